This design comes from an exercise in tuning for small area, a short achievable clock period and few clock cycles on the open sky130 flow, not from production work.
At most, simulation tests tie the RTL to the original design; equivalence was not proved.
Runs are listed by start time; runs that overlapped did not see each other's results, and the first one shown may already differ from the original design.
The series may have gaps, and a smaller design here may also do less where the tests do not look.
Only the layout flow was run in runs 4 to 7, 10 to 14 and 17; the RTL was not checked for function there.
Power figures rest on the tool's default switching activity, not on a simulated workload.

`flow/config.mk`:
```
export PLATFORM = sky130hd
export DESIGN_NAME = sfla
export DESIGN_NICKNAME = sfla
export VERILOG_FILES = /design/flow/design.v
export SDC_FILE = /design/flow/constraint.sdc
export NUM_CORES = 4
export LEC_CHECK = 0
export CAP_MARGIN = 20
export CORE_MARGIN = 2
export CORE_UTILIZATION = 40
export SLEW_MARGIN = 20
```
`flow/constraint.sdc`:
```
create_clock -name core_clock -period 10.0 [get_ports {clk}]
set_input_delay 2.0000 -clock core_clock [delete_from_list [all_inputs] [get_ports {clk}]]
set_output_delay 2.0000 -clock core_clock [all_outputs]
set_load 0.01 [all_outputs]
```
`flow/design.v`:
```
module sfla (
    input  wire       clk,
    input  wire       rst,         
    input  wire       cmd_valid,
    output wire       cmd_ready,
    input  wire [7:0] cmd_data,
    input  wire       cmd_last,
    output wire       rsp_valid,
    input  wire       rsp_ready,
    output reg  [7:0] rsp_data,
    output reg        rsp_last
);
    localparam MASK_MAX = 32;    
    localparam EPC_MAX  = 62;    
    localparam TEXT_MAX = 84;    
    localparam [7:0] OP_FLOAD  = 8'h01, OP_FREAD = 8'h02, OP_MATCH = 8'h03,
                     OP_LCLR   = 8'h10, OP_LACC  = 8'h11, OP_LGET  = 8'h12,
                     OP_LPARSE = 8'h13, OP_LFMT  = 8'h14;
    localparam [7:0] ST_OK = 8'h00, ST_INVALID_BANK = 8'h01, ST_UNSUP_BANK = 8'h02,
                     ST_UNKNOWN_NAME = 8'h03, ST_NULL_INPUT = 8'h04,
                     ST_MASK_SHORT = 8'h05, ST_NO_FILTER = 8'h06, ST_ILLEGAL = 8'h07;
    localparam [1:0] S_CMD = 2'd0, S_EXEC = 2'd1, S_RSP = 2'd2;
    function [4:0] field_len(input [2:0] f);
        case (f)
            3'd0: field_len = 5'd4;    
            3'd1: field_len = 5'd6;    
            3'd2: field_len = 5'd3;    
            3'd3: field_len = 5'd3;    
            default: field_len = 5'd4;  
        endcase
    endfunction
    function [4:0] op_len(input [1:0] o);
        case (o)
            2'd0: op_len = 5'd4;       
            2'd1: op_len = 5'd6;       
            2'd2: op_len = 5'd9;       
            default: op_len = 5'd11;   
        endcase
    endfunction
    function [7:0] field_char(input [2:0] f, input [4:0] p);
        reg [8*6-1:0] s;
        begin
            case (f)
                3'd0: s = "KILL  ";
                3'd1: s = "ACCESS";
                3'd2: s = "EPC   ";
                3'd3: s = "TID   ";
                default: s = "USER  ";
            endcase
            field_char = (p < 6) ? s[8*(5-p) +: 8] : 8'h00;
        end
    endfunction
    function [7:0] op_char(input [1:0] o, input [4:0] p);
        reg [8*11-1:0] s;
        begin
            case (o)
                2'd0: s = "LOCK       ";
                2'd1: s = "UNLOCK     ";
                2'd2: s = "PERMALOCK  ";
                default: s = "PERMAUNLOCK";
            endcase
            op_char = (p < 11) ? s[8*(10-p) +: 8] : 8'h00;
        end
    endfunction
    function [4:0] name_len(input [4:0] k);
        name_len = field_len(k[4:2]) + 5'd1 + op_len(k[1:0]);
    endfunction
    function [7:0] name_char(input [4:0] k, input [4:0] p);
        reg [4:0] fl;
        begin
            fl = field_len(k[4:2]);
            if (p < fl)       name_char = field_char(k[4:2], p);
            else if (p == fl) name_char = "_";
            else              name_char = op_char(k[1:0], p - fl - 5'd1);
        end
    endfunction
    function [15:0] pair_mask(input [2:0] f);
        case (f)
            3'd0: pair_mask = 16'h0300;
            3'd1: pair_mask = 16'h00C0;
            3'd2: pair_mask = 16'h0030;
            3'd3: pair_mask = 16'h000C;
            default: pair_mask = 16'h0003;
        endcase
    endfunction
    function [1:0] op_lane(input [1:0] o);
        case (o)
            2'd0: op_lane = 2'b10;     
            2'd1: op_lane = 2'b00;     
            2'd2: op_lane = 2'b11;     
            default: op_lane = 2'b01;  
        endcase
    endfunction
    function [1:0] lane_op(input [1:0] v);
        case (v)
            2'b10: lane_op = 2'd0;
            2'b00: lane_op = 2'd1;
            2'b11: lane_op = 2'd2;
            default: lane_op = 2'd3;
        endcase
    endfunction
    function [15:0] entry_action(input [4:0] k);
        reg [1:0] v;
        begin
            v = op_lane(k[1:0]);
            case (k[4:2])
                3'd0: entry_action = {6'd0, v, 8'd0};
                3'd1: entry_action = {8'd0, v, 6'd0};
                3'd2: entry_action = {10'd0, v, 4'd0};
                3'd3: entry_action = {12'd0, v, 2'd0};
                default: entry_action = {14'd0, v};
            endcase
        end
    endfunction
    function [7:0] upcase(input [7:0] b);
        upcase = (b >= 8'h61 && b <= 8'h7A) ? b - 8'h20 : b;
    endfunction
    reg                 f_valid;
    reg                 f_invert;
    reg  [1:0]          f_bank;
    reg  [31:0]         f_bitptr;
    reg  [15:0]         f_bitlen;
    reg  [5:0]          f_masklen;
    reg  [7:0]          f_mask [0:MASK_MAX-1];
    reg  [15:0]         a_mask;
    reg  [15:0]         a_action;
    reg  [1:0]          state;
    reg  [6:0]          cnt;         
    reg  [6:0]          nbytes;      
    reg  [7:0]          op;
    reg  [7:0]          stg_flags;
    reg  [31:0]         stg_ptr;
    reg  [15:0]         stg_blen;
    reg  [7:0]          stg_mask [0:MASK_MAX-1];
    reg  [15:0]         lacc_mask;
    reg  [15:0]         lacc_act;
    reg                 mismatch;
    reg  [19:0]         name_ok;     
    reg  [6:0]          toklen;
    reg  [7:0]          tokbuf [0:TEXT_MAX-1];
    reg                 perr;        
    reg  [15:0]         pm;          
    reg  [15:0]         pa;
    reg  [7:0]          status;
    reg  [6:0]          rsp_len;     
    wire                cmd_fire = cmd_valid && cmd_ready;
    assign cmd_ready = (state == S_CMD);
    wire [8*MASK_MAX-1:0] mvec;
    genvar gi, gb;
    generate
        for (gi = 0; gi < MASK_MAX; gi = gi + 1) begin : g_mvec
            for (gb = 0; gb < 8; gb = gb + 1) begin : g_bit
                assign mvec[8*gi + gb] = f_mask[gi][7-gb];
            end
        end
    endgenerate
    function byte_mismatch(input [5:0] j, input [7:0] e,
                           input [31:0] ptr, input [15:0] blen,
                           input [8*MASK_MAX-1:0] m);
        reg [33:0] idx;
        reg        bad;
        integer    b;
        begin
            bad = 1'b0;
            for (b = 0; b < 8; b = b + 1) begin
                idx = {25'd0, j, 3'b000} + {31'd0, b[2:0]} + 34'd32 - {2'b00, ptr};
                if (!idx[33] && idx < {18'd0, blen})
                    if (e[7-b] != m[idx[7:0]])
                        bad = 1'b1;
            end
            byte_mismatch = bad;
        end
    endfunction
    reg        tok_hit;
    reg  [4:0] tok_k;
    integer    k;
    always @(*) begin
        tok_hit = 1'b0;
        tok_k   = 5'd0;
        for (k = 0; k < 20; k = k + 1)
            if (name_ok[k] && toklen == {2'b00, name_len(k[4:0])}) begin
                tok_hit = 1'b1;
                tok_k   = k[4:0];
            end
    end
    wire [15:0] tok_mask = pair_mask(tok_k[4:2]);
    wire [15:0] tok_act  = entry_action(tok_k);
    integer i;
    always @(posedge clk) begin
        if (rst) begin
            state    <= S_CMD;
            cnt      <= 7'd0;
            f_valid  <= 1'b0;
            a_mask   <= 16'h0000;
            a_action <= 16'h0000;
        end else if (state == S_CMD && cmd_fire) begin
            if (cnt != 7'd127)
                cnt <= cnt + 7'd1;
            if (cnt == 7'd0) begin
                op        <= cmd_data;
                mismatch  <= 1'b0;
                name_ok   <= {20{1'b1}};
                toklen    <= 7'd0;
                perr      <= 1'b0;
                pm        <= 16'h0000;
                pa        <= 16'h0000;
            end else begin
                case (op)
                    OP_FLOAD: begin
                        case (cnt)
                            7'd1: stg_flags <= cmd_data;
                            7'd2: stg_ptr[31:24] <= cmd_data;
                            7'd3: stg_ptr[23:16] <= cmd_data;
                            7'd4: stg_ptr[15:8]  <= cmd_data;
                            7'd5: stg_ptr[7:0]   <= cmd_data;
                            7'd6: stg_blen[15:8] <= cmd_data;
                            7'd7: stg_blen[7:0]  <= cmd_data;
                            default:
                                if (cnt < 8 + MASK_MAX)
                                    stg_mask[cnt[4:0] - 5'd8] <= cmd_data;
                        endcase
                    end
                    OP_MATCH: begin
                        if (cnt <= EPC_MAX &&
                            byte_mismatch(cnt[5:0] - 6'd1, cmd_data, f_bitptr, f_bitlen, mvec))
                            mismatch <= 1'b1;
                    end
                    OP_LACC: begin
                        case (cnt)
                            7'd1: lacc_mask[15:8] <= cmd_data;
                            7'd2: lacc_mask[7:0]  <= cmd_data;
                            7'd3: lacc_act[15:8]  <= cmd_data;
                            7'd4: lacc_act[7:0]   <= cmd_data;
                            default: ;
                        endcase
                    end
                    OP_LPARSE: begin
                        if (cnt <= TEXT_MAX && !perr) begin
                            if (cmd_data == ",") begin
                                if (tok_hit) begin
                                    pm      <= pm | tok_mask;
                                    pa      <= (pa & ~tok_mask) | tok_act;
                                    name_ok <= {20{1'b1}};
                                    toklen  <= 7'd0;
                                end else begin
                                    perr    <= 1'b1;
                                end
                            end else begin
                                tokbuf[toklen] <= cmd_data;
                                toklen <= toklen + 7'd1;
                                for (i = 0; i < 20; i = i + 1)
                                    if (toklen >= {2'b00, name_len(i[4:0])} ||
                                        upcase(cmd_data) != name_char(i[4:0], toklen[4:0]))
                                        name_ok[i] <= 1'b0;
                            end
                        end
                    end
                    default: ;
                endcase
            end
            if (cmd_last) begin
                nbytes <= (cnt == 7'd127) ? 7'd127 : cnt + 7'd1;
                state  <= S_EXEC;
            end
        end else if (state == S_EXEC) begin
            state <= S_RSP;
        end else if (state == S_RSP && rsp_ready && rsp_last) begin
            state <= S_CMD;
            cnt   <= 7'd0;
        end
        if (!rst && state == S_EXEC && status == ST_OK) begin
            case (op)
                OP_FLOAD: begin
                    f_valid   <= 1'b1;
                    f_invert  <= stg_flags[2];
                    f_bank    <= stg_flags[1:0];
                    f_bitptr  <= stg_ptr;
                    f_bitlen  <= stg_blen;
                    f_masklen <= nbytes[5:0] - 6'd8;
                    for (i = 0; i < MASK_MAX; i = i + 1)
                        f_mask[i] <= stg_mask[i];
                end
                OP_LCLR: begin
                    a_mask   <= 16'h0000;
                    a_action <= 16'h0000;
                end
                OP_LACC: begin
                    a_mask   <= a_mask | lacc_mask;
                    a_action <= (a_action & ~lacc_mask) | (lacc_act & lacc_mask);
                end
                OP_LPARSE: begin
                    a_mask   <= pm | tok_mask;
                    a_action <= (pa & ~tok_mask) | tok_act;
                end
                default: ;
            endcase
        end
    end
    wire [16:0] need_bytes = ({1'b0, stg_blen} + 17'd7) >> 3;
    wire [33:0] match_end  = {2'b00, f_bitptr} + {18'd0, f_bitlen};
    wire [33:0] epc_end    = 34'd32 + {24'd0, nbytes - 7'd1, 3'b000};
    wire        match_raw  = !mismatch && (f_bitlen == 16'd0 || match_end <= epc_end);
    always @(*) begin
        status  = ST_OK;
        rsp_len = 7'd1;
        case (op)
            OP_FLOAD:
                if (nbytes < 8 || nbytes > 8 + MASK_MAX || stg_flags[7:3] != 5'd0)
                    status = ST_ILLEGAL;
                else if (stg_flags[1:0] == 2'd0)
                    status = ST_INVALID_BANK;
                else if ({10'd0, nbytes} - 17'd8 < need_bytes)
                    status = ST_MASK_SHORT;
            OP_FREAD:
                if (nbytes != 1)       status = ST_ILLEGAL;
                else if (!f_valid)     status = ST_NO_FILTER;
                else                   rsp_len = 7'd8 + {1'b0, f_masklen};
            OP_MATCH:
                if (nbytes > 1 + EPC_MAX) status = ST_ILLEGAL;
                else if (!f_valid)        status = ST_NO_FILTER;
                else if (f_bank != 2'd1)  status = ST_UNSUP_BANK;
                else                      rsp_len = 7'd2;
            OP_LCLR:
                if (nbytes != 1) status = ST_ILLEGAL;
            OP_LACC:
                if (nbytes != 5) status = ST_ILLEGAL;
            OP_LGET:
                if (nbytes != 1) status = ST_ILLEGAL;
                else             rsp_len = 7'd5;
            OP_LPARSE:
                if (nbytes > 1 + TEXT_MAX)  status = ST_ILLEGAL;
                else if (nbytes == 1)       status = ST_NULL_INPUT;
                else if (perr || !tok_hit) begin
                    status  = ST_UNKNOWN_NAME;
                    rsp_len = 7'd1 + toklen;
                end else
                    rsp_len = 7'd5;
            OP_LFMT:
                if (nbytes != 1) status = ST_ILLEGAL;
            default:
                status = ST_ILLEGAL;
        endcase
    end
    reg  [7:0]  r_status;
    reg  [6:0]  r_len;
    reg  [6:0]  r_idx;
    reg         r_match;
    reg  [2:0]  fmt_f;
    reg  [4:0]  fmt_p;
    reg         fmt_comma;
    wire [4:0]  lane_full;
    genvar gf;
    generate
        for (gf = 0; gf < 5; gf = gf + 1) begin : g_lane
            assign lane_full[gf] = (a_mask & pair_mask(gf)) == pair_mask(gf);
        end
    endgenerate
    function [2:0] next_lane(input [4:0] full, input [2:0] f);
        integer n;
        begin
            next_lane = 3'd5;
            for (n = 4; n >= 0; n = n - 1)
                if (full[n] && n >= f)
                    next_lane = n[2:0];
        end
    endfunction
    function [1:0] lane_value(input [15:0] act, input [2:0] f);
        case (f)
            3'd0: lane_value = act[9:8];
            3'd1: lane_value = act[7:6];
            3'd2: lane_value = act[5:4];
            3'd3: lane_value = act[3:2];
            default: lane_value = act[1:0];
        endcase
    endfunction
    wire [4:0] fmt_k   = {fmt_f[2:0], lane_op(lane_value(a_action, fmt_f))};
    wire [2:0] fmt_nxt = next_lane(lane_full, fmt_f + 3'd1);
    wire       fmt_end = !fmt_comma && (fmt_p == name_len(fmt_k) - 5'd1) && (fmt_nxt == 3'd5);
    wire       is_fmt  = (op == OP_LFMT) && (r_status == ST_OK);
    assign rsp_valid = (state == S_RSP);
    always @(*) begin
        rsp_data = 8'h00;
        if (r_idx == 7'd0)
            rsp_data = r_status;
        else if (r_status == ST_UNKNOWN_NAME)
            rsp_data = tokbuf[r_idx - 7'd1];
        else case (op)
            OP_FREAD:
                case (r_idx)
                    7'd1: rsp_data = {5'd0, f_invert, f_bank};
                    7'd2: rsp_data = f_bitptr[31:24];
                    7'd3: rsp_data = f_bitptr[23:16];
                    7'd4: rsp_data = f_bitptr[15:8];
                    7'd5: rsp_data = f_bitptr[7:0];
                    7'd6: rsp_data = f_bitlen[15:8];
                    7'd7: rsp_data = f_bitlen[7:0];
                    default: rsp_data = f_mask[r_idx[4:0] - 5'd8];
                endcase
            OP_MATCH:
                rsp_data = {7'd0, r_match};
            OP_LGET, OP_LPARSE:
                case (r_idx)
                    7'd1: rsp_data = a_mask[15:8];
                    7'd2: rsp_data = a_mask[7:0];
                    7'd3: rsp_data = a_action[15:8];
                    default: rsp_data = a_action[7:0];
                endcase
            OP_LFMT:
                rsp_data = fmt_comma ? "," : name_char(fmt_k, fmt_p);
            default: ;
        endcase
        if (is_fmt)
            rsp_last = (r_idx == 7'd0) ? (lane_full == 5'd0) : fmt_end;
        else
            rsp_last = (r_idx == r_len - 7'd1);
    end
    always @(posedge clk) begin
        if (state == S_EXEC) begin
            r_status  <= status;
            r_len     <= rsp_len;
            r_idx     <= 7'd0;
            r_match   <= match_raw ^ f_invert;
            fmt_f     <= next_lane(lane_full, 3'd0);
            fmt_p     <= 5'd0;
            fmt_comma <= 1'b0;
        end else if (state == S_RSP && rsp_ready) begin
            r_idx <= r_idx + 7'd1;
            if (is_fmt && r_idx != 7'd0) begin
                if (fmt_comma) begin
                    fmt_comma <= 1'b0;
                    fmt_f     <= fmt_nxt;
                    fmt_p     <= 5'd0;
                end else if (fmt_p == name_len(fmt_k) - 5'd1) begin
                    fmt_comma <= 1'b1;
                end else begin
                    fmt_p <= fmt_p + 5'd1;
                end
            end
        end
    end
endmodule
```
`flow/run.sh`:
```
#!/bin/bash
# synth_recipe.tcl (not shown) runs the flow's synth.tcl, then flattens the netlist and writes it again
# the make line also repeats each setting of config.mk as NAME=value (left out here)
make -C /OpenROAD-flow-scripts/flow DESIGN_CONFIG=/design/flow/config.mk WORK_HOME=/design/flow/orfs CLKGATE_MAP_FILE= SYNTH_SCRIPT=/design/flow/synth_recipe.tcl finish
```
==> impl_metrics.toml, run 1 <==
[synthesis]
syn_inst = 5907
syn-mean-instance-area_um2 = 13.6
ys_async_sr_fraction_pct = 0
ys_ff_latch = 1462
synth_compound_area_share_pct = 10.2
synthAdderAreaFrac_pct = 3.92
syn-cell-area_mm2 = 0.0806
yosysWarnings = 2
synth_comb_area_leader = "multiplexers"
seq_area_frac_synth_pct = 53.8
yosysMostFrequentCell = "edfxtp_1"
synth_top_area_share_pct = 52.4
ys_types = 103
ys.flop_type = "edfxtp_1"
ys_top_cells_by_area = "edfxtp_1 52%, mux4_2 15%, ha_1 3.7%, nor2_1 2.1%, xnor2_1 2.1%"
synthTopCellsByCount = "1,407 x edfxtp_1, 521 x mux4_2, 461 x nor2_1, 335 x nand2_1, 294 x a21oi_1"
yosys.area.top_type = "edfxtp_1"
synth_nets = 6166
synth_mux_area_share_pct = 17.1
synth-edff-count = 1407
synth_xor_area_share_pct = 3.50
synth_simple_gate_area_share_pct = 8.85

[detailed_routing]
vias = 57200
drt_iter0_drc = 9103
wirelength_mm = 295
firstDrtPassIters = 9
wl_per_cell_um = 34.0
via_per_inst = 6.61
ant_nets = 0
drc_errors = 0

[setup_path]
path_class = "reg2out"
cp.required_ns = 8.00
path_max_fanout = 8
endpoint_kind = "output pin"
cp_data_arrival_time_ns = 6.05
setup.worst_path.start_class = "register"

[die]
io_pins = 24
die_x_um = 453
fp-row-count = 164
coreArea_mm2 = 0.200
dieArea_mm2 = 0.205
initial_core_util_pct = 40.3
die_y_um = 453

[placement]
place_inst = 8360
port_buffers = 23
place_ws_ns = 2.82
dpl-instance-area_mm2 = 0.0838
dpl.hpwl_mm = 209
gp_congestion = 1.12

[global_routing]
antenna_found_initial = 19
grt_pass1_vias = 54700
grt_max_degree = 146
grt.total_usage_pct = 28.3
grt_overflow = 0
grt_pass1_wl_mm = 417

[sta]
fin_crit_sh_pct = 80.5
hold_violations = 0
tightest_slew_ns = 1.16
finalSetupViolations = 0
setup_tns_ns = 0
grt_setup_unrepaired = "no"
finalClockSkew_ns = 0.0711
fmax_mhz = 124
finalMaxSlewViolations = 0
fin_ws_ns = 1.95
slew_headroom_pct = 22.2
min_period_ns = 8.05

[final_layout]
area_growth_pct = 10.4
layoutNonFillerInstCount = 8656
final-seq-area_mm2 = 0.0434
layout-drive-gt1-share_pct = 17.0
nFillCells = 18000
design_area_mm2 = 0.0889
multi_input_area_mm2 = 0.0353
fin_nets = 6122

[cts]
numClockSinks = 1462
cts_buffers = 155
cts_tree = "built"
path_clk_slew_ns = 0.06
cts_resized = 0
cts_max_level = 4
post_cts_buffers = 0
clk_latency_ns = 0.84
cts_root_buffer = "clkbuf_16"
cts_buffer_depth = 3
hold_buffers = 0

[status]
outcome = "complete, no violations"

[job]
cap_violations = 0

[pwr]
vdd_drop_max_mv = 0.204
powerDensity_mw_per_mm2 = 180
leakage_uw = 0.0290

[hold_path]
holdCritPathClass = "reg2reg"
[cell usage in the layout, fill, tap and decap left out, types with 50 or more instances in the layout]
cell type / count
nor2_1: 457
mux2i_1: 144
a22o_1: 50
o21ai_0: 192
nand3_1: 120
xor2_1: 116
a211oi_1: 82
nand4_1: 68
a31oi_1: 73
inv_1: 118
xnor2_1: 192
mux4_2: 521
edfxtp_1: 1407
a221oi_1: 57
clkbuf_16: 155
ha_1: 234
a22oi_1: 93
nor3_1: 83
a21oi_1: 294
buf_4: 134
nand2_1: 335
nor2b_1: 95
dfxtp_1: 54
nor4_1: 54
[sequential cells by signal (all words and copies together) (netlist names), 8 cells and up]
name	flops
a_mask	16
f_bitlen	16
f_mask	256
stg_ptr	32
a_action	16
stg_flags	8
tokbuf	672
stg_mask	256
name_ok	20
lacc_mask	16
pa	10
pm	10
f_bitptr	32
op	8
lacc_act	16
stg_blen	16
[worst paths after layout]
| check | start | endpoint | slack (ns) | depth (start not counted) |
|---|---|---|---|---|
| hold / removal | stg_mask[16][1] | f_mask[16][1] | 0.38 | 0 |
| setup / recovery | fmt_f[0] | rsp_data[3] | 1.95 | 16 |
| setup reg to reg | cnt[0] | mismatch | 3.18 | 16 |
| hold reg to reg | stg_mask[16][1] | f_mask[16][1] | 0.38 | 0 |
[through the flow]
step	util, %	power (µW)	hold slack [ns]
floorplan	-	8970	0.400
global placement	41.9	10300	0.400
detailed placement	41.9	10300	0.405
CTS	44.5	16000	0.370
global route	44.5	16500	0.382
finish	44.5	16000	0.375
[where the power goes]
group	internal [µW]	switching (µW)	total [µW]
Combinational	1290	2290	3570
Sequential	6710	31.9	6740
Clock	3200	2490	5690
[cells by family (layout without fill, tap and decap cells)]
logic type | after synthesis | in the layout
flip-flops | 1462 | 1462
XOR/XNOR | 319 | 319
adder cells (fa/ha/maj) | 247 | 247
AND/OR/NAND/NOR | 1456 | 1456
AO/OA/AOI/OAI | 1214 | 1214
multiplexers | 711 | 711
other | 0 | 8
buffers and inverters | 498 | 583
[routing by layer]
metal	vias up	part of all wire, %	track usage, %
li1	23600	-	-
met1	29100	39	38.2
met2	3716	44	42.3
met3	789	10	7.07
met4	6	6.0	14.8
met5	-	0.012	0
[critical path: stages, from the launching register on]
cell	delay, ns
edfxtp_1	0.51
inv_1	0.14
ha_1	0.24
nor2b_1	0.38
nor2_1	0.12
inv_1	0.19
nand2_1	0.14
inv_1	0.09
ha_1	0.28
xor2_1	0.35
a21oi_1	0.16
xnor2_1	0.60
o2111ai_1	0.32
a21o_1	0.25
a221o_1	0.35
a221oi_1	0.48
clkdlybuf4s50_1	0.63
[area by class of cell]
cell class | count | share of cell area [%]
clock inverters | 100 | 1.17
well taps | 2656 | 3.74
repair buffers | 167 | 1.60
diodes | 8 | 0.0225
flip-flops and latches | 1462 | 48.8
inverters | 130 | 0.549
clock buffers | 186 | 4.49
multi-input cells | 3947 | 39.7
Testbench counts, summed over its fixed seeds: cycles 27,209.
==> inputs of run 2 (changes only) <==
==> flow/design.v (replaced) <==
module sfla (
    input  wire       clk,
    input  wire       rst,         
    input  wire       cmd_valid,
    output wire       cmd_ready,
    input  wire [7:0] cmd_data,
    input  wire       cmd_last,
    output wire       rsp_valid,
    input  wire       rsp_ready,
    output wire [7:0] rsp_data,
    output wire       rsp_last
);
    localparam [2:0] ST_OK = 3'd0, ST_INVALID_BANK = 3'd1, ST_UNSUP_BANK = 3'd2,
                     ST_UNKNOWN_NAME = 3'd3, ST_NULL_INPUT = 3'd4,
                     ST_MASK_SHORT = 3'd5, ST_NO_FILTER = 3'd6, ST_ILLEGAL = 3'd7;
    localparam [2:0] T_STATUS = 3'd0, T_MATCH = 3'd1, T_FREAD = 3'd2, T_AREAD = 3'd3,
                     T_APPLY = 3'd4, T_LFMT = 3'd5, T_UNK = 3'd6;
    localparam QD = 4;             
    integer i;
    function [7:0] pchar(input [2:0] s, input [2:0] q);
        reg [8*7-1:0] t;
        begin
            case (s)
                3'd0: t = "KILL_  ";
                3'd1: t = "ACCESS_";
                3'd2: t = "EPC_   ";
                3'd3: t = "TID_   ";
                3'd4: t = "USER_  ";
                3'd5: t = "LOCK   ";
                3'd6: t = "UNLOCK ";
                default: t = "PERMA  ";
            endcase
            pchar = t[8*(6-q) +: 8];
        end
    endfunction
    function [2:0] plast(input [2:0] s);    
        case (s)
            3'd0: plast = 3'd4;
            3'd1: plast = 3'd6;
            3'd2: plast = 3'd3;
            3'd3: plast = 3'd3;
            3'd4: plast = 3'd4;
            3'd5: plast = 3'd3;
            3'd6: plast = 3'd5;
            default: plast = 3'd4;
        endcase
    endfunction
    function [7:0] fchar(input [2:0] f, input [3:0] q);
        reg [8*6-1:0] t;
        begin
            case (f)
                3'd0: t = "KILL  ";
                3'd1: t = "ACCESS";
                3'd2: t = "EPC   ";
                3'd3: t = "TID   ";
                default: t = "USER  ";
            endcase
            fchar = t[8*(5-q[2:0]) +: 8];
        end
    endfunction
    function [3:0] flast(input [2:0] f);
        case (f)
            3'd0: flast = 4'd3;
            3'd1: flast = 4'd5;
            3'd2: flast = 4'd2;
            3'd3: flast = 4'd2;
            default: flast = 4'd3;
        endcase
    endfunction
    function [7:0] ochar(input [1:0] o, input [3:0] q);
        reg [8*11-1:0] t;
        begin
            case (o)
                2'd0: t = "LOCK       ";
                2'd1: t = "UNLOCK     ";
                2'd2: t = "PERMALOCK  ";
                default: t = "PERMAUNLOCK";
            endcase
            ochar = t[8*(10-q) +: 8];
        end
    endfunction
    function [3:0] olast(input [1:0] o);
        case (o)
            2'd0: olast = 4'd3;
            2'd1: olast = 4'd5;
            2'd2: olast = 4'd8;
            default: olast = 4'd10;
        endcase
    endfunction
    function [7:0] upcase(input [7:0] b);
        upcase = (b >= 8'h61 && b <= 8'h7A) ? {b[7:6], 1'b0, b[4:0]} : b;
    endfunction
    function [5:0] anext(input [5:0] a);
        anext = (a == 6'd6) ? 6'd32 : a + 6'd1;
    endfunction
    reg rst_q;
    always @(posedge clk) rst_q <= rst;
    wire rs = rst_q;
    reg        cr_q;
    reg        in_v, sk_v;
    reg  [7:0] in_d, sk_d;
    reg        in_l, sk_l;
    wire       consume;
    wire       in_free = ~in_v | consume;
    wire       fire    = cmd_valid & cr_q;
    assign cmd_ready = cr_q;
    always @(posedge clk) begin
        if (rs) begin
            in_v <= 1'b0;
            sk_v <= 1'b0;
        end else if (in_free) begin
            if (sk_v) begin
                in_v <= 1'b1;
                sk_v <= 1'b0;
            end else
                in_v <= fire;
        end else if (fire)
            sk_v <= 1'b1;
        cr_q <= ~rst & (rs | (in_free ? 1'b1 : ~(sk_v | fire)));
        if (in_free) begin
            if (sk_v) begin
                in_d <= sk_d;
                in_l <= sk_l;
            end else begin
                in_d <= cmd_data;
                in_l <= cmd_last;
            end
        end
        if (cr_q) begin
            sk_d <= cmd_data;
            sk_l <= cmd_last;
        end
    end
    reg  [7:0]  fmh [0:6];
    reg  [7:0]  fmm [0:31];
    reg         f_valid;
    reg  [5:0]  f_masklen;
    reg  [9:0]  d_U0, d_V0;
    reg  [2:0]  d_ur, d_vr;
    reg         d_nz;
    reg  [15:0] a_mask, a_act;
    reg  [8*84-1:0] ring;
    reg  [6:0]  ph;
    wire [7:0]  ring_tap = ring[8*84-1 -: 8];
    wire [6:0]  ph_n = (ph == 7'd83) ? 7'd0 : ph + 7'd1;
    reg  [6:0]  pos;
    reg         o_fload, o_fread, o_match, o_lclr, o_lacc, o_lget, o_lparse, o_lfmt;
    reg         written;
    reg  [7:0]  hb1, hb2, hb3;         
    reg         fl_resv, fl_bank0, fl_ok;
    reg  [5:0]  fl_req;
    reg         fl_big;
    reg  [5:0]  fa;                    
    reg         restoring;
    reg  [5:0]  ra;
    reg         fresh;
    reg         rs_any;
    reg  [6:0]  rs_next, s0, tl, rsl;
    reg  [2:0]  dm;                    
    reg  [2:0]  dsid, dq, dfield;
    reg         dperm;
    reg         perr;
    reg  [4:0]  pm;
    reg  [9:0]  pa;
    reg  [7:0]  mA, mB;
    reg  [9:0]  mU, mV;
    reg  [4:0]  midx;
    reg  [1:0]  pf;
    reg         mism;
    reg  [2:0]  qt [0:QD-1];
    reg  [2:0]  qd [0:QD-1];
    reg  [1:0]  qw, qr;
    reg  [2:0]  qn;
    reg         ov, ol;
    reg  [7:0]  od;
    reg         cm;
    reg  [2:0]  ct, cd;
    reg  [6:0]  ci;
    reg  [2:0]  ff;
    reg  [1:0]  fseg;
    reg  [3:0]  fq;
    assign rsp_valid = ov;
    assign rsp_data  = od;
    assign rsp_last  = ol;
    reg busy_fread, busy_unk, busy_a, pend_apply;
    always @(*) begin
        busy_fread = cm && ct == T_FREAD;
        busy_unk   = cm && ct == T_UNK;
        busy_a     = cm && (ct == T_AREAD || ct == T_APPLY || ct == T_LFMT);
        pend_apply = 1'b0;
        for (i = 0; i < QD; i = i + 1)
            if (qn > i) begin
                if (qt[(qr + i) % QD] == T_FREAD) busy_fread = 1'b1;
                if (qt[(qr + i) % QD] == T_UNK)   busy_unk   = 1'b1;
                if (qt[(qr + i) % QD] == T_AREAD || qt[(qr + i) % QD] == T_APPLY ||
                    qt[(qr + i) % QD] == T_LFMT)  busy_a     = 1'b1;
                if (qt[(qr + i) % QD] == T_APPLY) pend_apply = 1'b1;
            end
    end
    wire q_full = (qn == QD);
    wire p0 = (pos == 7'd0);
    wire d_fload  = in_d == 8'h01, d_fread = in_d == 8'h02, d_match = in_d == 8'h03,
         d_lclr   = in_d == 8'h10, d_lacc  = in_d == 8'h11, d_lget  = in_d == 8'h12,
         d_lparse = in_d == 8'h13, d_lfmt  = in_d == 8'h14;
    wire is_fload  = p0 ? d_fload  : o_fload;
    wire is_fread  = p0 ? d_fread  : o_fread;
    wire is_match  = p0 ? d_match  : o_match;
    wire is_lclr   = p0 ? d_lclr   : o_lclr;
    wire is_lacc   = p0 ? d_lacc   : o_lacc;
    wire is_lget   = p0 ? d_lget   : o_lget;
    wire is_lparse = p0 ? d_lparse : o_lparse;
    wire is_lfmt   = p0 ? d_lfmt   : o_lfmt;
    wire f_bank_epc = (fmh[0][1:0] == 2'd1);
    wire f_inv      = fmh[0][2];
    wire        fread_act = cm && ct == T_FREAD;
    wire        sel_fa    = fread_act || (o_fload && !p0) || restoring;
    wire        e_epc     = in_v && o_match && !p0 && pos <= 7'd62;
    wire        stream    = e_epc && !in_l && pf == 2'd2;
    wire        addr_u0   = !stream && (pf == 2'd0 ||
                            (in_v && in_l && !(pf == 2'd1 && e_epc && pos == 7'd1)));
    wire [4:0]  midx_sel  = stream ? midx :
                            addr_u0 ? d_U0[4:0] : d_U0[4:0] + 5'd1;
    wire [5:0]  paddr     = sel_fa ? fa : {1'b1, midx_sel};
    wire [7:0]  port      = paddr[5] ? fmm[paddr[4:0]] : fmh[paddr[2:0]];
    wire fl_ok_cur = (pos == 7'd1) ? (in_d[7:3] == 5'd0 && in_d[1:0] != 2'd0) : fl_ok;
    wire rn_fl = o_fload && !p0 && pos <= 7'd39 && fl_ok_cur;
    wire rn_lp = o_lparse && !p0 && pos <= 7'd84 && in_d != 8'h2C && !perr;
    wire ring_need = in_v && !written && (rn_fl || rn_lp);
    wire ring_ok   = rs_any || (ph == rs_next);
    wire rw        = ring_need && ring_ok;
    wire [7:0] rwd = o_fload ? port : in_d;
    wire [7:0] uc = upcase(in_d);
    reg  [2:0] n_dm, n_dsid, n_dq, n_dfield;
    reg        n_dperm;
    always @(*) begin
        n_dm = 3'd5; n_dsid = dsid; n_dq = dq + 3'd1; n_dfield = dfield; n_dperm = dperm;
        case (dm)
            3'd0: begin
                n_dm = 3'd1; n_dq = 3'd1;
                case (uc)
                    "K": begin n_dsid = 3'd0; n_dfield = 3'd0; end
                    "A": begin n_dsid = 3'd1; n_dfield = 3'd1; end
                    "E": begin n_dsid = 3'd2; n_dfield = 3'd2; end
                    "T": begin n_dsid = 3'd3; n_dfield = 3'd3; end
                    "U": begin n_dsid = 3'd4; n_dfield = 3'd4; end
                    default: n_dm = 3'd5;
                endcase
            end
            3'd1: begin
                if (uc == pchar(dsid, dq)) begin
                    if (dq == plast(dsid))
                        n_dm = (dsid == 3'd7) ? 3'd3 : (dsid[2] && dsid != 3'd4) ? 3'd4 : 3'd2;
                    else
                        n_dm = 3'd1;
                end
            end
            3'd2: begin
                n_dm = 3'd1; n_dq = 3'd1; n_dperm = 1'b0;
                case (uc)
                    "L": n_dsid = 3'd5;
                    "U": n_dsid = 3'd6;
                    "P": n_dsid = 3'd7;
                    default: n_dm = 3'd5;
                endcase
            end
            3'd3: begin
                n_dm = 3'd1; n_dq = 3'd1; n_dperm = 1'b1;
                case (uc)
                    "L": n_dsid = 3'd5;
                    "U": n_dsid = 3'd6;
                    default: n_dm = 3'd5;
                endcase
            end
            default: n_dm = 3'd5;
        endcase
    end
    reg [4:0] f_pm;
    reg [9:0] f_pa;
    always @(*) begin
        f_pm = pm;
        f_pa = pa;
        f_pm[dfield] = 1'b1;
        f_pa[2*dfield +: 2] = {dsid != 3'd6, dperm};
    end
    wire [15:0] mwin = {mA, mB};
    reg  [7:0]  mvalid, mbit;
    integer b;
    always @(*) begin
        for (b = 0; b < 8; b = b + 1) begin
            mbit[b]   = mwin[15 - (d_ur + b)];
            mvalid[b] = (!mU[9] || (mU == 10'h3FF && ({1'b0, d_ur} + b >= 8))) &&
                        ((!mV[9] && mV != 10'd0) || (mV == 10'd0 && b < d_vr));
        end
    end
    wire [7:0] erev = {in_d[0], in_d[1], in_d[2], in_d[3], in_d[4], in_d[5], in_d[6], in_d[7]};
    wire       mism_byte = |(mvalid & (erev ^ mbit));
    wire       end_ok_e  = !d_nz || mV[9] || mV == 10'd0 || (mV == 10'd1 && d_vr == 3'd0);
    wire       end_ok_0  = !d_nz || d_V0[9] || (d_V0 == 10'd0 && d_vr == 3'd0);
    wire       m_r       = p0 ? (end_ok_0 ^ f_inv)
                              : ((!(mism || mism_byte) && end_ok_e) ^ f_inv);
    wire [15:0] nfull = {fmh[5], in_d};
    wire fl_short = (pos == 7'd7) ? (nfull != 16'd0)
                                  : (fl_big || ({1'b0, pos[5:0]} - 7'd7 < {1'b0, fl_req}));
    wire lp_tok_acc = (in_d == 8'h2C) ? 1'b0 : (n_dm == 3'd4);
    reg  [2:0] c_st, c_t;
    reg        c_modA;
    always @(*) begin
        c_st = ST_OK; c_t = T_STATUS; c_modA = 1'b0;
        if (is_fload) begin
            if (pos < 7'd7 || pos > 7'd39 || fl_resv) c_st = ST_ILLEGAL;
            else if (fl_bank0)                        c_st = ST_INVALID_BANK;
            else if (fl_short)                        c_st = ST_MASK_SHORT;
        end else if (is_fread) begin
            if (!p0)            c_st = ST_ILLEGAL;
            else if (!f_valid)  c_st = ST_NO_FILTER;
            else                c_t  = T_FREAD;
        end else if (is_match) begin
            if (pos > 7'd62)      c_st = ST_ILLEGAL;
            else if (!f_valid)    c_st = ST_NO_FILTER;
            else if (!f_bank_epc) c_st = ST_UNSUP_BANK;
            else                  c_t  = T_MATCH;
        end else if (is_lclr) begin
            if (!p0) c_st = ST_ILLEGAL; else c_modA = 1'b1;
        end else if (is_lacc) begin
            if (pos != 7'd4) c_st = ST_ILLEGAL; else c_modA = 1'b1;
        end else if (is_lget) begin
            if (!p0) c_st = ST_ILLEGAL; else c_t = T_AREAD;
        end else if (is_lparse) begin
            if (pos > 7'd84)                          c_st = ST_ILLEGAL;
            else if (p0)                              c_st = ST_NULL_INPUT;
            else if (perr || !lp_tok_acc) begin c_st = ST_UNKNOWN_NAME; c_t = T_UNK; end
            else                                      c_t  = T_APPLY;
        end else if (is_lfmt) begin
            if (!p0) c_st = ST_ILLEGAL; else c_t = T_LFMT;
        end else
            c_st = ST_ILLEGAL;
    end
    wire [2:0] c_d = (c_t == T_MATCH) ? {2'b00, m_r} : c_st;
    wire stall =
        (p0 && d_fload  && (busy_fread || busy_unk)) ||
        (p0 && d_lparse && (pend_apply || busy_unk)) ||
        (ring_need && !ring_ok) ||
        (e_epc && (busy_fread || (pos == 7'd1 && pf != 2'd2))) ||
        (in_l && (q_full || (c_modA && busy_a))) ||
        restoring || fresh;
    assign consume = in_v && !stall;
    wire commit = consume && in_l;
    wire fl_fail_restore = is_fload && !p0 && fl_ok_cur && c_st != ST_OK;
    wire       load = !ov || rsp_ready;
    wire [4:0] lf;
    assign lf[0] = &a_mask[9:8];
    assign lf[1] = &a_mask[7:6];
    assign lf[2] = &a_mask[5:4];
    assign lf[3] = &a_mask[3:2];
    assign lf[4] = &a_mask[1:0];
    function [1:0] lop(input [1:0] v);       
        case (v)
            2'b10: lop = 2'd0;
            2'b00: lop = 2'd1;
            2'b11: lop = 2'd2;
            default: lop = 2'd3;
        endcase
    endfunction
    reg  [1:0] fop;
    always @(*) begin
        case (ff)
            3'd0: fop = lop(a_act[9:8]);
            3'd1: fop = lop(a_act[7:6]);
            3'd2: fop = lop(a_act[5:4]);
            3'd3: fop = lop(a_act[3:2]);
            default: fop = lop(a_act[1:0]);
        endcase
    end
    reg  [2:0] lane_first, lane_next;
    always @(*) begin
        lane_first = 3'd5;
        lane_next  = 3'd5;
        for (i = 4; i >= 0; i = i - 1) begin
            if (lf[i]) lane_first = i[2:0];
            if (lf[i] && i > ff) lane_next = i[2:0];
        end
    end
    wire [7:0] fmt_c = (fseg == 2'd0) ? fchar(ff, fq) :
                       (fseg == 2'd1) ? 8'h5F :
                       (fseg == 2'd2) ? ochar(fop, fq) : 8'h2C;
    wire       fmt_oend = (fseg == 2'd2) && (fq == olast(fop));
    wire       fmt_end  = fmt_oend && lane_next == 3'd5;
    reg  [7:0] nb;
    reg        nl;
    always @(*) begin
        nb = 8'h00; nl = 1'b1;
        case (ct)
            T_MATCH: begin nb = {7'd0, cd[0]}; nl = 1'b1; end
            T_FREAD: begin nb = port; nl = (ci == 7'd7 + {1'b0, f_masklen}); end
            T_AREAD, T_APPLY: begin
                case (ci[2:0])
                    3'd1: nb = a_mask[15:8];
                    3'd2: nb = a_mask[7:0];
                    3'd3: nb = a_act[15:8];
                    default: nb = a_act[7:0];
                endcase
                nl = (ci[2:0] == 3'd4);
            end
            T_LFMT: begin nb = fmt_c; nl = fmt_end; end
            default: begin nb = ring_tap; nl = (ci == tl); end
        endcase
    end
    wire [2:0] ht = qt[qr];
    wire [2:0] hd = qd[qr];
    wire       pop = load && !cm && qn != 3'd0;
    wire       adv = load && cm && !(ct == T_UNK && ph != rsl);
    wire       do_apply = pop && ht == T_APPLY;
    wire [31:0] fP = {fmh[1], fmh[2], fmh[3], fmh[4]};
    wire [15:0] fN = {fmh[5], fmh[6]};
    wire [11:0] du  = 12'd32 - {1'b0, fP[10:0]};
    wire [12:0] dv  = {4'd0, fN[8:0]} + {2'd0, fP[10:0]} - 13'd32;
    always @(posedge clk) begin
        d_U0 <= (|fP[31:11]) ? 10'h300 : {{1{du[11]}}, du[11:3]};
        d_ur <= du[2:0];
        d_V0 <= ((|fP[31:11]) || (|fN[15:9])) ? 10'd511 : dv[12:3];
        d_vr <= dv[2:0];
        d_nz <= (fN != 16'd0);
        ring <= {ring[8*83-1:0], rw ? rwd : ring_tap};
        ph   <= rs ? 7'd0 : ph_n;
    end
    always @(posedge clk) begin
        if (rs) begin
            pos       <= 7'd0;
            written   <= 1'b0;
            restoring <= 1'b0;
            fresh     <= 1'b0;
            pf        <= 2'd0;
            f_valid   <= 1'b0;
            rs_any    <= 1'b1;
        end else begin
            fresh <= 1'b0;
            written <= consume ? 1'b0 : (written | rw);
            if (rw) begin
                if (rs_any) begin
                    s0 <= ph;
                    tl <= 7'd1;
                end else
                    tl <= tl + 7'd1;
                rs_next <= ph_n;
                rs_any  <= 1'b0;
            end
            if (consume) begin
                if (in_l) pos <= 7'd0;
                else if (pos != 7'd127) pos <= pos + 7'd1;
            end
            if (consume && p0) begin
                o_fload  <= d_fload;  o_fread <= d_fread; o_match <= d_match;
                o_lclr   <= d_lclr;   o_lacc  <= d_lacc;  o_lget  <= d_lget;
                o_lparse <= d_lparse; o_lfmt  <= d_lfmt;
                if (d_lparse || d_fload) begin
                    rs_any <= 1'b1;
                    tl     <= 7'd0;
                end
                if (d_lparse) begin
                    dm   <= 3'd0;
                    perr <= 1'b0;
                    pm   <= 5'd0;
                    pa   <= 10'd0;
                end
                mism     <= 1'b0;
                mU       <= d_U0;
                mV       <= d_V0;
                midx     <= d_U0[4:0] + 5'd2;
            end
            if (in_v && o_fload && pos == 7'd1) begin
                fl_resv  <= |in_d[7:3];
                fl_bank0 <= in_d[1:0] == 2'd0;
                fl_ok    <= fl_ok_cur;
            end
            if (in_v && o_fload && pos == 7'd7) begin
                fl_big <= nfull > 16'd256;
                fl_req <= ({1'b0, fmh[5][0], in_d} + 10'd7) >> 3;
            end
            if (in_v && o_lacc && pos == 7'd1) hb1 <= in_d;
            if (in_v && o_lacc && pos == 7'd2) hb2 <= in_d;
            if (in_v && o_lacc && pos == 7'd3) hb3 <= in_d;
            if (consume && o_lparse && !p0 && pos <= 7'd84 && !perr) begin
                if (in_d == 8'h2C) begin
                    if (dm == 3'd4) begin
                        pm     <= f_pm;
                        pa     <= f_pa;
                        dm     <= 3'd0;
                        rs_any <= 1'b1;
                        tl     <= 7'd0;
                    end else
                        perr <= 1'b1;
                end else begin
                    dm <= n_dm; dsid <= n_dsid; dq <= n_dq; dfield <= n_dfield; dperm <= n_dperm;
                end
            end
            if (consume && e_epc) begin
                mism <= mism | mism_byte;
                mU   <= mU + 10'd1;
                mV   <= mV - 10'd1;
            end
            if (commit) begin
                if (is_fload || sel_fa) pf <= 2'd0;
                else begin
                    pf <= 2'd1;
                    mA <= port;
                end
            end else if (consume && e_epc) begin
                mA   <= mB;
                mB   <= port;
                midx <= midx + 5'd1;
            end else if (!sel_fa && !fresh) begin
                if (pf == 2'd0) begin
                    mA <= port;
                    pf <= 2'd1;
                end else if (pf == 2'd1 && !addr_u0) begin
                    mB <= port;
                    pf <= 2'd2;
                end
            end
            if (commit) begin
                if (is_fload && c_st == ST_OK) begin
                    f_valid   <= 1'b1;
                    f_masklen <= pos[5:0] - 6'd7;
                    if (pos == 7'd7) fresh <= 1'b1;
                end
                if (fl_fail_restore) begin
                    restoring <= 1'b1;
                    ra        <= 6'd0;
                end
                if (is_lparse && c_t == T_APPLY) begin
                    pm <= f_pm;
                    pa <= f_pa;
                end
            end
            if (restoring && ph == rsl) begin
                ra <= anext(ra);
                if (anext(ra) == fa) begin
                    restoring <= 1'b0;
                    fresh     <= 1'b1;
                end
            end
        end
    end
    wire       fm_we = restoring ? (ph == rsl) : (rw && o_fload);
    wire [5:0] fm_wa = restoring ? ra : fa;
    wire [7:0] fm_wd = restoring ? ring_tap : in_d;
    genvar gk;
    generate
        for (gk = 0; gk < 7; gk = gk + 1) begin : g_fmh
            always @(posedge clk)
                if (fm_we && fm_wa == gk) fmh[gk] <= fm_wd;
        end
        for (gk = 0; gk < 32; gk = gk + 1) begin : g_fmm
            always @(posedge clk)
                if (fm_we && fm_wa == 32 + gk) fmm[gk] <= fm_wd;
        end
    endgenerate
    always @(posedge clk) begin
        if (rs) begin
            a_mask <= 16'd0;
            a_act  <= 16'd0;
        end else if (commit && c_modA && c_st == ST_OK) begin
            if (is_lclr) begin
                a_mask <= 16'd0;
                a_act  <= 16'd0;
            end else begin
                a_mask <= a_mask | {hb1, hb2};
                a_act  <= (a_act & ~{hb1, hb2}) | ({hb3, in_d} & {hb1, hb2});
            end
        end else if (do_apply) begin
            a_mask <= {6'd0, {2{pm[0]}}, {2{pm[1]}}, {2{pm[2]}}, {2{pm[3]}}, {2{pm[4]}}};
            a_act  <= {6'd0, pa[1:0], pa[3:2], pa[5:4], pa[7:6], pa[9:8]};
        end
    end
    always @(posedge clk) begin
        if (rs) begin
            qw <= 2'd0;
            qr <= 2'd0;
            qn <= 3'd0;
        end else begin
            if (commit) begin
                qt[qw] <= c_t;
                qd[qw] <= c_d;
                qw     <= qw + 2'd1;
            end
            if (pop) qr <= qr + 2'd1;
            qn <= qn + {2'd0, commit} - {2'd0, pop};
        end
    end
    always @(posedge clk) begin
        if (rst || rs) begin
            ov <= 1'b0;
            cm <= 1'b0;
        end else if (load) begin
            if (cm) begin
                if (ct == T_UNK && ph != rsl)
                    ov <= 1'b0;
                else begin
                    ov <= 1'b1;
                    od <= nb;
                    ol <= nl;
                    ci <= ci + 7'd1;
                    if (nl) cm <= 1'b0;
                    if (ct == T_LFMT) begin
                        case (fseg)
                            2'd0: if (fq == flast(ff)) fseg <= 2'd1; else fq <= fq + 4'd1;
                            2'd1: begin fseg <= 2'd2; fq <= 4'd0; end
                            2'd2: if (fmt_oend) fseg <= 2'd3; else fq <= fq + 4'd1;
                            default: begin fseg <= 2'd0; fq <= 4'd0; ff <= lane_next; end
                        endcase
                    end
                end
            end else if (qn != 3'd0) begin
                ov <= 1'b1;
                ct <= ht;
                cd <= hd;
                ci <= 7'd1;
                case (ht)
                    T_STATUS: begin od <= {5'd0, hd}; ol <= 1'b1; cm <= 1'b0; end
                    T_UNK:    begin od <= 8'h03; ol <= (tl == 7'd0); cm <= (tl != 7'd0); end
                    T_LFMT:   begin od <= 8'h00; ol <= (lf == 5'd0); cm <= (lf != 5'd0); end
                    default:  begin od <= 8'h00; ol <= 1'b0; cm <= 1'b1; end
                endcase
                ff   <= lane_first;
                fseg <= 2'd0;
                fq   <= 4'd0;
            end else
                ov <= 1'b0;
        end
    end
    always @(posedge clk) begin
        if (consume && p0 && d_fload)
            fa <= 6'd0;
        else if (rw && o_fload)
            fa <= anext(fa);
        else if (pop && ht == T_FREAD)
            fa <= 6'd0;
        else if (adv && ct == T_FREAD)
            fa <= anext(fa);
    end
    always @(posedge clk) begin
        if (commit && fl_fail_restore)
            rsl <= (rw && rs_any) ? ph : s0;
        else if (restoring && ph == rsl)
            rsl <= (rsl == 7'd83) ? 7'd0 : rsl + 7'd1;
        else if (pop && ht == T_UNK)
            rsl <= s0;
        else if (adv && ct == T_UNK)
            rsl <= (rsl == 7'd83) ? 7'd0 : rsl + 7'd1;
    end
endmodule
==> run 2 against run 1 <==
  * Core utilization increased by 1.6 points
  * Fmax is 46% higher
  * Critical path depth down 4
  * Die area fell by 41%
  * Clock-buffer cell count up 2
  * Total power shrank 23%
  * Still clean on timing, DRC and antenna
  * Via count shrank 45%
  * Register-to-register slack improved by 1.3 ns
  * First-iteration DRC count decreased by 64%
==> impl_metrics.toml, run 2 <==
[setup_path]
cp.required_ns = 10.46
path_max_fanout = 20
rr_worst_depth = 12
path_class = "reg2reg"
endpoint_kind = "register"
slowest_stage = "o21ba_2"
cp_common_cell = "buf_4"
setup.worst_path.start_class = "register"
r2r-end = "od[4]"
crit_chain = "nor3b_2 -> a21oi_1 -> o21ai_0 -> o21ba_2 -> nor2_2 -> buf_4 -> mux2_2 -> a311oi_1 -> o211ai_1 -> nor4_1 -> buf_4 -> o32ai_1"
rr_startpoint = "ct[1]"
max_stage_delay_ns = 0.78
regToRegSetupSlack_ns = 4.48
cp_data_arrival_time_ns = 5.98

[synthesis]
syn-mean-instance-area_um2 = 12.5
yosysWarnings = 3
synth-edff-count = 535
ys_types = 116
ys_async_sr_fraction_pct = 0
ys_top_cells_by_area = "edfxtp_1 34%, dfxtp_1 32%, ha_1 2.4%, nand2_1 2.0%, nor2_1 1.9%"
synth_top_area_share_pct = 33.7
synth_nets = 3929
ys.flop_type = "dfxtp_1"
yosys.area.top_type = "edfxtp_1"
yosysMostFrequentCell = "dfxtp_1"
syn_inst = 3824
ys_ff_latch = 1307
syn-cell-area_mm2 = 0.0476
synthTopCellsByCount = "772 x dfxtp_1, 535 x edfxtp_1, 251 x nand2_1, 246 x nor2_1, 183 x a21oi_1"
seq_area_frac_synth_pct = 66.2

[detailed_routing]
ant_nets = 0
wl_per_cell_um = 23.4
wirelength_mm = 129
firstDrtPassIters = 6
drc_errors = 0
top_layer = "met5"
wl_met2_mm = 57.2
route.met3.wl_mm = 9.83
drt-met1-wl_mm = 56.7
drt_iter0_drc = 3320
via_per_inst = 5.65
vias = 31200

[final_layout]
largest_reg_flops = 672
multi_input_area_mm2 = 0.0151
nFillCells = 10500
mostFrequentLayoutCells = "771 x dfxtp_1, 535 x edfxtp_1, 251 x nand2_1"
largest_register = "ring"
area_growth_pct = 14.2
design_area_mm2 = 0.0544
layout_commonest_cell = "dfxtp_1"
final-seq-area_mm2 = 0.0315
layout-drive-gt1-share_pct = 11.8
fin_nets = 3978

[sta]
tightest_slew_ns = 1.16
finalSetupViolations = 0
whs_ns = 0.306
finalClockSkew_ns = 0.0341
setup_tns_ns = 0
hold_violations = 0
fmax_mhz = 181
finalMaxSlewViolations = 0
min_period_ns = 5.52
fin_crit_sh_pct = 55.2
grt_setup_unrepaired = "no"
slew_headroom_pct = 22.8

[cts]
post_cts_buffers = 0
cts_tree = "built"
path_clk_slew_ns = 0.06
cts_buffer_depth = 3
numClockSinks = 1307
cts_resized = 0
hold_buffers = 0
cts_buffers = 136
cts_max_level = 4
clk_latency_ns = 0.74
cts_root_buffer = "clkbuf_16"

[global_routing]
grt_overflow = 0
grt_pass1_wl_mm = 192
antenna_found_initial = 5
grt.total_usage_pct = 21.0
grt_pass1_vias = 29800
grt_max_degree = 40

[die]
die_x_um = 349
initial_core_util_pct = 40.4
coreArea_mm2 = 0.118
die_y_um = 349
dieArea_mm2 = 0.122
fp-row-count = 126
io_pins = 24

[pwr]
vdd_drop_max_mv = 0.193
switchingPower_uw = 3210
powerDensity_mw_per_mm2 = 227
p_int_uw = 9150
leakage_uw = 0.0196
comb_power_share_pct = 11.6
power_frac_seq_pct = 47.3
clock_power_share_pct = 41.0
netSwitchingFraction_pct = 25.9
total_power_uw = 12400

[placement]
dpl-instance-area_mm2 = 0.0497
dpl.hpwl_mm = 88.0
port_buffers = 23
gp_congestion = 0.967

[status]
outcome = "complete, no violations"

[job]
cap_violations = 0

[hold_path]
hp-start = "ring[654]"
whs_endpoint = "ring[662]"
whs_path_depth = 0
holdCritPathClass = "reg2reg"
run 2: cell types whose count changed after synthesis, moves of 118 or more:
cell      delta
nor2_1     -215
mux4_2     -484
ha_1       -147
edfxtp_1   -872
xnor2_1    -118
dfxtp_1    +717
run 2: critical path, delay by kind of cell, from the launching register on:
kind,cells,cell delay [ns]
multiplexers,1,0.36
buffers and inverters,2,0.56
flip-flops,1,0.57
AND/OR/NAND/NOR,3,1.06
AO/OA/AOI/OAI,6,2.65
run 2: power by group through the flow:
stage | Sequential, µW | Combinational (µW) | Clock (µW)
floorplan | 5860 | 973 | 0
global placement | 5960 | 1380 | 0
detailed placement | 5960 | 1390 | 0
CTS | 5840 | 1400 | 5190
global route | 5860 | 1530 | 5410
finish | 5850 | 1440 | 5070
run 2: worst max-delay path by stage:
stage,start,endpoint,slack (ns),cells past startpoint
2_1_floorplan,qr[0],mU[0],5.53,9
3_3_place_gp,pos[3],od[0],4.67,11
3_5_place_dp,pos[3],ra[3],4.64,10
4_1_cts,in_d[6],fmm[3][5],4.62,11
5_1_grt,pos[3],mA[4],4.30,12
6_report,ct[1],od[4],4.48,12
run 2: layout make-up:
class,count,area share (%)
Sequential cell,1307,57.9
Multi-Input combinational cell,2200,27.7
Clock buffer,188,7.28
Tap cell,1536,3.53
Timing Repair Buffer,91,1.36
Clock inverter,64,1.21
Inverter,137,0.945
Antenna cell,2,0.00920
run 2: metal layers:
metal / global-route usage [%] / vias up
met4: 9.34 / 6
met3: 4.06 / 324
met2: 31.7 / 1336
met1: 29.1 / 15300
met5: 0 / -
li1: - / 14200
run 2: through the flow:
step                std cells  worst slack [ns]  util, %
CTS                      5523              4.62     46.0
floorplan                3824              5.53        -
global route             5523              4.30     46.1
global placement         5268              4.67     42.0
detailed placement       5271              4.64     42.1
finish                   5525              4.48     46.1
run 2: logic make-up after synthesis:
logic type | after synthesis | synth area share [%]
AOI/OAI and AO/OA | 821 | 12.0
xor gates and xnor gates | 123 | 2.26
adders and majority gates | 92 | 2.45
buffers and inverters | 317 | 2.67
DFF | 1307 | 66.2
muxes | 114 | 3.46
and+or+nand+nor | 1050 | 11.0
Testbench counts for the RTL of run 2, summed over its fixed seeds: cycles 17,920.
==> inputs of run 3 (changes only) <==
--- a/flow/config.mk
+++ b/flow/config.mk
@@ -5,7 +5,9 @@
 export SDC_FILE = /design/flow/constraint.sdc
 export NUM_CORES = 4
 export LEC_CHECK = 0
+export ABC_CLOCK_PERIOD_IN_PS = 3500
 export CAP_MARGIN = 20
 export CORE_MARGIN = 2
-export CORE_UTILIZATION = 40
+export CORE_UTILIZATION = 50
+export SETUP_SLACK_MARGIN = 5
 export SLEW_MARGIN = 20
==> run 3 against run 2 <==
  * Highest routed layer is now met4
  * First-iteration DRC count grew 13%
  * Design area is 0.37% lower
  * Synthesized cell count did not move
  * Via count is 0.38% higher
  * Largest cell class unchanged
  * Worst hold slack lost 0.0055 ns
  * Critical endpoint is now fmh[5][7]
  * Combinational power up 3%
  * Critical path type unchanged
  * Clock power fell by 4%
  * Die area decreased by 20%
  * Flip-flop and latch count did not move
==> impl_metrics.toml, run 3 <==
[status]
outcome = "complete, no violations"

[synthesis]
syn-cell-area_mm2 = 0.0476
synth_top_area_share_pct = 33.7
syn-mean-instance-area_um2 = 12.5
ys_types = 116
synthTopCellsByCount = "772 x dfxtp_1, 535 x edfxtp_1, 251 x nand2_1, 246 x nor2_1, 183 x a21oi_1"
ys_ff_latch = 1307
ys_top_cells_by_area = "edfxtp_1 34%, dfxtp_1 32%, ha_1 2.4%, nand2_1 2.0%, nor2_1 1.9%"
yosysMostFrequentCell = "dfxtp_1"
yosys.area.top_type = "edfxtp_1"
yosysWarnings = 3
seq_area_frac_synth_pct = 66.2
ys.flop_type = "dfxtp_1"
synth-edff-count = 535
syn_inst = 3824
ys_async_sr_fraction_pct = 0
synth_nets = 3929

[detailed_routing]
via_per_inst = 5.96
drt_iter0_drc = 3765
firstDrtPassIters = 6
ant_nets = 0
drc_errors = 0
vias = 31300
wirelength_mm = 129
wl_per_cell_um = 24.6

[hold_path]
whs_path_depth = 0
hp-start = "ring[637]"
holdCritPathClass = "reg2reg"
whs_endpoint = "ring[645]"

[cts]
cts_buffers = 131
clk_latency_ns = 0.77
cts_max_level = 4
path_clk_slew_ns = 0.06
cts_tree = "built"
numClockSinks = 1307
cts_root_buffer = "clkbuf_16"
cts_buffer_depth = 3

[pwr]
clock_power_share_pct = 40.0
leakage_uw = 0.0196
netSwitchingFraction_pct = 26.3
total_power_uw = 12200
p_int_uw = 9000
powerDensity_mw_per_mm2 = 225
power_frac_seq_pct = 47.9
vdd_drop_max_mv = 0.230
switchingPower_uw = 3210
comb_power_share_pct = 12.1

[placement]
dpl.hpwl_mm = 87.9
dpl-instance-area_mm2 = 0.0493
port_buffers = 23
gp_congestion = 0.994

[global_routing]
globalRouteMet3Util_pct = 4.85
grt_max_degree = 40
globalRouteMet2Util_pct = 38.9
busiest_layer = "met2"
grt_overflow = 0
grt.total_usage_pct = 26.2
grt_use_met1_pct = 38.3
grt_pass1_wl_mm = 192
grt_pass1_vias = 29500
antenna_found_initial = 4

[sta]
grt_setup_unrepaired = "yes"
setup_tns_ns = 0
finalMaxSlewViolations = 0
hold_violations = 0
whs_ns = 0.301
min_period_ns = 4.95
fin_crit_sh_pct = 49.5
finalClockSkew_ns = 0.0346
slew_headroom_pct = 23.5
finalSetupViolations = 0
tightest_slew_ns = 1.15
fmax_mhz = 202

[setup_path]
rr_worst_depth = 11
endpoint_kind = "register"
path_max_fanout = 27
r2r-end = "fmh[5][7]"
cp.required_ns = 10.36
regToRegSetupSlack_ns = 5.05
path_class = "reg2reg"
cp_data_arrival_time_ns = 5.31
rr_startpoint = "in_d[4]"
setup.worst_path.start_class = "register"

[die]
die_y_um = 313
io_pins = 24
fp-row-count = 113
die_x_um = 313
initial_core_util_pct = 50.3
coreArea_mm2 = 0.0947
dieArea_mm2 = 0.0978

[job]
cap_violations = 0

[final_layout]
antenna_cells = 0
nFillCells = 7837
design_area_mm2 = 0.0542
fin_nets = 3990
layout_commonest_cell = "dfxtp_1"
largest_register = "ring"
final_core_util_pct = 57.2
multi_input_area_mm2 = 0.0153
layout-drive-gt1-share_pct = 12.6
largest_reg_flops = 672
final-seq-area_mm2 = 0.0315
area_growth_pct = 13.7
mostFrequentLayoutCells = "771 x dfxtp_1, 535 x edfxtp_1, 247 x nand2_1"
run 3: cell types whose count changed in the layout (fill, tap and decap cells not counted), moves of 4 or more:
cell / delta
clkinv_8: -5
clkbuf_16: -11
nor2_2: +4
clkbuf_1: +8
nor2_4: +9
nor2_1: -13
nand2_1: -4
buf_4: +15
clkinv_2: -7
clkinv_16: +6
nor3_2: +4
run 3: layout make-up:
| cell class | instances | area share (%) |
|---|---|---|
| flip-flops and latches | 1307 | 58.2 |
| multi-input cells | 2200 | 28.2 |
| clock buffers | 184 | 6.84 |
| well taps | 1265 | 2.92 |
| repair buffers | 108 | 1.63 |
| clock inverters | 54 | 1.31 |
| inverters | 137 | 0.956 |
run 3: kinds of logic after synthesis:
| logic type | Yosys count | synth area share [%] |
|---|---|---|
| flip-flops | 1307 | 66.2 |
| AND/OR/NAND/NOR | 1050 | 11.0 |
| AO/OA/AOI/OAI | 821 | 12.0 |
| buffers and inverters | 317 | 2.67 |
| XOR/XNOR | 123 | 2.26 |
| multiplexers | 114 | 3.46 |
| adder cells (fa/ha/maj) | 92 | 2.45 |
run 3: worst max-delay path, cell delays in order (launching register included):
cell and delay (ns):
edfxtp_1 0.36, buf_4 0.27, or4_1 0.70, or2_1 0.28, a2bb2oi_1 0.18, or3_1 0.46
a211oi_4 0.25, buf_4 0.35, nand2_2 0.23, o31ai_2 0.35, nand2b_1 0.36, nor2_1 0.70
run 3: routing by layer:
metal	up-vias	share of wire (%)
met2	1533	44
met1	15300	44
li1	14200	-
met5	-	0
met3	273	8.8
met4	0	3.7
run 3: power by group through the flow:
stage,Clock (µW),Sequential (µW),Combinational [µW]
final,4890,5840,1480
after global routing,5210,5860,1570
after CTS,4990,5840,1420
after detailed placement,0,5960,1390
after global placement,0,5960,1380
after floorplan,0,5860,973
run 3: worst max-delay path by stage:
stage / start / to / slack, ns / cells past startpoint
2_1_floorplan: qr[0] / mU[0] / 5.53 / 9
3_3_place_gp: ct[1] / mA[7] / 4.61 / 11
3_5_place_dp: ct[1] / mA[7] / 4.46 / 11
4_1_cts: ct[1] / mA[7] / 4.96 / 11
5_1_grt: in_d[4] / fmh[6][1] / 4.85 / 11
6_report: in_d[4] / fmh[5][7] / 5.05 / 11
run 3: per-stage QoR:
| stage | worst slack, ns | instances |
|---|---|---|
| 2_1_floorplan | 5.53 | 3824 |
| 3_3_place_gp | 4.61 | 4992 |
| 3_5_place_dp | 4.46 | 4993 |
| 4_1_cts | 4.96 | 5233 |
| 5_1_grt | 4.85 | 5255 |
| 6_report | 5.05 | 5255 |
run 3: what timing repair did:
action                                  4_1_cts  5_1_grt
hold buffers                                  0        0
pin swaps                                     1        4
gates resized for setup                      28       27
endpoints found under the setup margin      220      223
setup buffers                                 2       22
==> inputs of run 4 (changes only) <==
--- a/flow/design.v
+++ b/flow/design.v
@@ -16,6 +16,7 @@
     localparam [2:0] T_STATUS = 3'd0, T_MATCH = 3'd1, T_FREAD = 3'd2, T_AREAD = 3'd3,
                      T_APPLY = 3'd4, T_LFMT = 3'd5, T_UNK = 3'd6;
     localparam QD = 4;             
+    localparam QB = 2;             
     integer i;
     function [7:0] pchar(input [2:0] s, input [2:0] q);
         reg [8*7-1:0] t;
@@ -93,16 +94,23 @@
     function [5:0] anext(input [5:0] a);
         anext = (a == 6'd6) ? 6'd32 : a + 6'd1;
     endfunction
+    function [QB-1:0] qinc(input [QB-1:0] p);
+        qinc = (p == QD - 1) ? {QB{1'b0}} : p + 1'b1;
+    endfunction
     reg rst_q;
     always @(posedge clk) rst_q <= rst;
     wire rs = rst_q;
     reg        cr_q;
     reg        in_v, sk_v;
-    reg  [7:0] in_d, sk_d;
+    reg  [7:0] in_d, sk_d, in_uc;
     reg        in_l, sk_l;
+    reg        in_fload, in_fread, in_match, in_lclr, in_lacc, in_lget, in_lparse, in_lfmt;
+    reg        in_comma, in_flok, in_resv, in_bank0;
     wire       consume;
     wire       in_free = ~in_v | consume;
     wire       fire    = cmd_valid & cr_q;
+    wire [7:0] nx_d    = sk_v ? sk_d : cmd_data;
+    wire       nx_l    = sk_v ? sk_l : cmd_last;
     assign cmd_ready = cr_q;
     always @(posedge clk) begin
         if (rs) begin
@@ -118,13 +126,21 @@
             sk_v <= 1'b1;
         cr_q <= ~rst & (rs | (in_free ? 1'b1 : ~(sk_v | fire)));
         if (in_free) begin
-            if (sk_v) begin
-                in_d <= sk_d;
-                in_l <= sk_l;
-            end else begin
-                in_d <= cmd_data;
-                in_l <= cmd_last;
-            end
+            in_d      <= nx_d;
+            in_l      <= nx_l;
+            in_uc     <= upcase(nx_d);
+            in_fload  <= nx_d == 8'h01;
+            in_fread  <= nx_d == 8'h02;
+            in_match  <= nx_d == 8'h03;
+            in_lclr   <= nx_d == 8'h10;
+            in_lacc   <= nx_d == 8'h11;
+            in_lget   <= nx_d == 8'h12;
+            in_lparse <= nx_d == 8'h13;
+            in_lfmt   <= nx_d == 8'h14;
+            in_comma  <= nx_d == 8'h2C;
+            in_resv   <= nx_d[7:3] != 5'd0;
+            in_bank0  <= nx_d[1:0] == 2'd0;
+            in_flok   <= nx_d[7:3] == 5'd0 && nx_d[1:0] != 2'd0;
         end
         if (cr_q) begin
             sk_d <= cmd_data;
@@ -134,16 +150,18 @@
     reg  [7:0]  fmh [0:6];
     reg  [7:0]  fmm [0:31];
     reg         f_valid;
-    reg  [5:0]  f_masklen;
+    reg  [5:0]  f_rl;                  
     reg  [9:0]  d_U0, d_V0;
     reg  [2:0]  d_ur, d_vr;
     reg         d_nz;
+    reg         d_end0;                
     reg  [15:0] a_mask, a_act;
     reg  [8*84-1:0] ring;
     reg  [6:0]  ph;
     wire [7:0]  ring_tap = ring[8*84-1 -: 8];
     wire [6:0]  ph_n = (ph == 7'd83) ? 7'd0 : ph + 7'd1;
     reg  [6:0]  pos;
+    reg         p0, p1, p4, p7, plt7, ple39, ple62, ple84;
     reg         o_fload, o_fread, o_match, o_lclr, o_lacc, o_lget, o_lparse, o_lfmt;
     reg         written;
     reg  [7:0]  hb1, hb2, hb3;         
@@ -154,7 +172,7 @@
     reg         restoring;
     reg  [5:0]  ra;
     reg         fresh;
-    reg         rs_any;
+    reg         rs_any, slot_hit;
     reg  [6:0]  rs_next, s0, tl, rsl;
     reg  [2:0]  dm;                    
     reg  [2:0]  dsid, dq, dfield;
@@ -169,12 +187,15 @@
     reg         mism;
     reg  [2:0]  qt [0:QD-1];
     reg  [2:0]  qd [0:QD-1];
-    reg  [1:0]  qw, qr;
-    reg  [2:0]  qn;
+    reg  [QB-1:0] qw, qr;
+    reg  [QB:0] qn;
+    reg         q_full, q_any;
+    reg  [QB:0] n_fr, n_unk, n_a, n_ap;
     reg         ov, ol;
     reg  [7:0]  od;
     reg         cm;
     reg  [2:0]  ct, cd;
+    reg         c_mt, c_fr, c_ar, c_lf, c_uk;    
     reg  [6:0]  ci;
     reg  [2:0]  ff;
     reg  [1:0]  fseg;
@@ -182,54 +203,38 @@
     assign rsp_valid = ov;
     assign rsp_data  = od;
     assign rsp_last  = ol;
-    reg busy_fread, busy_unk, busy_a, pend_apply;
-    always @(*) begin
-        busy_fread = cm && ct == T_FREAD;
-        busy_unk   = cm && ct == T_UNK;
-        busy_a     = cm && (ct == T_AREAD || ct == T_APPLY || ct == T_LFMT);
-        pend_apply = 1'b0;
-        for (i = 0; i < QD; i = i + 1)
-            if (qn > i) begin
-                if (qt[(qr + i) % QD] == T_FREAD) busy_fread = 1'b1;
-                if (qt[(qr + i) % QD] == T_UNK)   busy_unk   = 1'b1;
-                if (qt[(qr + i) % QD] == T_AREAD || qt[(qr + i) % QD] == T_APPLY ||
-                    qt[(qr + i) % QD] == T_LFMT)  busy_a     = 1'b1;
-                if (qt[(qr + i) % QD] == T_APPLY) pend_apply = 1'b1;
-            end
-    end
-    wire q_full = (qn == QD);
-    wire p0 = (pos == 7'd0);
-    wire d_fload  = in_d == 8'h01, d_fread = in_d == 8'h02, d_match = in_d == 8'h03,
-         d_lclr   = in_d == 8'h10, d_lacc  = in_d == 8'h11, d_lget  = in_d == 8'h12,
-         d_lparse = in_d == 8'h13, d_lfmt  = in_d == 8'h14;
-    wire is_fload  = p0 ? d_fload  : o_fload;
-    wire is_fread  = p0 ? d_fread  : o_fread;
-    wire is_match  = p0 ? d_match  : o_match;
-    wire is_lclr   = p0 ? d_lclr   : o_lclr;
-    wire is_lacc   = p0 ? d_lacc   : o_lacc;
-    wire is_lget   = p0 ? d_lget   : o_lget;
-    wire is_lparse = p0 ? d_lparse : o_lparse;
-    wire is_lfmt   = p0 ? d_lfmt   : o_lfmt;
+    wire busy_fread = n_fr != 0;
+    wire busy_unk   = n_unk != 0;
+    wire busy_a     = n_a != 0;
+    wire pend_apply = n_ap != 0;
+    wire is_fload  = p0 ? in_fload  : o_fload;
+    wire is_fread  = p0 ? in_fread  : o_fread;
+    wire is_match  = p0 ? in_match  : o_match;
+    wire is_lclr   = p0 ? in_lclr   : o_lclr;
+    wire is_lacc   = p0 ? in_lacc   : o_lacc;
+    wire is_lget   = p0 ? in_lget   : o_lget;
+    wire is_lparse = p0 ? in_lparse : o_lparse;
+    wire is_lfmt   = p0 ? in_lfmt   : o_lfmt;
     wire f_bank_epc = (fmh[0][1:0] == 2'd1);
     wire f_inv      = fmh[0][2];
-    wire        fread_act = cm && ct == T_FREAD;
+    wire        fread_act = cm && c_fr;
     wire        sel_fa    = fread_act || (o_fload && !p0) || restoring;
-    wire        e_epc     = in_v && o_match && !p0 && pos <= 7'd62;
+    wire        e_epc     = in_v && o_match && !p0 && ple62;
     wire        stream    = e_epc && !in_l && pf == 2'd2;
     wire        addr_u0   = !stream && (pf == 2'd0 ||
-                            (in_v && in_l && !(pf == 2'd1 && e_epc && pos == 7'd1)));
+                            (in_v && in_l && !(pf == 2'd1 && e_epc && p1)));
     wire [4:0]  midx_sel  = stream ? midx :
                             addr_u0 ? d_U0[4:0] : d_U0[4:0] + 5'd1;
     wire [5:0]  paddr     = sel_fa ? fa : {1'b1, midx_sel};
     wire [7:0]  port      = paddr[5] ? fmm[paddr[4:0]] : fmh[paddr[2:0]];
-    wire fl_ok_cur = (pos == 7'd1) ? (in_d[7:3] == 5'd0 && in_d[1:0] != 2'd0) : fl_ok;
-    wire rn_fl = o_fload && !p0 && pos <= 7'd39 && fl_ok_cur;
-    wire rn_lp = o_lparse && !p0 && pos <= 7'd84 && in_d != 8'h2C && !perr;
+    wire fl_ok_cur = p1 ? in_flok : fl_ok;
+    wire rn_fl = o_fload && !p0 && ple39 && fl_ok_cur;
+    wire rn_lp = o_lparse && !p0 && ple84 && !in_comma && !perr;
     wire ring_need = in_v && !written && (rn_fl || rn_lp);
-    wire ring_ok   = rs_any || (ph == rs_next);
+    wire ring_ok   = rs_any || slot_hit;
     wire rw        = ring_need && ring_ok;
     wire [7:0] rwd = o_fload ? port : in_d;
-    wire [7:0] uc = upcase(in_d);
+    wire [7:0] uc = in_uc;
     reg  [2:0] n_dm, n_dsid, n_dq, n_dfield;
     reg        n_dperm;
     always @(*) begin
@@ -295,38 +300,36 @@
     wire [7:0] erev = {in_d[0], in_d[1], in_d[2], in_d[3], in_d[4], in_d[5], in_d[6], in_d[7]};
     wire       mism_byte = |(mvalid & (erev ^ mbit));
     wire       end_ok_e  = !d_nz || mV[9] || mV == 10'd0 || (mV == 10'd1 && d_vr == 3'd0);
-    wire       end_ok_0  = !d_nz || d_V0[9] || (d_V0 == 10'd0 && d_vr == 3'd0);
-    wire       m_r       = p0 ? (end_ok_0 ^ f_inv)
+    wire       m_r       = p0 ? (d_end0 ^ f_inv)
                               : ((!(mism || mism_byte) && end_ok_e) ^ f_inv);
     wire [15:0] nfull = {fmh[5], in_d};
-    wire fl_short = (pos == 7'd7) ? (nfull != 16'd0)
-                                  : (fl_big || ({1'b0, pos[5:0]} - 7'd7 < {1'b0, fl_req}));
-    wire lp_tok_acc = (in_d == 8'h2C) ? 1'b0 : (n_dm == 3'd4);
+    wire fl_short = p7 ? (nfull != 16'd0)
+                       : (fl_big || ({1'b0, pos[5:0]} - 7'd7 < {1'b0, fl_req}));
+    wire lp_tok_acc = !in_comma && (n_dm == 3'd4);
     reg  [2:0] c_st, c_t;
-    reg        c_modA;
     always @(*) begin
-        c_st = ST_OK; c_t = T_STATUS; c_modA = 1'b0;
+        c_st = ST_OK; c_t = T_STATUS;
         if (is_fload) begin
-            if (pos < 7'd7 || pos > 7'd39 || fl_resv) c_st = ST_ILLEGAL;
-            else if (fl_bank0)                        c_st = ST_INVALID_BANK;
-            else if (fl_short)                        c_st = ST_MASK_SHORT;
+            if (plt7 || !ple39 || fl_resv) c_st = ST_ILLEGAL;
+            else if (fl_bank0)             c_st = ST_INVALID_BANK;
+            else if (fl_short)             c_st = ST_MASK_SHORT;
         end else if (is_fread) begin
             if (!p0)            c_st = ST_ILLEGAL;
             else if (!f_valid)  c_st = ST_NO_FILTER;
             else                c_t  = T_FREAD;
         end else if (is_match) begin
-            if (pos > 7'd62)      c_st = ST_ILLEGAL;
+            if (!ple62)           c_st = ST_ILLEGAL;
             else if (!f_valid)    c_st = ST_NO_FILTER;
             else if (!f_bank_epc) c_st = ST_UNSUP_BANK;
             else                  c_t  = T_MATCH;
         end else if (is_lclr) begin
-            if (!p0) c_st = ST_ILLEGAL; else c_modA = 1'b1;
+            if (!p0) c_st = ST_ILLEGAL;
         end else if (is_lacc) begin
-            if (pos != 7'd4) c_st = ST_ILLEGAL; else c_modA = 1'b1;
+            if (!p4) c_st = ST_ILLEGAL;
         end else if (is_lget) begin
             if (!p0) c_st = ST_ILLEGAL; else c_t = T_AREAD;
         end else if (is_lparse) begin
-            if (pos > 7'd84)                          c_st = ST_ILLEGAL;
+            if (!ple84)                               c_st = ST_ILLEGAL;
             else if (p0)                              c_st = ST_NULL_INPUT;
             else if (perr || !lp_tok_acc) begin c_st = ST_UNKNOWN_NAME; c_t = T_UNK; end
             else                                      c_t  = T_APPLY;
@@ -336,11 +339,12 @@
             c_st = ST_ILLEGAL;
     end
     wire [2:0] c_d = (c_t == T_MATCH) ? {2'b00, m_r} : c_st;
+    wire c_modA = (p0 && in_lclr) || (!p0 && o_lacc && p4);
     wire stall =
-        (p0 && d_fload  && (busy_fread || busy_unk)) ||
-        (p0 && d_lparse && (pend_apply || busy_unk)) ||
+        (p0 && in_fload  && (busy_fread || busy_unk)) ||
+        (p0 && in_lparse && (pend_apply || busy_unk)) ||
         (ring_need && !ring_ok) ||
-        (e_epc && (busy_fread || (pos == 7'd1 && pf != 2'd2))) ||
+        (e_epc && (busy_fread || (p1 && pf != 2'd2))) ||
         (in_l && (q_full || (c_modA && busy_a))) ||
         restoring || fresh;
     assign consume = in_v && !stall;
@@ -385,47 +389,55 @@
                        (fseg == 2'd2) ? ochar(fop, fq) : 8'h2C;
     wire       fmt_oend = (fseg == 2'd2) && (fq == olast(fop));
     wire       fmt_end  = fmt_oend && lane_next == 3'd5;
-    reg  [7:0] nb;
-    reg        nl;
+    reg  [7:0] abyte;
     always @(*) begin
-        nb = 8'h00; nl = 1'b1;
-        case (ct)
-            T_MATCH: begin nb = {7'd0, cd[0]}; nl = 1'b1; end
-            T_FREAD: begin nb = port; nl = (ci == 7'd7 + {1'b0, f_masklen}); end
-            T_AREAD, T_APPLY: begin
-                case (ci[2:0])
-                    3'd1: nb = a_mask[15:8];
-                    3'd2: nb = a_mask[7:0];
-                    3'd3: nb = a_act[15:8];
-                    default: nb = a_act[7:0];
-                endcase
-                nl = (ci[2:0] == 3'd4);
-            end
-            T_LFMT: begin nb = fmt_c; nl = fmt_end; end
-            default: begin nb = ring_tap; nl = (ci == tl); end
+        case (ci[1:0])
+            2'd1: abyte = a_mask[15:8];
+            2'd2: abyte = a_mask[7:0];
+            2'd3: abyte = a_act[15:8];
+            default: abyte = a_act[7:0];
         endcase
     end
+    wire [7:0] nb = ({8{c_mt}} & {7'd0, cd[0]}) |
+                    ({8{c_fr}} & port) |
+                    ({8{c_ar}} & abyte) |
+                    ({8{c_lf}} & fmt_c) |
+                    ({8{c_uk}} & ring_tap);
+    wire       nl = c_mt | (c_fr & (ci[5:0] == f_rl)) | (c_ar & ci[2]) |
+                    (c_lf & fmt_end) | (c_uk & (ci == tl));
     wire [2:0] ht = qt[qr];
     wire [2:0] hd = qd[qr];
-    wire       pop = load && !cm && qn != 3'd0;
-    wire       adv = load && cm && !(ct == T_UNK && ph != rsl);
+    wire       unk_wait = c_uk && ph != rsl;
+    wire       pop = load && !cm && q_any;
+    wire       adv = load && cm && !unk_wait;
     wire       do_apply = pop && ht == T_APPLY;
+    wire       a_done = (adv && nl && (c_ar || c_lf)) || (pop && ht == T_LFMT && lf == 5'd0);
     wire [31:0] fP = {fmh[1], fmh[2], fmh[3], fmh[4]};
     wire [15:0] fN = {fmh[5], fmh[6]};
     wire [11:0] du  = 12'd32 - {1'b0, fP[10:0]};
     wire [12:0] dv  = {4'd0, fN[8:0]} + {2'd0, fP[10:0]} - 13'd32;
+    wire [9:0]  nV0 = ((|fP[31:11]) || (|fN[15:9])) ? 10'd511 : dv[12:3];
     always @(posedge clk) begin
-        d_U0 <= (|fP[31:11]) ? 10'h300 : {{1{du[11]}}, du[11:3]};
-        d_ur <= du[2:0];
-        d_V0 <= ((|fP[31:11]) || (|fN[15:9])) ? 10'd511 : dv[12:3];
-        d_vr <= dv[2:0];
-        d_nz <= (fN != 16'd0);
+        d_U0   <= (|fP[31:11]) ? 10'h300 : {{1{du[11]}}, du[11:3]};
+        d_ur   <= du[2:0];
+        d_V0   <= nV0;
+        d_vr   <= dv[2:0];
+        d_nz   <= (fN != 16'd0);
+        d_end0 <= (fN == 16'd0) || nV0[9] || (nV0 == 10'd0 && dv[2:0] == 3'd0);
         ring <= {ring[8*83-1:0], rw ? rwd : ring_tap};
         ph   <= rs ? 7'd0 : ph_n;
     end
     always @(posedge clk) begin
         if (rs) begin
             pos       <= 7'd0;
+            p0        <= 1'b1;
+            p1        <= 1'b0;
+            p4        <= 1'b0;
+            p7        <= 1'b0;
+            plt7      <= 1'b1;
+            ple39     <= 1'b1;
+            ple62     <= 1'b1;
+            ple84     <= 1'b1;
             written   <= 1'b0;
             restoring <= 1'b0;
             fresh     <= 1'b0;
@@ -435,6 +447,7 @@
         end else begin
             fresh <= 1'b0;
             written <= consume ? 1'b0 : (written | rw);
+            slot_hit <= rw || (ph_n == rs_next);
             if (rw) begin
                 if (rs_any) begin
                     s0 <= ph;
@@ -445,18 +458,37 @@
                 rs_any  <= 1'b0;
             end
             if (consume) begin
-                if (in_l) pos <= 7'd0;
-                else if (pos != 7'd127) pos <= pos + 7'd1;
+                if (in_l) begin
+                    pos   <= 7'd0;
+                    p0    <= 1'b1;
+                    p1    <= 1'b0;
+                    p4    <= 1'b0;
+                    p7    <= 1'b0;
+                    plt7  <= 1'b1;
+                    ple39 <= 1'b1;
+                    ple62 <= 1'b1;
+                    ple84 <= 1'b1;
+                end else begin
+                    if (pos != 7'd127) pos <= pos + 7'd1;
+                    p0    <= 1'b0;
+                    p1    <= pos == 7'd0;
+                    p4    <= pos == 7'd3;
+                    p7    <= pos == 7'd6;
+                    plt7  <= pos < 7'd6;
+                    ple39 <= pos < 7'd39;
+                    ple62 <= pos < 7'd62;
+                    ple84 <= pos < 7'd84;
+                end
             end
             if (consume && p0) begin
-                o_fload  <= d_fload;  o_fread <= d_fread; o_match <= d_match;
-                o_lclr   <= d_lclr;   o_lacc  <= d_lacc;  o_lget  <= d_lget;
-                o_lparse <= d_lparse; o_lfmt  <= d_lfmt;
-                if (d_lparse || d_fload) begin
+                o_fload  <= in_fload;  o_fread <= in_fread; o_match <= in_match;
+                o_lclr   <= in_lclr;   o_lacc  <= in_lacc;  o_lget  <= in_lget;
+                o_lparse <= in_lparse; o_lfmt  <= in_lfmt;
+                if (in_lparse || in_fload) begin
                     rs_any <= 1'b1;
                     tl     <= 7'd0;
                 end
-                if (d_lparse) begin
+                if (in_lparse) begin
                     dm   <= 3'd0;
                     perr <= 1'b0;
                     pm   <= 5'd0;
@@ -467,20 +499,20 @@
                 mV       <= d_V0;
                 midx     <= d_U0[4:0] + 5'd2;
             end
-            if (in_v && o_fload && pos == 7'd1) begin
-                fl_resv  <= |in_d[7:3];
-                fl_bank0 <= in_d[1:0] == 2'd0;
-                fl_ok    <= fl_ok_cur;
+            if (in_v && o_fload && p1) begin
+                fl_resv  <= in_resv;
+                fl_bank0 <= in_bank0;
+                fl_ok    <= in_flok;
             end
-            if (in_v && o_fload && pos == 7'd7) begin
+            if (in_v && o_fload && p7) begin
                 fl_big <= nfull > 16'd256;
                 fl_req <= ({1'b0, fmh[5][0], in_d} + 10'd7) >> 3;
             end
-            if (in_v && o_lacc && pos == 7'd1) hb1 <= in_d;
+            if (in_v && o_lacc && p1)        hb1 <= in_d;
             if (in_v && o_lacc && pos == 7'd2) hb2 <= in_d;
             if (in_v && o_lacc && pos == 7'd3) hb3 <= in_d;
-            if (consume && o_lparse && !p0 && pos <= 7'd84 && !perr) begin
-                if (in_d == 8'h2C) begin
+            if (consume && o_lparse && !p0 && ple84 && !perr) begin
+                if (in_comma) begin
                     if (dm == 3'd4) begin
                         pm     <= f_pm;
                         pa     <= f_pa;
@@ -519,9 +551,9 @@
             end
             if (commit) begin
                 if (is_fload && c_st == ST_OK) begin
-                    f_valid   <= 1'b1;
-                    f_masklen <= pos[5:0] - 6'd7;
-                    if (pos == 7'd7) fresh <= 1'b1;
+                    f_valid <= 1'b1;
+                    f_rl    <= pos[5:0];
+                    if (p7) fresh <= 1'b1;
                 end
                 if (fl_fail_restore) begin
                     restoring <= 1'b1;
@@ -559,8 +591,8 @@
         if (rs) begin
             a_mask <= 16'd0;
             a_act  <= 16'd0;
-        end else if (commit && c_modA && c_st == ST_OK) begin
-            if (is_lclr) begin
+        end else if (commit && c_modA) begin
+            if (p0) begin
                 a_mask <= 16'd0;
                 a_act  <= 16'd0;
             end else begin
@@ -572,19 +604,39 @@
             a_act  <= {6'd0, pa[1:0], pa[3:2], pa[5:4], pa[7:6], pa[9:8]};
         end
     end
+    wire c_isa = (c_t == T_AREAD) || (c_t == T_APPLY) || (c_t == T_LFMT);
     always @(posedge clk) begin
         if (rs) begin
-            qw <= 2'd0;
-            qr <= 2'd0;
-            qn <= 3'd0;
+            qw    <= {QB{1'b0}};
+            qr    <= {QB{1'b0}};
+            qn    <= {(QB+1){1'b0}};
+            q_full <= 1'b0;
+            q_any  <= 1'b0;
+            n_fr  <= 0;
+            n_unk <= 0;
+            n_a   <= 0;
+            n_ap  <= 0;
         end else begin
             if (commit) begin
                 qt[qw] <= c_t;
                 qd[qw] <= c_d;
-                qw     <= qw + 2'd1;
+                qw     <= qinc(qw);
             end
-            if (pop) qr <= qr + 2'd1;
-            qn <= qn + {2'd0, commit} - {2'd0, pop};
+            if (pop) qr <= qinc(qr);
+            if (commit && !pop) begin
+                qn     <= qn + 1'b1;
+                q_full <= qn == QD - 1;
+                q_any  <= 1'b1;
+            end else if (pop && !commit) begin
+                qn     <= qn - 1'b1;
+                q_full <= 1'b0;
+                q_any  <= qn != 1;
+            end
+            n_fr  <= n_fr  + (commit && c_t == T_FREAD) - (adv && nl && c_fr);
+            n_unk <= n_unk + (commit && c_t == T_UNK)
+                           - ((adv && nl && c_uk) || (pop && ht == T_UNK && tl == 7'd0));
+            n_a   <= n_a   + (commit && c_isa) - a_done;
+            n_ap  <= n_ap  + (commit && c_t == T_APPLY) - do_apply;
         end
     end
     always @(posedge clk) begin
@@ -593,7 +645,7 @@
             cm <= 1'b0;
         end else if (load) begin
             if (cm) begin
-                if (ct == T_UNK && ph != rsl)
+                if (unk_wait)
                     ov <= 1'b0;
                 else begin
                     ov <= 1'b1;
@@ -601,7 +653,7 @@
                     ol <= nl;
                     ci <= ci + 7'd1;
                     if (nl) cm <= 1'b0;
-                    if (ct == T_LFMT) begin
+                    if (c_lf) begin
                         case (fseg)
                             2'd0: if (fq == flast(ff)) fseg <= 2'd1; else fq <= fq + 4'd1;
                             2'd1: begin fseg <= 2'd2; fq <= 4'd0; end
@@ -610,10 +662,15 @@
                         endcase
                     end
                 end
-            end else if (qn != 3'd0) begin
+            end else if (q_any) begin
                 ov <= 1'b1;
                 ct <= ht;
                 cd <= hd;
+                c_mt <= ht == T_MATCH;
+                c_fr <= ht == T_FREAD;
+                c_ar <= ht == T_AREAD || ht == T_APPLY;
+                c_lf <= ht == T_LFMT;
+                c_uk <= ht == T_UNK;
                 ci <= 7'd1;
                 case (ht)
                     T_STATUS: begin od <= {5'd0, hd}; ol <= 1'b1; cm <= 1'b0; end
@@ -629,13 +686,13 @@
         end
     end
     always @(posedge clk) begin
-        if (consume && p0 && d_fload)
+        if (consume && p0 && in_fload)
             fa <= 6'd0;
         else if (rw && o_fload)
             fa <= anext(fa);
         else if (pop && ht == T_FREAD)
             fa <= 6'd0;
-        else if (adv && ct == T_FREAD)
+        else if (adv && c_fr)
             fa <= anext(fa);
     end
     always @(posedge clk) begin
@@ -645,7 +702,7 @@
             rsl <= (rsl == 7'd83) ? 7'd0 : rsl + 7'd1;
         else if (pop && ht == T_UNK)
             rsl <= s0;
-        else if (adv && ct == T_UNK)
+        else if (adv && c_uk)
             rsl <= (rsl == 7'd83) ? 7'd0 : rsl + 7'd1;
     end
 endmodule
--- a/flow/config.mk
+++ b/flow/config.mk
@@ -5,7 +5,6 @@
 export SDC_FILE = /design/flow/constraint.sdc
 export NUM_CORES = 4
 export LEC_CHECK = 0
-export ABC_CLOCK_PERIOD_IN_PS = 3500
 export CAP_MARGIN = 20
 export CORE_MARGIN = 2
 export CORE_UTILIZATION = 50
==> run 4 against run 3 <==
  * Sequential power rose by 0.7%
  * Flip-flop and latch count up 39
  * Register-to-register slack better by 0.11 ns
  * Critical endpoint is now od[7]
  * Largest power group unchanged
  * Highest routed layer is now met5
==> impl_metrics.toml, run 4 <==
[status]
outcome = "complete, no violations"

[cts]
clk_latency_ns = 0.75
cts_tree = "built"
cts_max_level = 4
cts_buffers = 136
numClockSinks = 1346
path_clk_slew_ns = 0.06
cts_root_buffer = "clkbuf_16"
cts_buffer_depth = 3

[pwr]
comb_power_share_pct = 7.4
clock_power_share_pct = 42.7
netSwitchingFraction_pct = 23.7
leakage_uw = 0.0200
switchingPower_uw = 2790
vdd_drop_max_mv = 0.172
power_frac_seq_pct = 50.0
powerDensity_mw_per_mm2 = 217
p_int_uw = 8970

[final_layout]
design_area_mm2 = 0.0541
mostFrequentLayoutCells = "794 x dfxtp_1, 551 x edfxtp_1, 252 x nor2_1"
area_growth_pct = 12.8
nFillCells = 7772
layout-drive-gt1-share_pct = 10.9
layout_commonest_cell = "dfxtp_1"
antenna_cells = 0
multi_input_area_mm2 = 0.0143
largest_reg_flops = 672
fin_nets = 3924
largest_register = "ring"
final-seq-area_mm2 = 0.0325

[setup_path]
path_max_fanout = 31
setup.worst_path.start_class = "register"
path_class = "reg2reg"
cp_data_arrival_time_ns = 5.30
cp.required_ns = 10.46
regToRegSetupSlack_ns = 5.17
endpoint_kind = "register"

[die]
coreArea_mm2 = 0.0950
dieArea_mm2 = 0.0984
die_x_um = 314
io_pins = 24
die_y_um = 314
initial_core_util_pct = 50.5
fp-row-count = 113

[synthesis]
seq_area_frac_synth_pct = 67.7
ys_ff_latch = 1346
syn-mean-instance-area_um2 = 12.8
yosys.area.top_type = "edfxtp_1"
synth_top_area_share_pct = 34.5
ys.flop_type = "dfxtp_1"
ys_types = 107
synthTopCellsByCount = "795 x dfxtp_1, 551 x edfxtp_1, 267 x nor2_1, 240 x nand2_1, 169 x a21oi_1"
yosysWarnings = 3
syn_inst = 3758
synth-edff-count = 551
yosysMostFrequentCell = "dfxtp_1"
synth_nets = 3871
syn-cell-area_mm2 = 0.0480
ys_top_cells_by_area = "edfxtp_1 34%, dfxtp_1 33%, ha_1 2.5%, nor2_1 2.1%, nand2_1 1.9%"
ys_async_sr_fraction_pct = 0

[placement]
gp_congestion = 0.944
port_buffers = 23
dpl-instance-area_mm2 = 0.0495
dpl.hpwl_mm = 78.7
place_ws_ns = 4.86

[global_routing]
grt.total_usage_pct = 24.1
grt_use_met1_pct = 33.1
grt_overflow = 0
grt_pass1_vias = 28600
busiest_layer = "met2"
globalRouteMet2Util_pct = 36.2
antenna_found_initial = 4
grt_pass1_wl_mm = 179
globalRouteMet3Util_pct = 5.29
grt_max_degree = 57

[detailed_routing]
wl_per_cell_um = 22.9
drt_iter0_drc = 3622
ant_nets = 0
firstDrtPassIters = 7
wirelength_mm = 119
drc_errors = 0
vias = 30000
via_per_inst = 5.79

[sta]
grt_setup_unrepaired = "no"
finalSetupViolations = 0
tightest_slew_ns = 1.21
fmax_mhz = 207
slew_headroom_pct = 16.9
finalMaxSlewViolations = 0
setup_tns_ns = 0
hold_violations = 0
fin_ws_ns = 5.17
fin_crit_sh_pct = 48.3
min_period_ns = 4.83
finalClockSkew_ns = 0.0226

[job]
cap_violations = 0

[hold_path]
holdCritPathClass = "reg2reg"
## run 4: cell types whose count changed after synthesis, moves of 13 or more
cell      change
a21oi_1      -14
inv_1        +13
dfxtp_1      +23
a22oi_1      -19
mux2i_1      +19
xor2_1       +14
edfxtp_1     +16
nor3_1       -31
a221oi_1     +17
nor2_1       +21
o211ai_1     -14
clkbuf_1     -24
## run 4: final cells by class
class | count | share of cell area (%)
flip-flops and latches | 1346 | 60.0
clock buffers | 185 | 7.07
multi-input cells | 2097 | 26.5
repair buffers | 83 | 1.26
inverters | 147 | 1.02
well taps | 1265 | 2.93
clock inverters | 61 | 1.24
## run 4: path summary, 6_finish.rpt
path                                 from        end  cells after the start
worst max-delay path              o_fload      od[7]                     12
worst min-delay path            ring[558]  ring[566]                      0
worst max register to register    o_fload      od[7]                     12
worst min register to register  ring[558]  ring[566]                      0
## run 4: worst max-delay path: stages, from the launching register on
cell       delay (ns)
edfxtp_1         0.71
nand2b_1         0.19
nand2_2          0.39
a21oi_1          0.18
a22oi_4          0.44
buf_4            0.57
nor3_4           0.08
buf_4            0.23
and3_1           0.18
a2111oi_0        0.77
nand4_1          0.14
and4bb_1         0.52
o32ai_1          0.14
## run 4: power by group through the flow
stage	logic, µW	registers [µW]	clock network (µW)
5_1_grt	910	5890	5350
3_5_place_dp	826	5990	0
4_1_cts	831	5880	5130
3_3_place_gp	820	5990	0
6_report	865	5880	5020
2_1_floorplan	564	5940	0
## run 4: kinds of logic after synthesis
family | count (synthesis) | share of synthesized area [%]
adder cells (fa/ha/maj) | 100 | 2.69
multiplexers | 112 | 3.09
buffers and inverters | 315 | 2.87
AO/OA/AOI/OAI | 739 | 10.7
XOR/XNOR | 141 | 2.57
flip-flops | 1346 | 67.7
AND/OR/NAND/NOR | 1005 | 10.4
## run 4: what timing repair did
action	CTS	global route
resized for setup	4	17
hold buffers	0	0
setup buffers	0	4
pin swaps	0	0
setup endpoints to repair	18	137
hold endpoints to repair	0	0
## run 4: layer usage
layer / part of all wire [%] / up-vias / wire length [µm]
met5: 0.010 / - / 12
met4: 4.9 / 2 / 5810
met3: 8.4 / 322 / 9980
met2: 44 / 1394 / 52300
met1: 43 / 14500 / 50700
li1: - / 13800 / -
## run 4: metrics by stage
step	cells	total power, µW	util [%]	hold slack (ns)
floorplan	3758	6500	-	0.310
global route	5184	12100	56.9	0.308
CTS	5178	11800	56.8	0.308
global placement	4932	6810	52.0	0.310
finish	5184	11800	56.9	0.308
detailed placement	4932	6820	52.0	0.312
==> inputs of run 5 (changes only) <==
==> flow/flow/run.sh (new file) <==
#!/bin/bash
# Standard ORFS layout, with repair_timing aiming well past the clock period
# (a larger setup slack margin); the clock and constraints are unchanged.
set -euo pipefail
bash standard.sh SETUP_SLACK_MARGIN=7 finish > orfs_make.log 2>&1
==> flow/standard.sh (new file) <==
#!/bin/bash
# synth_recipe.tcl (not shown) runs the flow's synth.tcl, then flattens the netlist and writes it again
# the make line also repeats each setting of config.mk as NAME=value (left out here)
make -C /OpenROAD-flow-scripts/flow DESIGN_CONFIG=/design/flow/config.mk WORK_HOME=/design/flow/orfs CLKGATE_MAP_FILE= SYNTH_SCRIPT=/design/flow/synth_recipe.tcl "${@:-finish}"
--- a/flow/config.mk
+++ b/flow/config.mk
@@ -8,5 +8,4 @@
 export CAP_MARGIN = 20
 export CORE_MARGIN = 2
 export CORE_UTILIZATION = 50
-export SETUP_SLACK_MARGIN = 5
 export SLEW_MARGIN = 20
removed: flow/run.sh
==> run 5 against run 4 <==
  * Synthesized cell count is the same
  * Global-route usage rose by 1.7 points
  * Final cell count increased by 5.2%
  * Via count grew 7.2%
  * Total power increased by 3.8%
  * Still clean on timing, DRC and antenna
  * Clock-buffer cell count up 12
  * Combinational power increased by 48%
  * Wire length up 12%
  * Fmax rose by 21%
  * Largest cell class unchanged
  * Die area did not move
  * Worst setup slack better by 0.85 ns
  * Register-to-register slack gained 0.85 ns
==> impl_metrics.toml, run 5 <==
[status]
outcome = "complete, no violations"

[pwr]
leakage_uw = 0.0222
netSwitchingFraction_pct = 25.0
vdd_drop_max_mv = 0.165
p_int_uw = 9160
comb_power_share_pct = 10.5
clock_power_share_pct = 41.4
switchingPower_uw = 3050
power_frac_seq_pct = 48.2
powerDensity_mw_per_mm2 = 205

[sta]
whs_ns = 0.296
hold_violations = 0
tightest_slew_ns = 1.16
slew_headroom_pct = 22.7
finalSetupViolations = 0
fin_crit_sh_pct = 39.9
finalClockSkew_ns = 0.0392
min_period_ns = 3.99
finalMaxSlewViolations = 0
fin_ws_ns = 6.01
setup_tns_ns = 0
fmax_mhz = 251
grt_setup_unrepaired = "yes"

[die]
io_pins = 24
die_x_um = 314
die_y_um = 314
initial_core_util_pct = 50.5
dieArea_mm2 = 0.0984
fp-row-count = 113
coreArea_mm2 = 0.0950

[job]
cap_violations = 0

[synthesis]
ys_ff_latch = 1346
ys_top_cells_by_area = "edfxtp_1 34%, dfxtp_1 33%, ha_1 2.5%, nor2_1 2.1%, nand2_1 1.9%"
yosysWarnings = 3
syn-cell-area_mm2 = 0.0480
yosysMostFrequentCell = "dfxtp_1"
synthTopCellsByCount = "795 x dfxtp_1, 551 x edfxtp_1, 267 x nor2_1, 240 x nand2_1, 169 x a21oi_1"
yosys.area.top_type = "edfxtp_1"
ys_types = 107
synth_top_area_share_pct = 34.5
ys_async_sr_fraction_pct = 0
synth_nets = 3871
syn_inst = 3758
synth-edff-count = 551
syn-mean-instance-area_um2 = 12.8
seq_area_frac_synth_pct = 67.7
ys.flop_type = "dfxtp_1"

[hold_path]
holdCritPathClass = "reg2reg"

[setup_path]
slowest_stage = "mux4_2"
cp_data_arrival_time_ns = 4.59
cp_common_cell = "ha_4"
path_max_fanout = 4
cp.required_ns = 10.61
setup.worst_path.start_class = "register"
crit_chain = "mux4_2 -> mux2i_4 -> buf_12 -> ha_4 -> xor2_1 -> nand3_1 -> nor4b_4 -> buf_4 -> a31oi_4 -> nor2b_4 -> a32o_2 -> ha_4 -> inv_2 -> ha_4 -> inv_2 -> fa_2 -> xor2_2 -> xnor2_1 -> nor2_1"
path_class = "reg2reg"
max_stage_delay_ns = 0.55
regToRegSetupSlack_ns = 6.01
endpoint_kind = "register"

[final_layout]
nFillCells = 7258
layout-drive-gt1-share_pct = 24.4
largest_register = "ring"
final_core_util_pct = 62.7
fin_nets = 4190
largest_reg_flops = 672
area_growth_pct = 24.2
design_area_mm2 = 0.0596
layout_commonest_cell = "dfxtp_1"
mostFrequentLayoutCells = "775 x dfxtp_1, 551 x edfxtp_1, 219 x nand2_1"

[detailed_routing]
firstDrtPassIters = 8
wl_per_cell_um = 24.5
wirelength_mm = 134
vias = 32200
via_per_inst = 5.90
ant_nets = 0
drt_iter0_drc = 3968
drc_errors = 0

[global_routing]
grt_pass1_wl_mm = 190
grt.total_usage_pct = 25.7
grt_pass1_vias = 30000
grt_overflow = 0
antenna_found_initial = 2
grt_max_degree = 57

[cts]
cts_root_buffer = "clkbuf_16"
cts_max_level = 4
clk_latency_ns = 0.76
cts_buffer_depth = 3
path_clk_slew_ns = 0.06
cts_buffers = 136
numClockSinks = 1346
hold_buffers = 0
cts_tree = "built"

[placement]
dpl-instance-area_mm2 = 0.0496
dpl.hpwl_mm = 80.9
port_buffers = 23
gp_congestion = 0.965
place_ws_ns = 5.07
[run 5: power groups by stage]
stage          Combinational [µW]  Sequential (µW)  Clock (µW)
2_1_floorplan                 585             5940           0
3_3_place_gp                  861             6000           0
3_5_place_dp                  860             6000           0
4_1_cts                       999             5880        5150
5_1_grt                      1300             5890        5380
6_report                     1280             5880        5050
[run 5: repair_timing]
| item | in CTS | in global routing |
|---|---|---|
| gates cloned | 10 | 18 |
| pin swaps | 73 | 124 |
| setup buffers | 128 | 123 |
| endpoints found under the setup margin | 588 | 539 |
| endpoints found under the hold margin | 0 | 0 |
| resized for setup | 379 | 256 |
[run 5: area by class of cell]
cell class                 instances  area [µm²]  share of cell area [%]
sequential                      1346       32500                    54.6
multi-input combinational       2107       16700                    28.0
clock buffer                     197        4070                    6.83
timing repair buffer             339        3650                    6.13
tap                             1265        1580                    2.66
inverter                         147         573                   0.962
clock inverter                    53         485                   0.815
antenna                            1        2.50                 0.00420
[run 5: cell families (layout without fill, tap and decap cells)]
kind of cell | count (synthesis) | in the layout | synth area share, %
AO/OA/AOI/OAI | 739 | 741 | 10.7
XOR/XNOR | 141 | 141 | 2.57
adder cells (fa/ha/maj) | 100 | 100 | 2.69
buffers and inverters | 315 | 736 | 2.87
flip-flops | 1346 | 1346 | 67.7
multiplexers | 112 | 112 | 3.09
other | 0 | 1 | 0
AND/OR/NAND/NOR | 1005 | 1013 | 10.4
[run 5: worst paths after layout]
path / from / to / cells after the start
worst min register to register: ring[109] / ring[117] / 0
worst max register to register: ff[0] / n_unk[2] / 19
worst min-delay path: ring[109] / ring[117] / 0
worst max-delay path: ff[0] / n_unk[2] / 19
[run 5: stage by stage]
stage / cells / power (µW)
floorplan: 3758 / 6520
global placement: 4925 / 6860
detailed placement: 4925 / 6860
CTS: 5313 / 12000
global route: 5454 / 12600
finish: 5455 / 12200
[run 5: worst max-delay path: cells and delay by family (launching register included)]
kind | cells | cell delay, ns
buffers and inverters | 4 | 0.42
adder cells (fa/ha/maj) | 4 | 0.88
multiplexers | 2 | 0.79
flip-flops | 1 | 0.39
XOR/XNOR | 3 | 0.48
AO/OA/AOI/OAI | 2 | 0.28
AND/OR/NAND/NOR | 4 | 0.59
[run 5: layer usage]
metal	global-route usage, %	share of wire (%)
met5	0	0.0067
met4	11.4	4.8
met3	5.98	10
met2	38.5	44
met1	35.8	41
==> inputs of run 6 (changes only) <==
==> flow/run.sh (new file) <==
#!/bin/bash
# synth_recipe.tcl (not shown) runs the flow's synth.tcl, then flattens the netlist and writes it again
# the make line also repeats each setting of config.mk as NAME=value (left out here)
make -C /OpenROAD-flow-scripts/flow DESIGN_CONFIG=/design/flow/config.mk WORK_HOME=/design/flow/orfs CLKGATE_MAP_FILE= SYNTH_SCRIPT=/design/flow/synth_recipe.tcl finish
--- a/flow/config.mk
+++ b/flow/config.mk
@@ -8,4 +8,7 @@
 export CAP_MARGIN = 20
 export CORE_MARGIN = 2
 export CORE_UTILIZATION = 50
+export CTS_CLUSTER_DIAMETER = 70
+export CTS_CLUSTER_SIZE = 25
+export SETUP_SLACK_MARGIN = 5
 export SLEW_MARGIN = 20
removed: flow/flow/run.sh
removed: flow/standard.sh
==> run 6 against run 5 <==
  * Sequential share of layout area up 7.8 points
  * Worst hold slack better by 0.025 ns
  * Die area unchanged
  * Total power down 17%
  * Clock power down 32%
  * Fmax down 19%
  * Combinational power down 33%
  * Flip-flop and latch count unchanged
  * First-iteration DRC count down 8.1%
  * Global-route usage down 2.2 points
  * Critical endpoint is now od[7]
  * Highest routed layer unchanged
  * Still clean on timing, DRC and antenna
  * Wire length down 12%
==> impl_metrics.toml, run 6 <==
[setup_path]
path_max_fanout = 33
cp.required_ns = 10.41
setup.worst_path.start_class = "register"
cp_data_arrival_time_ns = 5.30
path_class = "reg2reg"
endpoint_kind = "register"

[sta]
min_period_ns = 4.89
setup_tns_ns = 0
tightest_slew_ns = 1.20
slew_headroom_pct = 20.0
finalMaxSlewViolations = 0
fmax_mhz = 204
hold_violations = 0
finalSetupViolations = 0
fin_crit_sh_pct = 48.9
grt_setup_unrepaired = "no"
finalClockSkew_ns = 0.0264

[synthesis]
ys_types = 107
synth_mux_area_share_pct = 3.09
synthAdderAreaFrac_pct = 2.69
syn-cell-area_mm2 = 0.0480
synth_compound_area_share_pct = 10.7
ys.flop_type = "dfxtp_1"
yosysMostFrequentCell = "dfxtp_1"
syn-mean-instance-area_um2 = 12.8
ys_ff_latch = 1346
synth-edff-count = 551
yosys.area.top_type = "edfxtp_1"
synthTopCellsByCount = "795 x dfxtp_1, 551 x edfxtp_1, 267 x nor2_1, 240 x nand2_1, 169 x a21oi_1"
syn_inst = 3758
synth_simple_gate_area_share_pct = 10.4
synth_top_area_share_pct = 34.5
synth_xor_area_share_pct = 2.57
synth_comb_area_leader = "compound AO/OA/AOI/OAI gates"
seq_area_frac_synth_pct = 67.7
synth_nets = 3871
yosysWarnings = 3
ys_async_sr_fraction_pct = 0
ys_top_cells_by_area = "edfxtp_1 34%, dfxtp_1 33%, ha_1 2.5%, nor2_1 2.1%, nand2_1 1.9%"

[hold_path]
holdCritPathClass = "reg2reg"

[pwr]
netSwitchingFraction_pct = 24.9
p_int_uw = 7620
leakage_uw = 0.0190
vdd_drop_max_mv = 0.146
power_frac_seq_pct = 57.8
comb_power_share_pct = 8.5
powerDensity_mw_per_mm2 = 195
clock_power_share_pct = 33.7
switchingPower_uw = 2530

[global_routing]
globalRouteMet3Util_pct = 4.50
grt_pass1_wl_mm = 176
busiest_layer = "met2"
globalRouteMet2Util_pct = 35.7
grt_max_degree = 57
antenna_found_initial = 3
grt_pass1_vias = 27800
grt.total_usage_pct = 23.6
grt_use_met1_pct = 32.9
grt_overflow = 0

[placement]
port_buffers = 23
place_inst = 4932
dpl.hpwl_mm = 78.7
gp_congestion = 0.944

[cts]
cts_buffer_depth = 3
path_clk_slew_ns = 0.09
hold_buffers = 0
clk_latency_ns = 0.68
cts_buffers = 74
cts_root_buffer = "clkbuf_16"
cts_max_level = 3
numClockSinks = 1346
cts_tree = "built"

[detailed_routing]
drt_iter0_drc = 3646
ant_nets = 0
wl_per_cell_um = 23.1
wirelength_mm = 117
via_per_inst = 5.83
firstDrtPassIters = 7
vias = 29500
drc_errors = 0

[final_layout]
fin_nets = 3861
nFillCells = 7931
area_growth_pct = 8.56
largest_register = "ring"
layoutNonFillerInstCount = 5063
largest_reg_flops = 672
layout_commonest_cell = "dfxtp_1"
layout-drive-gt1-share_pct = 8.82
mostFrequentLayoutCells = "794 x dfxtp_1, 551 x edfxtp_1, 252 x nor2_1"

[die]
die_y_um = 314
initial_core_util_pct = 50.5
io_pins = 24
fp-row-count = 113
coreArea_mm2 = 0.0950
die_x_um = 314
dieArea_mm2 = 0.0984

[status]
outcome = "complete, no violations"

[job]
cap_violations = 0
==> run 6: cell counts after synthesis <==
Identical to the previous run, type by type.
==> run 6: cells by family after synthesis <==
kind of cell | Yosys count
compound gates | 739
buf+inv | 315
fa+ha+maj | 100
simple gates | 1005
mux | 112
flops | 1346
xor+xnor | 141
==> run 6: path summary, 6_finish.rpt <==
kind / startpoint / to / slack (ns) / cells after the start
setup / recovery: cm / od[7] / 5.11 / 12
hold / removal: ring[425] / ring[433] / 0.32 / 0
setup reg to reg: cm / od[7] / 5.11 / 12
hold reg to reg: ring[425] / ring[433] / 0.32 / 0
==> run 6: layout make-up <==
| cell class | count | area (µm²) | share of cell area [%] |
|---|---|---|---|
| well taps | 1265 | 1580 | 3.04 |
| inverters | 147 | 556 | 1.07 |
| diodes | 1 | 2.50 | 0.00481 |
| clock buffers | 92 | 2010 | 3.87 |
| repair buffers | 82 | 673 | 1.29 |
| clock inverters | 33 | 460 | 0.884 |
| flip-flops and latches | 1346 | 32500 | 62.3 |
| multi-input cells | 2097 | 14300 | 27.5 |
==> run 6: stage by stage <==
step	power [µW]	instance area (µm²)	setup WS [ns]	utilization (%)	hold slack [ns]
final	10200	52100	5.11	54.8	0.321
after CTS	10200	51900	4.99	54.7	0.322
after global placement	6810	49400	4.82	52.0	0.310
after floorplan	6500	48000	5.74	-	0.310
after detailed placement	6820	49500	4.86	52.0	0.312
after global routing	10500	52100	5.01	54.8	0.319
==> run 6: repair_timing <==
item,4_1_cts,5_1_grt
setup buffers,0,4
endpoints found under the setup margin,24,142
pin swaps,0,0
gates resized for setup,5,19
hold endpoints to repair,0,0
==> run 6: power groups by stage <==
stage | clock network (µW) | logic, µW | registers [µW]
finish | 3420 | 862 | 5870
global route | 3710 | 908 | 5880
floorplan | 0 | 564 | 5940
global placement | 0 | 820 | 5990
detailed placement | 0 | 826 | 5990
CTS | 3510 | 831 | 5870
==> run 6: routing by layer <==
metal	wire length (µm)	part of all wire, %
met1	50300	43
met2	51300	44
met3	9540	8.1
met4	5990	5.1
met5	12	0.010
==> run 6: worst max-delay path, cell delays in order, from the launching register on <==
cell,delay (ns)
dfxtp_1,0.31
buf_4,0.21
a21oi_1,0.48
nand2_2,0.40
a221oi_4,0.38
buf_4,0.50
nor2_2,0.24
buf_4,0.27
and3_1,0.19
a2111oi_0,0.83
nand4_1,0.14
and4bb_1,0.50
o32ai_1,0.14
==> inputs of run 7 (changes only) <==
--- a/flow/design.v
+++ b/flow/design.v
@@ -15,8 +15,8 @@
                      ST_MASK_SHORT = 3'd5, ST_NO_FILTER = 3'd6, ST_ILLEGAL = 3'd7;
     localparam [2:0] T_STATUS = 3'd0, T_MATCH = 3'd1, T_FREAD = 3'd2, T_AREAD = 3'd3,
                      T_APPLY = 3'd4, T_LFMT = 3'd5, T_UNK = 3'd6;
-    localparam QD = 4;             
-    localparam QB = 2;             
+    localparam QD = 6;             
+    localparam QB = 3;             
     integer i;
     function [7:0] pchar(input [2:0] s, input [2:0] q);
         reg [8*7-1:0] t;
@@ -168,6 +168,7 @@
     reg         fl_resv, fl_bank0, fl_ok;
     reg  [5:0]  fl_req;
     reg         fl_big;
+    reg  [7:0]  frb;
     reg  [5:0]  fa;                    
     reg         restoring;
     reg  [5:0]  ra;
@@ -176,12 +177,16 @@
     reg  [6:0]  rs_next, s0, tl, rsl;
     reg  [2:0]  dm;                    
     reg  [2:0]  dsid, dq, dfield;
+    reg  [7:0]  dexp;                  
+    reg         dlast;                 
     reg         dperm;
     reg         perr;
     reg  [4:0]  pm;
     reg  [9:0]  pa;
     reg  [7:0]  mA, mB;
     reg  [9:0]  mU, mV;
+    reg         uge0, um1, vge1, v0, v1;    
+    reg         d_uge0, d_um1, d_vge1, d_v0, d_v1;
     reg  [4:0]  midx;
     reg  [1:0]  pf;
     reg         mism;
@@ -197,7 +202,9 @@
     reg  [2:0]  ct, cd;
     reg         c_mt, c_fr, c_ar, c_lf, c_uk;    
     reg  [6:0]  ci;
-    reg  [2:0]  ff;
+    reg  [2:0]  ff, fln;
+    reg  [1:0]  fop;
+    reg  [3:0]  ffl, fol;
     reg  [1:0]  fseg;
     reg  [3:0]  fq;
     assign rsp_valid = ov;
@@ -252,8 +259,8 @@
                 endcase
             end
             3'd1: begin
-                if (uc == pchar(dsid, dq)) begin
-                    if (dq == plast(dsid))
+                if (uc == dexp) begin
+                    if (dlast)
                         n_dm = (dsid == 3'd7) ? 3'd3 : (dsid[2] && dsid != 3'd4) ? 3'd4 : 3'd2;
                     else
                         n_dm = 3'd1;
@@ -293,19 +300,20 @@
     always @(*) begin
         for (b = 0; b < 8; b = b + 1) begin
             mbit[b]   = mwin[15 - (d_ur + b)];
-            mvalid[b] = (!mU[9] || (mU == 10'h3FF && ({1'b0, d_ur} + b >= 8))) &&
-                        ((!mV[9] && mV != 10'd0) || (mV == 10'd0 && b < d_vr));
+            mvalid[b] = (uge0 || (um1 && ({1'b0, d_ur} + b >= 8))) &&
+                        (vge1 || (v0 && b < d_vr));
         end
     end
     wire [7:0] erev = {in_d[0], in_d[1], in_d[2], in_d[3], in_d[4], in_d[5], in_d[6], in_d[7]};
     wire       mism_byte = |(mvalid & (erev ^ mbit));
-    wire       end_ok_e  = !d_nz || mV[9] || mV == 10'd0 || (mV == 10'd1 && d_vr == 3'd0);
+    wire       end_ok_e  = !d_nz || !vge1 || (v1 && d_vr == 3'd0);
     wire       m_r       = p0 ? (d_end0 ^ f_inv)
                               : ((!(mism || mism_byte) && end_ok_e) ^ f_inv);
     wire [15:0] nfull = {fmh[5], in_d};
     wire fl_short = p7 ? (nfull != 16'd0)
                        : (fl_big || ({1'b0, pos[5:0]} - 7'd7 < {1'b0, fl_req}));
-    wire lp_tok_acc = !in_comma && (n_dm == 3'd4);
+    wire lp_tok_acc = !in_comma && dm == 3'd1 && (dsid == 3'd5 || dsid == 3'd6) &&
+                      dlast && uc == dexp;
     reg  [2:0] c_st, c_t;
     always @(*) begin
         c_st = ST_OK; c_t = T_STATUS;
@@ -365,30 +373,30 @@
             default: lop = 2'd3;
         endcase
     endfunction
-    reg  [1:0] fop;
-    always @(*) begin
-        case (ff)
-            3'd0: fop = lop(a_act[9:8]);
-            3'd1: fop = lop(a_act[7:6]);
-            3'd2: fop = lop(a_act[5:4]);
-            3'd3: fop = lop(a_act[3:2]);
-            default: fop = lop(a_act[1:0]);
+    function [1:0] fopf(input [2:0] f);
+        case (f)
+            3'd0: fopf = lop(a_act[9:8]);
+            3'd1: fopf = lop(a_act[7:6]);
+            3'd2: fopf = lop(a_act[5:4]);
+            3'd3: fopf = lop(a_act[3:2]);
+            default: fopf = lop(a_act[1:0]);
         endcase
-    end
-    reg  [2:0] lane_first, lane_next;
-    always @(*) begin
-        lane_first = 3'd5;
-        lane_next  = 3'd5;
-        for (i = 4; i >= 0; i = i - 1) begin
-            if (lf[i]) lane_first = i[2:0];
-            if (lf[i] && i > ff) lane_next = i[2:0];
+    endfunction
+    function [2:0] lnext(input [2:0] f);
+        integer j;
+        begin
+            lnext = 3'd5;
+            for (j = 4; j >= 0; j = j - 1)
+                if (lf[j] && (f == 3'd7 || j > f)) lnext = j[2:0];
         end
-    end
+    endfunction
+    wire [2:0] lane_first = lnext(3'd7);
+    wire [2:0] fnew  = cm ? fln : lane_first;
     wire [7:0] fmt_c = (fseg == 2'd0) ? fchar(ff, fq) :
                        (fseg == 2'd1) ? 8'h5F :
                        (fseg == 2'd2) ? ochar(fop, fq) : 8'h2C;
-    wire       fmt_oend = (fseg == 2'd2) && (fq == olast(fop));
-    wire       fmt_end  = fmt_oend && lane_next == 3'd5;
+    wire       fmt_oend = (fseg == 2'd2) && (fq == fol);
+    wire       fmt_end  = fmt_oend && fln == 3'd5;
     reg  [7:0] abyte;
     always @(*) begin
         case (ci[1:0])
@@ -399,7 +407,7 @@
         endcase
     end
     wire [7:0] nb = ({8{c_mt}} & {7'd0, cd[0]}) |
-                    ({8{c_fr}} & port) |
+                    ({8{c_fr}} & frb) |
                     ({8{c_ar}} & abyte) |
                     ({8{c_lf}} & fmt_c) |
                     ({8{c_uk}} & ring_tap);
@@ -411,19 +419,24 @@
     wire       pop = load && !cm && q_any;
     wire       adv = load && cm && !unk_wait;
     wire       do_apply = pop && ht == T_APPLY;
-    wire       a_done = (adv && nl && (c_ar || c_lf)) || (pop && ht == T_LFMT && lf == 5'd0);
     wire [31:0] fP = {fmh[1], fmh[2], fmh[3], fmh[4]};
     wire [15:0] fN = {fmh[5], fmh[6]};
     wire [11:0] du  = 12'd32 - {1'b0, fP[10:0]};
     wire [12:0] dv  = {4'd0, fN[8:0]} + {2'd0, fP[10:0]} - 13'd32;
+    wire [9:0]  nU0 = (|fP[31:11]) ? 10'h300 : {{1{du[11]}}, du[11:3]};
     wire [9:0]  nV0 = ((|fP[31:11]) || (|fN[15:9])) ? 10'd511 : dv[12:3];
     always @(posedge clk) begin
-        d_U0   <= (|fP[31:11]) ? 10'h300 : {{1{du[11]}}, du[11:3]};
+        d_U0   <= nU0;
         d_ur   <= du[2:0];
         d_V0   <= nV0;
         d_vr   <= dv[2:0];
         d_nz   <= (fN != 16'd0);
         d_end0 <= (fN == 16'd0) || nV0[9] || (nV0 == 10'd0 && dv[2:0] == 3'd0);
+        d_uge0 <= !nU0[9];
+        d_um1  <= nU0 == 10'h3FF;
+        d_vge1 <= !nV0[9] && nV0 != 10'd0;
+        d_v0   <= nV0 == 10'd0;
+        d_v1   <= nV0 == 10'd1;
         ring <= {ring[8*83-1:0], rw ? rwd : ring_tap};
         ph   <= rs ? 7'd0 : ph_n;
     end
@@ -497,6 +510,11 @@
                 mism     <= 1'b0;
                 mU       <= d_U0;
                 mV       <= d_V0;
+                uge0     <= d_uge0;
+                um1      <= d_um1;
+                vge1     <= d_vge1;
+                v0       <= d_v0;
+                v1       <= d_v1;
                 midx     <= d_U0[4:0] + 5'd2;
             end
             if (in_v && o_fload && p1) begin
@@ -523,12 +541,19 @@
                         perr <= 1'b1;
                 end else begin
                     dm <= n_dm; dsid <= n_dsid; dq <= n_dq; dfield <= n_dfield; dperm <= n_dperm;
+                    dexp  <= pchar(n_dsid, n_dq);
+                    dlast <= n_dq == plast(n_dsid);
                 end
             end
             if (consume && e_epc) begin
                 mism <= mism | mism_byte;
                 mU   <= mU + 10'd1;
                 mV   <= mV - 10'd1;
+                uge0 <= uge0 | um1;
+                um1  <= mU == 10'h3FE;
+                vge1 <= vge1 & ~v1;
+                v0   <= v1;
+                v1   <= mV == 10'd2;
             end
             if (commit) begin
                 if (is_fload || sel_fa) pf <= 2'd0;
@@ -604,7 +629,15 @@
             a_act  <= {6'd0, pa[1:0], pa[3:2], pa[5:4], pa[7:6], pa[9:8]};
         end
     end
-    wire c_isa = (c_t == T_AREAD) || (c_t == T_APPLY) || (c_t == T_LFMT);
+    function [QB:0] cnt(input [QB:0] n, input up, input dn);
+        cnt = (up && !dn) ? n + 1'b1 : (dn && !up) ? n - 1'b1 : n;
+    endfunction
+    wire taken_last = ov && ol && rsp_ready;
+    wire lp_body = !p0 && o_lparse && ple84;
+    wire inc_fr  = p0 && in_fread && f_valid;
+    wire inc_unk = lp_body && (perr || !lp_tok_acc);
+    wire inc_ap  = lp_body && !perr && lp_tok_acc;
+    wire inc_a   = p0 && (in_lget || in_lfmt);
     always @(posedge clk) begin
         if (rs) begin
             qw    <= {QB{1'b0}};
@@ -632,11 +665,10 @@
                 q_full <= 1'b0;
                 q_any  <= qn != 1;
             end
-            n_fr  <= n_fr  + (commit && c_t == T_FREAD) - (adv && nl && c_fr);
-            n_unk <= n_unk + (commit && c_t == T_UNK)
-                           - ((adv && nl && c_uk) || (pop && ht == T_UNK && tl == 7'd0));
-            n_a   <= n_a   + (commit && c_isa) - a_done;
-            n_ap  <= n_ap  + (commit && c_t == T_APPLY) - do_apply;
+            n_fr  <= cnt(n_fr,  commit && inc_fr,            taken_last && c_fr);
+            n_unk <= cnt(n_unk, commit && inc_unk,           taken_last && c_uk);
+            n_a   <= cnt(n_a,   commit && (inc_a || inc_ap), taken_last && (c_ar || c_lf));
+            n_ap  <= cnt(n_ap,  commit && inc_ap,            do_apply);
         end
     end
     always @(posedge clk) begin
@@ -655,10 +687,14 @@
                     if (nl) cm <= 1'b0;
                     if (c_lf) begin
                         case (fseg)
-                            2'd0: if (fq == flast(ff)) fseg <= 2'd1; else fq <= fq + 4'd1;
+                            2'd0: if (fq == ffl) fseg <= 2'd1; else fq <= fq + 4'd1;
                             2'd1: begin fseg <= 2'd2; fq <= 4'd0; end
                             2'd2: if (fmt_oend) fseg <= 2'd3; else fq <= fq + 4'd1;
-                            default: begin fseg <= 2'd0; fq <= 4'd0; ff <= lane_next; end
+                            default: begin
+                                fseg <= 2'd0; fq <= 4'd0;
+                                ff <= fnew; fop <= fopf(fnew); ffl <= flast(fnew);
+                                fol <= olast(fopf(fnew)); fln <= lnext(fnew);
+                            end
                         endcase
                     end
                 end
@@ -678,7 +714,8 @@
                     T_LFMT:   begin od <= 8'h00; ol <= (lf == 5'd0); cm <= (lf != 5'd0); end
                     default:  begin od <= 8'h00; ol <= 1'b0; cm <= 1'b1; end
                 endcase
-                ff   <= lane_first;
+                ff <= fnew; fop <= fopf(fnew); ffl <= flast(fnew);
+                fol <= olast(fopf(fnew)); fln <= lnext(fnew);
                 fseg <= 2'd0;
                 fq   <= 4'd0;
             end else
@@ -691,9 +728,13 @@
         else if (rw && o_fload)
             fa <= anext(fa);
         else if (pop && ht == T_FREAD)
-            fa <= 6'd0;
+            fa <= 6'd1;
         else if (adv && c_fr)
             fa <= anext(fa);
+        if (pop && ht == T_FREAD)
+            frb <= fmh[0];
+        else if (adv && c_fr)
+            frb <= port;
     end
     always @(posedge clk) begin
         if (commit && fl_fail_restore)
==> flow/flow/run.sh (new file) <==
#!/bin/bash
# Standard ORFS layout, with repair_timing aiming well past the clock period
# (a larger setup slack margin); the clock and constraints are unchanged.
set -euo pipefail
bash standard.sh SETUP_SLACK_MARGIN=7 finish > orfs_make.log 2>&1
==> flow/standard.sh (new file) <==
#!/bin/bash
# synth_recipe.tcl (not shown) runs the flow's synth.tcl, then flattens the netlist and writes it again
# the make line also repeats each setting of config.mk as NAME=value (left out here)
make -C /OpenROAD-flow-scripts/flow DESIGN_CONFIG=/design/flow/config.mk WORK_HOME=/design/flow/orfs CLKGATE_MAP_FILE= SYNTH_SCRIPT=/design/flow/synth_recipe.tcl "${@:-finish}"
--- a/flow/config.mk
+++ b/flow/config.mk
@@ -10,5 +10,4 @@
 export CORE_UTILIZATION = 50
 export CTS_CLUSTER_DIAMETER = 70
 export CTS_CLUSTER_SIZE = 25
-export SETUP_SLACK_MARGIN = 5
 export SLEW_MARGIN = 20
removed: flow/run.sh
==> run 7 against run 6 <==
  * Still clean
  * Worst hold slack got worse by 0.0070 ns
  * Global-route usage rose by 2.9 points
  * Die area rose by 5.2%
  * Core utilization rose by 7.3 points
  * Clock power rose by 5%
  * Final cell count rose by 13%
  * Combinational power rose by 25%
  * Sequential share of layout area fell by 7.5 points
  * Worst setup slack improved by 1.1 ns
  * Critical endpoint is now ring[1]
  * Largest cell class unchanged
  * Highest routed layer unchanged
==> impl_metrics.toml, run 7 <==
[setup_path]
endpoint_kind = "register"
setup.worst_path.start_class = "register"
cp_num_buf_inv = 7
cp_top_family = "compound AO/OA/AOI/OAI gates"
cp_data_arrival_time_ns = 4.45
crit_chain = "buf_12 -> nand4b_1 -> buf_6 -> o22a_4 -> mux2i_4 -> a21oi_4 -> buf_12 -> buf_8 -> nor2_1 -> o21ai_0 -> a311o_1 -> buf_4 -> buf_4 -> nand2_2 -> o21ai_4 -> buf_4 -> o21ai_1"
path_max_fanout = 6
path_class = "reg2reg"
slowest_stage = "nor2_1"
max_stage_delay_ns = 0.48
cp_common_cell = "buf_4"
cp.required_ns = 10.63

[detailed_routing]
vias = 34300
wirelength_mm = 142
drt_iter0_drc = 3985
firstDrtPassIters = 6
drc_errors = 0
ant_nets = 0
via_per_inst = 5.99
wl_per_cell_um = 24.8

[placement]
port_buffers = 23
gp_congestion = 0.946
dpl.hpwl_mm = 86.5

[synthesis]
synth_compound_area_share_pct = 10.5
syn-cell-area_mm2 = 0.0505
synth_comb_area_leader = "simple AND/OR/NAND/NOR gates"
synthAdderAreaFrac_pct = 2.77
syn_inst = 4009
ys.flop_type = "dfxtp_1"
synthTopCellsByCount = "808 x dfxtp_1, 596 x edfxtp_1, 303 x nor2_1, 282 x nand2_1, 205 x a21oi_1"
seq_area_frac_synth_pct = 67.5
synth_nets = 4130
ys_ff_latch = 1404
ys_top_cells_by_area = "edfxtp_1 35%, dfxtp_1 32%, ha_1 2.6%, nor2_1 2.3%, nand2_1 2.1%"
yosys.area.top_type = "edfxtp_1"
synth_simple_gate_area_share_pct = 10.7
synth_xor_area_share_pct = 2.52
ys_async_sr_fraction_pct = 0
synth-edff-count = 596
yosysMostFrequentCell = "dfxtp_1"
yosysWarnings = 3
syn-mean-instance-area_um2 = 12.6
synth_top_area_share_pct = 35.5
ys_types = 104
synth_mux_area_share_pct = 3.57

[sta]
whs_ns = 0.314
finalClockSkew_ns = 0.0484
tightest_slew_ns = 1.16
finalSetupViolations = 0
grt_setup_unrepaired = "yes"
min_period_ns = 3.82
hold_violations = 0
slew_headroom_pct = 22.5
setup_tns_ns = 0
fin_crit_sh_pct = 38.2
finalMaxSlewViolations = 0
fmax_mhz = 262

[global_routing]
grt_pass1_wl_mm = 205
grt.total_usage_pct = 26.4
grt_max_degree = 57
grt_pass1_vias = 31900
antenna_found_initial = 6
grt_overflow = 0

[die]
coreArea_mm2 = 0.100
initial_core_util_pct = 50.4
dieArea_mm2 = 0.104
die_y_um = 322
fp-row-count = 116
die_x_um = 322
io_pins = 24

[final_layout]
layout_commonest_cell = "dfxtp_1"
layout-drive-gt1-share_pct = 25.8
area_growth_pct = 23.2
fin_nets = 4486
largest_reg_flops = 672
mostFrequentLayoutCells = "780 x dfxtp_1, 596 x edfxtp_1, 247 x nor2_1"
largest_register = "ring"
nFillCells = 7670

[pwr]
vdd_drop_max_mv = 0.179
powerDensity_mw_per_mm2 = 174
leakage_uw = 0.0227

[cts]
cts_buffer_depth = 3
cts_tree = "built"
cts_max_level = 3
clk_latency_ns = 0.71
path_clk_slew_ns = 0.09
numClockSinks = 1404
cts_root_buffer = "clkbuf_16"
cts_buffers = 78

[status]
outcome = "complete, no violations"

[job]
cap_violations = 0

[hold_path]
holdCritPathClass = "reg2reg"
-- run 7: layout make-up --
| type | count | area [µm²] | share of cell area (%) |
|---|---|---|---|
| diodes | 4 | 10.0 | 0.0161 |
| clock buffers | 98 | 2070 | 3.33 |
| clock inverters | 39 | 573 | 0.921 |
| inverters | 133 | 534 | 0.859 |
| multi-input cells | 2300 | 18100 | 29.1 |
| flip-flops and latches | 1404 | 34100 | 54.9 |
| well taps | 1298 | 1620 | 2.61 |
| repair buffers | 448 | 5130 | 8.25 |
-- run 7: path summary, 6_finish.rpt --
check	start	end	slack, ns	cells past startpoint
worst max-delay path	p0	ring[1]	6.18	17
worst min-delay path	ring[231]	ring[239]	0.31	0
worst max register to register	p0	ring[1]	6.18	17
worst min register to register	ring[231]	ring[239]	0.31	0
-- run 7: metrics by stage --
| step | worst slack, ns | cell area [µm²] | total power, µW | instances | util [%] |
|---|---|---|---|---|---|
| floorplan | 5.76 | 51100 | 6730 | 4009 | - |
| detailed placement | 5.17 | 52500 | 7010 | 5207 | 52.5 |
| CTS | 6.19 | 59700 | 10800 | 5591 | 59.6 |
| global route | 6.11 | 62200 | 11200 | 5720 | 62.1 |
| finish | 6.18 | 62200 | 10800 | 5724 | 62.1 |
| global placement | 5.19 | 52500 | 7000 | 5206 | 52.4 |
-- run 7: report_power, final --
part | switching (µW) | total, µW | leakage, µW | internal (µW)
logic | 652 | 1080 | 0.00949 | 424
clock network | 1960 | 3600 | 0.00128 | 1640
registers | 92.2 | 6130 | 0.0120 | 6040
total | 2710 | 10800 | 0.0227 | 8110
-- run 7: layer usage --
layer	share of wire [%]	GRT usage (%)	wire (µm)
met2	43	39.0	61400
met5	0.0077	0	11
met4	3.5	8.83	4900
met1	42	38.0	59900
met3	11	6.68	15800
-- run 7: what timing repair did --
action,CTS,global route
resized for setup,502,291
setup buffers,230,121
cloned,17,8
setup endpoints to repair,716,578
hold buffers,0,0
pin swaps,152,161
-- run 7: cell families after synthesis --
logic type	count (synthesis)
and+or+nand+nor	1115
muxes	140
AOI/OAI and AO/OA	788
adders and majority gates	109
buffers and inverters	308
xor gates and xnor gates	145
DFF	1404
==> inputs of run 8 (changes only) <==
--- a/flow/design.v
+++ b/flow/design.v
@@ -188,7 +188,9 @@
     reg         uge0, um1, vge1, v0, v1;    
     reg         d_uge0, d_um1, d_vge1, d_v0, d_v1;
     reg  [4:0]  midx;
-    reg  [1:0]  pf;
+    reg  [1:0]  hv;                    
+    reg  [7:0]  h0, h1;                
+    reg  [4:0]  d_U0p1;
     reg         mism;
     reg  [2:0]  qt [0:QD-1];
     reg  [2:0]  qd [0:QD-1];
@@ -227,11 +229,7 @@
     wire        fread_act = cm && c_fr;
     wire        sel_fa    = fread_act || (o_fload && !p0) || restoring;
     wire        e_epc     = in_v && o_match && !p0 && ple62;
-    wire        stream    = e_epc && !in_l && pf == 2'd2;
-    wire        addr_u0   = !stream && (pf == 2'd0 ||
-                            (in_v && in_l && !(pf == 2'd1 && e_epc && p1)));
-    wire [4:0]  midx_sel  = stream ? midx :
-                            addr_u0 ? d_U0[4:0] : d_U0[4:0] + 5'd1;
+    wire [4:0]  midx_sel  = (hv == 2'd2) ? midx : (hv == 2'd0) ? d_U0[4:0] : d_U0p1;
     wire [5:0]  paddr     = sel_fa ? fa : {1'b1, midx_sel};
     wire [7:0]  port      = paddr[5] ? fmm[paddr[4:0]] : fmh[paddr[2:0]];
     wire fl_ok_cur = p1 ? in_flok : fl_ok;
@@ -294,7 +292,7 @@
         f_pm[dfield] = 1'b1;
         f_pa[2*dfield +: 2] = {dsid != 3'd6, dperm};
     end
-    wire [15:0] mwin = {mA, mB};
+    wire [15:0] mwin = p1 ? {h0, h1} : {mA, mB};
     reg  [7:0]  mvalid, mbit;
     integer b;
     always @(*) begin
@@ -352,7 +350,7 @@
         (p0 && in_fload  && (busy_fread || busy_unk)) ||
         (p0 && in_lparse && (pend_apply || busy_unk)) ||
         (ring_need && !ring_ok) ||
-        (e_epc && (busy_fread || (p1 && pf != 2'd2))) ||
+        (e_epc && (busy_fread || (p1 && hv != 2'd2))) ||
         (in_l && (q_full || (c_modA && busy_a))) ||
         restoring || fresh;
     assign consume = in_v && !stall;
@@ -427,6 +425,7 @@
     wire [9:0]  nV0 = ((|fP[31:11]) || (|fN[15:9])) ? 10'd511 : dv[12:3];
     always @(posedge clk) begin
         d_U0   <= nU0;
+        d_U0p1 <= nU0[4:0] + 5'd1;
         d_ur   <= du[2:0];
         d_V0   <= nV0;
         d_vr   <= dv[2:0];
@@ -454,7 +453,7 @@
             written   <= 1'b0;
             restoring <= 1'b0;
             fresh     <= 1'b0;
-            pf        <= 2'd0;
+            hv        <= 2'd0;
             f_valid   <= 1'b0;
             rs_any    <= 1'b1;
         end else begin
@@ -555,23 +554,22 @@
                 v0   <= v1;
                 v1   <= mV == 10'd2;
             end
-            if (commit) begin
-                if (is_fload || sel_fa) pf <= 2'd0;
-                else begin
-                    pf <= 2'd1;
-                    mA <= port;
-                end
-            end else if (consume && e_epc) begin
-                mA   <= mB;
+            if (consume && e_epc) begin
+                mA   <= p1 ? h1 : mB;
                 mB   <= port;
                 midx <= midx + 5'd1;
-            end else if (!sel_fa && !fresh) begin
-                if (pf == 2'd0) begin
-                    mA <= port;
-                    pf <= 2'd1;
-                end else if (pf == 2'd1 && !addr_u0) begin
-                    mB <= port;
-                    pf <= 2'd2;
+            end
+            if (rw && o_fload && fa == {1'b1, d_U0[4:0]}) h0 <= in_d;
+            if (rw && o_fload && fa == {1'b1, d_U0p1})    h1 <= in_d;
+            if (commit && is_fload)
+                hv <= (c_st == ST_OK) ? 2'd2 : 2'd0;
+            else if (!sel_fa && !fresh) begin
+                if (hv == 2'd0) begin
+                    h0 <= port;
+                    hv <= 2'd1;
+                end else if (hv == 2'd1) begin
+                    h1 <= port;
+                    hv <= 2'd2;
                 end
             end
             if (commit) begin
==> flow/flow/run.sh (replaced) <==
#!/bin/bash
# Standard ORFS layout, with repair_timing aiming well past the clock period
# (a larger setup slack margin); the clock and constraints are unchanged.
set -euo pipefail
bash standard.sh SETUP_SLACK_MARGIN=6 finish > orfs_make.log 2>&1
==> run 8 against run 7 <==
  * Still clean
  * Synthesized cell count increased by 4.5%
  * Sequential share of layout area rose by 4.5 points
  * Non-clock buffer count decreased by 311
  * Via count decreased by 0.79%
  * Worst setup slack worse by 0.11 ns
  * Worst hold slack worse by 0.012 ns
  * Clock skew is 0.016 ns higher
  * Final cell count down 1.3%
  * Clock-buffer cell count decreased by 4
  * Design area fell by 6.2%
  * Critical path type unchanged
==> impl_metrics.toml, run 8 <==
[final_layout]
area_growth_pct = 10.5
mostFrequentLayoutCells = "804 x dfxtp_1, 611 x edfxtp_1, 290 x nor2_1"
layout_commonest_cell = "dfxtp_1"
largest_register = "ring"
largest_reg_flops = 672
layout-drive-gt1-share_pct = 11.9
design_area_mm2 = 0.0583
fin_nets = 4327
antenna_cells = 0
nFillCells = 8697

[global_routing]
grt_overflow = 0
antenna_found_initial = 1
grt_max_degree = 64
grt_pass1_vias = 32100
grt.total_usage_pct = 24.7
grt_pass1_wl_mm = 203

[synthesis]
synth-edff-count = 611
ys_ff_latch = 1424
synthTopCellsByCount = "813 x dfxtp_1, 611 x edfxtp_1, 311 x nor2_1, 222 x nand2_1, 215 x a21oi_1"
syn_inst = 4189
synth_top_area_share_pct = 34.8
ys_top_cells_by_area = "edfxtp_1 35%, dfxtp_1 31%, ha_1 2.5%, nor2_1 2.2%, a21oi_1 2.0%"
yosys.area.top_type = "edfxtp_1"
yosysMostFrequentCell = "dfxtp_1"
ys_types = 108
ys.flop_type = "dfxtp_1"
syn-mean-instance-area_um2 = 12.6
seq_area_frac_synth_pct = 65.6
yosysWarnings = 3
ys_async_sr_fraction_pct = 0
synth_nets = 4311
syn-cell-area_mm2 = 0.0528

[detailed_routing]
drc_errors = 0
via_per_inst = 6.03
wirelength_mm = 135
top_layer = "met4"
wl_per_cell_um = 24.0
drt_iter0_drc = 4044
vias = 34000
drt-met1-wl_mm = 58.2
firstDrtPassIters = 6
route.met3.wl_mm = 11.4
ant_nets = 0
wl_met2_mm = 61.1

[setup_path]
setup.worst_path.start_class = "register"
cp_data_arrival_time_ns = 4.38
cp.required_ns = 10.45
r2r-end = "h0[0]"
rr_startpoint = "p0"
path_max_fanout = 38
rr_worst_depth = 13
crit_chain = "buf_12 -> nor2b_4 -> buf_4 -> nor2_4 -> buf_4 -> a41o_1 -> buf_4 -> a22oi_1 -> nor2_1 -> a2111oi_2 -> nand4_1 -> a21boi_4 -> mux2i_1"
critPathCapture = "h0[0]"
cp-startpoint = "p0"
regToRegSetupSlack_ns = 6.07
path_class = "reg2reg"
endpoint_kind = "register"
max_stage_delay_ns = 0.40
cp_common_cell = "buf_4"
cp_num_buf_inv = 4
path_depth = 13
slowest_stage = "a2111oi_2"
cp_top_family = "compound AO/OA/AOI/OAI gates"

[cts]
clk_latency_ns = 0.72
cts_root_buffer = "clkbuf_16"
cts_max_level = 3
cts_buffers = 82
cts_tree = "built"
cts_buffer_depth = 3
path_clk_slew_ns = 0.09
numClockSinks = 1424

[sta]
fmax_mhz = 255
hold_violations = 0
finalMaxSlewViolations = 0
finalSetupViolations = 0
slew_headroom_pct = 15.4
fin_crit_sh_pct = 39.3
setup_tns_ns = 0
grt_setup_unrepaired = "yes"
tightest_slew_ns = 1.26
finalClockSkew_ns = 0.0646
min_period_ns = 3.93

[placement]
port_buffers = 23
dpl.hpwl_mm = 91.5
dpl-instance-area_mm2 = 0.0545
gp_congestion = 0.977

[pwr]
vdd_drop_max_mv = 0.187
powerDensity_mw_per_mm2 = 197
leakage_uw = 0.0208

[die]
initial_core_util_pct = 50.3
coreArea_mm2 = 0.105
fp-row-count = 119
dieArea_mm2 = 0.108
die_x_um = 329
io_pins = 24
die_y_um = 329

[hold_path]
hp-start = "ring[61]"
holdCritPathClass = "reg2reg"

[status]
outcome = "complete, no violations"

[job]
cap_violations = 0
-- run 8: layer usage --
layer / up-vias / track usage (%)
met5: - / 0
met4: 0 / 8.09
met3: 285 / 3.76
met2: 1569 / 38.6
met1: 16700 / 35.5
li1: 15400 / -
-- run 8: worst min path at each step --
| stage | to | slack [ns] | cells past startpoint |
|---|---|---|---|
| floorplan | ring[100] | 0.31 | 0 |
| global placement | ring[287] | 0.31 | 0 |
| detailed placement | ring[184] | 0.31 | 0 |
| CTS | ring[69] | 0.30 | 0 |
| global route | ring[69] | 0.31 | 0 |
| finish | ring[69] | 0.30 | 0 |
-- run 8: cell families after synthesis --
family,share of synthesized area (%)
AO/OA/AOI/OAI,11.8
XOR/XNOR,2.62
adder cells (fa/ha/maj),2.65
buffers and inverters,2.82
flip-flops,65.6
multiplexers,4.64
AND/OR/NAND/NOR,9.87
-- run 8: area by class of cell --
class	count	area, µm²	share of cell area, %
clock buffer	94	2150	3.68
clock inverter	42	687	1.18
inverter	157	609	1.04
multi-input combinational	2403	17300	29.7
sequential	1424	34600	59.4
tap	1391	1740	2.98
timing repair buffer	137	1200	2.06
-- run 8: timing repair --
item	in CTS	in global routing
cloned	1	1
setup buffers	12	36
resized for setup	74	51
pin swaps	3	15
hold buffers	0	0
endpoints found under the setup margin	411	258
-- run 8: through the flow --
stage          hold WS [ns]  utilization (%)  cells  power (µW)  setup slack, ns
2_1_floorplan         0.310                -   4189        7220             5.79
3_3_place_gp          0.310             51.9   5458        7700             4.95
5_1_grt               0.307             55.6   5648       11900             5.98
6_report              0.302             55.6   5648       11500             6.07
4_1_cts               0.298             55.0   5610       11500             5.97
3_5_place_dp          0.312             52.0   5461        7710             4.84
-- run 8: where the power goes --
group	total, µW	switching, µW	internal, µW
Sequential	6330	160	6170
Clock	3780	2080	1690
Combinational	1400	912	485
Total	11500	3150	8350
Testbench counts for the RTL of run 8, summed over its fixed seeds: cycles 17,576.
==> inputs of run 9 (changes only) <==
==> flow/flow/run.sh (replaced) <==
#!/bin/bash
# Standard ORFS layout, with repair_timing aiming well past the clock period
# (a larger setup slack margin); the clock and constraints are unchanged.
set -euo pipefail
bash standard.sh SETUP_SLACK_MARGIN=6.5 finish > orfs_make.log 2>&1
==> run 9 against run 8 <==
  * First-iteration DRC count rose by 10%
  * Sequential power about the same
  * Wire length is 4.6% higher
  * Die area unchanged
  * Register-to-register slack improved by 0.24 ns
  * Global-route usage rose by 0.92 points
  * Critical path depth shrank 1
  * Fmax is 6.4% higher
  * Core utilization increased by 1.7 points
  * Area after synthesis unchanged
  * Critical endpoint is now qd[5][0]
  * Largest cell class unchanged
  * Highest routed layer unchanged
==> impl_metrics.toml, run 9 <==
[status]
outcome = "complete, no violations"

[global_routing]
grt_max_degree = 46
grt_pass1_wl_mm = 209
grt_pass1_vias = 32400
grt.total_usage_pct = 25.6
grt_overflow = 0
antenna_found_initial = 6

[setup_path]
cp_data_arrival_time_ns = 4.10
rr_startpoint = "d_ur[0]"
critPathCapture = "qd[5][0]"
endpoint_kind = "register"
cp-startpoint = "d_ur[0]"
setup.worst_path.start_class = "register"
r2r-end = "qd[5][0]"
path_max_fanout = 7
path_class = "reg2reg"
crit_chain = "buf_12 -> clkinvlp_4 -> ha_4 -> buf_12 -> mux4_2 -> mux4_2 -> mux2i_1 -> xnor2_1 -> a2111oi_2 -> nand3_1 -> mux2i_1 -> a211o_1"
slowest_stage = "mux4_2"
rr_worst_depth = 12
cp.required_ns = 10.41
regToRegSetupSlack_ns = 6.31
max_stage_delay_ns = 0.52

[detailed_routing]
wl_met2_mm = 63.3
wl_per_cell_um = 24.6
drt-met1-wl_mm = 60.5
drt_iter0_drc = 4467
route.met3.wl_mm = 12.4
drc_errors = 0
via_per_inst = 6.05
top_layer = "met4"
wirelength_mm = 142
firstDrtPassIters = 6
ant_nets = 0
vias = 34800

[placement]
place_inst = 5467
gp_congestion = 0.958
port_buffers = 23
dpl.hpwl_mm = 93.1

[sta]
fmax_mhz = 271
hold_violations = 0
min_period_ns = 3.69
tightest_slew_ns = 1.15
grt_setup_unrepaired = "yes"
slew_headroom_pct = 23.5
finalMaxSlewViolations = 0
fin_crit_sh_pct = 36.9
finalClockSkew_ns = 0.0365
whs_ns = 0.315
finalSetupViolations = 0
setup_tns_ns = 0

[synthesis]
ys_async_sr_fraction_pct = 0
ys_types = 108
yosysMostFrequentCell = "dfxtp_1"
synth_top_area_share_pct = 34.8
syn-mean-instance-area_um2 = 12.6
yosysWarnings = 3
yosys.area.top_type = "edfxtp_1"
synth-edff-count = 611
syn-cell-area_mm2 = 0.0528
syn_inst = 4189
synthTopCellsByCount = "813 x dfxtp_1, 611 x edfxtp_1, 311 x nor2_1, 222 x nand2_1, 215 x a21oi_1"
ys_ff_latch = 1424
synth_nets = 4311
seq_area_frac_synth_pct = 65.6
ys_top_cells_by_area = "edfxtp_1 35%, dfxtp_1 31%, ha_1 2.5%, nor2_1 2.2%, a21oi_1 2.0%"
ys.flop_type = "dfxtp_1"

[final_layout]
largest_register = "ring"
layoutNonFillerInstCount = 5750
layout_commonest_cell = "dfxtp_1"
final-seq-area_mm2 = 0.0347
fin_nets = 4427
mostFrequentLayoutCells = "795 x dfxtp_1, 611 x edfxtp_1, 273 x nor2_1"
nFillCells = 8539
layout-drive-gt1-share_pct = 16.3
largest_reg_flops = 672
area_growth_pct = 14.0
multi_input_area_mm2 = 0.0181

[die]
die_x_um = 329
io_pins = 24
coreArea_mm2 = 0.105
initial_core_util_pct = 50.3
fp-row-count = 119
dieArea_mm2 = 0.108
die_y_um = 329

[pwr]
p_int_uw = 8400
leakage_uw = 0.0215
clock_power_share_pct = 32.4
vdd_drop_max_mv = 0.183
powerDensity_mw_per_mm2 = 193
switchingPower_uw = 3240
comb_power_share_pct = 13.1
netSwitchingFraction_pct = 27.8
power_frac_seq_pct = 54.4

[cts]
cts_root_buffer = "clkbuf_16"
cts_buffer_depth = 3
cts_buffers = 83
hold_buffers = 0
cts_max_level = 3
clk_latency_ns = 0.71
numClockSinks = 1424
path_clk_slew_ns = 0.10
cts_tree = "built"

[job]
cap_violations = 0

[hold_path]
holdCritPathClass = "reg2reg"
-- run 9: what timing repair did --
| action | 4_1_cts | 5_1_grt |
|---|---|---|
| endpoints found under the hold margin | 0 | 0 |
| setup endpoints to repair | 649 | 428 |
| pin swaps | 34 | 59 |
| setup buffers | 57 | 70 |
| gates resized for setup | 200 | 124 |
| cloned | 10 | 6 |
-- run 9: worst min-delay path by stage --
stage | start | endpoint | slack, ns | depth (start not counted)
2_1_floorplan | ring[92] | ring[100] | 0.31 | 0
3_3_place_gp | ring[330] | ring[338] | 0.31 | 0
3_5_place_dp | ring[303] | ring[311] | 0.31 | 0
4_1_cts | ring[645] | ring[653] | 0.31 | 0
5_1_grt | ring[645] | ring[653] | 0.31 | 0
6_report | ring[240] | ring[248] | 0.31 | 0
-- run 9: critical path, delay by kind of cell (launching register included) --
| kind | cells | cell delay, ns |
|---|---|---|
| compound gates | 2 | 0.64 |
| xor+xnor | 1 | 0.12 |
| fa+ha+maj | 1 | 0.36 |
| buf+inv | 3 | 0.33 |
| flops | 1 | 0.37 |
| mux | 4 | 1.34 |
| simple gates | 1 | 0.22 |
-- run 9: power groups by stage --
stage	Combinational (µW)	Clock (µW)	Sequential, µW
2_1_floorplan	871	0	6350
3_3_place_gp	1270	0	6460
3_5_place_dp	1280	0	6460
4_1_cts	1400	3860	6330
5_1_grt	1590	4070	6350
6_report	1530	3770	6340
-- run 9: area by class of cell --
class                           count  area share [%]
Antenna cell                        1         0.00416
Clock buffer                       95            3.60
Clock inverter                     43            1.11
Inverter                          157            1.04
Multi-Input combinational cell   2409            30.1
Sequential cell                  1424            57.6
Tap cell                         1391            2.89
Timing Repair Buffer              229            3.65
Timing Repair inverter              1          0.0125
-- run 9: routing by layer --
layer,track usage [%],vias to the layer above
met5,0,-
met4,10.1,0
met3,4.19,331
met2,39.0,1714
met1,36.8,17000
li1,-,15700
-- run 9: logic make-up (layout without fill, tap and decap cells) --
group / after synthesis / after routing / share of synthesized area [%]
and+or+nand+nor: 1063 / 1067 / 9.87
xor gates and xnor gates: 158 / 158 / 2.62
AOI/OAI and AO/OA: 893 / 895 / 11.8
DFF: 1424 / 1424 / 65.6
other: 0 / 1 / 0
muxes: 180 / 180 / 4.64
buffers and inverters: 362 / 525 / 2.82
adders and majority gates: 109 / 109 / 2.65
-- run 9: metrics by stage --
stage | utilization, % | total power [µW] | worst slack [ns] | cell area, µm²
after floorplan | - | 7230 | 5.82 | 53000
after detailed placement | 52.0 | 7740 | 5.22 | 54600
final | 57.3 | 11600 | 6.31 | 60200
after CTS | 56.1 | 11600 | 6.28 | 58900
after global placement | 52.0 | 7730 | 5.24 | 54600
after global routing | 57.3 | 12000 | 6.14 | 60200
==> inputs of run 10 (changes only) <==
--- a/flow/design.v
+++ b/flow/design.v
@@ -227,14 +227,14 @@
     wire f_bank_epc = (fmh[0][1:0] == 2'd1);
     wire f_inv      = fmh[0][2];
     wire        fread_act = cm && c_fr;
-    wire        sel_fa    = fread_act || (o_fload && !p0) || restoring;
-    wire        e_epc     = in_v && o_match && !p0 && ple62;
+    wire        sel_fa    = fread_act || o_fload || restoring;
+    wire        e_epc     = in_v && o_match && ple62;
     wire [4:0]  midx_sel  = (hv == 2'd2) ? midx : (hv == 2'd0) ? d_U0[4:0] : d_U0p1;
     wire [5:0]  paddr     = sel_fa ? fa : {1'b1, midx_sel};
     wire [7:0]  port      = paddr[5] ? fmm[paddr[4:0]] : fmh[paddr[2:0]];
     wire fl_ok_cur = p1 ? in_flok : fl_ok;
-    wire rn_fl = o_fload && !p0 && ple39 && fl_ok_cur;
-    wire rn_lp = o_lparse && !p0 && ple84 && !in_comma && !perr;
+    wire rn_fl = o_fload && ple39 && fl_ok_cur;
+    wire rn_lp = o_lparse && ple84 && !in_comma && !perr;
     wire ring_need = in_v && !written && (rn_fl || rn_lp);
     wire ring_ok   = rs_any || slot_hit;
     wire rw        = ring_need && ring_ok;
@@ -293,11 +293,12 @@
         f_pa[2*dfield +: 2] = {dsid != 3'd6, dperm};
     end
     wire [15:0] mwin = p1 ? {h0, h1} : {mA, mB};
+    wire [15:0] mshl = mwin << d_ur;
     reg  [7:0]  mvalid, mbit;
     integer b;
     always @(*) begin
         for (b = 0; b < 8; b = b + 1) begin
-            mbit[b]   = mwin[15 - (d_ur + b)];
+            mbit[b]   = mshl[15 - b];
             mvalid[b] = (uge0 || (um1 && ({1'b0, d_ur} + b >= 8))) &&
                         (vge1 || (v0 && b < d_vr));
         end
@@ -345,7 +346,7 @@
             c_st = ST_ILLEGAL;
     end
     wire [2:0] c_d = (c_t == T_MATCH) ? {2'b00, m_r} : c_st;
-    wire c_modA = (p0 && in_lclr) || (!p0 && o_lacc && p4);
+    wire c_modA = (p0 && in_lclr) || (o_lacc && p4);
     wire stall =
         (p0 && in_fload  && (busy_fread || busy_unk)) ||
         (p0 && in_lparse && (pend_apply || busy_unk)) ||
@@ -442,6 +443,7 @@
     always @(posedge clk) begin
         if (rs) begin
             pos       <= 7'd0;
+            {o_fload, o_fread, o_match, o_lclr, o_lacc, o_lget, o_lparse, o_lfmt} <= 8'd0;
             p0        <= 1'b1;
             p1        <= 1'b0;
             p4        <= 1'b0;
@@ -471,6 +473,15 @@
             end
             if (consume) begin
                 if (in_l) begin
+                    {o_fload, o_fread, o_match, o_lclr, o_lacc, o_lget, o_lparse, o_lfmt} <= 8'd0;
+                end else if (p0) begin
+                    o_fload  <= in_fload;  o_fread <= in_fread; o_match <= in_match;
+                    o_lclr   <= in_lclr;   o_lacc  <= in_lacc;  o_lget  <= in_lget;
+                    o_lparse <= in_lparse; o_lfmt  <= in_lfmt;
+                end
+            end
+            if (consume) begin
+                if (in_l) begin
                     pos   <= 7'd0;
                     p0    <= 1'b1;
                     p1    <= 1'b0;
@@ -493,9 +504,6 @@
                 end
             end
             if (consume && p0) begin
-                o_fload  <= in_fload;  o_fread <= in_fread; o_match <= in_match;
-                o_lclr   <= in_lclr;   o_lacc  <= in_lacc;  o_lget  <= in_lget;
-                o_lparse <= in_lparse; o_lfmt  <= in_lfmt;
                 if (in_lparse || in_fload) begin
                     rs_any <= 1'b1;
                     tl     <= 7'd0;
@@ -528,7 +536,7 @@
             if (in_v && o_lacc && p1)        hb1 <= in_d;
             if (in_v && o_lacc && pos == 7'd2) hb2 <= in_d;
             if (in_v && o_lacc && pos == 7'd3) hb3 <= in_d;
-            if (consume && o_lparse && !p0 && ple84 && !perr) begin
+            if (consume && o_lparse && ple84 && !perr) begin
                 if (in_comma) begin
                     if (dm == 3'd4) begin
                         pm     <= f_pm;
@@ -631,7 +639,7 @@
         cnt = (up && !dn) ? n + 1'b1 : (dn && !up) ? n - 1'b1 : n;
     endfunction
     wire taken_last = ov && ol && rsp_ready;
-    wire lp_body = !p0 && o_lparse && ple84;
+    wire lp_body = o_lparse && ple84;
     wire inc_fr  = p0 && in_fread && f_valid;
     wire inc_unk = lp_body && (perr || !lp_tok_acc);
     wire inc_ap  = lp_body && !perr && lp_tok_acc;
==> run 10 against run 9 <==
  * Still clean
  * Sequential share of layout area rose by 0.83 points
  * Fmax fell by 0.77%
  * Total power rose by 2.0%
  * Sequential power fell by 1%
  * First-iteration DRC count fell by 7.0%
  * Worst setup slack got worse by 0.029 ns
  * Non-clock buffer count rose by 19
  * Design area fell by 1.6%
  * Register-to-register slack got worse by 0.03 ns
  * Via count fell by 2.5%
  * Area after synthesis fell by 2.0%
  * Critical path type unchanged
  * Highest routed layer is now met5
==> impl_metrics.toml, run 10 <==
[final_layout]
layout_commonest_cell = "dfxtp_1"
largest_reg_flops = 672
fin_nets = 4405
final-seq-area_mm2 = 0.0346
mostFrequentLayoutCells = "802 x dfxtp_1, 604 x edfxtp_1, 280 x nor2_1"
multi_input_area_mm2 = 0.0172
area_growth_pct = 14.4
largest_register = "ring"
design_area_mm2 = 0.0592
nFillCells = 8499
layout-drive-gt1-share_pct = 16.7
antenna_cells = 0

[setup_path]
slowest_stage = "edfxtp_1"
rr_worst_depth = 12
path_depth = 12
cp_num_buf_inv = 4
max_stage_delay_ns = 0.58
setup.worst_path.start_class = "register"
cp_top_family = "compound AO/OA/AOI/OAI gates"
crit_chain = "a211oi_4 -> buf_4 -> buf_12 -> nor4_4 -> a41o_4 -> a22oi_2 -> a21oi_2 -> nor4_2 -> o211ai_1 -> a21oi_2 -> buf_4 -> inv_1"
endpoint_kind = "register"
path_max_fanout = 8
cp_data_arrival_time_ns = 4.21
path_class = "reg2reg"
cp.required_ns = 10.49

[detailed_routing]
wl_per_cell_um = 23.5
via_per_inst = 5.91
drt_iter0_drc = 4153
ant_nets = 0
drc_errors = 0
wirelength_mm = 135
vias = 33900
firstDrtPassIters = 8

[die]
fp-row-count = 118
die_x_um = 326
coreArea_mm2 = 0.103
die_y_um = 326
io_pins = 24
dieArea_mm2 = 0.106
initial_core_util_pct = 50.2

[placement]
gp_congestion = 0.906
dpl.hpwl_mm = 86.1
port_buffers = 23
dpl-instance-area_mm2 = 0.0536

[cts]
cts_max_level = 3
hold_buffers = 0
cts_buffer_depth = 3
cts_buffers = 84
cts_root_buffer = "clkbuf_16"
path_clk_slew_ns = 0.09
cts_tree = "built"
numClockSinks = 1424
clk_latency_ns = 0.74

[synthesis]
ys_ff_latch = 1424
yosysWarnings = 3
syn-cell-area_mm2 = 0.0517
ys_async_sr_fraction_pct = 0
syn-mean-instance-area_um2 = 12.4
yosys.area.top_type = "edfxtp_1"
syn_inst = 4157
synth-edff-count = 604
synthTopCellsByCount = "820 x dfxtp_1, 604 x edfxtp_1, 309 x nor2_1, 247 x nand2_1, 233 x a21oi_1"
synth_top_area_share_pct = 35.1
synth_nets = 4270
ys.flop_type = "dfxtp_1"
yosysMostFrequentCell = "dfxtp_1"
ys_top_cells_by_area = "edfxtp_1 35%, dfxtp_1 32%, ha_1 2.3%, a21oi_1 2.3%, nor2_1 2.2%"
ys_types = 106
seq_area_frac_synth_pct = 66.8

[pwr]
vdd_drop_max_mv = 0.141
powerDensity_mw_per_mm2 = 201
leakage_uw = 0.0211

[global_routing]
grt.total_usage_pct = 24.5
grt_max_degree = 57
antenna_found_initial = 3
grt_pass1_vias = 31800
grt_overflow = 0
grt_pass1_wl_mm = 199

[sta]
slew_headroom_pct = 26.1
finalClockSkew_ns = 0.0949
grt_setup_unrepaired = "yes"
finalSetupViolations = 0
tightest_slew_ns = 1.11
hold_violations = 0
fmax_mhz = 269
fin_crit_sh_pct = 37.2
min_period_ns = 3.72
finalMaxSlewViolations = 0
setup_tns_ns = 0

[job]
cap_violations = 0

[hold_path]
whs_path_depth = 0
holdCritPathClass = "reg2reg"

[status]
outcome = "complete, no violations"
## run 10: changes by cell type after synthesis, moves of 14 or more
cell / change
a21oi_1: +18
a22oi_1: -14
a31oi_1: +14
mux2_2: +20
mux2i_1: -34
mux4_2: -21
nand2_1: +25
nand3_1: +41
nor3_1: +22
o21ai_0: +17
## run 10: repair_timing
action	4_1_cts	5_1_grt
setup buffers	56	80
pin swaps	39	59
hold endpoints to repair	0	0
gates resized for setup	177	156
endpoints found under the setup margin	554	275
cloned	7	9
## run 10: final timing paths
check | startpoint | end | slack, ns
setup / recovery | c_fr | mB[0] | 6.28
setup reg to reg | c_fr | mB[0] | 6.28
hold reg to reg | ring[643] | ring[651] | 0.31
hold / removal | ring[643] | ring[651] | 0.31
## run 10: layer usage
metal	vias up	track usage, %	routed length (µm)
met2	1651	36.9	58700
li1	15500	-	-
met4	2	9.87	5800
met5	-	0	13
met3	338	4.06	12600
met1	16400	35.3	57700
## run 10: cell families (layout without fill, tap and decap cells)
kind of cell | count (synthesis) | count (layout) | synth area share, %
buf+inv | 348 | 535 | 2.80
xor+xnor | 164 | 164 | 2.80
simple gates | 1129 | 1130 | 10.6
fa+ha+maj | 101 | 101 | 2.51
mux | 146 | 146 | 3.63
compound gates | 845 | 850 | 10.8
flops | 1424 | 1424 | 66.8
## run 10: layout make-up
class,count,share of cell area (%)
Clock buffer,99,3.70
Clock inverter,45,1.08
Inverter,142,0.930
Multi-Input combinational cell,2391,29.0
Sequential cell,1424,58.4
Tap cell,1380,2.92
Timing Repair Buffer,248,3.92
Timing Repair inverter,1,0.00846
## run 10: where the power goes
| group | internal (µW) | leakage [µW] | switching, µW | total, µW |
|---|---|---|---|---|
| clock | 1710 | 0.00136 | 2070 | 3770 |
| combinational | 688 | 0.00764 | 1160 | 1850 |
| sequential | 6150 | 0.0121 | 108 | 6250 |
## run 10: through the flow
stage | total power [µW] | hold slack (ns) | util, % | instances | setup slack (ns)
after floorplan | 7240 | 0.310 | - | 4157 | 5.76
after global placement | 7740 | 0.310 | 52.0 | 5432 | 5.16
after detailed placement | 7750 | 0.312 | 52.0 | 5433 | 5.16
after CTS | 11600 | 0.300 | 56.0 | 5640 | 6.31
after global routing | 12300 | 0.302 | 57.4 | 5730 | 6.31
final | 11900 | 0.310 | 57.4 | 5730 | 6.28
==> inputs of run 11 (changes only) <==
--- a/flow/design.v
+++ b/flow/design.v
@@ -151,7 +151,8 @@
     reg  [7:0]  fmm [0:31];
     reg         f_valid;
     reg  [5:0]  f_rl;                  
-    reg  [9:0]  d_U0, d_V0;
+    reg  [9:0]  d_U0;
+    reg  [7:0]  d_m8U, d_m8V;          
     reg  [2:0]  d_ur, d_vr;
     reg         d_nz;
     reg         d_end0;                
@@ -184,7 +185,7 @@
     reg  [4:0]  pm;
     reg  [9:0]  pa;
     reg  [7:0]  mA, mB;
-    reg  [9:0]  mU, mV;
+    reg  [7:0]  mU, mV;
     reg         uge0, um1, vge1, v0, v1;    
     reg         d_uge0, d_um1, d_vge1, d_v0, d_v1;
     reg  [4:0]  midx;
@@ -192,8 +193,7 @@
     reg  [7:0]  h0, h1;                
     reg  [4:0]  d_U0p1;
     reg         mism;
-    reg  [2:0]  qt [0:QD-1];
-    reg  [2:0]  qd [0:QD-1];
+    reg  [3:0]  qq [0:QD-1];
     reg  [QB-1:0] qw, qr;
     reg  [QB:0] qn;
     reg         q_full, q_any;
@@ -345,7 +345,8 @@
         end else
             c_st = ST_ILLEGAL;
     end
-    wire [2:0] c_d = (c_t == T_MATCH) ? {2'b00, m_r} : c_st;
+    wire [3:0] c_q = (c_t == T_STATUS) ? {1'b0, c_st} :
+                     (c_t == T_MATCH)  ? {1'b1, m_r ? 3'd7 : 3'd1} : {1'b1, c_t};
     wire c_modA = (p0 && in_lclr) || (o_lacc && p4);
     wire stall =
         (p0 && in_fload  && (busy_fread || busy_unk)) ||
@@ -412,8 +413,9 @@
                     ({8{c_uk}} & ring_tap);
     wire       nl = c_mt | (c_fr & (ci[5:0] == f_rl)) | (c_ar & ci[2]) |
                     (c_lf & fmt_end) | (c_uk & (ci == tl));
-    wire [2:0] ht = qt[qr];
-    wire [2:0] hd = qd[qr];
+    wire [3:0] hq = qq[qr];
+    wire [2:0] ht = !hq[3] ? T_STATUS : (hq[2:0] == 3'd7) ? T_MATCH : hq[2:0];
+    wire [2:0] hd = !hq[3] ? hq[2:0] : {2'b00, hq[2:0] == 3'd7};
     wire       unk_wait = c_uk && ph != rsl;
     wire       pop = load && !cm && q_any;
     wire       adv = load && cm && !unk_wait;
@@ -428,7 +430,8 @@
         d_U0   <= nU0;
         d_U0p1 <= nU0[4:0] + 5'd1;
         d_ur   <= du[2:0];
-        d_V0   <= nV0;
+        d_m8U  <= (nU0[9] && nU0[8:7] != 2'b11) ? 8'h80 : nU0[7:0];
+        d_m8V  <= (!nV0[9] && nV0[8:7] != 2'b00) ? 8'h7F : nV0[7:0];
         d_vr   <= dv[2:0];
         d_nz   <= (fN != 16'd0);
         d_end0 <= (fN == 16'd0) || nV0[9] || (nV0 == 10'd0 && dv[2:0] == 3'd0);
@@ -515,8 +518,8 @@
                     pa   <= 10'd0;
                 end
                 mism     <= 1'b0;
-                mU       <= d_U0;
-                mV       <= d_V0;
+                mU       <= d_m8U;
+                mV       <= d_m8V;
                 uge0     <= d_uge0;
                 um1      <= d_um1;
                 vge1     <= d_vge1;
@@ -554,13 +557,13 @@
             end
             if (consume && e_epc) begin
                 mism <= mism | mism_byte;
-                mU   <= mU + 10'd1;
-                mV   <= mV - 10'd1;
+                mU   <= mU + 8'd1;
+                mV   <= mV - 8'd1;
                 uge0 <= uge0 | um1;
-                um1  <= mU == 10'h3FE;
+                um1  <= mU == 8'hFE;
                 vge1 <= vge1 & ~v1;
                 v0   <= v1;
-                v1   <= mV == 10'd2;
+                v1   <= mV == 8'd2;
             end
             if (consume && e_epc) begin
                 mA   <= p1 ? h1 : mB;
@@ -657,8 +660,7 @@
             n_ap  <= 0;
         end else begin
             if (commit) begin
-                qt[qw] <= c_t;
-                qd[qw] <= c_d;
+                qq[qw] <= c_q;
                 qw     <= qinc(qw);
             end
             if (pop) qr <= qinc(qr);
==> run 11 against run 10 <==
  * Sequential share of layout area shrank 0.36 points
  * Largest cell class unchanged
  * Global-route usage grew 0.32 points
  * Critical endpoint is now n_ap[3]
  * Largest power group unchanged
  * Worst hold slack lost 0.0024 ns
==> impl_metrics.toml, run 11 <==
[cts]
hold_buffers = 0
cts_max_level = 3
cts_root_buffer = "clkbuf_16"
clk_latency_ns = 0.68
path_clk_slew_ns = 0.09
cts_buffers = 79
cts_buffer_depth = 3
cts_tree = "built"
numClockSinks = 1410

[detailed_routing]
vias = 33500
drc_errors = 0
via_per_inst = 5.88
wirelength_mm = 132
ant_nets = 0
wl_per_cell_um = 23.1
drt_iter0_drc = 3600
firstDrtPassIters = 6

[sta]
setup_tns_ns = 0
grt_setup_unrepaired = "yes"
min_period_ns = 3.64
fin_crit_sh_pct = 36.4
fmax_mhz = 275
finalSetupViolations = 0
finalClockSkew_ns = 0.0385
finalMaxSlewViolations = 0
slew_headroom_pct = 23.1
whs_ns = 0.308
tightest_slew_ns = 1.15
hold_violations = 0

[synthesis]
synth-edff-count = 588
ys_top_cells_by_area = "edfxtp_1 34%, dfxtp_1 32%, ha_1 2.2%, nor2_1 2.2%, a21oi_1 2.0%"
ys_ff_latch = 1410
synth_nets = 4242
syn_inst = 4134
seq_area_frac_synth_pct = 66.6
ys_types = 95
synth_top_area_share_pct = 34.5
ys_async_sr_fraction_pct = 0
yosysWarnings = 3
syn-cell-area_mm2 = 0.0512
synthTopCellsByCount = "822 x dfxtp_1, 588 x edfxtp_1, 299 x nor2_1, 257 x nand2_1, 209 x a21oi_1"
yosys.area.top_type = "edfxtp_1"
ys.flop_type = "dfxtp_1"
yosysMostFrequentCell = "dfxtp_1"
syn-mean-instance-area_um2 = 12.4

[die]
coreArea_mm2 = 0.102
die_y_um = 324
die_x_um = 324
dieArea_mm2 = 0.105
initial_core_util_pct = 50.4
io_pins = 24
fp-row-count = 117

[pwr]
vdd_drop_max_mv = 0.189
total_power_uw = 11600
powerDensity_mw_per_mm2 = 197
leakage_uw = 0.0211

[final_layout]
fin_nets = 4379
mostFrequentLayoutCells = "802 x dfxtp_1, 588 x edfxtp_1, 270 x nor2_1"
area_growth_pct = 14.9
layout_commonest_cell = "dfxtp_1"
layout-drive-gt1-share_pct = 16.9
largest_reg_flops = 672
largest_register = "ring"
antenna_cells = 0

[setup_path]
cp.required_ns = 10.60
path_class = "in2reg"
r2r-end = "frb[7]"
setup.worst_path.start_class = "input pin"
cp_data_arrival_time_ns = 4.24
path_max_fanout = 3
endpoint_kind = "register"
regToRegSetupSlack_ns = 6.38
rr_worst_depth = 14
rr_startpoint = "c_fr"

[hold_path]
hp-start = "ring[569]"
whs_path_depth = 0
whs_endpoint = "ring[577]"
holdCritPathClass = "reg2reg"

[global_routing]
grt_max_degree = 50
antenna_found_initial = 8
grt_overflow = 0
grt_pass1_wl_mm = 196
grt_pass1_vias = 31300
grt.total_usage_pct = 24.8

[placement]
gp_congestion = 0.960
dpl.hpwl_mm = 86.7
port_buffers = 23

[status]
outcome = "complete, no violations"

[job]
cap_violations = 0
## run 11: worst max-delay path by stage
stage	endpoint	start	cells after the start
2_1_floorplan	n_ap[3]	rsp_ready	15
3_3_place_gp	n_ap[3]	rsp_ready	14
3_5_place_dp	n_ap[3]	rsp_ready	14
4_1_cts	n_ap[3]	register	14
5_1_grt	n_ap[3]	rsp_ready	15
6_report	n_ap[3]	rsp_ready	15
## run 11: what timing repair did
item / CTS / global route
gates resized for setup: 229 / 174
endpoints found under the setup margin: 573 / 314
setup buffers: 61 / 82
pin swaps: 40 / 64
gates cloned: 3 / 4
## run 11: cells by family after synthesis
group | count (synthesis) | synth area share, %
buffers and inverters | 341 | 2.59
AOI/OAI and AO/OA | 832 | 11.0
muxes | 153 | 3.79
DFF | 1410 | 66.6
xor gates and xnor gates | 157 | 2.69
adders and majority gates | 95 | 2.40
and+or+nand+nor | 1146 | 10.9
## run 11: where the power goes
group,total [µW],leakage [µW],internal [µW],switching [µW]
registers,6160,0.0120,6070,89.3
clock network,3600,0.00127,1680,1920
logic,1810,0.00788,674,1130
total,11600,0.0211,8430,3140
## run 11: final cells by class
cell class	count	area, µm²
Fill cell	8361	42800
Tap cell	1368	1710
Timing Repair Buffer	246	2330
Inverter	150	589
Sequential cell	1410	34200
Clock buffer	100	2150
Multi-Input combinational cell	2383	17400
Timing Repair inverter	1	5.00
Clock inverter	36	465
## run 11: routing by layer
metal	up-vias	GRT usage (%)	share of wire, %
met3	343	4.96	9.1
li1	15400	-	-
met5	-	0	0.031
met2	1395	36.8	43
met1	16400	35.5	43
met4	6	10.5	4.5
## run 11: critical path, cell delays in order
cell,delay [ns]
clkbuf_2,0.09
nand2b_4,0.11
and3b_2,0.23
inv_4,0.05
nor4_4,0.21
buf_6,0.17
clkinv_8,0.06
ha_4,0.17
inv_4,0.06
ha_4,0.18
a21o_1,0.18
a21oi_2,0.14
xnor2_1,0.09
or3_1,0.35
a21oi_1,0.13
## run 11: per-stage QoR
stage | cells | instance area [µm²] | setup slack (ns) | util, %
3_3_place_gp | 5408 | 53100 | 4.60 | 52.3
6_report | 5694 | 58800 | 6.36 | 57.9
5_1_grt | 5694 | 58800 | 6.27 | 57.9
4_1_cts | 5608 | 57300 | 6.31 | 56.4
3_5_place_dp | 5408 | 53100 | 4.58 | 52.3
2_1_floorplan | 4134 | 51300 | 5.62 | -
==> inputs of run 12 (changes only) <==
--- a/flow/design.v
+++ b/flow/design.v
@@ -227,7 +227,7 @@
     wire f_bank_epc = (fmh[0][1:0] == 2'd1);
     wire f_inv      = fmh[0][2];
     wire        fread_act = cm && c_fr;
-    wire        sel_fa    = fread_act || o_fload || restoring;
+    reg         sel_fa;
     wire        e_epc     = in_v && o_match && ple62;
     wire [4:0]  midx_sel  = (hv == 2'd2) ? midx : (hv == 2'd0) ? d_U0[4:0] : d_U0p1;
     wire [5:0]  paddr     = sel_fa ? fa : {1'b1, midx_sel};
@@ -420,6 +420,12 @@
     wire       pop = load && !cm && q_any;
     wire       adv = load && cm && !unk_wait;
     wire       do_apply = pop && ht == T_APPLY;
+    wire nx_o_fload   = consume ? (!in_l && (p0 ? in_fload : o_fload)) : o_fload;
+    wire nx_restoring = (commit && fl_fail_restore) ||
+                        (restoring && !(ph == rsl && anext(ra) == fa));
+    wire nx_fread_act = (pop && ht == T_FREAD) || (fread_act && !(adv && nl));
+    always @(posedge clk)
+        sel_fa <= !rs && ((!rst && nx_fread_act) || nx_o_fload || nx_restoring);
     wire [31:0] fP = {fmh[1], fmh[2], fmh[3], fmh[4]};
     wire [15:0] fN = {fmh[5], fmh[6]};
     wire [11:0] du  = 12'd32 - {1'b0, fP[10:0]};
==> run 12 against run 11 <==
  * Total power shrank 1.2%
  * Combinational power fell by 8%
  * Sequential power barely moved
  * Critical endpoint is now n_a[3]
==> impl_metrics.toml, run 12 <==
[global_routing]
antenna_found_initial = 7
grt_overflow = 0
grt.total_usage_pct = 24.1
grt_max_degree = 55
grt_pass1_vias = 30400
grt_pass1_wl_mm = 191

[cts]
cts_root_buffer = "clkbuf_16"
cts_buffer_depth = 3
path_clk_slew_ns = 0.09
cts_tree = "built"
cts_max_level = 3
numClockSinks = 1412
clk_latency_ns = 0.71
cts_buffers = 80

[setup_path]
crit_chain = "or4_4 -> o21ai_4 -> and4bb_2 -> and4b_2 -> buf_12 -> nand2_8 -> buf_12 -> clkinv_8 -> nand2_8 -> o21bai_4 -> ha_4 -> inv_4 -> ha_4 -> a21o_1 -> a21oi_2 -> xnor2_1 -> or3_1 -> a21oi_2"
path_max_fanout = 5
path_class = "reg2reg"
cp_data_arrival_time_ns = 4.29
endpoint_kind = "register"
cp.required_ns = 10.63
max_stage_delay_ns = 0.58
setup.worst_path.start_class = "register"
regToRegSetupSlack_ns = 6.34
slowest_stage = "or4_4"

[die]
fp-row-count = 117
coreArea_mm2 = 0.102
die_y_um = 324
initial_core_util_pct = 50.3
io_pins = 24
die_x_um = 324
dieArea_mm2 = 0.105

[status]
outcome = "complete, no violations"

[sta]
finalSetupViolations = 0
min_period_ns = 3.66
finalMaxSlewViolations = 0
fmax_mhz = 274
setup_tns_ns = 0
grt_setup_unrepaired = "yes"
whs_ns = 0.296
tightest_slew_ns = 1.13
hold_violations = 0
finalClockSkew_ns = 0.0576
fin_crit_sh_pct = 36.6
slew_headroom_pct = 24.2

[hold_path]
holdCritPathClass = "reg2reg"

[detailed_routing]
wl_per_cell_um = 22.8
wirelength_mm = 128
ant_nets = 0
vias = 32800
firstDrtPassIters = 8
drc_errors = 0
drt_iter0_drc = 3762
via_per_inst = 5.85

[placement]
port_buffers = 23
dpl.hpwl_mm = 82.1
place_inst = 5324
gp_congestion = 0.898

[final_layout]
mostFrequentLayoutCells = "800 x dfxtp_1, 589 x edfxtp_1, 274 x nor2_1"
layoutNonFillerInstCount = 5604
nFillCells = 8364
largest_register = "ring"
layout-drive-gt1-share_pct = 16.3
area_growth_pct = 14.2
layout_commonest_cell = "dfxtp_1"
fin_nets = 4297
largest_reg_flops = 672

[synthesis]
ys_async_sr_fraction_pct = 0
syn-cell-area_mm2 = 0.0511
syn_inst = 4054
yosysWarnings = 3
ys.flop_type = "dfxtp_1"
synthTopCellsByCount = "823 x dfxtp_1, 589 x edfxtp_1, 298 x nor2_1, 264 x nand2_1, 201 x a21oi_1"
yosys.area.top_type = "edfxtp_1"
ys_top_cells_by_area = "edfxtp_1 35%, dfxtp_1 32%, ha_1 2.4%, nor2_1 2.2%, a21oi_1 2.0%"
ys_types = 111
ys_ff_latch = 1412
synth_top_area_share_pct = 34.6
yosysMostFrequentCell = "dfxtp_1"
seq_area_frac_synth_pct = 66.9
synth_nets = 4169
synth-edff-count = 589
syn-mean-instance-area_um2 = 12.6

[pwr]
vdd_drop_max_mv = 0.147
powerDensity_mw_per_mm2 = 196
leakage_uw = 0.0209

[job]
cap_violations = 0
## run 12: cell types whose count changed in the layout (fill, tap and decap cells not counted), moves of 13 or more
cell | before | now
a21boi_0 | 16 | 3
and3_1 | 36 | 19
inv_1 | 135 | 114
nand2_1 | 245 | 259
nand3_1 | 139 | 106
nand4_1 | 40 | 26
nor3_1 | 103 | 80
o21ai_0 | 146 | 159
## run 12: worst max-delay path: cells and delay by family (launching register included)
family | cells | cell delay [ns]
adder cells (fa/ha/maj) | 2 | 0.37
flip-flops | 1 | 0.33
AO/OA/AOI/OAI | 5 | 0.80
XOR/XNOR | 1 | 0.10
buffers and inverters | 4 | 0.38
AND/OR/NAND/NOR | 6 | 1.60
## run 12: timing repair
item                       CTS  global route
cloned                       8             4
setup endpoints to repair  501           378
hold buffers                 0             0
resized for setup          213           114
pin swaps                   30            64
setup buffers               61            71
## run 12: kinds of logic after synthesis
family          count (synthesis)  share of synthesized area (%)
simple gates                 1061                           10.1
xor+xnor                      170                           2.92
mux                           175                           4.17
buf+inv                       317                           2.47
flops                        1412                           66.9
fa+ha+maj                     102                           2.57
compound gates                817                           10.9
## run 12: final cells by class
cell class	count	area, µm²	area share, %
Clock inverter	41	577	0.989
Inverter	132	532	0.912
Antenna cell	1	2.50	0.00429
Sequential cell	1412	34200	58.7
Timing Repair Buffer	228	2270	3.88
Tap cell	1368	1710	2.93
Multi-Input combinational cell	2326	16900	29.0
Timing Repair inverter	2	12.5	0.0215
Clock buffer	94	2080	3.56
## run 12: per-stage QoR
stage                     power [µW]  cell area [µm²]  setup WS, ns  utilization (%)
after global placement          7550            53000          4.59             52.1
after global routing           11800            58300          6.23             57.4
after floorplan                 7050            51200          5.52                -
final                          11400            58300          6.34             57.4
after CTS                      11300            57100          6.24             56.2
after detailed placement        7550            53000          4.60             52.1
## run 12: where the power goes
group / internal (µW) / total (µW) / switching, µW
Sequential: 6080 / 6160 / 81.7
Clock: 1590 / 3600 / 2010
Combinational: 637 / 1670 / 1030
Total: 8310 / 11400 / 3120
## run 12: final timing paths
path / from / end / depth (start not counted)
setup / recovery: n_unk[3] / n_a[3] / 18
hold / removal: ring[15] / ring[23] / 0
setup reg to reg: n_unk[3] / n_a[3] / 18
hold reg to reg: ring[15] / ring[23] / 0
## run 12: routing by layer
metal	up-vias	global-route usage, %	part of all wire (%)
met2	1443	35.4	43
met1	15900	35.3	45
met4	12	8.79	3.5
met3	277	4.83	8.9
met5	-	0	0.063
li1	15100	-	-
==> inputs of run 13 (changes only) <==
--- a/flow/design.v
+++ b/flow/design.v
@@ -212,10 +212,7 @@
     assign rsp_valid = ov;
     assign rsp_data  = od;
     assign rsp_last  = ol;
-    wire busy_fread = n_fr != 0;
-    wire busy_unk   = n_unk != 0;
-    wire busy_a     = n_a != 0;
-    wire pend_apply = n_ap != 0;
+    reg  busy_fread, busy_unk, busy_a, pend_apply;    
     wire is_fload  = p0 ? in_fload  : o_fload;
     wire is_fread  = p0 ? in_fread  : o_fread;
     wire is_match  = p0 ? in_match  : o_match;
@@ -648,6 +645,10 @@
         cnt = (up && !dn) ? n + 1'b1 : (dn && !up) ? n - 1'b1 : n;
     endfunction
     wire taken_last = ov && ol && rsp_ready;
+    wire [QB:0] nx_fr  = cnt(n_fr,  commit && inc_fr,            taken_last && c_fr);
+    wire [QB:0] nx_unk = cnt(n_unk, commit && inc_unk,           taken_last && c_uk);
+    wire [QB:0] nx_a   = cnt(n_a,   commit && (inc_a || inc_ap), taken_last && (c_ar || c_lf));
+    wire [QB:0] nx_ap  = cnt(n_ap,  commit && inc_ap,            do_apply);
     wire lp_body = o_lparse && ple84;
     wire inc_fr  = p0 && in_fread && f_valid;
     wire inc_unk = lp_body && (perr || !lp_tok_acc);
@@ -664,6 +665,10 @@
             n_unk <= 0;
             n_a   <= 0;
             n_ap  <= 0;
+            busy_fread <= 1'b0;
+            busy_unk   <= 1'b0;
+            busy_a     <= 1'b0;
+            pend_apply <= 1'b0;
         end else begin
             if (commit) begin
                 qq[qw] <= c_q;
@@ -679,10 +684,14 @@
                 q_full <= 1'b0;
                 q_any  <= qn != 1;
             end
-            n_fr  <= cnt(n_fr,  commit && inc_fr,            taken_last && c_fr);
-            n_unk <= cnt(n_unk, commit && inc_unk,           taken_last && c_uk);
-            n_a   <= cnt(n_a,   commit && (inc_a || inc_ap), taken_last && (c_ar || c_lf));
-            n_ap  <= cnt(n_ap,  commit && inc_ap,            do_apply);
+            n_fr  <= nx_fr;
+            n_unk <= nx_unk;
+            n_a   <= nx_a;
+            n_ap  <= nx_ap;
+            busy_fread <= nx_fr  != 0;
+            busy_unk   <= nx_unk != 0;
+            busy_a     <= nx_a   != 0;
+            pend_apply <= nx_ap  != 0;
         end
     end
     always @(posedge clk) begin
==> flow/flow/run.sh (replaced) <==
#!/bin/bash
# Standard ORFS layout, with repair_timing aiming well past the clock period
# (a larger setup slack margin); the clock and constraints are unchanged.
set -euo pipefail
bash standard.sh SETUP_SLACK_MARGIN=7 finish > orfs_make.log 2>&1
==> run 13 against run 12 <==
  * Still clean on timing, DRC and antenna
  * Core utilization is 3.4 points higher
  * Critical path depth is 3 lower
  * Combinational power is 35% higher
  * Non-clock buffer count is 177 higher
  * Final cell count is 5.0% higher
  * Clock skew is 0.0040 ns higher
  * First-iteration DRC count is 18% higher
  * Sequential share of layout area is 4.1 points lower
  * Critical path type unchanged
  * Critical endpoint is now h0[3]
==> impl_metrics.toml, run 13 <==
[status]
outcome = "complete, no violations"

[global_routing]
antenna_found_initial = 1
grt_overflow = 0
grt.total_usage_pct = 25.5
grt_max_degree = 53
grt_pass1_vias = 32800
grt_pass1_wl_mm = 208

[detailed_routing]
ant_nets = 0
drc_errors = 0
wirelength_mm = 142
drt_iter0_drc = 4445
vias = 35400
via_per_inst = 6.01
firstDrtPassIters = 8
wl_per_cell_um = 24.1

[synthesis]
ys_async_sr_fraction_pct = 0
synthTopCellsByCount = "827 x dfxtp_1, 588 x edfxtp_1, 278 x nor2_1, 260 x nand2_1, 178 x o21ai_0"
synth_nets = 4256
syn-mean-instance-area_um2 = 12.5
synth_top_area_share_pct = 33.9
syn-cell-area_mm2 = 0.0521
ys_ff_latch = 1415
ys_types = 115
syn_inst = 4156
ys_top_cells_by_area = "edfxtp_1 34%, dfxtp_1 32%, ha_1 2.1%, nor2_1 2.0%, mux2_2 1.9%"
synth-edff-count = 588
seq_area_frac_synth_pct = 65.7
yosys.area.top_type = "edfxtp_1"
yosysWarnings = 3
ys.flop_type = "dfxtp_1"
yosysMostFrequentCell = "dfxtp_1"

[cts]
cts_root_buffer = "clkbuf_16"
hold_buffers = 0
cts_tree = "built"
numClockSinks = 1415
cts_max_level = 3
cts_buffers = 82
cts_buffer_depth = 3
path_clk_slew_ns = 0.10
clk_latency_ns = 0.73

[pwr]
powerDensity_mw_per_mm2 = 194
vdd_drop_max_mv = 0.169
leakage_uw = 0.0228

[setup_path]
cp.required_ns = 10.53
path_max_fanout = 8
regToRegSetupSlack_ns = 6.64
rr_worst_depth = 15
cp-startpoint = "sel_fa"
setup.worst_path.start_class = "register"
cp_data_arrival_time_ns = 3.89
path_class = "reg2reg"
endpoint_kind = "register"
rr_startpoint = "sel_fa"
r2r-end = "h0[3]"

[sta]
slew_headroom_pct = 27.7
tightest_slew_ns = 1.08
finalMaxSlewViolations = 0
finalSetupViolations = 0
hold_violations = 0
grt_setup_unrepaired = "yes"
min_period_ns = 3.36
fin_ws_ns = 6.64
fmax_mhz = 297
setup_tns_ns = 0
finalClockSkew_ns = 0.0616
fin_crit_sh_pct = 33.6

[die]
io_pins = 24
fp-row-count = 118
coreArea_mm2 = 0.103
die_x_um = 327
initial_core_util_pct = 50.4
die_y_um = 327
dieArea_mm2 = 0.107

[hold_path]
holdCritPathClass = "reg2reg"
whs_path_depth = 0
hp-start = "ring[122]"
whs_endpoint = "ring[130]"

[final_layout]
area_growth_pct = 20.6
largest_register = "ring"
fin_nets = 4553
final_core_util_pct = 60.8
design_area_mm2 = 0.0628
layout_commonest_cell = "dfxtp_1"
layoutNonFillerInstCount = 5886
largest_reg_flops = 672
layout-drive-gt1-share_pct = 24.1
mostFrequentLayoutCells = "803 x dfxtp_1, 588 x edfxtp_1, 245 x nand2_1"

[placement]
gp_congestion = 0.969
place_inst = 5434
dpl-instance-area_mm2 = 0.0542
place_ws_ns = 5.09
port_buffers = 23
dpl.hpwl_mm = 85.8

[job]
cap_violations = 0
==> run 13: cell count changes after synthesis, moves of 18 or more <==
cell and change:
nor3_1 +39, a21oi_1 -29, and3_1 +25, inv_1 +23
nor2_1 -20, nand3_1 +19, nor2b_1 +18
==> run 13: area by class of cell <==
cell class              count  area (µm²)
repair inverters            1        6.26
fillers                  7931       40500
flip-flops and latches   1415       34300
repair buffers            405        4360
clock buffers              93        2180
clock inverters            42         644
inverters                 153         616
multi-input cells        2395       19000
diodes                      2        5.00
well taps                1380        1730
==> run 13: what timing repair did <==
item | 4_1_cts | 5_1_grt
gates cloned | 22 | 7
setup buffers | 179 | 107
endpoints found under the setup margin | 681 | 217
pin swaps | 97 | 128
resized for setup | 444 | 247
==> run 13: power by group <==
part	internal, µW	leakage, µW	switching, µW
logic	973	0.00939	1270
registers	6100	0.0120	95.1
clock network	1710	0.00135	2060
==> run 13: cells by family after synthesis <==
group | synth area share (%)
compound gates | 10.9
simple gates | 10.6
xor+xnor | 2.67
fa+ha+maj | 2.12
flops | 65.7
buf+inv | 2.73
mux | 5.27
==> run 13: worst max path at each step <==
stage | cells after the start | slack, ns | endpoint
finish | 15 | 6.64 | h0[3]
global route | 16 | 6.62 | h0[3]
CTS | 1 | 6.71 | rsp_last
detailed placement | 8 | 5.09 | pend_apply
global placement | 8 | 5.14 | pend_apply
floorplan | 7 | 6.20 | pend_apply
==> run 13: metal layers <==
metal / track usage, % / part of all wire, % / vias up
met2: 39.5 / 45 / 1831
met4: 11.2 / 4.9 / 2
met3: 5.42 / 9.5 / 477
met1: 34.8 / 41 / 17200
met5: 0 / 0.019 / -
li1: - / - / 15900
==> run 13: critical path, cell delays in order (launching register included) <==
cell and delay (ns):
dfxtp_4 0.41, buf_12 0.14, nor2_4 0.05, buf_12 0.14
buf_6 0.11, a211o_4 0.43, buf_6 0.17, nor3_4 0.52
buf_4 0.23, a22oi_2 0.07, o211a_1 0.16, o211ai_1 0.19
buf_4 0.18, o21ai_4 0.07, buf_12 0.15, o21ai_2 0.11
==> run 13: through the flow <==
stage / total power (µW) / hold slack [ns]
floorplan: 7140 / 0.310
global placement: 7600 / 0.311
detailed placement: 7620 / 0.312
CTS: 11900 / 0.309
global route: 12500 / 0.322
finish: 12200 / 0.311
==> inputs of run 14 (changes only) <==
--- a/flow/design.v
+++ b/flow/design.v
@@ -641,14 +641,22 @@
             a_act  <= {6'd0, pa[1:0], pa[3:2], pa[5:4], pa[7:6], pa[9:8]};
         end
     end
-    function [QB:0] cnt(input [QB:0] n, input up, input dn);
-        cnt = (up && !dn) ? n + 1'b1 : (dn && !up) ? n - 1'b1 : n;
+    function [QB:0] cnt(input [QB:0] n, input [QB:0] np1, input [QB:0] nm1,
+                        input up, input dn);
+        cnt = (up && !dn) ? np1 : (dn && !up) ? nm1 : n;
+    endfunction
+    function cnz(input nz, input n1, input up, input dn);
+        cnz = (up && !dn) ? 1'b1 : (dn && !up) ? !n1 : nz;
     endfunction
     wire taken_last = ov && ol && rsp_ready;
-    wire [QB:0] nx_fr  = cnt(n_fr,  commit && inc_fr,            taken_last && c_fr);
-    wire [QB:0] nx_unk = cnt(n_unk, commit && inc_unk,           taken_last && c_uk);
-    wire [QB:0] nx_a   = cnt(n_a,   commit && (inc_a || inc_ap), taken_last && (c_ar || c_lf));
-    wire [QB:0] nx_ap  = cnt(n_ap,  commit && inc_ap,            do_apply);
+    wire up_fr = commit && inc_fr,            dn_fr = taken_last && c_fr;
+    wire up_uk = commit && inc_unk,           dn_uk = taken_last && c_uk;
+    wire up_a  = commit && (inc_a || inc_ap), dn_a  = taken_last && (c_ar || c_lf);
+    wire up_ap = commit && inc_ap,            dn_ap = do_apply;
+    wire [QB:0] nx_fr  = cnt(n_fr,  n_fr  + 1'b1, n_fr  - 1'b1, up_fr, dn_fr);
+    wire [QB:0] nx_unk = cnt(n_unk, n_unk + 1'b1, n_unk - 1'b1, up_uk, dn_uk);
+    wire [QB:0] nx_a   = cnt(n_a,   n_a   + 1'b1, n_a   - 1'b1, up_a,  dn_a);
+    wire [QB:0] nx_ap  = cnt(n_ap,  n_ap  + 1'b1, n_ap  - 1'b1, up_ap, dn_ap);
     wire lp_body = o_lparse && ple84;
     wire inc_fr  = p0 && in_fread && f_valid;
     wire inc_unk = lp_body && (perr || !lp_tok_acc);
@@ -688,10 +696,10 @@
             n_unk <= nx_unk;
             n_a   <= nx_a;
             n_ap  <= nx_ap;
-            busy_fread <= nx_fr  != 0;
-            busy_unk   <= nx_unk != 0;
-            busy_a     <= nx_a   != 0;
-            pend_apply <= nx_ap  != 0;
+            busy_fread <= cnz(busy_fread, n_fr  == 1, up_fr, dn_fr);
+            busy_unk   <= cnz(busy_unk,   n_unk == 1, up_uk, dn_uk);
+            busy_a     <= cnz(busy_a,     n_a   == 1, up_a,  dn_a);
+            pend_apply <= cnz(pend_apply, n_ap  == 1, up_ap, dn_ap);
         end
     end
     always @(posedge clk) begin
==> flow/flow/run.sh (replaced) <==
#!/bin/bash
# Standard ORFS layout, with repair_timing aiming well past the clock period
# (a larger setup slack margin); the clock and constraints are unchanged.
set -euo pipefail
bash standard.sh SETUP_SLACK_MARGIN=6.5 finish > orfs_make.log 2>&1
==> run 14 against run 13 <==
  * Register-to-register slack lost 0.24 ns
  * Largest cell class unchanged
  * Worst setup slack lost 0.24 ns
  * Die area shrank 0.79%
  * Clock power shrank 2%
  * First-iteration DRC count shrank 8.7%
  * Clock skew shrank 0.0055 ns
  * Critical endpoint is now frb[7]
  * Design area shrank 6.9%
  * Sequential power is essentially flat
  * Critical path depth shrank 4
  * Wire length shrank 6.0%
==> impl_metrics.toml, run 14 <==
[placement]
gp_congestion = 0.948
port_buffers = 23
place_inst = 5363
dpl.hpwl_mm = 86.0

[synthesis]
ys_ff_latch = 1415
syn-cell-area_mm2 = 0.0517
seq_area_frac_synth_pct = 66.2
yosysWarnings = 3
synth_top_area_share_pct = 34.2
yosys.area.top_type = "edfxtp_1"
ys_async_sr_fraction_pct = 0
synthAdderAreaFrac_pct = 2.41
synth_mux_area_share_pct = 4.94
yosysMostFrequentCell = "dfxtp_1"
synth-edff-count = 588
synth_comb_area_leader = "simple AND/OR/NAND/NOR gates"
ys.flop_type = "dfxtp_1"
synth_xor_area_share_pct = 2.70
synth_compound_area_share_pct = 10.3
syn-mean-instance-area_um2 = 12.6
syn_inst = 4112
synth_nets = 4224
ys_types = 109
ys_top_cells_by_area = "edfxtp_1 34%, dfxtp_1 32%, ha_1 2.4%, nor2_1 2.1%, a21oi_1 1.9%"
synthTopCellsByCount = "827 x dfxtp_1, 588 x edfxtp_1, 294 x nor2_1, 263 x nand2_1, 198 x a21oi_1"
synth_simple_gate_area_share_pct = 10.6

[detailed_routing]
ant_nets = 0
drc_errors = 0
wl_per_cell_um = 23.7
drt_iter0_drc = 4060
wirelength_mm = 133
vias = 33500
firstDrtPassIters = 10
via_per_inst = 5.97

[final_layout]
layout_commonest_cell = "dfxtp_1"
layout-drive-gt1-share_pct = 15.1
layoutNonFillerInstCount = 5615
antenna_cells = 0
nFillCells = 8340
largest_register = "ring"
mostFrequentLayoutCells = "812 x dfxtp_1, 588 x edfxtp_1, 256 x nor2_1"
multi_input_area_mm2 = 0.0171
area_growth_pct = 13.2
largest_reg_flops = 672
final-seq-area_mm2 = 0.0343
fin_nets = 4306

[setup_path]
endpoint_kind = "register"
cp.required_ns = 10.59
max_stage_delay_ns = 0.71
path_max_fanout = 39
setup.worst_path.start_class = "register"
path_class = "reg2reg"
cp_data_arrival_time_ns = 4.20
crit_chain = "buf_12 -> nor2_4 -> a211oi_4 -> buf_8 -> nor3_2 -> and3_1 -> a311oi_1 -> a31o_2 -> and3_2 -> a21boi_2 -> mux2_2"
slowest_stage = "nor3_2"

[status]
outcome = "complete, no violations"

[pwr]
comb_power_share_pct = 14.2
switchingPower_uw = 3170
vdd_drop_max_mv = 0.153
netSwitchingFraction_pct = 27.5
p_int_uw = 8350
clock_power_share_pct = 32.2
leakage_uw = 0.0209
power_frac_seq_pct = 53.6
powerDensity_mw_per_mm2 = 197

[cts]
clk_latency_ns = 0.72
cts_buffer_depth = 3
hold_buffers = 0
cts_root_buffer = "clkbuf_16"
cts_tree = "built"
cts_max_level = 3
path_clk_slew_ns = 0.09
numClockSinks = 1415
cts_buffers = 82

[global_routing]
globalRouteMet3Util_pct = 4.56
grt_pass1_vias = 31200
busiest_layer = "met2"
antenna_found_initial = 3
grt_use_met1_pct = 34.6
globalRouteMet2Util_pct = 36.2
grt_overflow = 0
grt_pass1_wl_mm = 197
grt.total_usage_pct = 24.3
grt_max_degree = 71

[sta]
grt_setup_unrepaired = "yes"
setup_tns_ns = 0
hold_violations = 0
finalMaxSlewViolations = 0
finalSetupViolations = 0
finalClockSkew_ns = 0.0561
min_period_ns = 3.61
fin_crit_sh_pct = 36.1
fmax_mhz = 277
slew_headroom_pct = 23.3
tightest_slew_ns = 1.15
whs_ns = 0.291

[die]
die_x_um = 325
fp-row-count = 117
dieArea_mm2 = 0.106
io_pins = 24
die_y_um = 325
coreArea_mm2 = 0.102
initial_core_util_pct = 50.6

[hold_path]
holdCritPathClass = "reg2reg"

[job]
cap_violations = 0
[run 14: power by group through the flow]
stage	Sequential, µW	Combinational, µW	Clock (µW)
floorplan	6260	861	0
global placement	6310	1240	0
detailed placement	6310	1250	0
CTS	6180	1410	3800
global route	6190	1680	4000
finish	6180	1630	3710
[run 14: what timing repair did]
action | CTS | global route
gates resized for setup | 162 | 110
pin swaps | 33 | 36
setup buffers | 45 | 54
setup endpoints to repair | 569 | 489
cloned | 5 | 8
[run 14: final timing paths]
kind,from,endpoint,slack [ns],cells past startpoint
max,sel_fa,frb[7],6.39,11
min,ring[113],ring[121],0.29,0
max reg2reg,sel_fa,frb[7],6.39,11
min reg2reg,ring[113],ring[121],0.29,0
[run 14: cells by family after synthesis]
family	count (synthesis)
muxes	196
and+or+nand+nor	1111
buffers and inverters	339
xor gates and xnor gates	159
adders and majority gates	99
DFF	1415
AOI/OAI and AO/OA	793
[run 14: final cells by class]
cell class	instances	area share, %
Multi-Input combinational cell	2360	29.3
Clock inverter	41	1.08
Clock buffer	96	3.69
Tap cell	1368	2.93
Inverter	137	0.903
Sequential cell	1415	58.6
Timing Repair Buffer	198	3.56
[run 14: through the flow]
step	utilization [%]	total power, µW	setup WS (ns)	instance area, µm²
3_5_place_dp	52.2	7560	5.22	53300
2_1_floorplan	-	7120	6.21	51700
6_report	57.2	11500	6.39	58500
3_3_place_gp	52.1	7560	5.23	53300
4_1_cts	56.1	11400	6.42	57300
5_1_grt	57.2	11900	6.43	58500
[run 14: worst max-delay path: cells and delay by family (launching register included)]
family	cells	cell delay, ns
buffers and inverters	2	0.39
AO/OA/AOI/OAI	4	0.83
flip-flops	1	0.36
AND/OR/NAND/NOR	4	1.66
multiplexers	1	0.23
[run 14: layer usage]
| metal | up-vias | wire (µm) |
|---|---|---|
| li1 | 15200 | - |
| met1 | 16300 | 57400 |
| met2 | 1647 | 57000 |
| met3 | 406 | 12200 |
| met4 | 0 | 6520 |
| met5 | - | 0 |
==> inputs of run 15 (changes only) <==
--- a/flow/design.v
+++ b/flow/design.v
@@ -171,7 +171,7 @@
     reg         fl_big;
     reg  [7:0]  frb;
     reg  [5:0]  fa;                    
-    reg         restoring;
+    reg         restoring, rstart;
     reg  [5:0]  ra;
     reg         fresh;
     reg         rs_any, slot_hit;
@@ -227,7 +227,8 @@
     reg         sel_fa;
     wire        e_epc     = in_v && o_match && ple62;
     wire [4:0]  midx_sel  = (hv == 2'd2) ? midx : (hv == 2'd0) ? d_U0[4:0] : d_U0p1;
-    wire [5:0]  paddr     = sel_fa ? fa : {1'b1, midx_sel};
+    reg  [4:0]  msel;                  
+    wire [5:0]  paddr     = sel_fa ? fa : {1'b1, msel};
     wire [7:0]  port      = paddr[5] ? fmm[paddr[4:0]] : fmh[paddr[2:0]];
     wire fl_ok_cur = p1 ? in_flok : fl_ok;
     wire rn_fl = o_fload && ple39 && fl_ok_cur;
@@ -419,10 +420,16 @@
     wire       do_apply = pop && ht == T_APPLY;
     wire nx_o_fload   = consume ? (!in_l && (p0 ? in_fload : o_fload)) : o_fload;
     wire nx_restoring = (commit && fl_fail_restore) ||
-                        (restoring && !(ph == rsl && anext(ra) == fa));
+                        (restoring && !(!rstart && ph == rsl && anext(ra) == fa));
     wire nx_fread_act = (pop && ht == T_FREAD) || (fread_act && !(adv && nl));
     always @(posedge clk)
         sel_fa <= !rs && ((!rst && nx_fread_act) || nx_o_fload || nx_restoring);
+    wire [1:0] nx_hv   = rs ? 2'd0 : (commit && is_fload) ? ((c_st == ST_OK) ? 2'd2 : 2'd0) :
+                         (!sel_fa && !fresh && hv != 2'd2) ? hv + 2'd1 : hv;
+    wire [4:0] nx_midx = (consume && p0) ? d_U0[4:0] + 5'd2 :
+                         (consume && e_epc) ? midx + 5'd1 : midx;
+    always @(posedge clk)
+        msel <= (nx_hv == 2'd2) ? nx_midx : (nx_hv == 2'd0) ? nU0[4:0] : nU0[4:0] + 5'd1;
     wire [31:0] fP = {fmh[1], fmh[2], fmh[3], fmh[4]};
     wire [15:0] fN = {fmh[5], fmh[6]};
     wire [11:0] du  = 12'd32 - {1'b0, fP[10:0]};
@@ -460,6 +467,7 @@
             ple84     <= 1'b1;
             written   <= 1'b0;
             restoring <= 1'b0;
+            rstart    <= 1'b0;
             fresh     <= 1'b0;
             hv        <= 2'd0;
             f_valid   <= 1'b0;
@@ -594,14 +602,16 @@
                 end
                 if (fl_fail_restore) begin
                     restoring <= 1'b1;
+                    rstart    <= 1'b1;
                     ra        <= 6'd0;
                 end
-                if (is_lparse && c_t == T_APPLY) begin
+                if (o_lparse) begin
                     pm <= f_pm;
                     pa <= f_pa;
                 end
             end
-            if (restoring && ph == rsl) begin
+            if (rstart) rstart <= 1'b0;
+            if (restoring && !rstart && ph == rsl) begin
                 ra <= anext(ra);
                 if (anext(ra) == fa) begin
                     restoring <= 1'b0;
@@ -610,7 +620,7 @@
             end
         end
     end
-    wire       fm_we = restoring ? (ph == rsl) : (rw && o_fload);
+    wire       fm_we = restoring ? (!rstart && ph == rsl) : (rw && o_fload);
     wire [5:0] fm_wa = restoring ? ra : fa;
     wire [7:0] fm_wd = restoring ? ring_tap : in_d;
     genvar gk;
@@ -712,10 +722,27 @@
                     ov <= 1'b0;
                 else begin
                     ov <= 1'b1;
+                    if (nl) cm <= 1'b0;
+                end
+            end else if (q_any) begin
+                ov <= 1'b1;
+                case (ht)
+                    T_STATUS: cm <= 1'b0;
+                    T_UNK:    cm <= (tl != 7'd0);
+                    T_LFMT:   cm <= (lf != 5'd0);
+                    default:  cm <= 1'b1;
+                endcase
+            end else
+                ov <= 1'b0;
+        end
+    end
+    always @(posedge clk) begin
+        if (load) begin
+            if (cm) begin
+                if (!unk_wait) begin
                     od <= nb;
                     ol <= nl;
                     ci <= ci + 7'd1;
-                    if (nl) cm <= 1'b0;
                     if (c_lf) begin
                         case (fseg)
                             2'd0: if (fq == ffl) fseg <= 2'd1; else fq <= fq + 4'd1;
@@ -730,7 +757,6 @@
                     end
                 end
             end else if (q_any) begin
-                ov <= 1'b1;
                 ct <= ht;
                 cd <= hd;
                 c_mt <= ht == T_MATCH;
@@ -740,17 +766,16 @@
                 c_uk <= ht == T_UNK;
                 ci <= 7'd1;
                 case (ht)
-                    T_STATUS: begin od <= {5'd0, hd}; ol <= 1'b1; cm <= 1'b0; end
-                    T_UNK:    begin od <= 8'h03; ol <= (tl == 7'd0); cm <= (tl != 7'd0); end
-                    T_LFMT:   begin od <= 8'h00; ol <= (lf == 5'd0); cm <= (lf != 5'd0); end
-                    default:  begin od <= 8'h00; ol <= 1'b0; cm <= 1'b1; end
+                    T_STATUS: begin od <= {5'd0, hd}; ol <= 1'b1; end
+                    T_UNK:    begin od <= 8'h03; ol <= (tl == 7'd0); end
+                    T_LFMT:   begin od <= 8'h00; ol <= (lf == 5'd0); end
+                    default:  begin od <= 8'h00; ol <= 1'b0; end
                 endcase
                 ff <= fnew; fop <= fopf(fnew); ffl <= flast(fnew);
                 fol <= olast(fopf(fnew)); fln <= lnext(fnew);
                 fseg <= 2'd0;
                 fq   <= 4'd0;
-            end else
-                ov <= 1'b0;
+            end
         end
     end
     always @(posedge clk) begin
@@ -768,8 +793,8 @@
             frb <= port;
     end
     always @(posedge clk) begin
-        if (commit && fl_fail_restore)
-            rsl <= (rw && rs_any) ? ph : s0;
+        if (rstart)
+            rsl <= s0;
         else if (restoring && ph == rsl)
             rsl <= (rsl == 7'd83) ? 7'd0 : rsl + 7'd1;
         else if (pop && ht == T_UNK)
==> run 15 against run 14 <==
  * Via count shrank 0.47%
  * Worst hold slack better by 0.020 ns
  * Combinational power decreased by 44%
  * Clock-buffer cell count shrank 2
  * Highest routed layer unchanged
==> impl_metrics.toml, run 15 <==
[die]
io_pins = 24
die_y_um = 325
coreArea_mm2 = 0.102
initial_core_util_pct = 50.5
die_x_um = 325
dieArea_mm2 = 0.106
fp-row-count = 117

[setup_path]
path_max_fanout = 16
path_class = "reg2reg"
endpoint_kind = "register"
cp_data_arrival_time_ns = 3.98
slowest_stage = "o21ai_0"
max_stage_delay_ns = 0.64
crit_chain = "buf_6 -> and3_1 -> o21ai_0 -> a21oi_1 -> o211ai_1 -> nor3_4 -> buf_4 -> buf_4 -> nor4_2 -> o22a_2 -> o21ai_0"
setup.worst_path.start_class = "register"
cp.required_ns = 10.44

[synthesis]
synth_top_area_share_pct = 34.3
ys.flop_type = "dfxtp_1"
yosysWarnings = 3
seq_area_frac_synth_pct = 66.7
synthTopCellsByCount = "833 x dfxtp_1, 588 x edfxtp_1, 275 x nor2_1, 256 x nand2_1, 199 x o21ai_0"
ys_types = 92
synth_nets = 4242
synth-edff-count = 588
ys_ff_latch = 1421
syn-cell-area_mm2 = 0.0515
ys_top_cells_by_area = "edfxtp_1 34%, dfxtp_1 32%, ha_1 2.3%, nor2_1 2.0%, o21ai_0 1.9%"
yosys.area.top_type = "edfxtp_1"
ys_async_sr_fraction_pct = 0
syn-mean-instance-area_um2 = 12.5
syn_inst = 4132
yosysMostFrequentCell = "dfxtp_1"

[global_routing]
globalRouteMet3Util_pct = 3.99
grt_use_met1_pct = 33.3
grt_pass1_wl_mm = 192
grt.total_usage_pct = 23.6
globalRouteMet2Util_pct = 37.2
antenna_found_initial = 2
busiest_layer = "met2"
grt_max_degree = 66
grt_overflow = 0
grt_pass1_vias = 30900

[cts]
path_clk_slew_ns = 0.09
cts_max_level = 3
cts_buffers = 82
clk_latency_ns = 0.72
cts_root_buffer = "clkbuf_16"
numClockSinks = 1421
cts_tree = "built"
cts_buffer_depth = 3

[pwr]
switchingPower_uw = 2750
clock_power_share_pct = 34.4
leakage_uw = 0.0205
netSwitchingFraction_pct = 25.2
powerDensity_mw_per_mm2 = 189
p_int_uw = 8150
comb_power_share_pct = 8.4
vdd_drop_max_mv = 0.137
power_frac_seq_pct = 57.3

[placement]
port_buffers = 23
gp_congestion = 0.955
place_inst = 5382
dpl.hpwl_mm = 84.6
place_ws_ns = 5.23

[sta]
fin_ws_ns = 6.46
min_period_ns = 3.54
tightest_slew_ns = 1.33
finalSetupViolations = 0
grt_setup_unrepaired = "yes"
fin_crit_sh_pct = 35.4
hold_violations = 0
finalClockSkew_ns = 0.0717
finalMaxSlewViolations = 0
whs_ns = 0.310
setup_tns_ns = 0
fmax_mhz = 283
slew_headroom_pct = 11.3

[detailed_routing]
wl_per_cell_um = 23.0
vias = 33300
via_per_inst = 5.96
ant_nets = 0
firstDrtPassIters = 9
wirelength_mm = 129
drt_iter0_drc = 4183
drc_errors = 0

[final_layout]
layout_commonest_cell = "dfxtp_1"
largest_register = "ring"
mostFrequentLayoutCells = "819 x dfxtp_1, 588 x edfxtp_1, 254 x nand2_1"
final_core_util_pct = 56.5
largest_reg_flops = 672
fin_nets = 4286
layoutNonFillerInstCount = 5597
layout-drive-gt1-share_pct = 13.0
nFillCells = 8455
area_growth_pct = 11.8

[hold_path]
holdCritPathClass = "reg2reg"

[status]
outcome = "complete, no violations"

[job]
cap_violations = 0
-- run 15: cell count changes after synthesis, sizes merged, moves of 14 or more --
cell    change
nor2b      -14
nor2       -21
nand2b     -15
buf        -28
o21ai      +19
a21oi      -19
a22oi      +22
nor4       +19
mux2i      -22
clkbuf     +35
-- run 15: routing by layer --
metal  part of all wire, %  wire length, µm
met1                    43            54800
met2                    45            58200
met3                   8.6            11100
met4                   3.6             4610
met5                     0                0
-- run 15: path summary, 6_finish.rpt --
path,startpoint,to,slack (ns),depth (start not counted)
setup / recovery,sel_fa,h1[4],6.46,11
hold reg to reg,ring[67],ring[75],0.31,0
hold / removal,ring[67],ring[75],0.31,0
setup reg to reg,sel_fa,h1[4],6.46,11
-- run 15: logic make-up (layout without fill, tap and decap cells) --
logic type               Yosys count  in the layout  synth area share, %
flip-flops                      1421           1421                 66.7
AND/OR/NAND/NOR                 1099           1100                 10.6
adder cells (fa/ha/maj)           97             97                 2.37
buffers and inverters            352            446                 2.71
other                              0              1                    0
AO/OA/AOI/OAI                    845            846                 11.1
XOR/XNOR                         164            164                 2.79
multiplexers                     154            154                 3.74
-- run 15: power groups by stage --
stage | registers [µW] | logic (µW) | clock network, µW
2_1_floorplan | 6290 | 587 | 0
3_3_place_gp | 6370 | 797 | 0
3_5_place_dp | 6370 | 802 | 0
4_1_cts | 6240 | 848 | 3850
5_1_grt | 6250 | 974 | 4050
6_report | 6240 | 912 | 3750
-- run 15: final cells by class --
class                      count  area, µm²  area share, %
timing repair inverter         1       5.00        0.00870
sequential                  1421      34400           59.7
clock inverter                42        648           1.13
timing repair buffer         166       1450           2.52
tap                         1368       1710           2.97
clock buffer                  94       2180           3.79
multi-input combinational   2361      16600           28.9
antenna                        1       2.50        0.00435
inverter                     143        563          0.978
-- run 15: repair_timing --
action / in CTS / in global routing
cloned: 1 / 3
hold buffers: 0 / 0
setup buffers: 25 / 47
gates resized for setup: 129 / 82
setup endpoints to repair: 412 / 391
pin swaps: 9 / 18
-- run 15: worst max-delay path: cells and delay by family (launching register included) --
| kind | cells | cell delay [ns] |
|---|---|---|
| compound gates | 5 | 1.63 |
| simple gates | 3 | 0.79 |
| buf+inv | 3 | 0.46 |
| flops | 1 | 0.40 |
-- run 15: stage by stage --
step,power [µW],area (µm²)
after floorplan,6880,51600
after global placement,7170,53200
after detailed placement,7180,53200
after CTS,10900,56700
after global routing,11300,57500
final,10900,57600
Testbench counts for the RTL of run 15, summed over its fixed seeds: cycles 17,576.
==> inputs of run 16 (changes only) <==
==> flow/flow/run.sh (replaced) <==
#!/bin/bash
# Standard ORFS layout, with repair_timing aiming well past the clock period
# (a larger setup slack margin); the clock and constraints are unchanged.
set -euo pipefail
bash standard.sh SETUP_SLACK_MARGIN=7 finish > orfs_make.log 2>&1
==> run 16 against run 15 <==
  * Total power up 0.93%
  * Wire length up 7.6%
  * Clock power down 3%
  * Clock skew up 0.012 ns
  * Sequential power about the same
  * Combinational power up 24%
  * Non-clock buffer count up 210
  * Synthesized cell count unchanged
  * Critical endpoint is now rsp_last
==> impl_metrics.toml, run 16 <==
[setup_path]
cp.required_ns = 8.00
path_class = "reg2out"
crit_chain = "buf_6"
endpoint_kind = "output pin"
cp_top_family = "flip-flops"
cp_data_arrival_time_ns = 1.34
regToRegSetupSlack_ns = 6.69
setup.worst_path.start_class = "register"
slowest_stage = "edfxtp_1"
cp_num_buf_inv = 1
path_max_fanout = 2
max_stage_delay_ns = 0.47

[sta]
finalSetupViolations = 0
hold_violations = 0
fin_crit_sh_pct = 33.4
finalClockSkew_ns = 0.0832
finalMaxSlewViolations = 0
setup_tns_ns = 0
fin_ws_ns = 6.66
tightest_slew_ns = 1.23
grt_setup_unrepaired = "yes"
slew_headroom_pct = 18.0
fmax_mhz = 300
min_period_ns = 3.34

[synthesis]
syn-mean-instance-area_um2 = 12.5
yosysMostFrequentCell = "dfxtp_1"
syn_inst = 4132
synthTopCellsByCount = "833 x dfxtp_1, 588 x edfxtp_1, 275 x nor2_1, 256 x nand2_1, 199 x o21ai_0"
ys_top_cells_by_area = "edfxtp_1 34%, dfxtp_1 32%, ha_1 2.3%, nor2_1 2.0%, o21ai_0 1.9%"
synth_nets = 4242
yosys.area.top_type = "edfxtp_1"
syn-cell-area_mm2 = 0.0515
ys.flop_type = "dfxtp_1"
ys_ff_latch = 1421
ys_async_sr_fraction_pct = 0
ys_types = 92
synth-edff-count = 588
yosysWarnings = 3
synth_top_area_share_pct = 34.3
seq_area_frac_synth_pct = 66.7

[final_layout]
nFillCells = 7984
largest_reg_flops = 672
multi_input_area_mm2 = 0.0183
largest_register = "ring"
final_core_util_pct = 60.3
layout-drive-gt1-share_pct = 22.2
fin_nets = 4497
mostFrequentLayoutCells = "811 x dfxtp_1, 588 x edfxtp_1, 247 x buf_4"
layout_commonest_cell = "dfxtp_1"
layoutNonFillerInstCount = 5805
final-seq-area_mm2 = 0.0344
design_area_mm2 = 0.0614
area_growth_pct = 19.3

[placement]
port_buffers = 23
gp_congestion = 0.940
place_inst = 5375
dpl.hpwl_mm = 85.6
place_ws_ns = 5.29
dpl-instance-area_mm2 = 0.0533

[die]
die_x_um = 325
fp-row-count = 117
die_y_um = 325
initial_core_util_pct = 50.5
coreArea_mm2 = 0.102
dieArea_mm2 = 0.106
io_pins = 24

[detailed_routing]
firstDrtPassIters = 7
wirelength_mm = 139
wl_per_cell_um = 23.9
via_per_inst = 6.02
vias = 35000
drt_iter0_drc = 4231
ant_nets = 0
drc_errors = 0

[cts]
path_clk_slew_ns = 0.09
cts_max_level = 3
cts_buffers = 80
cts_tree = "built"
hold_buffers = 0
numClockSinks = 1421
clk_latency_ns = 0.73
cts_buffer_depth = 3
cts_root_buffer = "clkbuf_16"

[job]
cap_violations = 0

[pwr]
leakage_uw = 0.0221
powerDensity_mw_per_mm2 = 179
vdd_drop_max_mv = 0.174

[global_routing]
globalRouteMet2Util_pct = 38.9
busiest_layer = "met2"
antenna_found_initial = 0
grt_pass1_vias = 32300
grt_pass1_wl_mm = 203
globalRouteMet3Util_pct = 4.65
grt_overflow = 0
grt.total_usage_pct = 25.2
grt_use_met1_pct = 34.8
grt_max_degree = 83

[status]
outcome = "complete, no violations"

[hold_path]
holdCritPathClass = "reg2reg"
-- run 16: cell counts after synthesis --
No cell type changed its count.
-- run 16: timing repair --
item,in CTS,in global routing
resized for setup,413,259
cloned,14,1
setup buffers,162,119
endpoints found under the setup margin,724,365
pin swaps,87,131
-- run 16: logic make-up after synthesis --
logic type | share of synthesized area [%]
flops | 66.7
simple gates | 10.6
compound gates | 11.1
buf+inv | 2.71
xor+xnor | 2.79
mux | 3.74
fa+ha+maj | 2.37
-- run 16: final timing paths --
| check | start | to | cells past startpoint |
|---|---|---|---|
| setup / recovery | ol | rsp_last | 1 |
| setup reg to reg | sel_fa | frb[6] | 12 |
| hold / removal | ring[253] | ring[261] | 0 |
| hold reg to reg | ring[253] | ring[261] | 0 |
-- run 16: routing by layer --
metal | vias to the layer above | share of wire (%)
met5 | - | 0
met4 | 0 | 4.8
met3 | 432 | 9.3
met2 | 1896 | 44
met1 | 16900 | 42
li1 | 15700 | -
-- run 16: worst register-to-register path, stage by stage, from the launching register on --
cell and delay, ns:
dfxtp_4 0.39, buf_6 0.13, mux2i_4 0.22, buf_6 0.16, buf_4 0.15, buf_16 0.19
o211ai_1 0.13, o21ai_0 0.25, a222oi_1 0.49, o2111a_1 0.33, nand4_1 0.13, o311a_4 0.21
mux2_2 0.29
-- run 16: layout make-up --
type,count,area share [%]
flip-flops and latches,1421,56.0
repair inverters,2,0.0204
multi-input cells,2363,29.8
diodes,1,0.00408
clock inverters,36,0.889
clock buffers,95,3.47
inverters,143,0.933
repair buffers,376,6.05
well taps,1368,2.79
-- run 16: power breakdown --
part	internal, µW	total [µW]	switching [µW]
registers	6120	6230	109
clock network	1640	3650	2000
logic	438	1130	690
total	8200	11000	2800
-- run 16: through the flow --
step | hold WS (ns) | power [µW]
5_1_grt | 0.321 | 11300
2_1_floorplan | 0.310 | 6880
6_report | 0.323 | 11000
3_5_place_dp | 0.312 | 7170
3_3_place_gp | 0.310 | 7170
4_1_cts | 0.322 | 10900
==> inputs of run 17 (changes only) <==
--- a/flow/design.v
+++ b/flow/design.v
@@ -105,7 +105,7 @@
     reg  [7:0] in_d, sk_d, in_uc;
     reg        in_l, sk_l;
     reg        in_fload, in_fread, in_match, in_lclr, in_lacc, in_lget, in_lparse, in_lfmt;
-    reg        in_comma, in_flok, in_resv, in_bank0;
+    reg        in_comma, in_flok;
     wire       consume;
     wire       in_free = ~in_v | consume;
     wire       fire    = cmd_valid & cr_q;
@@ -138,8 +138,6 @@
             in_lparse <= nx_d == 8'h13;
             in_lfmt   <= nx_d == 8'h14;
             in_comma  <= nx_d == 8'h2C;
-            in_resv   <= nx_d[7:3] != 5'd0;
-            in_bank0  <= nx_d[1:0] == 2'd0;
             in_flok   <= nx_d[7:3] == 5'd0 && nx_d[1:0] != 2'd0;
         end
         if (cr_q) begin
@@ -152,10 +150,10 @@
     reg         f_valid;
     reg  [5:0]  f_rl;                  
     reg  [9:0]  d_U0;
-    reg  [7:0]  d_m8U, d_m8V;          
+    wire [7:0]  d_m8U, d_m8V;          
     reg  [2:0]  d_ur, d_vr;
     reg         d_nz;
-    reg         d_end0;                
+    wire        d_end0;                
     reg  [15:0] a_mask, a_act;
     reg  [8*84-1:0] ring;
     reg  [6:0]  ph;
@@ -187,7 +185,7 @@
     reg  [7:0]  mA, mB;
     reg  [7:0]  mU, mV;
     reg         uge0, um1, vge1, v0, v1;    
-    reg         d_uge0, d_um1, d_vge1, d_v0, d_v1;
+    wire        d_uge0, d_um1, d_vge1, d_v0, d_v1;
     reg  [4:0]  midx;
     reg  [1:0]  hv;                    
     reg  [7:0]  h0, h1;                
@@ -206,7 +204,7 @@
     reg  [6:0]  ci;
     reg  [2:0]  ff, fln;
     reg  [1:0]  fop;
-    reg  [3:0]  ffl, fol;
+    wire [3:0]  ffl, fol;
     reg  [1:0]  fseg;
     reg  [3:0]  fq;
     assign rsp_valid = ov;
@@ -393,6 +391,8 @@
     wire [7:0] fmt_c = (fseg == 2'd0) ? fchar(ff, fq) :
                        (fseg == 2'd1) ? 8'h5F :
                        (fseg == 2'd2) ? ochar(fop, fq) : 8'h2C;
+    assign ffl = flast(ff);
+    assign fol = olast(fop);
     wire       fmt_oend = (fseg == 2'd2) && (fq == fol);
     wire       fmt_end  = fmt_oend && fln == 3'd5;
     reg  [7:0] abyte;
@@ -436,20 +436,20 @@
     wire [12:0] dv  = {4'd0, fN[8:0]} + {2'd0, fP[10:0]} - 13'd32;
     wire [9:0]  nU0 = (|fP[31:11]) ? 10'h300 : {{1{du[11]}}, du[11:3]};
     wire [9:0]  nV0 = ((|fP[31:11]) || (|fN[15:9])) ? 10'd511 : dv[12:3];
+    assign d_m8U  = (nU0[9] && nU0[8:7] != 2'b11) ? 8'h80 : nU0[7:0];
+    assign d_m8V  = (!nV0[9] && nV0[8:7] != 2'b00) ? 8'h7F : nV0[7:0];
+    assign d_end0 = (fN == 16'd0) || nV0[9] || (nV0 == 10'd0 && dv[2:0] == 3'd0);
+    assign d_uge0 = !nU0[9];
+    assign d_um1  = nU0 == 10'h3FF;
+    assign d_vge1 = !nV0[9] && nV0 != 10'd0;
+    assign d_v0   = nV0 == 10'd0;
+    assign d_v1   = nV0 == 10'd1;
     always @(posedge clk) begin
         d_U0   <= nU0;
         d_U0p1 <= nU0[4:0] + 5'd1;
         d_ur   <= du[2:0];
-        d_m8U  <= (nU0[9] && nU0[8:7] != 2'b11) ? 8'h80 : nU0[7:0];
-        d_m8V  <= (!nV0[9] && nV0[8:7] != 2'b00) ? 8'h7F : nV0[7:0];
         d_vr   <= dv[2:0];
         d_nz   <= (fN != 16'd0);
-        d_end0 <= (fN == 16'd0) || nV0[9] || (nV0 == 10'd0 && dv[2:0] == 3'd0);
-        d_uge0 <= !nU0[9];
-        d_um1  <= nU0 == 10'h3FF;
-        d_vge1 <= !nV0[9] && nV0 != 10'd0;
-        d_v0   <= nV0 == 10'd0;
-        d_v1   <= nV0 == 10'd1;
         ring <= {ring[8*83-1:0], rw ? rwd : ring_tap};
         ph   <= rs ? 7'd0 : ph_n;
     end
@@ -539,8 +539,8 @@
                 midx     <= d_U0[4:0] + 5'd2;
             end
             if (in_v && o_fload && p1) begin
-                fl_resv  <= in_resv;
-                fl_bank0 <= in_bank0;
+                fl_resv  <= in_d[7:3] != 5'd0;
+                fl_bank0 <= in_d[1:0] == 2'd0;
                 fl_ok    <= in_flok;
             end
             if (in_v && o_fload && p7) begin
@@ -750,8 +750,7 @@
                             2'd2: if (fmt_oend) fseg <= 2'd3; else fq <= fq + 4'd1;
                             default: begin
                                 fseg <= 2'd0; fq <= 4'd0;
-                                ff <= fnew; fop <= fopf(fnew); ffl <= flast(fnew);
-                                fol <= olast(fopf(fnew)); fln <= lnext(fnew);
+                                ff <= fnew; fop <= fopf(fnew); fln <= lnext(fnew);
                             end
                         endcase
                     end
@@ -771,8 +770,7 @@
                     T_LFMT:   begin od <= 8'h00; ol <= (lf == 5'd0); end
                     default:  begin od <= 8'h00; ol <= 1'b0; end
                 endcase
-                ff <= fnew; fop <= fopf(fnew); ffl <= flast(fnew);
-                fol <= olast(fopf(fnew)); fln <= lnext(fnew);
+                ff <= fnew; fop <= fopf(fnew); fln <= lnext(fnew);
                 fseg <= 2'd0;
                 fq   <= 4'd0;
             end
==> run 17 against run 16 <==
  * Still clean
  * First-iteration DRC count is 16% lower
  * Synthesized cell count shrank 2.5%
  * Total power increased by 1.8%
  * Sequential share of layout area decreased by 1.0 points
  * Critical endpoint is now h0[4]
==> impl_metrics.toml, run 17 <==
[hold_path]
whs_path_depth = 0
hp-start = "ring[349]"
holdCritPathClass = "reg2reg"
whs_endpoint = "ring[357]"

[die]
io_pins = 24
coreArea_mm2 = 0.0999
dieArea_mm2 = 0.103
initial_core_util_pct = 50.3
die_x_um = 321
fp-row-count = 116
die_y_um = 321

[final_layout]
final-seq-area_mm2 = 0.0337
fin_nets = 4476
layout_commonest_cell = "dfxtp_1"
antenna_cells = 0
design_area_mm2 = 0.0613
mostFrequentLayoutCells = "791 x dfxtp_1, 580 x edfxtp_1, 301 x buf_4"
multi_input_area_mm2 = 0.0184
layout-drive-gt1-share_pct = 23.9
largest_register = "ring"
largest_reg_flops = 672
nFillCells = 7673
area_growth_pct = 21.9

[global_routing]
grt_pass1_vias = 31600
antenna_found_initial = 0
grt_overflow = 0
grt.total_usage_pct = 24.8
grt_max_degree = 61
grt_pass1_wl_mm = 195

[detailed_routing]
ant_nets = 0
drt-met1-wl_mm = 55.5
vias = 33900
via_per_inst = 5.94
drt_iter0_drc = 3538
wl_met2_mm = 60.5
route.met3.wl_mm = 10.6
top_layer = "met4"
firstDrtPassIters = 6
drc_errors = 0
wirelength_mm = 134
wl_per_cell_um = 23.4

[setup_path]
regToRegSetupSlack_ns = 6.38
endpoint_kind = "register"
rr_worst_depth = 14
max_stage_delay_ns = 0.88
cp.required_ns = 10.43
setup.worst_path.start_class = "register"
crit_chain = "buf_12 -> buf_16 -> buf_6 -> nand3b_1 -> nand2_4 -> buf_6 -> buf_12 -> a222oi_1 -> o32a_1 -> nand4_1 -> o31ai_4 -> a21oi_4 -> nand2_1 -> o21ai_1"
cp-startpoint = "sel_fa"
slowest_stage = "a222oi_1"
r2r-end = "h0[4]"
cp_data_arrival_time_ns = 4.05
cp_num_buf_inv = 5
rr_startpoint = "sel_fa"
cp_top_family = "compound AO/OA/AOI/OAI gates"
path_max_fanout = 8
path_class = "reg2reg"

[synthesis]
ys_ff_latch = 1391
synth_nets = 4145
syn_inst = 4030
syn-cell-area_mm2 = 0.0503
seq_area_frac_synth_pct = 67.0
ys_types = 93
yosysMostFrequentCell = "dfxtp_1"
ys.flop_type = "dfxtp_1"
yosys.area.top_type = "edfxtp_1"
synth-edff-count = 580
ys_async_sr_fraction_pct = 0
synthTopCellsByCount = "811 x dfxtp_1, 580 x edfxtp_1, 295 x nor2_1, 260 x nand2_1, 208 x a21oi_1"
synth_top_area_share_pct = 34.7
ys_top_cells_by_area = "edfxtp_1 35%, dfxtp_1 32%, ha_1 2.5%, nor2_1 2.2%, a21oi_1 2.1%"
yosysWarnings = 3
syn-mean-instance-area_um2 = 12.5

[cts]
cts_buffer_depth = 3
cts_buffers = 82
clk_latency_ns = 0.71
path_clk_slew_ns = 0.09
numClockSinks = 1391
cts_root_buffer = "clkbuf_16"
cts_max_level = 3
hold_buffers = 0
cts_tree = "built"

[placement]
gp_congestion = 0.895
port_buffers = 23
dpl.hpwl_mm = 80.5
dpl-instance-area_mm2 = 0.0523

[pwr]
vdd_drop_max_mv = 0.175
leakage_uw = 0.0224
powerDensity_mw_per_mm2 = 183

[sta]
setup_tns_ns = 0
min_period_ns = 3.62
hold_violations = 0
slew_headroom_pct = 23.7
fmax_mhz = 276
finalSetupViolations = 0
fin_crit_sh_pct = 36.2
whs_ns = 0.318
grt_setup_unrepaired = "yes"
finalMaxSlewViolations = 0
tightest_slew_ns = 1.14
finalClockSkew_ns = 0.0481

[status]
outcome = "complete, no violations"

[job]
cap_violations = 0
run 17: cell families (layout without fill, tap and decap cells):
kind of cell	after synthesis	count (layout)	share of synthesized area (%)
compound gates	830	831	11.1
xor+xnor	159	159	2.77
fa+ha+maj	102	102	2.55
buf+inv	320	699	2.46
flops	1391	1391	67.0
mux	148	148	3.63
simple gates	1080	1084	10.5
run 17: final cells by class:
class / count / area share, %
clock inverter: 47 / 1.13
multi-input combinational: 2324 / 30.0
inverter: 130 / 0.866
tap: 1298 / 2.65
clock buffer: 90 / 3.40
sequential: 1391 / 55.0
timing repair buffer: 432 / 7.00
run 17: how the worst max path moves through the flow:
stage / endpoint / slack [ns] / cells after the start
final: h0[4] / 6.38 / 14
after global routing: h0[4] / 6.47 / 14
after CTS: qq[0][1] / 6.58 / 11
after detailed placement: fa[2] / 5.35 / 10
after global placement: fa[2] / 5.37 / 10
after floorplan: n_ap[3] / 6.27 / 10
run 17: power by group:
group / total (µW) / internal, µW / switching [µW]
clock: 3710 / 1670 / 2040
sequential: 6090 / 6000 / 97.6
combinational: 1400 / 557 / 845
total: 11200 / 8220 / 2980
run 17: worst reg2reg max path, stage by stage (launching register included):
cell and delay [ns]:
dfxtp_4 0.37, buf_12 0.13, buf_16 0.13, buf_6 0.11, nand3b_1 0.15, nand2_4 0.08
buf_6 0.13, buf_12 0.15, a222oi_1 0.89, o32a_1 0.30, nand4_1 0.25, o31ai_4 0.34
a21oi_4 0.15, nand2_1 0.11, o21ai_1 0.06
run 17: timing repair:
action,4_1_cts,5_1_grt
endpoints found under the hold margin,0,0
setup buffers,181,149
pin swaps,108,147
cloned,17,6
resized for setup,451,258
setup endpoints to repair,614,466
run 17: through the flow:
step,setup slack [ns],util (%),instances,power [µW]
after floorplan,6.27,-,4030,6830
after global placement,5.37,52.4,5221,7170
after detailed placement,5.35,52.4,5222,7170
after CTS,6.58,59.0,5557,11100
after global routing,6.47,61.4,5712,11600
final,6.38,61.4,5712,11200
run 17: metal layers:
layer / global-route usage, % / up-vias
met4: 11.7 / 0
met1: 33.6 / 16600
met3: 3.82 / 371
met2: 39.3 / 1509
li1: - / 15500
met5: 0 / -
==> inputs of run 18 (changes only) <==
==> flow/design.v: back to that of run 15 <==
--- a/flow/config.mk
+++ b/flow/config.mk
@@ -7,7 +7,7 @@
 export LEC_CHECK = 0
 export CAP_MARGIN = 20
 export CORE_MARGIN = 2
-export CORE_UTILIZATION = 50
+export CORE_UTILIZATION = 60
 export CTS_CLUSTER_DIAMETER = 70
 export CTS_CLUSTER_SIZE = 25
 export SLEW_MARGIN = 20
==> run 18 against run 17 <==
  * Still clean
  * Clock skew up 0.014 ns
  * Critical path depth down 3
  * Register-to-register slack better by 0.26 ns
  * Wire length up 6.6%
  * Total power down 3.8%
  * Core utilization up 10 points
  * Final cell count down 2.4%
  * Critical endpoint is now frb[6]
  * Largest power group unchanged
==> impl_metrics.toml, run 18 <==
[cts]
path_clk_slew_ns = 0.10
cts_buffer_depth = 3
numClockSinks = 1421
cts_tree = "built"
hold_buffers = 0
cts_buffers = 74
clk_latency_ns = 0.69
cts_root_buffer = "clkbuf_16"
cts_max_level = 3

[sta]
whs_ns = 0.323
min_period_ns = 3.36
hold_violations = 0
fin_crit_sh_pct = 33.6
finalMaxSlewViolations = 0
grt_setup_unrepaired = "yes"
tightest_slew_ns = 1.11
setup_tns_ns = 0
finalClockSkew_ns = 0.0625
slew_headroom_pct = 26.2
fmax_mhz = 297
finalSetupViolations = 0

[placement]
dpl.hpwl_mm = 87.9
port_buffers = 23
gp_congestion = 0.954

[die]
fp-row-count = 107
coreArea_mm2 = 0.0851
die_x_um = 297
initial_core_util_pct = 60.4
io_pins = 24
dieArea_mm2 = 0.0881
die_y_um = 297

[synthesis]
ys_async_sr_fraction_pct = 0
synthTopCellsByCount = "833 x dfxtp_1, 588 x edfxtp_1, 275 x nor2_1, 256 x nand2_1, 199 x o21ai_0"
syn_inst = 4132
yosys.area.top_type = "edfxtp_1"
yosysWarnings = 3
ys_ff_latch = 1421
ys_top_cells_by_area = "edfxtp_1 34%, dfxtp_1 32%, ha_1 2.3%, nor2_1 2.0%, o21ai_0 1.9%"
synth_nets = 4242
syn-cell-area_mm2 = 0.0515
ys_types = 92
synth_simple_gate_area_share_pct = 10.6
syn-mean-instance-area_um2 = 12.5
synthAdderAreaFrac_pct = 2.37
synth_xor_area_share_pct = 2.79
synth-edff-count = 588
seq_area_frac_synth_pct = 66.7
ys.flop_type = "dfxtp_1"
yosysMostFrequentCell = "dfxtp_1"
synth_comb_area_leader = "compound AO/OA/AOI/OAI gates"
synth_compound_area_share_pct = 11.1
synth_top_area_share_pct = 34.3
synth_mux_area_share_pct = 3.74

[global_routing]
antenna_found_initial = 2
grt.total_usage_pct = 31.0
grt_pass1_vias = 34300
grt_overflow = 0
grt_pass1_wl_mm = 210
grt_max_degree = 60

[setup_path]
crit_chain = "mux2i_4 -> buf_12 -> buf_12 -> clkbuf_16 -> nand2_1 -> o22ai_2 -> a222oi_1 -> o2111a_1 -> nand4_1 -> o311a_4 -> mux2_4"
cp_num_buf_inv = 3
path_max_fanout = 10
path_class = "reg2reg"
slowest_stage = "a222oi_1"
setup.worst_path.start_class = "register"
max_stage_delay_ns = 0.73
cp_top_family = "compound AO/OA/AOI/OAI gates"
cp.required_ns = 10.42
endpoint_kind = "register"
cp_data_arrival_time_ns = 3.78
cp_common_cell = "buf_12"

[final_layout]
nFillCells = 5728
mostFrequentLayoutCells = "811 x dfxtp_1, 588 x edfxtp_1, 251 x buf_4"
largest_reg_flops = 672
fin_nets = 4494
largest_register = "ring"
layout_commonest_cell = "dfxtp_1"
area_growth_pct = 18.4
layout-drive-gt1-share_pct = 22.3

[detailed_routing]
drc_errors = 0
wirelength_mm = 142
wl_per_cell_um = 25.5
vias = 35600
ant_nets = 0
firstDrtPassIters = 10
drt_iter0_drc = 4468
via_per_inst = 6.38

[pwr]
leakage_uw = 0.0220
powerDensity_mw_per_mm2 = 177
vdd_drop_max_mv = 0.182

[status]
outcome = "complete, no violations"

[job]
cap_violations = 0

[hold_path]
holdCritPathClass = "reg2reg"
[run 18: routing by layer]
metal  GRT usage (%)  routed length, µm  vias to the layer above
met5               0                 13                        -
met4            15.4               7760                        2
li1                -                  -                    15700
met1            41.6              55100                    17300
met3            5.41              14100                      455
met2            49.2              65300                     2101
[run 18: stage by stage]
step                utilization, %  instances  total power, µW  instance area, µm²  setup slack (ns)
floorplan                        -       4132             6880               51800              6.30
global placement              62.3       5157             7180               53100              5.41
detailed placement            62.3       5157             7200               53100              5.36
CTS                           69.4       5486            10700               59100              6.66
global route                  71.6       5574            11100               61000              6.57
finish                        71.6       5575            10800               61000              6.64
[run 18: logic make-up (layout without fill, tap and decap cells)]
kind of cell / Yosys count / after routing
buffers and inverters: 352 / 645
and+or+nand+nor: 1099 / 1103
other: 0 / 1
DFF: 1421 / 1421
xor gates and xnor gates: 164 / 164
AOI/OAI and AO/OA: 845 / 846
muxes: 154 / 154
adders and majority gates: 97 / 97
[run 18: layout make-up]
| cell class | count | area [µm²] | area share, % |
|---|---|---|---|
| repair inverters | 2 | 10.0 | 0.0164 |
| repair buffers | 378 | 3760 | 6.16 |
| flip-flops and latches | 1421 | 34400 | 56.4 |
| inverters | 143 | 577 | 0.946 |
| clock buffers | 98 | 2000 | 3.29 |
| multi-input cells | 2364 | 18400 | 30.2 |
| diodes | 1 | 2.50 | 0.00411 |
| clock inverters | 24 | 354 | 0.581 |
| well taps | 1144 | 1430 | 2.35 |
[run 18: timing repair]
action	in CTS	in global routing
setup buffers	192	81
gates cloned	15	7
endpoints found under the setup margin	752	361
pin swaps	90	114
gates resized for setup	469	248
[run 18: worst register-to-register path, stage by stage (launching register included)]
cell and delay (ns):
dfxtp_2 0.55, mux2i_4 0.18, buf_12 0.18, buf_12 0.13
clkbuf_16 0.16, nand2_1 0.10, o22ai_2 0.08, a222oi_1 0.73
o2111a_1 0.37, nand4_1 0.14, o311a_4 0.22, mux2_4 0.27
[run 18: final timing paths]
path	start	endpoint	slack [ns]	cells after the start
max reg2reg	fa[2]	frb[6]	6.64	11
max	fa[2]	frb[6]	6.64	11
min reg2reg	ring[123]	ring[131]	0.32	0
min	ring[123]	ring[131]	0.32	0
[run 18: power breakdown]
part,total (µW),switching (µW),internal [µW]
clock,3400,1910,1490
sequential,6230,111,6120
combinational,1150,711,442
Testbench counts for the RTL of run 18, summed over its fixed seeds: cycles 17,576.

[what the ideal ports hide]
In the flow no input, the clock included, has a driving cell. The finished layouts below were timed again as built, in two steps. Step 1 (the two cells are an assumption about what drives the block):
set clk [get_ports {clk}]
set_driving_cell -lib_cell sky130_fd_sc_hd__clkbuf_16 $clk
set_driving_cell -lib_cell sky130_fd_sc_hd__buf_2 [delete_from_list [all_inputs] $clk]
Step 2, shift: input delay + t, output delay - t, t = (earliest + latest rising clock arrival at the registers) / 2. This alone moves slack from input paths to output paths. Slacks: ideal ports / drivers / drivers and shift; pairs: ideal ports / drivers.
| run | t (ns) | setup slack, ns | worst setup path after step 2 | worst slew at a driven data input, ns |
|---|---|---|---|---|
| run 1 | 0.886 | 1.952 / 1.875 / 2.761 | register to output | 0.26 |
| run 2 | 0.794 | 4.480 / 4.480 / 4.480 | register to register | 0.03 |
| run 3 | 0.818 | 5.054 / 5.054 / 4.653 | input to register | 0.04 |
| run 4 | 0.807 | 5.167 / 5.167 / 4.830 | input to register | 0.04 |
| run 5 | 0.815 | 6.013 / 6.013 / 5.599 | input to register | 0.04 |
| run 6 | 0.740 | 5.106 / 5.106 / 4.838 | input to register | 0.04 |
| run 7 | 0.752 | 6.183 / 6.183 / 5.825 | input to register | 0.09 |
| run 8 | 0.766 | 6.072 / 6.067 / 5.365 | input to register | 0.06 |
| run 9 | 0.767 | 6.310 / 6.310 / 5.726 | input to register | 0.10 |
| run 10 | 0.766 | 6.281 / 6.281 / 5.596 | input to register | 0.09 |
| run 11 | 0.736 | 6.360 / 6.385 / 5.661 | input to register | 0.11 |
| run 12 | 0.752 | 6.344 / 6.344 / 5.635 | input to register | 0.09 |
| run 13 | 0.768 | 6.638 / 6.638 / 6.043 | input to register | 0.06 |
| run 14 | 0.764 | 6.394 / 6.394 / 5.799 | input to register | 0.06 |
| run 15 | 0.764 | 6.461 / 6.461 / 6.047 | input to register | 0.08 |
| run 16 | 0.752 | 6.663 / 6.595 / 6.298 | input to register | 0.06 |
| run 17 | 0.753 | 6.376 / 6.376 / 6.225 | input to register | 0.05 |
| run 18 | 0.734 | 6.635 / 6.622 / 6.303 | input to register | 0.05 |
After both steps setup and hold are still met in every run listed. For run 12, which loses most, drivers alone change the setup slack by 0.000 ns; drivers and shift together by -0.709 ns.
